What follows belongs to an exercise in optimizing a design on an open flow for a short achievable clock period and few clock cycles; a production flow would make more cautious choices. In this exercise RTL edits were held to simulation tests only and were not proved equivalent to the original. Runs are listed by start time; runs that overlapped did not see each other's results, and the first one shown may already differ from the original design. Some runs may be left out. An edit can pass the tests and still lose a function that they never use. Power figures rest on the tool's default switching activity, not on a simulated workload.

==> flow/design.v <==
module lcd_packer (
    input  wire        clk,
    input  wire        rst,
    input  wire        clear,       
    input  wire        cw_valid,
    input  wire [8:0]  cw,
    output wire        cw_ready,
    output reg         out_valid,
    output reg  [15:0] out_data,
    output reg         out_last,
    input  wire        out_ready,
    output wire        empty        
);
    reg [31:0] acc;     
    reg [4:0]  nbits;   
    reg [9:0]  cnt;     
    assign cw_ready = !out_valid || out_ready;
    assign empty    = !out_valid;
    wire        push     = cw_valid && cw_ready;
    wire [31:0] cw_align = {cw, 23'd0} >> nbits;
    wire [31:0] acc_new  = acc | cw_align;
    wire [4:0]  nb_new   = nbits + 5'd9;
    wire        emit     = (nb_new >= 5'd16);
    always @(posedge clk) begin
        if (rst) begin
            acc       <= 32'd0;
            nbits     <= 5'd0;
            cnt       <= 10'd0;
            out_valid <= 1'b0;
            out_data  <= 16'd0;
            out_last  <= 1'b0;
        end else begin
            if (out_valid && out_ready)
                out_valid <= 1'b0;
            if (clear) begin
                acc   <= 32'd0;
                nbits <= 5'd0;
                cnt   <= 10'd0;
            end else if (push) begin
                cnt <= cnt + 10'd1;
                if (emit) begin
                    out_valid <= 1'b1;
                    out_data  <= acc_new[31:16];
                    out_last  <= (cnt == 10'd1023);
                    acc       <= acc_new << 16;
                    nbits     <= nb_new - 5'd16;
                end else begin
                    acc   <= acc_new;
                    nbits <= nb_new;
                end
            end
        end
    end
endmodule
module lcd_frame (
    input  wire        clk,
    input  wire        rst,
    input  wire        orient,      
    input  wire        start,
    input  wire [3:0]  first,
    input  wire [3:0]  last,
    input  wire        raw,
    input  wire [8:0]  raw_cw,
    input  wire [15:0] x0,
    input  wire [15:0] y0,
    input  wire [15:0] x1,
    input  wire [15:0] y1,
    input  wire [15:0] col,
    output wire        busy,
    output reg         cw_valid,
    output reg  [8:0]  cw,
    input  wire        cw_ready
);
    localparam [7:0] RAMCMD = 8'h2C;
    localparam [7:0] COLCMD = 8'h2A;
    localparam [7:0] ROWCMD = 8'h2B;
    reg        active;
    reg [3:0]  idx;
    reg [3:0]  end_idx;
    reg        raw_r;
    reg [8:0]  raw_cw_r;
    reg [15:0] x0_r, y0_r, x1_r, y1_r, col_r;
    assign busy = active;
    always @(*) begin
        cw_valid = active;
        if (raw_r) begin
            cw = raw_cw_r;
        end else begin
            case (idx)
                4'd0:    cw = {1'b0, orient ? ROWCMD : COLCMD};
                4'd1:    cw = {1'b1, y0_r[15:8]};
                4'd2:    cw = {1'b1, y0_r[7:0]};
                4'd3:    cw = {1'b1, y1_r[15:8]};
                4'd4:    cw = {1'b1, y1_r[7:0]};
                4'd5:    cw = {1'b0, orient ? COLCMD : ROWCMD};
                4'd6:    cw = {1'b1, x0_r[15:8]};
                4'd7:    cw = {1'b1, x0_r[7:0]};
                4'd8:    cw = {1'b1, x1_r[15:8]};
                4'd9:    cw = {1'b1, x1_r[7:0]};
                4'd10:   cw = {1'b0, RAMCMD};
                4'd11:   cw = {1'b1, col_r[15:8]};
                default: cw = {1'b1, col_r[7:0]};
            endcase
        end
    end
    always @(posedge clk) begin
        if (rst) begin
            active   <= 1'b0;
            idx      <= 4'd0;
            end_idx  <= 4'd0;
            raw_r    <= 1'b0;
            raw_cw_r <= 9'd0;
            x0_r     <= 16'd0;
            y0_r     <= 16'd0;
            x1_r     <= 16'd0;
            y1_r     <= 16'd0;
            col_r    <= 16'd0;
        end else if (!active) begin
            if (start) begin
                active   <= 1'b1;
                idx      <= raw ? 4'd0 : first;
                end_idx  <= raw ? 4'd0 : last;
                raw_r    <= raw;
                raw_cw_r <= raw_cw;
                x0_r     <= x0;
                y0_r     <= y0;
                x1_r     <= x1;
                y1_r     <= y1;
                col_r    <= col;
            end
        end else if (cw_ready) begin
            if (idx == end_idx)
                active <= 1'b0;
            else
                idx <= idx + 4'd1;
        end
    end
endmodule
module lcd_draw (
    input  wire        clk,
    input  wire        rst,
    input  wire        cmd_valid,
    output wire        cmd_ready,
    input  wire [7:0]  cmd_op,
    input  wire [15:0] cmd_a,
    input  wire [15:0] cmd_b,
    input  wire [15:0] cmd_c,
    input  wire [15:0] cmd_d,
    input  wire [15:0] cmd_e,
    output reg         rsp_valid,
    output reg  [7:0]  rsp_status,
    output wire        out_valid,
    output wire [15:0] out_data,
    output wire        out_last,
    input  wire        out_ready
);
    localparam [7:0] OP_PUSH     = 8'h01;
    localparam [7:0] OP_TEARDOWN = 8'h02;
    localparam [7:0] OP_WRREG    = 8'h10;
    localparam [7:0] OP_WRDAT8   = 8'h11;
    localparam [7:0] OP_WRDAT16  = 8'h12;
    localparam [7:0] OP_SETWIN   = 8'h20;
    localparam [7:0] OP_ARMRAM   = 8'h21;
    localparam [7:0] OP_SETCUR   = 8'h22;
    localparam [7:0] OP_POINT    = 8'h30;
    localparam [7:0] OP_FILL     = 8'h31;
    localparam [7:0] OP_CLEAR    = 8'h32;
    localparam [7:0] OP_LINE     = 8'h33;
    localparam [7:0] OP_RECT     = 8'h34;
    localparam [7:0] OP_FRECT    = 8'h35;
    localparam [7:0] OP_CIRCLE   = 8'h36;
    localparam [7:0] OP_INIT     = 8'h50;
    localparam [7:0] OP_SETCOLORS= 8'h51;
    localparam [7:0] ST_OK   = 8'h00;
    localparam [7:0] ST_OPEN = 8'hFE;   
    localparam [7:0] ST_ARG  = 8'hFD;   
    localparam [15:0] WIDTH  = 16'd240;
    localparam [15:0] HEIGHT = 16'd320;
    localparam [3:0] I_WIN  = 4'd0;
    localparam [3:0] I_ARM  = 4'd10;
    localparam [3:0] I_DAT  = 4'd11;
    localparam [3:0] I_END_WIN    = 4'd9;
    localparam [3:0] I_END_WINARM = 4'd10;
    localparam [3:0] I_END_PLOT   = 4'd12;
    localparam [4:0] S_IDLE     = 5'd0;
    localparam [4:0] S_DISPATCH = 5'd1;
    localparam [4:0] S_WAIT     = 5'd2;
    localparam [4:0] S_DRAIN    = 5'd3;
    localparam [4:0] S_RESP     = 5'd4;
    localparam [4:0] S_FILL_PIX = 5'd5;
    localparam [4:0] S_FILL_NXT = 5'd6;
    localparam [4:0] S_FILL_END = 5'd7;
    localparam [4:0] S_LINE_SET = 5'd8;
    localparam [4:0] S_LINE_STP = 5'd9;
    localparam [4:0] S_LINE_NXT = 5'd10;
    localparam [4:0] S_RECT_NXT = 5'd11;
    localparam [4:0] S_CIR_ITER = 5'd12;
    localparam [4:0] S_CIR_PLOT = 5'd13;
    localparam [4:0] S_CIR_NXT  = 5'd14;
    localparam [4:0] S_CIR_UPD  = 5'd15;
    localparam [4:0] S_SETCUR2  = 5'd16;
    reg [4:0]  state, ret_state;
    reg        ready;       
    reg        orient;      
    reg [15:0] fg;          
    reg [7:0]  op;
    reg [15:0] opa, opb, opc, opd, ope;
    reg [7:0]  status;
    reg        fr_start;
    reg [3:0]  fr_first, fr_last;
    reg        fr_raw;
    reg [8:0]  fr_raw_cw;
    reg [15:0] fr_x0, fr_y0, fr_x1, fr_y1, fr_col;
    wire       fr_busy;
    reg        pk_clear;
    reg [15:0] fx0, fy0, fx1, fy1, fcol;
    reg [15:0] fi, fj;           
    reg [15:0] lx1, ly1, lx2, ly2;  
    reg [15:0] lx, ly;
    reg [15:0] ldx, ldy, ldist;
    reg        lsx, lsy;           
    reg [16:0] xerr, yerr;
    reg [15:0] lt;                 
    reg [1:0]  rect_k;
    reg        is_rect;
    reg signed [17:0] cx, cy;
    reg signed [31:0] cd;
    reg [15:0] cyi;
    reg [2:0]  ck;
    reg        cfill;
    wire        cw_valid, cw_ready;
    wire [8:0]  cw;
    wire        pk_empty;
    lcd_frame u_frame (
        .clk(clk), .rst(rst), .orient(orient),
        .start(fr_start), .first(fr_first), .last(fr_last),
        .raw(fr_raw), .raw_cw(fr_raw_cw),
        .x0(fr_x0), .y0(fr_y0), .x1(fr_x1), .y1(fr_y1), .col(fr_col),
        .busy(fr_busy),
        .cw_valid(cw_valid), .cw(cw), .cw_ready(cw_ready)
    );
    lcd_packer u_packer (
        .clk(clk), .rst(rst), .clear(pk_clear),
        .cw_valid(cw_valid), .cw(cw), .cw_ready(cw_ready),
        .out_valid(out_valid), .out_data(out_data), .out_last(out_last),
        .out_ready(out_ready), .empty(pk_empty)
    );
    assign cmd_ready = (state == S_IDLE);
    wire [16:0] xerr_acc = xerr + {1'b0, ldx};
    wire [16:0] yerr_acc = yerr + {1'b0, ldy};
    wire        xstep    = xerr_acc > {1'b0, ldist};
    wire        ystep    = yerr_acc > {1'b0, ldist};
    wire [15:0] lx_nxt   = xstep ? (lsx ? lx - 16'd1 : lx + 16'd1) : lx;
    wire [15:0] ly_nxt   = ystep ? (lsy ? ly - 16'd1 : ly + 16'd1) : ly;
    wire        sx_neg = lx2 < lx1;
    wire        sy_neg = ly2 < ly1;
    wire [15:0] adx    = sx_neg ? lx1 - lx2 : lx2 - lx1;
    wire [15:0] ady    = sy_neg ? ly1 - ly2 : ly2 - ly1;
    wire [15:0] cu    = cx[15:0];
    wire [15:0] cv    = cyi;
    wire [15:0] offx  = ck[2] ? cv : cu;
    wire [15:0] offy  = ck[2] ? cu : cv;
    wire [15:0] cpx   = ck[0] ? opa - offx : opa + offx;
    wire [15:0] cpy   = ck[1] ? opb - offy : opb + offy;
    reg [15:0] rx1, ry1, rx2, ry2;
    always @(*) begin
        case (rect_k)
            2'd0:    begin rx1 = opa; ry1 = opb; rx2 = opc; ry2 = opb; end
            2'd1:    begin rx1 = opa; ry1 = opb; rx2 = opa; ry2 = opd; end
            2'd2:    begin rx1 = opa; ry1 = opd; rx2 = opc; ry2 = opd; end
            default: begin rx1 = opc; ry1 = opb; rx2 = opc; ry2 = opd; end
        endcase
    end
    always @(posedge clk) begin
        if (rst) begin
            state     <= S_IDLE;
            ret_state <= S_IDLE;
            ready     <= 1'b0;
            orient    <= 1'b0;
            fg        <= 16'd0;
            op        <= 8'd0;
            opa <= 16'd0; opb <= 16'd0; opc <= 16'd0; opd <= 16'd0; ope <= 16'd0;
            status    <= ST_OK;
            rsp_valid <= 1'b0;
            rsp_status<= 8'd0;
            fr_start  <= 1'b0;
            fr_first  <= 4'd0;
            fr_last   <= 4'd0;
            fr_raw    <= 1'b0;
            fr_raw_cw <= 9'd0;
            fr_x0 <= 16'd0; fr_y0 <= 16'd0; fr_x1 <= 16'd0; fr_y1 <= 16'd0;
            fr_col    <= 16'd0;
            pk_clear  <= 1'b0;
            fx0 <= 16'd0; fy0 <= 16'd0; fx1 <= 16'd0; fy1 <= 16'd0; fcol <= 16'd0;
            fi <= 16'd0; fj <= 16'd0;
            lx1 <= 16'd0; ly1 <= 16'd0; lx2 <= 16'd0; ly2 <= 16'd0;
            lx <= 16'd0; ly <= 16'd0;
            ldx <= 16'd0; ldy <= 16'd0; ldist <= 16'd0;
            lsx <= 1'b0; lsy <= 1'b0;
            xerr <= 17'd0; yerr <= 17'd0; lt <= 16'd0;
            rect_k <= 2'd0; is_rect <= 1'b0;
            cx <= 18'sd0; cy <= 18'sd0; cd <= 32'sd0; cyi <= 16'd0; ck <= 3'd0;
            cfill <= 1'b0;
        end else begin
            fr_start  <= 1'b0;
            pk_clear  <= 1'b0;
            rsp_valid <= 1'b0;
            case (state)
            S_IDLE: begin
                if (cmd_valid) begin
                    op  <= cmd_op;
                    opa <= cmd_a; opb <= cmd_b; opc <= cmd_c;
                    opd <= cmd_d; ope <= cmd_e;
                    state <= S_DISPATCH;
                end
            end
            S_DISPATCH: begin
                status <= ST_OK;
                state  <= S_DRAIN;
                case (op)
                OP_SETCOLORS: fg <= opa;
                OP_INIT: begin
                    if (opa[7:0] > 8'd1) begin
                        status <= ST_ARG;
                    end else begin
                        orient   <= opa[0];
                        ready    <= 1'b1;
                        pk_clear <= 1'b1;
                    end
                end
                OP_PUSH, OP_TEARDOWN, OP_WRREG, OP_WRDAT8, OP_WRDAT16,
                OP_SETWIN, OP_ARMRAM, OP_SETCUR, OP_POINT, OP_FILL,
                OP_CLEAR, OP_LINE, OP_RECT, OP_FRECT, OP_CIRCLE: begin
                    if (!ready) begin
                        status <= ST_OPEN;
                    end else begin
                        case (op)
                        OP_TEARDOWN: begin
                            ready    <= 1'b0;
                            pk_clear <= 1'b1;
                        end
                        OP_PUSH, OP_WRREG, OP_WRDAT8: begin
                            fr_start  <= 1'b1;
                            fr_raw    <= 1'b1;
                            fr_raw_cw <= (op == OP_PUSH)  ? opa[15:7] :
                                         (op == OP_WRREG) ? {1'b0, opa[7:0]} :
                                                            {1'b1, opa[7:0]};
                            ret_state <= S_DRAIN;
                            state     <= S_WAIT;
                        end
                        OP_WRDAT16: begin
                            fr_start  <= 1'b1;
                            fr_raw    <= 1'b0;
                            fr_first  <= I_DAT;
                            fr_last   <= I_END_PLOT;
                            fr_col    <= opa;
                            ret_state <= S_DRAIN;
                            state     <= S_WAIT;
                        end
                        OP_SETWIN, OP_SETCUR, OP_POINT: begin
                            fr_start  <= 1'b1;
                            fr_raw    <= 1'b0;
                            fr_first  <= I_WIN;
                            fr_last   <= (op == OP_SETWIN) ? I_END_WIN :
                                         (op == OP_SETCUR) ? I_END_WINARM :
                                                             I_END_PLOT;
                            fr_x0     <= opa;
                            fr_y0     <= opb;
                            fr_x1     <= (op == OP_SETWIN) ? opc : opa;
                            fr_y1     <= (op == OP_SETWIN) ? opd : opb;
                            fr_col    <= opc;
                            ret_state <= S_DRAIN;
                            state     <= S_WAIT;
                        end
                        OP_ARMRAM: begin
                            fr_start  <= 1'b1;
                            fr_raw    <= 1'b0;
                            fr_first  <= I_ARM;
                            fr_last   <= I_ARM;
                            ret_state <= S_DRAIN;
                            state     <= S_WAIT;
                        end
                        OP_FILL, OP_FRECT, OP_CLEAR: begin
                            if (op != OP_CLEAR && (opc < opa || opd < opb)) begin
                                status <= ST_ARG;
                            end else begin
                                if (op == OP_CLEAR) begin
                                    fx0 <= 16'd0; fy0 <= 16'd0;
                                    fx1 <= WIDTH - 16'd1; fy1 <= HEIGHT - 16'd1;
                                    fcol <= opa;
                                end else begin
                                    fx0 <= opa; fy0 <= opb; fx1 <= opc; fy1 <= opd;
                                    fcol <= (op == OP_FILL) ? ope : fg;
                                end
                                fi <= 16'd0;
                                fj <= 16'd0;
                                fr_start  <= 1'b1;
                                fr_raw    <= 1'b0;
                                fr_first  <= I_WIN;
                                fr_last   <= I_END_WINARM;
                                fr_x0     <= (op == OP_CLEAR) ? 16'd0 : opa;
                                fr_y0     <= (op == OP_CLEAR) ? 16'd0 : opb;
                                fr_x1     <= (op == OP_CLEAR) ? WIDTH - 16'd1 : opc;
                                fr_y1     <= (op == OP_CLEAR) ? HEIGHT - 16'd1 : opd;
                                ret_state <= S_FILL_PIX;
                                state     <= S_WAIT;
                            end
                        end
                        OP_LINE, OP_RECT: begin
                            is_rect <= (op == OP_RECT);
                            rect_k  <= 2'd0;
                            lx1 <= opa; ly1 <= opb; lx2 <= opc;
                            ly2 <= (op == OP_RECT) ? opb : opd;
                            state <= S_LINE_SET;
                        end
                        OP_CIRCLE: begin
                            if (opd[7:0] > 8'd1) begin
                                status <= ST_ARG;
                            end else begin
                                cfill <= opd[0];
                                cx    <= 18'sd0;
                                cy    <= $signed({2'b00, opc});
                                cd    <= 32'sd3 - $signed({15'd0, opc, 1'b0});
                                state <= S_CIR_ITER;
                            end
                        end
                        default: ;
                        endcase
                    end
                end
                default: status <= ST_ARG;
                endcase
            end
            S_WAIT: begin
                if (!fr_start && !fr_busy)
                    state <= ret_state;
            end
            S_FILL_PIX: begin
                fr_start  <= 1'b1;
                fr_raw    <= 1'b0;
                fr_first  <= I_DAT;
                fr_last   <= I_END_PLOT;
                fr_col    <= fcol;
                ret_state <= S_FILL_NXT;
                state     <= S_WAIT;
            end
            S_FILL_NXT: begin
                if (fi == fx1 - fx0) begin
                    fi <= 16'd0;
                    if (fj == fy1 - fy0) begin
                        state <= S_FILL_END;
                    end else begin
                        fj    <= fj + 16'd1;
                        state <= S_FILL_PIX;
                    end
                end else begin
                    fi    <= fi + 16'd1;
                    state <= S_FILL_PIX;
                end
            end
            S_FILL_END: begin
                fr_start  <= 1'b1;
                fr_raw    <= 1'b0;
                fr_first  <= I_WIN;
                fr_last   <= I_END_WINARM;
                fr_x0     <= 16'd0;
                fr_y0     <= 16'd0;
                fr_x1     <= WIDTH - 16'd1;
                fr_y1     <= HEIGHT - 16'd1;
                ret_state <= S_DRAIN;
                state     <= S_WAIT;
            end
            S_LINE_SET: begin
                lsx  <= sx_neg;
                lsy  <= sy_neg;
                ldx  <= adx;
                ldy  <= ady;
                ldist <= (adx > ady) ? adx : ady;
                lx   <= lx1;
                ly   <= ly1;
                xerr <= 17'd0;
                yerr <= 17'd0;
                lt   <= 16'd0;
                state <= S_LINE_STP;
            end
            S_LINE_STP: begin
                xerr <= xstep ? xerr_acc - {1'b0, ldist} : xerr_acc;
                yerr <= ystep ? yerr_acc - {1'b0, ldist} : yerr_acc;
                lx   <= lx_nxt;
                ly   <= ly_nxt;
                fr_start  <= 1'b1;
                fr_raw    <= 1'b0;
                fr_first  <= I_WIN;
                fr_last   <= I_END_PLOT;
                fr_x0     <= lx_nxt;
                fr_y0     <= ly_nxt;
                fr_x1     <= lx_nxt;
                fr_y1     <= ly_nxt;
                fr_col    <= fg;
                ret_state <= S_LINE_NXT;
                state     <= S_WAIT;
            end
            S_LINE_NXT: begin
                if (lt == ldist) begin
                    state <= is_rect ? S_RECT_NXT : S_DRAIN;
                end else begin
                    lt    <= lt + 16'd1;
                    state <= S_LINE_STP;
                end
            end
            S_RECT_NXT: begin
                if (rect_k == 2'd3) begin
                    state <= S_DRAIN;
                end else begin
                    rect_k <= rect_k + 2'd1;
                    state  <= S_SETCUR2;
                end
            end
            S_SETCUR2: begin
                lx1 <= rx1; ly1 <= ry1; lx2 <= rx2; ly2 <= ry2;
                state <= S_LINE_SET;
            end
            S_CIR_ITER: begin
                if (cx > cy) begin
                    state <= S_DRAIN;
                end else begin
                    ck    <= 3'd0;
                    cyi   <= cfill ? cx[15:0] : cy[15:0];
                    state <= S_CIR_PLOT;
                end
            end
            S_CIR_PLOT: begin
                fr_start  <= 1'b1;
                fr_raw    <= 1'b0;
                fr_first  <= I_WIN;
                fr_last   <= I_END_PLOT;
                fr_x0     <= cpx;
                fr_y0     <= cpy;
                fr_x1     <= cpx;
                fr_y1     <= cpy;
                fr_col    <= fg;
                ret_state <= S_CIR_NXT;
                state     <= S_WAIT;
            end
            S_CIR_NXT: begin
                if (ck != 3'd7) begin
                    ck    <= ck + 3'd1;
                    state <= S_CIR_PLOT;
                end else if (cfill && cyi != cy[15:0]) begin
                    ck    <= 3'd0;
                    cyi   <= cyi + 16'd1;
                    state <= S_CIR_PLOT;
                end else begin
                    state <= S_CIR_UPD;
                end
            end
            S_CIR_UPD: begin
                if (cd < 0) begin
                    cd <= cd + 4 * cx + 6;
                end else begin
                    cd <= cd + 4 * (cx - cy) + 10;
                    cy <= cy - 18'sd1;
                end
                cx    <= cx + 18'sd1;
                state <= S_CIR_ITER;
            end
            S_DRAIN: begin
                if (pk_empty)
                    state <= S_RESP;
            end
            S_RESP: begin
                rsp_valid  <= 1'b1;
                rsp_status <= status;
                state      <= S_IDLE;
            end
            default: state <= S_IDLE;
            endcase
        end
    end
endmodule
==> flow/run.sh <==
#!/bin/bash
# synth_recipe.tcl (not shown) runs the flow's synth.tcl, then flattens the netlist and writes it again
# the make line also repeats each setting of config.mk as NAME=value (left out here)
make -C /OpenROAD-flow-scripts/flow DESIGN_CONFIG=/design/flow/config.mk WORK_HOME=/design/flow/orfs CLKGATE_MAP_FILE= SYNTH_SCRIPT=/design/flow/synth_recipe.tcl finish
==> flow/config.mk <==
export PLATFORM = sky130hd
export DESIGN_NAME = lcd_draw
export DESIGN_NICKNAME = lcd_draw
export VERILOG_FILES = /design/flow/design.v
export SDC_FILE = /design/flow/constraint.sdc
export NUM_CORES = 4
export LEC_CHECK = 0
export CAP_MARGIN = 20
export CORE_MARGIN = 2
export CORE_UTILIZATION = 40
export SLEW_MARGIN = 20
==> flow/constraint.sdc <==
create_clock -name core_clock -period 7.0 [get_ports {clk}]
set_input_delay 1.4000 -clock core_clock [delete_from_list [all_inputs] [get_ports {clk}]]
set_output_delay 1.4000 -clock core_clock [all_outputs]
set_load 0.01 [all_outputs]
==> results of run 1 <==
-- critical path, cell delays in order, from the launching register on --
cell and delay, ps:
dfxtp_1 400, inv_1 150, ha_1 190, inv_1 60, fa_1 420, a211oi_1 310
nor2_1 120, o41ai_1 410, o22ai_1 210, or2_2 350, a21o_1 180, a21oi_1 160
xnor2_1 140, ha_1 250, ha_1 370, nand2_1 90, nor4_1 300, nor2_1 150
o31ai_1 580, a21oi_1 210, o21ai_0 260, xnor2_1 100, o21ai_0 130, o21ai_0 100
a21oi_1 160
-- power by group --
part | internal [mW] | switching, mW | leakage [nW]
clock network | 2.96 | 2.12 | 1.54
logic | 0.510 | 1.05 | 14.6
registers | 4.54 | 0.182 | 6.30
-- routing by layer --
| metal | up-vias | routed length [um] | share of wire |
|---|---|---|---|
| met1 | 24540 | 85280 | 0.43 |
| met4 | 4 | 10500 | 0.053 |
| met2 | 1929 | 86120 | 0.44 |
| li1 | 24570 | - | - |
| met5 | - | 34 | 0.00017 |
| met3 | 446 | 15840 | 0.080 |
-- logic make-up (layout without fill, tap and decap cells) --
family                   Yosys count  in the layout  share of synthesized area
AO/OA/AOI/OAI                   1983           1983                     0.2381
XOR/XNOR                         346            346                    0.05739
adder cells (fa/ha/maj)          432            432                     0.1048
buffers and inverters            771            728                    0.05632
flip-flops                       781            781                     0.2961
multiplexers                     189            189                    0.03817
other                              0              1                          0
AND/OR/NAND/NOR                 2472           2472                     0.2091
-- cell usage after synthesis, types with 77 or more instances --
cell type,count
inv_1,307
nand2_1,934
a21oi_1,731
xor2_1,148
o21ai_0,353
dfxtp_1,781
nor3_1,172
mux2i_1,144
ha_1,415
a311oi_1,88
a21o_1,109
clkbuf_1,402
nand3_1,207
o211ai_1,77
nor2_1,718
xnor2_1,198
a211oi_1,149
-- metrics by stage --
step | setup WS (ps) | hold slack [ps] | instance area, um^2
2_1_floorplan | 1706 | 428.7 | 52800
3_3_place_gp | 1199 | 438.1 | 55550
3_5_place_dp | 1172 | 444.0 | 55550
4_1_cts | 1159 | 424.8 | 58700
5_1_grt | 602.6 | 463.5 | 58700
6_report | 1119 | 426.8 | 58700
-- sequential cells by signal (all words and copies together), names as in the netlist, 17 cells and up --
signal / cells
cd: 31
yerr: 17
cx: 18
cy: 18
xerr: 17
u_packer.acc: 32
-- path summary, 6_finish.rpt --
check	from	end	cells after the start
hold / removal	fr_y1[0]	u_frame.y1_r[0]	2
setup reg to reg	cx[0]	cd[31]	24
hold reg to reg	fr_y1[0]	u_frame.y1_r[0]	2
setup / recovery	cx[0]	cd[31]	24
-- layout make-up --
cell class	instances	share of cell area
inverter	311	0.01989
clock inverter	41	0.009378
tap	1755	0.03741
timing repair buffer	252	0.03760
clock buffer	124	0.04433
sequential	781	0.2664
multi-input combinational	5422	0.5850
antenna	1	0.00004263
==> flow_summary.toml, run 1 <==
[grt]
overflow = 0
met2_usage = 0.4447
grt_busiest_layer = "met2"
use_met1 = 0.3749
grt_usage = 0.2851
grt_pass1_wl_um = 299900
grt_antenna_before_repair = 5
grt_pass1_vias = 48430
grt_max_degree = 130
use_met3 = 0.05781

[sta]
finalMaxSlewViolations = 0
finalSetupTns_ps = 0
setup_viol = 0
rsz0062_at_grt = "false"
hold_viol_final = 0
worstMarginPinSlew_ps = 1110
finalCritPeriodShare = 0.8402
clock_skew_ps = 45.28
clock.fmax_mhz = 170.0
min_period_ps = 5881
relSlewSlack = 0.2571

[detailed_routing]
viasPerCell = 5.927
first_pass_iters = 10
antenna_left = 0
wire_per_inst_um = 22.77
vias = 51490
drc = 0
wl_um = 197800
drtIter0Drc = 5040

[layout]
multiInputGateArea_um2 = 34340
most-common-layout-cells = "nand2_1, dfxtp_1, a21oi_1"
final_common_cell = "nand2_1"
ff_latch_area_um2 = 15640
area_delta_synth_final_pct = 11.17
final-instance-count-excl-fill = 8687
utilization = 0.4471
nNetsFinal = 7384
nFillCells = 13240
drive_gt1_frac = 0.06334

[power]
irDropWorstVdd_mv = 0.1921
leakagePower_nw = 22.49
power.density_nw_per_um2 = 193.5
total_power_mw = 11.36

[yosys]
async_reset_ff_frac = 0
netlist.area_leader.share = 0.2961
ys_types = 102
synth_edf_count = 0
ys_seq_area_frac = 0.2961
synth_area_leader_cell = "dfxtp_1"
syn-cell-area_um2 = 52800
synth.area.top_cells = "dfxtp_1, ha_1, a21oi_1"
ys_warn_count = 3
synth_seq_cells = 781
synthFlopType = "dfxtp_1"
synth_area_per_cell_um2 = 7.571
syn_nets = 7498
netlist_instances = 6974

[clock_tree]
cts_setup_buffers = 0
clock_sinks = 781
clkTransAtPathRegs_ps = 60
cts_made_buffers = 92
htree_levels = 3
cts_tree = "built"
cts_resized = 0
clkLatencyLatePin_ps = 730
root_buffer = "clkbuf_16"
hold_buffers = 0
clk_path_buf_depth = 3

[placement]
port_buffers = 119
dp_cells = 8521
dp_hpwl_um = 144900
gp_congestion = 0.9969

[critical_path]
endpoint_kind = "flip-flop"
crit_arrival_ps = 6520
startpoint_type = "flip-flop"
r2r_slack_ps = 1120
cp_max_fo = 8
crit_type = "flip-flop to flip-flop"
required_ps = 7640

[min_path]
hold_path_class = "flip-flop to flip-flop"

[die]
fp.dieArea_um2 = 134900
rows = 133
core_area_um2 = 131300
io_pins = 120
fp.dieW_um = 367.3
chipHeight_um = 367.3
start_util = 0.4022

[flow_run]
cap_viol_max_count = 0

[status]
status = "no timing/DRC/antenna violations"
Testbench counts, summed over its fixed seeds: cycles 785,803.
==> run 2: changes to the inputs <==
==> flow/design.v (replaced) <==
module lcd_packer (
    input  wire         clk,
    input  wire         rst,
    input  wire         sq_valid,
    input  wire [131:0] sq_data,    
    input  wire [6:0]   sq_len,     
    input  wire         sq_clr,     
    output wire         sq_pop,
    output wire         out_valid,
    output wire [15:0]  out_data,
    output wire         out_last,
    input  wire         out_ready,
    output reg  [15:0]  wtaken      
);
    reg [131:0] acc;
    reg [7:0]   nb;        
    reg [9:0]   wc;        
    reg [16:0]  q0, q1;    
    reg [1:0]   qn;
    wire       emit  = (nb[7:4] != 4'd0) && !qn[1];
    wire [7:0] ne    = emit ? nb - 8'd16 : nb;
    wire       merge = sq_valid && (ne[7:4] == 4'd0);
    assign sq_pop = merge;
    wire [16:0] w_new = {wc == 10'd575, acc[131:116]};
    wire        pop   = (qn != 2'd0) && out_ready;
    assign out_valid = (qn != 2'd0);
    assign out_data  = q0[15:0];
    assign out_last  = q0[16];
    always @(posedge clk) begin
        if (rst) begin
            acc    <= 132'd0;
            nb     <= 8'd0;
            wc     <= 10'd0;
            qn     <= 2'd0;
            wtaken <= 16'd0;
        end else begin
            if (merge && sq_clr)
                acc <= 132'd0;
            else
                acc <= (emit ? {acc[115:0], 16'd0} : acc) | (merge ? sq_data : 132'd0);
            nb <= merge ? (sq_clr ? 8'd0 : ne + {1'b0, sq_len}) : ne;
            if (merge && sq_clr)
                wc <= 10'd0;
            else if (emit)
                wc <= (wc == 10'd575) ? 10'd0 : wc + 10'd1;
            qn <= qn + {1'b0, emit} - {1'b0, pop};
            if (pop)
                wtaken <= wtaken + 16'd1;
        end
        if (pop) begin
            if (qn == 2'd2) q0 <= q1;
            else            q0 <= w_new;
        end else if (emit) begin
            if (qn == 2'd0) q0 <= w_new;
            else            q1 <= w_new;
        end
    end
endmodule
module lcd_frame (
    input  wire         clk,
    input  wire         rst,
    input  wire         in_valid,
    input  wire [116:0] in_bits,
    input  wire [6:0]   in_len,
    input  wire [3:0]   in_off,
    input  wire         in_clr,
    output reg  [2:0]   count,
    output wire         out_valid,
    output wire [131:0] out_data,
    output wire [6:0]   out_len,
    output wire         out_clr,
    input  wire         out_pop
);
    reg [131:0] d0, d1, d2, d3;
    reg [6:0]   l0, l1, l2, l3;
    reg [3:0]   cl;
    reg [1:0]   wp, rp;
    wire [131:0] aligned = {in_bits, 15'd0} >> in_off;
    assign out_valid = (count != 3'd0);
    assign out_data  = (rp == 2'd0) ? d0 : (rp == 2'd1) ? d1 : (rp == 2'd2) ? d2 : d3;
    assign out_len   = (rp == 2'd0) ? l0 : (rp == 2'd1) ? l1 : (rp == 2'd2) ? l2 : l3;
    assign out_clr   = cl[rp];
    always @(posedge clk) begin
        if (rst) begin
            count <= 3'd0;
            wp    <= 2'd0;
            rp    <= 2'd0;
            cl    <= 4'd0;
        end else begin
            count <= count + {2'd0, in_valid} - {2'd0, out_pop};
            if (in_valid) begin
                wp <= wp + 2'd1;
                cl[wp] <= in_clr;
            end
            if (out_pop)
                rp <= rp + 2'd1;
        end
        if (in_valid) begin
            case (wp)
                2'd0: begin d0 <= aligned; l0 <= in_len; end
                2'd1: begin d1 <= aligned; l1 <= in_len; end
                2'd2: begin d2 <= aligned; l2 <= in_len; end
                default: begin d3 <= aligned; l3 <= in_len; end
            endcase
        end
    end
endmodule
module lcd_draw (
    input  wire        clk,
    input  wire        rst,
    input  wire        cmd_valid,
    output wire        cmd_ready,
    input  wire [7:0]  cmd_op,
    input  wire [15:0] cmd_a,
    input  wire [15:0] cmd_b,
    input  wire [15:0] cmd_c,
    input  wire [15:0] cmd_d,
    input  wire [15:0] cmd_e,
    output reg         rsp_valid,
    output reg  [7:0]  rsp_status,
    output wire        out_valid,
    output wire [15:0] out_data,
    output wire        out_last,
    input  wire        out_ready
);
    localparam [7:0] OP_PUSH     = 8'h01;
    localparam [7:0] OP_TEARDOWN = 8'h02;
    localparam [7:0] OP_WRREG    = 8'h10;
    localparam [7:0] OP_WRDAT8   = 8'h11;
    localparam [7:0] OP_WRDAT16  = 8'h12;
    localparam [7:0] OP_SETWIN   = 8'h20;
    localparam [7:0] OP_ARMRAM   = 8'h21;
    localparam [7:0] OP_SETCUR   = 8'h22;
    localparam [7:0] OP_POINT    = 8'h30;
    localparam [7:0] OP_FILL     = 8'h31;
    localparam [7:0] OP_CLEAR    = 8'h32;
    localparam [7:0] OP_LINE     = 8'h33;
    localparam [7:0] OP_RECT     = 8'h34;
    localparam [7:0] OP_FRECT    = 8'h35;
    localparam [7:0] OP_CIRCLE   = 8'h36;
    localparam [7:0] OP_INIT     = 8'h50;
    localparam [7:0] OP_SETCOLORS= 8'h51;
    localparam [7:0] ST_OK   = 8'h00;
    localparam [7:0] ST_OPEN = 8'hFE;   
    localparam [7:0] ST_ARG  = 8'hFD;   
    localparam [7:0] RAMCMD = 8'h2C;
    localparam [7:0] COLCMD = 8'h2A;
    localparam [7:0] ROWCMD = 8'h2B;
    localparam [3:0] G_IDLE  = 4'd0;
    localparam [3:0] G_DEC   = 4'd1;
    localparam [3:0] G_FILL  = 4'd2;
    localparam [3:0] G_FEND  = 4'd3;
    localparam [3:0] G_LS0   = 4'd4;
    localparam [3:0] G_LS1   = 4'd5;
    localparam [3:0] G_LS2   = 4'd6;
    localparam [3:0] G_LSTEP = 4'd7;
    localparam [3:0] G_LPLOT = 4'd8;
    localparam [3:0] G_CITER = 4'd9;
    localparam [3:0] G_CPREP = 4'd10;
    localparam [3:0] G_CPLOT = 4'd11;
    localparam [3:0] G_CNEXT = 4'd12;
    localparam [3:0] G_CUPD  = 4'd13;
    localparam [3:0] G_DONE  = 4'd14;
    localparam [2:0] K_FRAME = 3'd0;    
    localparam [2:0] K_ARM   = 3'd1;
    localparam [2:0] K_RAW   = 3'd2;
    localparam [2:0] K_D16   = 3'd3;
    localparam [2:0] K_FILLD = 3'd4;
    localparam [2:0] K_CLEAR = 3'd5;
    reg  [87:0] cq0, cq1;
    reg         cq_occ0, cq_occ1;
    reg         cq_wp, cq_rp;
    reg         cmd_ready_r;
    assign cmd_ready = cmd_ready_r;
    wire        cq_acc = cmd_valid && cmd_ready_r;
    wire        cq_hv  = cq_rp ? cq_occ1 : cq_occ0;
    wire [87:0] cq_hd  = cq_rp ? cq1 : cq0;
    wire        cq_pop;
    always @(posedge clk) begin
        if (!cq_occ0) cq0 <= {cmd_op, cmd_a, cmd_b, cmd_c, cmd_d, cmd_e};
        if (!cq_occ1) cq1 <= {cmd_op, cmd_a, cmd_b, cmd_c, cmd_d, cmd_e};
    end
    wire occ0_n = (cq_occ0 && !(cq_pop && !cq_rp)) || (cq_acc && !cq_wp);
    wire occ1_n = (cq_occ1 && !(cq_pop &&  cq_rp)) || (cq_acc &&  cq_wp);
    wire wp_n   = cq_wp ^ cq_acc;
    always @(posedge clk) begin
        if (rst) begin
            cq_occ0     <= 1'b0;
            cq_occ1     <= 1'b0;
            cq_wp       <= 1'b0;
            cq_rp       <= 1'b0;
            cmd_ready_r <= 1'b0;
        end else begin
            cq_occ0     <= occ0_n;
            cq_occ1     <= occ1_n;
            cq_wp       <= wp_n;
            cq_rp       <= cq_rp ^ cq_pop;
            cmd_ready_r <= wp_n ? !occ1_n : !occ0_n;
        end
    end
    reg        ready;
    reg        orient;
    reg [15:0] fg;
    reg [3:0]  gst;
    reg [15:0] ra, rb, rc, rd, re;
    reg [7:0]  st;               
    reg        c_raw, c_d16, c_win, c_arm, c_cur, c_pt, c_fill, c_line,
               c_rect, c_circ, c_tear, c_init, c_setc;
    reg [8:0]  raw_cw;
    reg [3:0]  soff;
    reg [15:0] wg;
    wire [2:0] sq_count;
    reg        fr_valid;
    reg [116:0] fr_bits;
    reg [6:0]  fr_len;
    reg [3:0]  fr_off;
    reg        fr_clr;
    wire       seg_room = ({1'b0, sq_count} + {3'b0, fr_valid}) < 4'd4;
    reg        pend_valid;
    reg [7:0]  pend_status;
    reg [2:0]  rq_n;
    wire       rsp_room = ({1'b0, rq_n} + {3'b0, pend_valid}) < 4'd4;
    reg [15:0] fw, fremm1, frowsm1;
    reg [15:0] lx1, ly1, lx2, ly2, lx, ly, adx, ady, ldist, lcnt;
    reg        sxn, syn;
    reg [17:0] ex, ey, kx, ky;
    reg [1:0]  side;
    reg signed [17:0] cx, cy, cyi;
    reg signed [23:0] cd;
    reg        cfill;
    reg [2:0]  ck;
    reg [15:0] p_xpu, p_xmu, p_xpv, p_xmv, p_ypu, p_ymu, p_ypv, p_ymv;
    reg        rq;
    reg [2:0]  rq_kind;
    reg [6:0]  rq_len;
    reg [15:0] qx0, qy0, qx1, qy1, qcol;
    reg [2:0]  qm;               
    reg        done;             
    reg [7:0]  done_st;
    wire [2:0] pick_m = (fremm1 >= 16'd6) ? 3'd6 : fremm1[2:0] + 3'd1;
    wire [15:0] cpx = ck[2] ? (ck[0] ? p_xmv : p_xpv) : (ck[0] ? p_xmu : p_xpu);
    wire [15:0] cpy = ck[2] ? (ck[1] ? p_ymu : p_ypu) : (ck[1] ? p_ymv : p_ypv);
    assign cq_pop = (gst == G_IDLE) && cq_hv;
    always @(*) begin
        rq = 1'b0; rq_kind = K_FRAME; rq_len = 7'd0;
        qx0 = ra; qy0 = rb; qx1 = ra; qy1 = rb; qcol = rc; qm = 3'd0;
        done = 1'b0; done_st = st;
        case (gst)
        G_DEC: begin
            if (st != ST_OK) begin
                done = rsp_room;
            end else if (c_setc) begin
                done = rsp_room;
            end else if (c_init || c_tear) begin
                rq = seg_room && rsp_room; rq_kind = K_CLEAR; rq_len = 7'd0;
                done = rq;
            end else if (c_raw || c_arm || c_d16 || c_win || c_cur || c_pt) begin
                rq = seg_room && rsp_room;
                done = rq;
                if (c_raw) begin rq_kind = K_RAW; rq_len = 7'd9; end
                else if (c_arm) begin rq_kind = K_ARM; rq_len = 7'd9; end
                else if (c_d16) begin rq_kind = K_D16; rq_len = 7'd18; qcol = ra; end
                else if (c_win) begin
                    rq_len = 7'd90; qx1 = rc; qy1 = rd;
                end else if (c_cur) begin
                    rq_len = 7'd99;
                end else begin
                    rq_len = 7'd117;
                end
            end else if (c_fill) begin
                rq = seg_room; rq_len = 7'd99; qx1 = rc; qy1 = rd;
            end
        end
        G_FILL: begin
            rq = seg_room; rq_kind = K_FILLD; qcol = re; qm = pick_m;
            case (pick_m)
                3'd1: rq_len = 7'd18;
                3'd2: rq_len = 7'd36;
                3'd3: rq_len = 7'd54;
                3'd4: rq_len = 7'd72;
                3'd5: rq_len = 7'd90;
                default: rq_len = 7'd108;
            endcase
        end
        G_FEND: begin
            rq = seg_room; rq_len = 7'd99;
            qx0 = 16'd0; qy0 = 16'd0; qx1 = 16'd239; qy1 = 16'd319;
        end
        G_LPLOT: begin
            rq = seg_room; rq_len = 7'd117;
            qx0 = lx; qy0 = ly; qx1 = lx; qy1 = ly; qcol = fg;
        end
        G_CPLOT: begin
            rq = seg_room; rq_len = 7'd117;
            qx0 = cpx; qy0 = cpy; qx1 = cpx; qy1 = cpy; qcol = fg;
        end
        G_DONE: begin
            done = rsp_room;
        end
        default: ;
        endcase
    end
    wire [8:0] c_first  = {1'b0, orient ? ROWCMD : COLCMD};
    wire [8:0] c_second = {1'b0, orient ? COLCMD : ROWCMD};
    wire [116:0] frame13 = {c_first, 1'b1, qy0[15:8], 1'b1, qy0[7:0], 1'b1, qy1[15:8], 1'b1, qy1[7:0],
                            c_second, 1'b1, qx0[15:8], 1'b1, qx0[7:0], 1'b1, qx1[15:8], 1'b1, qx1[7:0],
                            1'b0, RAMCMD, 1'b1, qcol[15:8], 1'b1, qcol[7:0]};
    wire [17:0]  pix    = {1'b1, qcol[15:8], 1'b1, qcol[7:0]};
    wire [116:0] pix6   = {pix, pix, pix, pix, pix, pix, 9'd0};
    reg  [116:0] fmask;
    always @(*) begin
        case (rq_len)
            7'd90:   fmask = {{90{1'b1}}, 27'd0};
            7'd99:   fmask = {{99{1'b1}}, 18'd0};
            default: fmask = {117{1'b1}};
        endcase
    end
    reg  [116:0] pmask;
    always @(*) begin
        case (qm)
            3'd1:    pmask = {{18{1'b1}}, 99'd0};
            3'd2:    pmask = {{36{1'b1}}, 81'd0};
            3'd3:    pmask = {{54{1'b1}}, 63'd0};
            3'd4:    pmask = {{72{1'b1}}, 45'd0};
            3'd5:    pmask = {{90{1'b1}}, 27'd0};
            default: pmask = {{108{1'b1}}, 9'd0};
        endcase
    end
    reg [116:0] rq_bits;
    always @(*) begin
        case (rq_kind)
            K_FRAME: rq_bits = frame13 & fmask;
            K_ARM:   rq_bits = {1'b0, RAMCMD, 108'd0};
            K_RAW:   rq_bits = {raw_cw, 108'd0};
            K_D16:   rq_bits = {pix, 99'd0};
            K_FILLD: rq_bits = pix6 & pmask;
            default: rq_bits = 117'd0;
        endcase
    end
    wire [7:0] s_sum = {4'd0, soff} + {1'b0, rq_len};
    wire [15:0] h_a = cq_hd[79:64];
    wire [15:0] h_b = cq_hd[63:48];
    wire [15:0] h_c = cq_hd[47:32];
    wire [15:0] h_d = cq_hd[31:16];
    wire [15:0] h_e = cq_hd[15:0];
    wire [7:0]  h_op = cq_hd[87:80];
    reg h_known;
    always @(*) begin
        case (h_op)
            OP_PUSH, OP_TEARDOWN, OP_WRREG, OP_WRDAT8, OP_WRDAT16,
            OP_SETWIN, OP_ARMRAM, OP_SETCUR, OP_POINT, OP_FILL,
            OP_CLEAR, OP_LINE, OP_RECT, OP_FRECT, OP_CIRCLE,
            OP_INIT, OP_SETCOLORS: h_known = 1'b1;
            default: h_known = 1'b0;
        endcase
    end
    wire h_init = (h_op == OP_INIT);
    wire h_setc = (h_op == OP_SETCOLORS);
    wire h_bad_fill = ((h_op == OP_FILL) || (h_op == OP_FRECT)) && ((h_c < h_a) || (h_d < h_b));
    wire h_bad_circ = (h_op == OP_CIRCLE) && (h_d[7:0] > 8'd1);
    wire [7:0] h_st = !h_known ? ST_ARG :
                      h_init ? ((h_a[7:0] > 8'd1) ? ST_ARG : ST_OK) :
                      h_setc ? ST_OK :
                      !ready ? ST_OPEN :
                      (h_bad_fill || h_bad_circ) ? ST_ARG : ST_OK;
    wire signed [23:0] cx24 = cx;
    wire signed [23:0] cy24 = cy;
    wire signed [23:0] cx4  = cx24 <<< 2;
    wire signed [23:0] cxy4 = (cx24 - cy24) <<< 2;
    wire        stx = !ex[17];
    wire        sty = !ey[17];
    always @(posedge clk) begin
        if (rst) begin
            gst        <= G_IDLE;
            ready      <= 1'b0;
            orient     <= 1'b0;
            fg         <= 16'd0;
            soff       <= 4'd0;
            wg         <= 16'd0;
            fr_valid   <= 1'b0;
            pend_valid <= 1'b0;
            st         <= ST_OK;
        end else begin
            fr_valid <= rq;
            if (rq) begin
                fr_bits <= rq_bits;
                fr_len  <= rq_len;
                fr_off  <= soff;
                fr_clr  <= (rq_kind == K_CLEAR);
                if (rq_kind == K_CLEAR) begin
                    soff <= 4'd0;
                end else begin
                    soff <= s_sum[3:0];
                    wg   <= wg + {12'd0, s_sum[7:4]};
                end
            end
            pend_valid <= done;
            if (done) pend_status <= done_st;
            case (gst)
            G_IDLE: begin
                if (cq_hv) begin
                    st     <= h_st;
                    c_raw  <= (h_op == OP_PUSH) || (h_op == OP_WRREG) || (h_op == OP_WRDAT8);
                    c_d16  <= (h_op == OP_WRDAT16);
                    c_win  <= (h_op == OP_SETWIN);
                    c_arm  <= (h_op == OP_ARMRAM);
                    c_cur  <= (h_op == OP_SETCUR);
                    c_pt   <= (h_op == OP_POINT);
                    c_fill <= (h_op == OP_FILL) || (h_op == OP_FRECT) || (h_op == OP_CLEAR);
                    c_line <= (h_op == OP_LINE);
                    c_rect <= (h_op == OP_RECT);
                    c_circ <= (h_op == OP_CIRCLE);
                    c_tear <= (h_op == OP_TEARDOWN);
                    c_init <= h_init;
                    c_setc <= h_setc;
                    raw_cw <= (h_op == OP_PUSH)  ? h_a[15:7] :
                              (h_op == OP_WRREG) ? {1'b0, h_a[7:0]} : {1'b1, h_a[7:0]};
                    if (h_op == OP_CLEAR) begin
                        ra <= 16'd0; rb <= 16'd0; rc <= 16'd239; rd <= 16'd319; re <= h_a;
                    end else if (h_op == OP_FRECT) begin
                        ra <= h_a; rb <= h_b; rc <= h_c; rd <= h_d; re <= fg;
                    end else begin
                        ra <= h_a; rb <= h_b; rc <= h_c; rd <= h_d; re <= h_e;
                    end
                    gst <= G_DEC;
                end
            end
            G_DEC: begin
                if (st != ST_OK) begin
                    if (done) gst <= G_IDLE;
                end else if (c_setc) begin
                    if (done) begin fg <= ra; gst <= G_IDLE; end
                end else if (c_init) begin
                    if (done) begin orient <= ra[0]; ready <= 1'b1; gst <= G_IDLE; end
                end else if (c_tear) begin
                    if (done) begin ready <= 1'b0; gst <= G_IDLE; end
                end else if (c_raw || c_arm || c_d16 || c_win || c_cur || c_pt) begin
                    if (done) gst <= G_IDLE;
                end else if (c_fill) begin
                    fw      <= rc - ra;
                    fremm1  <= rc - ra;
                    frowsm1 <= rd - rb;
                    if (rq) gst <= G_FILL;
                end else if (c_line || c_rect) begin
                    side <= 2'd0;
                    lx1 <= ra; ly1 <= rb; lx2 <= rc; ly2 <= c_rect ? rb : rd;
                    gst <= G_LS0;
                end else begin  
                    cfill <= rd[0];
                    cx    <= 18'sd0;
                    cy    <= $signed({2'b00, rc});
                    cd    <= 24'sd3 - $signed({7'd0, rc, 1'b0});
                    gst   <= G_CITER;
                end
            end
            G_FILL: begin
                if (rq) begin
                    if (fremm1 >= 16'd6) begin
                        fremm1 <= fremm1 - 16'd6;
                    end else if (frowsm1 == 16'd0) begin
                        gst <= G_FEND;
                    end else begin
                        frowsm1 <= frowsm1 - 16'd1;
                        fremm1  <= fw;
                    end
                end
            end
            G_FEND: begin
                if (rq) gst <= G_DONE;
            end
            G_LS0: begin
                sxn <= lx2 < lx1;
                syn <= ly2 < ly1;
                adx <= (lx2 < lx1) ? lx1 - lx2 : lx2 - lx1;
                ady <= (ly2 < ly1) ? ly1 - ly2 : ly2 - ly1;
                lx  <= lx1;
                ly  <= ly1;
                gst <= G_LS1;
            end
            G_LS1: begin
                ldist <= (adx > ady) ? adx : ady;
                gst  <= G_LS2;
            end
            G_LS2: begin
                ex   <= {2'b00, adx} - {2'b00, ldist} - 18'd1;
                ey   <= {2'b00, ady} - {2'b00, ldist} - 18'd1;
                kx   <= {2'b00, adx} - {2'b00, ldist};
                ky   <= {2'b00, ady} - {2'b00, ldist};
                lcnt <= ldist;
                gst  <= G_LSTEP;
            end
            G_LSTEP: begin
                ex <= ex + (stx ? kx : {2'b00, adx});
                ey <= ey + (sty ? ky : {2'b00, ady});
                if (stx) lx <= sxn ? lx - 16'd1 : lx + 16'd1;
                if (sty) ly <= syn ? ly - 16'd1 : ly + 16'd1;
                gst <= G_LPLOT;
            end
            G_LPLOT: begin
                if (rq) begin
                    if (lcnt != 16'd0) begin
                        lcnt <= lcnt - 16'd1;
                        gst  <= G_LSTEP;
                    end else if (c_rect && side != 2'd3) begin
                        side <= side + 2'd1;
                        case (side)
                            2'd0: begin lx1 <= ra; ly1 <= rb; lx2 <= ra; ly2 <= rd; end
                            2'd1: begin lx1 <= ra; ly1 <= rd; lx2 <= rc; ly2 <= rd; end
                            default: begin lx1 <= rc; ly1 <= rb; lx2 <= rc; ly2 <= rd; end
                        endcase
                        gst <= G_LS0;
                    end else begin
                        gst <= G_DONE;
                    end
                end
            end
            G_CITER: begin
                if (cx > cy) begin
                    gst <= G_DONE;
                end else begin
                    cyi <= cfill ? cx : cy;
                    gst <= G_CPREP;
                end
            end
            G_CPREP: begin
                p_xpu <= ra + cx[15:0];
                p_xmu <= ra - cx[15:0];
                p_xpv <= ra + cyi[15:0];
                p_xmv <= ra - cyi[15:0];
                p_ypu <= rb + cx[15:0];
                p_ymu <= rb - cx[15:0];
                p_ypv <= rb + cyi[15:0];
                p_ymv <= rb - cyi[15:0];
                ck    <= 3'd0;
                gst   <= G_CPLOT;
            end
            G_CPLOT: begin
                if (rq) begin
                    ck <= ck + 3'd1;
                    if (ck == 3'd7) gst <= G_CNEXT;
                end
            end
            G_CNEXT: begin
                if (cfill && cyi != cy) begin
                    cyi <= cyi + 18'sd1;
                    gst <= G_CPREP;
                end else begin
                    gst <= G_CUPD;
                end
            end
            G_CUPD: begin
                if (cd < 0) begin
                    cd <= cd + cx4 + 24'sd6;
                end else begin
                    cd <= cd + cxy4 + 24'sd10;
                    cy <= cy - 18'sd1;
                end
                cx  <= cx + 18'sd1;
                gst <= G_CITER;
            end
            G_DONE: begin
                if (done) gst <= G_IDLE;
            end
            default: gst <= G_IDLE;
            endcase
        end
    end
    wire         sq_valid, sq_clr, sq_pop;
    wire [131:0] sq_data;
    wire [6:0]   sq_len;
    wire [15:0]  wtaken;
    lcd_frame u_frame (
        .clk(clk), .rst(rst),
        .in_valid(fr_valid), .in_bits(fr_bits), .in_len(fr_len),
        .in_off(fr_off), .in_clr(fr_clr),
        .count(sq_count),
        .out_valid(sq_valid), .out_data(sq_data), .out_len(sq_len),
        .out_clr(sq_clr), .out_pop(sq_pop)
    );
    lcd_packer u_packer (
        .clk(clk), .rst(rst),
        .sq_valid(sq_valid), .sq_data(sq_data), .sq_len(sq_len),
        .sq_clr(sq_clr), .sq_pop(sq_pop),
        .out_valid(out_valid), .out_data(out_data), .out_last(out_last),
        .out_ready(out_ready), .wtaken(wtaken)
    );
    reg [7:0]  rs0, rs1, rs2, rs3;
    reg [15:0] rt0, rt1, rt2, rt3;
    reg [1:0]  rq_wp, rq_rp;
    wire [7:0]  rh_s = (rq_rp == 2'd0) ? rs0 : (rq_rp == 2'd1) ? rs1 : (rq_rp == 2'd2) ? rs2 : rs3;
    wire [15:0] rh_t = (rq_rp == 2'd0) ? rt0 : (rq_rp == 2'd1) ? rt1 : (rq_rp == 2'd2) ? rt2 : rt3;
    wire [15:0] rdiff = wtaken - rh_t;
    wire        rsend = (rq_n != 3'd0) && !rdiff[15];
    always @(posedge clk) begin
        if (rst) begin
            rq_wp      <= 2'd0;
            rq_rp      <= 2'd0;
            rq_n       <= 3'd0;
            rsp_valid  <= 1'b0;
            rsp_status <= 8'd0;
        end else begin
            rq_n <= rq_n + {2'd0, pend_valid} - {2'd0, rsend};
            if (pend_valid) rq_wp <= rq_wp + 2'd1;
            if (rsend) rq_rp <= rq_rp + 2'd1;
            rsp_valid  <= rsend;
            rsp_status <= rh_s;
        end
        if (pend_valid) begin
            case (rq_wp)
                2'd0: begin rs0 <= pend_status; rt0 <= wg; end
                2'd1: begin rs1 <= pend_status; rt1 <= wg; end
                2'd2: begin rs2 <= pend_status; rt2 <= wg; end
                default: begin rs3 <= pend_status; rt3 <= wg; end
            endcase
        end
    end
endmodule
==> run 2 against run 1 <==
Global-route usage down 5.9 points. Non-clock buffer count decreased by 4. Clock power is 110% higher. Combinational power rose to 2.8 times the previous value. Total power is 140% higher. Critical endpoint is now wg[15]. Largest cell class is now registers. Highest routed layer unchanged.
==> flow_summary.toml, run 2 <==
[status]
status = "no timing/DRC/antenna violations"

[clock_tree]
clkTransAtPathRegs_ps = 70
htree_levels = 4
clk_path_buf_depth = 3
hold_buffers = 0
clock_sinks = 1801
cts_made_buffers = 196
cts_resized = 0
clkLatencyLatePin_ps = 890
cts_setup_buffers = 0
cts_tree = "built"
root_buffer = "clkbuf_16"

[sta]
min_period_ps = 5700
relSlewSlack = 0.09296
finalSetupTns_ps = 0
clock.fmax_mhz = 175.4
rsz0062_at_grt = "false"
fin_ws_ps = 1300
worstMarginPinSlew_ps = 1352
setup_viol = 0
hold_viol_final = 0
finalMaxSlewViolations = 0
whs_ps = 457.9
finalCritPeriodShare = 0.8143
clock_skew_ps = 80.56

[critical_path]
cp_max_fo = 22
timing.rr.end = "wg[15]"
critPathCapture = "wg[15]"
endpoint_kind = "flip-flop"
startpoint_type = "flip-flop"
worstRegToRegCells = 19
crit_start = "fremm1[1]"
r2r-start = "fremm1[1]"
crit_type = "flip-flop to flip-flop"
crit_arrival_ps = 6480
required_ps = 7780
r2r_slack_ps = 1300

[grt]
grt_pass1_vias = 66890
grt_usage = 0.2261
grt_pass1_wl_um = 429000
overflow = 0
grt_max_degree = 218
use_met3 = 0.04358
grt_busiest_layer = "met2"
met2_usage = 0.3449
grt_antenna_before_repair = 11
use_met1 = 0.3170

[yosys]
ys_seq_area_frac = 0.5260
synth_area_per_cell_um2 = 10.87
synthFlopType = "edfxtp_1"
synth_xor_area_frac = 0.03994
synth_area_leader_cell = "edfxtp_1"
ys_types = 105
syn_nets = 9684
synth.area.top_cells = "edfxtp_1, ha_1, dfxtp_1"
synth_common_cells = "edfxtp_1, nand2_1, nor2_1"
ys_warn_count = 3
netlist_instances = 9032
syn-cell-area_um2 = 98210
synth_comb_area_leader = "compound AO/OA/AOI/OAI gates"
async_reset_ff_frac = 0
synth.most_common_cell = "edfxtp_1"
synth_seq_cells = 1801
netlist.area_leader.share = 0.4767
synthMuxAreaShare = 0.07853
synth_edf_count = 1559
synth_compound_area_frac = 0.1301
synth-simple-area-share = 0.1175
synth_adder_area_share = 0.07358

[die]
start_util = 0.4030
io_pins = 120
fp.dieArea_um2 = 249500
fp.dieW_um = 499.5
chipHeight_um = 499.5
core_area_um2 = 243700
rows = 181

[layout]
nFillCells = 22440
nNetsFinal = 9671
most-common-layout-cells = "edfxtp_1, nand2_1, nor2_1"
drive_gt1_frac = 0.08554
area_delta_synth_final_pct = 11.54
final_common_cell = "edfxtp_1"

[detailed_routing]
antenna_left = 0
vias = 70110
drc = 0
wire_per_inst_um = 23.40
wl_um = 290100
drtIter0Drc = 7142
viasPerCell = 5.656
first_pass_iters = 8

[power]
power.density_nw_per_um2 = 251.6
irDropWorstVdd_mv = 0.2323
total_power_mw = 27.56
leakagePower_nw = 39.94

[placement]
gp_congestion = 0.9739
dp_hpwl_um = 207800
port_buffers = 119
dp_slack_ps = 1400

[min_path]
hold_path_class = "flip-flop to flip-flop"

[flow_run]
cap_viol_max_count = 0
## run 2: per-layer routing
| metal | vias to the layer above | part of all wire |
|---|---|---|
| met5 | - | 0.000062 |
| met4 | 2 | 0.040 |
| met3 | 486 | 0.072 |
| met2 | 2360 | 0.44 |
| met1 | 34270 | 0.45 |
| li1 | 32990 | - |
## run 2: how the worst min path moves through the flow
stage | startpoint | endpoint | slack [ps] | depth (start not counted)
finish | u_frame.cl[1] | u_frame.cl[1] | 460 | 2
global route | u_packer.acc[125] | u_packer.q1[9] | 480 | 0
CTS | u_frame.cl[1] | u_frame.cl[1] | 460 | 2
detailed placement | u_packer.acc[119] | u_packer.q1[3] | 450 | 0
global placement | u_packer.acc[129] | u_packer.q1[13] | 440 | 0
floorplan | u_packer.acc[116] | u_packer.q1[0] | 420 | 0
## run 2: cell type report
| class | instances | area (um^2) | area share |
|---|---|---|---|
| clock buffers | 263 | 5376 | 0.04908 |
| well taps | 3202 | 4006 | 0.03657 |
| multi-input cells | 6350 | 43450 | 0.3966 |
| diodes | 4 | 10.01 | 0.00009138 |
| inverters | 422 | 1598 | 0.01459 |
| flip-flops and latches | 1801 | 51660 | 0.4716 |
| repair buffers | 248 | 2245 | 0.02049 |
| clock inverters | 105 | 1199 | 0.01094 |
## run 2: through the flow
| step | area [um^2] | std cells | utilization |
|---|---|---|---|
| final | 109500 | 12400 | 0.4495 |
| after global routing | 109500 | 12390 | 0.4495 |
| after CTS | 109500 | 12390 | 0.4494 |
| after detailed placement | 102900 | 12020 | 0.4224 |
| after global placement | 102900 | 12020 | 0.4224 |
| after floorplan | 98230 | 9032 | - |
## run 2: critical path, stage by stage (launching register included)
cell,delay [ps]
edfxtp_1,510
a2111oi_4,490
and4bb_4,340
and2b_2,440
nand2_1,150
nor2_1,380
or2_1,570
o21ai_2,200
ha_1,350
nor2b_1,150
o21a_1,190
xor2_1,170
ha_1,290
a21o_1,100
a21oi_1,70
nor2b_1,140
o21ai_0,80
or3_1,450
or3_1,390
a21oi_1,130
## run 2: where the power goes
| part | switching [mW] | total (mW) | leakage, nW | internal [mW] |
|---|---|---|---|---|
| clock network | 4.51 | 10.5 | 3.18 | 6.04 |
| logic | 2.98 | 4.39 | 20.4 | 1.41 |
| registers | 0.316 | 12.6 | 16.3 | 12.3 |
## run 2: cell families after synthesis
kind of cell	Yosys count
AO/OA/AOI/OAI	2103
XOR/XNOR	447
adder cells (fa/ha/maj)	561
buffers and inverters	881
flip-flops	1801
multiplexers	642
AND/OR/NAND/NOR	2597
Testbench counts for the RTL of run 2, summed over its fixed seeds: cycles 326,704.
==> run 3: changes to the inputs <==
==> flow/design.v (replaced) <==
module lcd_packer (
    input  wire         clk,
    input  wire         rst,
    input  wire         sq_valid,
    input  wire [131:0] sq_data,    
    input  wire [6:0]   sq_len,     
    input  wire         sq_clr,     
    output wire         sq_pop,
    output reg          out_valid,
    output wire [15:0]  out_data,
    output wire         out_last,
    input  wire         out_ready,
    output reg  [9:0]   wtaken      
);
    reg [131:0] acc;
    reg [7:0]   nb;        
    reg         nb_ge16;   
    reg         nb_lt32;   
    reg [9:0]   wc;        
    reg         wc_end;    
    reg [16:0]  q0, q1;    
    reg         qfull;     
    wire       emit  = nb_ge16 && !qfull;
    wire [7:0] ne    = emit ? nb - 8'd16 : nb;
    wire       merge = sq_valid && (emit ? nb_lt32 : !nb_ge16);
    assign sq_pop = merge;
    wire [7:0]  nb_n  = merge ? (sq_clr ? 8'd0 : ne + {1'b0, sq_len}) : ne;
    wire [16:0] w_new = {wc_end, acc[131:116]};
    wire        pop   = out_valid && out_ready;
    assign out_data  = q0[15:0];
    assign out_last  = q0[16];
    always @(posedge clk) begin
        if (rst) begin
            acc       <= 132'd0;
            nb        <= 8'd0;
            nb_ge16   <= 1'b0;
            nb_lt32   <= 1'b1;
            wc        <= 10'd0;
            wc_end    <= 1'b0;
            out_valid <= 1'b0;
            qfull     <= 1'b0;
            wtaken    <= 10'd0;
        end else begin
            if (merge && sq_clr)
                acc <= 132'd0;
            else
                acc <= (emit ? {acc[115:0], 16'd0} : acc) | (merge ? sq_data : 132'd0);
            nb      <= nb_n;
            nb_ge16 <= (nb_n >= 8'd16);
            nb_lt32 <= (nb_n < 8'd32);
            if (merge && sq_clr) begin
                wc     <= 10'd0;
                wc_end <= 1'b0;
            end else if (emit) begin
                wc     <= wc_end ? 10'd0 : wc + 10'd1;
                wc_end <= (wc == 10'd574);
            end
            if (pop && !emit) begin
                out_valid <= qfull;
                qfull     <= 1'b0;
            end else if (emit && !pop) begin
                out_valid <= 1'b1;
                qfull     <= out_valid;
            end
            if (pop)
                wtaken <= wtaken + 10'd1;
        end
        if (pop) begin
            if (qfull) q0 <= q1;
            else       q0 <= w_new;
        end else if (emit) begin
            if (!out_valid) q0 <= w_new;
            else            q1 <= w_new;
        end
    end
endmodule
module lcd_frame (
    input  wire         clk,
    input  wire         rst,
    input  wire         in_valid,
    input  wire [116:0] in_bits,
    input  wire [6:0]   in_len,
    input  wire [3:0]   in_off,
    input  wire         in_clr,
    output reg          out_valid,
    output wire [131:0] out_data,
    output wire [6:0]   out_len,
    output wire         out_clr,
    input  wire         out_pop
);
    reg [131:0] d0, d1, d2, d3;
    reg [6:0]   l0, l1, l2, l3;
    reg [3:0]   cl;
    reg [1:0]   wp, rp;
    reg [2:0]   count;
    wire [131:0] aligned = {in_bits, 15'd0} >> in_off;
    assign out_data  = (rp == 2'd0) ? d0 : (rp == 2'd1) ? d1 : (rp == 2'd2) ? d2 : d3;
    assign out_len   = (rp == 2'd0) ? l0 : (rp == 2'd1) ? l1 : (rp == 2'd2) ? l2 : l3;
    assign out_clr   = cl[rp];
    wire [2:0] count_n = count + {2'd0, in_valid} - {2'd0, out_pop};
    always @(posedge clk) begin
        if (rst) begin
            count     <= 3'd0;
            out_valid <= 1'b0;
            wp        <= 2'd0;
            rp        <= 2'd0;
            cl        <= 4'd0;
        end else begin
            count     <= count_n;
            out_valid <= (count_n != 3'd0);
            if (in_valid) begin
                wp <= wp + 2'd1;
                cl[wp] <= in_clr;
            end
            if (out_pop)
                rp <= rp + 2'd1;
        end
        if (in_valid) begin
            case (wp)
                2'd0: begin d0 <= aligned; l0 <= in_len; end
                2'd1: begin d1 <= aligned; l1 <= in_len; end
                2'd2: begin d2 <= aligned; l2 <= in_len; end
                default: begin d3 <= aligned; l3 <= in_len; end
            endcase
        end
    end
endmodule
module lcd_draw (
    input  wire        clk,
    input  wire        rst,
    input  wire        cmd_valid,
    output wire        cmd_ready,
    input  wire [7:0]  cmd_op,
    input  wire [15:0] cmd_a,
    input  wire [15:0] cmd_b,
    input  wire [15:0] cmd_c,
    input  wire [15:0] cmd_d,
    input  wire [15:0] cmd_e,
    output reg         rsp_valid,
    output reg  [7:0]  rsp_status,
    output wire        out_valid,
    output wire [15:0] out_data,
    output wire        out_last,
    input  wire        out_ready
);
    localparam [7:0] OP_PUSH     = 8'h01;
    localparam [7:0] OP_TEARDOWN = 8'h02;
    localparam [7:0] OP_WRREG    = 8'h10;
    localparam [7:0] OP_WRDAT8   = 8'h11;
    localparam [7:0] OP_WRDAT16  = 8'h12;
    localparam [7:0] OP_SETWIN   = 8'h20;
    localparam [7:0] OP_ARMRAM   = 8'h21;
    localparam [7:0] OP_SETCUR   = 8'h22;
    localparam [7:0] OP_POINT    = 8'h30;
    localparam [7:0] OP_FILL     = 8'h31;
    localparam [7:0] OP_CLEAR    = 8'h32;
    localparam [7:0] OP_LINE     = 8'h33;
    localparam [7:0] OP_RECT     = 8'h34;
    localparam [7:0] OP_FRECT    = 8'h35;
    localparam [7:0] OP_CIRCLE   = 8'h36;
    localparam [7:0] OP_INIT     = 8'h50;
    localparam [7:0] OP_SETCOLORS= 8'h51;
    localparam [7:0] ST_OK   = 8'h00;
    localparam [7:0] ST_OPEN = 8'hFE;   
    localparam [7:0] ST_ARG  = 8'hFD;   
    localparam [7:0] RAMCMD = 8'h2C;
    localparam [7:0] COLCMD = 8'h2A;
    localparam [7:0] ROWCMD = 8'h2B;
    localparam [4:0] G_IDLE  = 5'd0;
    localparam [4:0] G_CHK   = 5'd1;
    localparam [4:0] G_DEC   = 5'd2;
    localparam [4:0] G_FILL  = 5'd3;
    localparam [4:0] G_FEND  = 5'd4;
    localparam [4:0] G_LS0   = 5'd5;
    localparam [4:0] G_LS1   = 5'd6;
    localparam [4:0] G_LS2   = 5'd7;
    localparam [4:0] G_LSTEP = 5'd8;
    localparam [4:0] G_LPLOT = 5'd9;
    localparam [4:0] G_CITER = 5'd10;
    localparam [4:0] G_CPREP = 5'd11;
    localparam [4:0] G_CPLOT = 5'd12;
    localparam [4:0] G_CNEXT = 5'd13;
    localparam [4:0] G_CUPD1 = 5'd14;
    localparam [4:0] G_CUPD2 = 5'd15;
    localparam [4:0] G_DONE  = 5'd16;
    localparam [2:0] K_FRAME = 3'd0;    
    localparam [2:0] K_ARM   = 3'd1;
    localparam [2:0] K_RAW   = 3'd2;
    localparam [2:0] K_D16   = 3'd3;
    localparam [2:0] K_FILLD = 3'd4;
    localparam [2:0] K_CLEAR = 3'd5;
    localparam [3:0] SQ_DEPTH = 4'd4;
    localparam [2:0] RQ_DEPTH = 3'd4;
    reg  [87:0] cq0, cq1;
    reg         cq_occ0, cq_occ1;
    reg         cq_wp, cq_rp;
    reg         cmd_ready_r;
    assign cmd_ready = cmd_ready_r;
    wire        cq_acc = cmd_valid && cmd_ready_r;
    wire        cq_hv  = cq_rp ? cq_occ1 : cq_occ0;
    wire [87:0] cq_hd  = cq_rp ? cq1 : cq0;
    wire        cq_pop;
    always @(posedge clk) begin
        if (!cq_occ0) cq0 <= {cmd_op, cmd_a, cmd_b, cmd_c, cmd_d, cmd_e};
        if (!cq_occ1) cq1 <= {cmd_op, cmd_a, cmd_b, cmd_c, cmd_d, cmd_e};
    end
    wire occ0_n = (cq_occ0 && !(cq_pop && !cq_rp)) || (cq_acc && !cq_wp);
    wire occ1_n = (cq_occ1 && !(cq_pop &&  cq_rp)) || (cq_acc &&  cq_wp);
    wire wp_n   = cq_wp ^ cq_acc;
    always @(posedge clk) begin
        if (rst) begin
            cq_occ0     <= 1'b0;
            cq_occ1     <= 1'b0;
            cq_wp       <= 1'b0;
            cq_rp       <= 1'b0;
            cmd_ready_r <= 1'b0;
        end else begin
            cq_occ0     <= occ0_n;
            cq_occ1     <= occ1_n;
            cq_wp       <= wp_n;
            cq_rp       <= cq_rp ^ cq_pop;
            cmd_ready_r <= wp_n ? !occ1_n : !occ0_n;
        end
    end
    reg        ready;
    reg        orient;
    reg [15:0] fg;
    reg [4:0]  gst;
    reg [15:0] ra, rb, rc, rd, re;
    reg [7:0]  st;               
    reg        c_known, c_raw, c_d16, c_win, c_arm, c_cur, c_pt, c_fill, c_fchk,
               c_line, c_rect, c_circ, c_tear, c_init, c_setc;
    reg [8:0]  raw_cw;
    reg         fr_valid;
    reg [2:0]   fr_kind;
    reg [6:0]   fr_len;
    reg [15:0]  fr_x0, fr_y0, fr_x1, fr_y1, fr_col;
    reg         fr_orient;
    reg [8:0]   fr_raw;
    reg [2:0]   fr_m;
    reg         f2_valid;
    reg [116:0] f2_bits;
    reg [6:0]   f2_len;
    reg [3:0]   f2_off;
    reg         f2_clr;
    reg [3:0]  soff;
    reg [9:0]  wg;
    reg [3:0]  sq_cred;
    reg [2:0]  rq_cred;
    wire       seg_room = (sq_cred != 4'd0);
    wire       rsp_room = (rq_cred != 3'd0);
    reg        pend1, pend2;
    reg [7:0]  pend1_st, pend2_st;
    reg [15:0] fw, fremm1, frowsm1;
    reg        frem_ge6;
    reg [15:0] lx1, ly1, lx2, ly2, lx, ly, adx, ady, ldist, lcnt;
    reg        sxn, syn;
    reg [17:0] ex, ey, kx, ky;
    reg [1:0]  side;
    reg signed [17:0] cx, cy, cyi;
    reg signed [19:0] cd, cterm;
    reg        cdec;
    reg        cfill;
    reg [2:0]  ck;
    reg [15:0] p_xpu, p_xmu, p_xpv, p_xmv, p_ypu, p_ymu, p_ypv, p_ymv;
    reg        rq;               
    reg        done;             
    always @(*) begin
        rq = 1'b0;
        done = 1'b0;
        case (gst)
        G_DEC: begin
            if (st != ST_OK || c_setc) begin
                done = rsp_room;
            end else if (c_init || c_tear || c_raw || c_arm || c_d16 || c_win || c_cur || c_pt) begin
                rq = seg_room && rsp_room;
                done = rq;
            end else if (c_fill) begin
                rq = seg_room;
            end
        end
        G_FILL, G_FEND, G_LPLOT, G_CPLOT: rq = seg_room;
        G_DONE: done = rsp_room;
        default: ;
        endcase
    end
    wire sq_pop;
    wire rsend;
    assign cq_pop = (gst == G_IDLE) && cq_hv;
    wire [15:0] h_a = cq_hd[79:64];
    wire [15:0] h_b = cq_hd[63:48];
    wire [15:0] h_c = cq_hd[47:32];
    wire [15:0] h_d = cq_hd[31:16];
    wire [15:0] h_e = cq_hd[15:0];
    wire [7:0]  h_op = cq_hd[87:80];
    reg h_known;
    always @(*) begin
        case (h_op)
            OP_PUSH, OP_TEARDOWN, OP_WRREG, OP_WRDAT8, OP_WRDAT16,
            OP_SETWIN, OP_ARMRAM, OP_SETCUR, OP_POINT, OP_FILL,
            OP_CLEAR, OP_LINE, OP_RECT, OP_FRECT, OP_CIRCLE,
            OP_INIT, OP_SETCOLORS: h_known = 1'b1;
            default: h_known = 1'b0;
        endcase
    end
    wire [15:0] cpx = ck[2] ? (ck[0] ? p_xmv : p_xpv) : (ck[0] ? p_xmu : p_xpu);
    wire [15:0] cpy = ck[2] ? (ck[1] ? p_ymu : p_ypu) : (ck[1] ? p_ymv : p_ypv);
    wire signed [19:0] cx20 = cx;
    wire signed [19:0] cy20 = cy;
    wire        stx = !ex[17];
    wire        sty = !ey[17];
    wire [17:0] ex_s = ex + kx;
    wire [17:0] ex_n = ex + {2'b00, adx};
    wire [17:0] ey_s = ey + ky;
    wire [17:0] ey_n = ey + {2'b00, ady};
    wire [15:0] lx_p = lx + 16'd1;
    wire [15:0] lx_m = lx - 16'd1;
    wire [15:0] ly_p = ly + 16'd1;
    wire [15:0] ly_m = ly - 16'd1;
    wire [2:0] pick_m = frem_ge6 ? 3'd6 : fremm1[2:0] + 3'd1;
    always @(posedge clk) begin
        if (rst) begin
            gst        <= G_IDLE;
            ready      <= 1'b0;
            orient     <= 1'b0;
            fg         <= 16'd0;
            fr_valid   <= 1'b0;
            st         <= ST_OK;
        end else begin
            fr_valid <= rq;
            case (gst)
            G_IDLE: begin
                if (cq_hv) begin
                    c_known <= h_known;
                    c_raw  <= (h_op == OP_PUSH) || (h_op == OP_WRREG) || (h_op == OP_WRDAT8);
                    c_d16  <= (h_op == OP_WRDAT16);
                    c_win  <= (h_op == OP_SETWIN);
                    c_arm  <= (h_op == OP_ARMRAM);
                    c_cur  <= (h_op == OP_SETCUR);
                    c_pt   <= (h_op == OP_POINT);
                    c_fill <= (h_op == OP_FILL) || (h_op == OP_FRECT) || (h_op == OP_CLEAR);
                    c_fchk <= (h_op == OP_FILL) || (h_op == OP_FRECT);
                    c_line <= (h_op == OP_LINE);
                    c_rect <= (h_op == OP_RECT);
                    c_circ <= (h_op == OP_CIRCLE);
                    c_tear <= (h_op == OP_TEARDOWN);
                    c_init <= (h_op == OP_INIT);
                    c_setc <= (h_op == OP_SETCOLORS);
                    raw_cw <= (h_op == OP_PUSH)  ? h_a[15:7] :
                              (h_op == OP_WRREG) ? {1'b0, h_a[7:0]} : {1'b1, h_a[7:0]};
                    if (h_op == OP_CLEAR) begin
                        ra <= 16'd0; rb <= 16'd0; rc <= 16'd239; rd <= 16'd319; re <= h_a;
                    end else if (h_op == OP_FRECT) begin
                        ra <= h_a; rb <= h_b; rc <= h_c; rd <= h_d; re <= fg;
                    end else begin
                        ra <= h_a; rb <= h_b; rc <= h_c; rd <= h_d; re <= h_e;
                    end
                    gst <= G_CHK;
                end
            end
            G_CHK: begin
                st <= !c_known ? ST_ARG :
                      c_init ? ((ra[7:0] > 8'd1) ? ST_ARG : ST_OK) :
                      c_setc ? ST_OK :
                      !ready ? ST_OPEN :
                      (c_fchk && ((rc < ra) || (rd < rb))) ? ST_ARG :
                      (c_circ && (rd[7:0] > 8'd1)) ? ST_ARG : ST_OK;
                fr_kind   <= c_raw ? K_RAW : c_arm ? K_ARM : c_d16 ? K_D16 :
                             (c_init || c_tear) ? K_CLEAR : K_FRAME;
                fr_len    <= (c_raw || c_arm) ? 7'd9 : c_d16 ? 7'd18 :
                             (c_init || c_tear) ? 7'd0 : c_win ? 7'd90 :
                             (c_cur || c_fill) ? 7'd99 : 7'd117;
                fr_x0     <= ra;
                fr_y0     <= rb;
                fr_x1     <= (c_win || c_fill) ? rc : ra;
                fr_y1     <= (c_win || c_fill) ? rd : rb;
                fr_col    <= c_d16 ? ra : rc;
                fr_orient <= orient;
                fr_raw    <= raw_cw;
                gst <= G_DEC;
            end
            G_DEC: begin
                if (st != ST_OK) begin
                    if (done) gst <= G_IDLE;
                end else if (c_setc) begin
                    if (done) begin fg <= ra; gst <= G_IDLE; end
                end else if (c_init) begin
                    if (done) begin orient <= ra[0]; ready <= 1'b1; gst <= G_IDLE; end
                end else if (c_tear) begin
                    if (done) begin ready <= 1'b0; gst <= G_IDLE; end
                end else if (c_raw || c_arm || c_d16 || c_win || c_cur || c_pt) begin
                    if (done) gst <= G_IDLE;
                end else if (c_fill) begin
                    fw       <= rc - ra;
                    fremm1   <= rc - ra;
                    frem_ge6 <= (rc - ra) >= 16'd6;
                    frowsm1  <= rd - rb;
                    if (rq) gst <= G_FILL;
                end else if (c_line || c_rect) begin
                    side <= 2'd0;
                    lx1 <= ra; ly1 <= rb; lx2 <= rc; ly2 <= c_rect ? rb : rd;
                    gst <= G_LS0;
                end else begin  
                    cfill <= rd[0];
                    cx    <= 18'sd0;
                    cy    <= $signed({2'b00, rc});
                    cd    <= 20'sd3 - $signed({3'd0, rc, 1'b0});
                    gst   <= G_CITER;
                end
            end
            G_FILL: begin
                fr_kind <= K_FILLD;
                fr_col  <= re;
                fr_m    <= pick_m;
                case (pick_m)
                    3'd1: fr_len <= 7'd18;
                    3'd2: fr_len <= 7'd36;
                    3'd3: fr_len <= 7'd54;
                    3'd4: fr_len <= 7'd72;
                    3'd5: fr_len <= 7'd90;
                    default: fr_len <= 7'd108;
                endcase
                if (rq) begin
                    if (frem_ge6) begin
                        fremm1   <= fremm1 - 16'd6;
                        frem_ge6 <= fremm1 >= 16'd12;
                    end else if (frowsm1 == 16'd0) begin
                        gst <= G_FEND;
                    end else begin
                        frowsm1  <= frowsm1 - 16'd1;
                        fremm1   <= fw;
                        frem_ge6 <= fw >= 16'd6;
                    end
                end
            end
            G_FEND: begin
                fr_kind <= K_FRAME;
                fr_len  <= 7'd99;
                fr_x0   <= 16'd0;
                fr_y0   <= 16'd0;
                fr_x1   <= 16'd239;
                fr_y1   <= 16'd319;
                if (rq) gst <= G_DONE;
            end
            G_LS0: begin
                sxn <= lx2 < lx1;
                syn <= ly2 < ly1;
                adx <= (lx2 < lx1) ? lx1 - lx2 : lx2 - lx1;
                ady <= (ly2 < ly1) ? ly1 - ly2 : ly2 - ly1;
                lx  <= lx1;
                ly  <= ly1;
                gst <= G_LS1;
            end
            G_LS1: begin
                ldist <= (adx > ady) ? adx : ady;
                gst   <= G_LS2;
            end
            G_LS2: begin
                ex   <= {2'b00, adx} - {2'b00, ldist} - 18'd1;
                ey   <= {2'b00, ady} - {2'b00, ldist} - 18'd1;
                kx   <= {2'b00, adx} - {2'b00, ldist};
                ky   <= {2'b00, ady} - {2'b00, ldist};
                lcnt <= ldist;
                gst  <= G_LSTEP;
            end
            G_LSTEP: begin
                ex <= stx ? ex_s : ex_n;
                ey <= sty ? ey_s : ey_n;
                if (stx) lx <= sxn ? lx_m : lx_p;
                if (sty) ly <= syn ? ly_m : ly_p;
                gst <= G_LPLOT;
            end
            G_LPLOT: begin
                fr_kind <= K_FRAME;
                fr_len  <= 7'd117;
                fr_x0   <= lx;
                fr_y0   <= ly;
                fr_x1   <= lx;
                fr_y1   <= ly;
                fr_col  <= fg;
                if (rq) begin
                    if (lcnt != 16'd0) begin
                        lcnt <= lcnt - 16'd1;
                        gst  <= G_LSTEP;
                    end else if (c_rect && side != 2'd3) begin
                        side <= side + 2'd1;
                        case (side)
                            2'd0: begin lx1 <= ra; ly1 <= rb; lx2 <= ra; ly2 <= rd; end
                            2'd1: begin lx1 <= ra; ly1 <= rd; lx2 <= rc; ly2 <= rd; end
                            default: begin lx1 <= rc; ly1 <= rb; lx2 <= rc; ly2 <= rd; end
                        endcase
                        gst <= G_LS0;
                    end else begin
                        gst <= G_DONE;
                    end
                end
            end
            G_CITER: begin
                if (cx > cy) begin
                    gst <= G_DONE;
                end else begin
                    cyi <= cfill ? cx : cy;
                    gst <= G_CPREP;
                end
            end
            G_CPREP: begin
                p_xpu <= ra + cx[15:0];
                p_xmu <= ra - cx[15:0];
                p_xpv <= ra + cyi[15:0];
                p_xmv <= ra - cyi[15:0];
                p_ypu <= rb + cx[15:0];
                p_ymu <= rb - cx[15:0];
                p_ypv <= rb + cyi[15:0];
                p_ymv <= rb - cyi[15:0];
                ck    <= 3'd0;
                gst   <= G_CPLOT;
            end
            G_CPLOT: begin
                fr_kind <= K_FRAME;
                fr_len  <= 7'd117;
                fr_x0   <= cpx;
                fr_y0   <= cpy;
                fr_x1   <= cpx;
                fr_y1   <= cpy;
                fr_col  <= fg;
                if (rq) begin
                    ck <= ck + 3'd1;
                    if (ck == 3'd7) gst <= G_CNEXT;
                end
            end
            G_CNEXT: begin
                if (cfill && cyi != cy) begin
                    cyi <= cyi + 18'sd1;
                    gst <= G_CPREP;
                end else begin
                    gst <= G_CUPD1;
                end
            end
            G_CUPD1: begin
                cdec  <= !cd[19];
                cterm <= cd[19] ? (cx20 <<< 2) + 20'sd6 : ((cx20 - cy20) <<< 2) + 20'sd10;
                gst   <= G_CUPD2;
            end
            G_CUPD2: begin
                cd <= cd + cterm;
                if (cdec) cy <= cy - 18'sd1;
                cx  <= cx + 18'sd1;
                gst <= G_CITER;
            end
            G_DONE: begin
                if (done) gst <= G_IDLE;
            end
            default: gst <= G_IDLE;
            endcase
        end
    end
    wire [8:0] c_first  = {1'b0, fr_orient ? ROWCMD : COLCMD};
    wire [8:0] c_second = {1'b0, fr_orient ? COLCMD : ROWCMD};
    wire [116:0] frame13 = {c_first, 1'b1, fr_y0[15:8], 1'b1, fr_y0[7:0], 1'b1, fr_y1[15:8], 1'b1, fr_y1[7:0],
                            c_second, 1'b1, fr_x0[15:8], 1'b1, fr_x0[7:0], 1'b1, fr_x1[15:8], 1'b1, fr_x1[7:0],
                            1'b0, RAMCMD, 1'b1, fr_col[15:8], 1'b1, fr_col[7:0]};
    wire [17:0]  pix    = {1'b1, fr_col[15:8], 1'b1, fr_col[7:0]};
    wire [116:0] pix6   = {pix, pix, pix, pix, pix, pix, 9'd0};
    reg  [116:0] fmask;
    always @(*) begin
        case (fr_len)
            7'd90:   fmask = {{90{1'b1}}, 27'd0};
            7'd99:   fmask = {{99{1'b1}}, 18'd0};
            default: fmask = {117{1'b1}};
        endcase
    end
    reg  [116:0] pmask;
    always @(*) begin
        case (fr_m)
            3'd1:    pmask = {{18{1'b1}}, 99'd0};
            3'd2:    pmask = {{36{1'b1}}, 81'd0};
            3'd3:    pmask = {{54{1'b1}}, 63'd0};
            3'd4:    pmask = {{72{1'b1}}, 45'd0};
            3'd5:    pmask = {{90{1'b1}}, 27'd0};
            default: pmask = {{108{1'b1}}, 9'd0};
        endcase
    end
    reg [116:0] fbits;
    always @(*) begin
        case (fr_kind)
            K_FRAME: fbits = frame13 & fmask;
            K_ARM:   fbits = {1'b0, RAMCMD, 108'd0};
            K_RAW:   fbits = {fr_raw, 108'd0};
            K_D16:   fbits = {pix, 99'd0};
            K_FILLD: fbits = pix6 & pmask;
            default: fbits = 117'd0;
        endcase
    end
    wire [7:0] s_sum = {4'd0, soff} + {1'b0, fr_len};
    wire       fr_clr = (fr_kind == K_CLEAR);
    always @(posedge clk) begin
        if (rst) begin
            f2_valid <= 1'b0;
            soff     <= 4'd0;
            wg       <= 10'd0;
        end else begin
            f2_valid <= fr_valid;
            if (fr_valid) begin
                if (fr_clr) begin
                    soff <= 4'd0;
                end else begin
                    soff <= s_sum[3:0];
                    wg   <= wg + {6'd0, s_sum[7:4]};
                end
            end
        end
        f2_bits <= fbits;
        f2_len  <= fr_len;
        f2_off  <= soff;
        f2_clr  <= fr_clr;
    end
    always @(posedge clk) begin
        if (rst) begin
            sq_cred <= SQ_DEPTH;
            rq_cred <= RQ_DEPTH;
        end else begin
            sq_cred <= sq_cred - {3'd0, rq} + {3'd0, sq_pop};
            rq_cred <= rq_cred - {2'd0, done} + {2'd0, rsend};
        end
    end
    wire         sq_valid, sq_clr;
    wire [131:0] sq_data;
    wire [6:0]   sq_len;
    wire [9:0]   wtaken;
    lcd_frame u_frame (
        .clk(clk), .rst(rst),
        .in_valid(f2_valid), .in_bits(f2_bits), .in_len(f2_len),
        .in_off(f2_off), .in_clr(f2_clr),
        .out_valid(sq_valid), .out_data(sq_data), .out_len(sq_len),
        .out_clr(sq_clr), .out_pop(sq_pop)
    );
    lcd_packer u_packer (
        .clk(clk), .rst(rst),
        .sq_valid(sq_valid), .sq_data(sq_data), .sq_len(sq_len),
        .sq_clr(sq_clr), .sq_pop(sq_pop),
        .out_valid(out_valid), .out_data(out_data), .out_last(out_last),
        .out_ready(out_ready), .wtaken(wtaken)
    );
    reg [7:0]  rs0, rs1, rs2, rs3;
    reg [9:0]  rt0, rt1, rt2, rt3;
    reg [1:0]  rq_wp, rq_rp;
    reg [2:0]  rq_n;
    wire [7:0] rh_s = (rq_rp == 2'd0) ? rs0 : (rq_rp == 2'd1) ? rs1 : (rq_rp == 2'd2) ? rs2 : rs3;
    wire [9:0] rh_t = (rq_rp == 2'd0) ? rt0 : (rq_rp == 2'd1) ? rt1 : (rq_rp == 2'd2) ? rt2 : rt3;
    wire [9:0] rdiff = wtaken - rh_t;
    assign rsend = (rq_n != 3'd0) && !rdiff[9];
    always @(posedge clk) begin
        if (rst) begin
            pend1      <= 1'b0;
            pend2      <= 1'b0;
            rq_wp      <= 2'd0;
            rq_rp      <= 2'd0;
            rq_n       <= 3'd0;
            rsp_valid  <= 1'b0;
            rsp_status <= 8'd0;
        end else begin
            pend1 <= done;
            pend2 <= pend1;
            rq_n <= rq_n + {2'd0, pend2} - {2'd0, rsend};
            if (pend2) rq_wp <= rq_wp + 2'd1;
            if (rsend) rq_rp <= rq_rp + 2'd1;
            rsp_valid  <= rsend;
            rsp_status <= rh_s;
        end
        pend1_st <= st;
        pend2_st <= pend1_st;
        if (pend2) begin
            case (rq_wp)
                2'd0: begin rs0 <= pend2_st; rt0 <= wg; end
                2'd1: begin rs1 <= pend2_st; rt1 <= wg; end
                2'd2: begin rs2 <= pend2_st; rt2 <= wg; end
                default: begin rs3 <= pend2_st; rt3 <= wg; end
            endcase
        end
    end
endmodule
==> run 3 against run 2 <==
Still clean. Routed wire length decreased by 1.4%. Clock-buffer cell count down 3. Non-clock buffer count rose by 1. Clock power rose by 6%. Critical path depth up 1. Sequential share of layout area rose by 1.0 points. Synthesized cell count grew 0.76%. Largest power group unchanged.
==> flow_summary.toml, run 3 <==
[critical_path]
crit_top_cell = "ha_1"
startpoint_type = "flip-flop"
r2r_slack_ps = 2070
timing.rr.end = "rq_cred[2]"
crit_arrival_ps = 5700
r2r-start = "rq_rp[0]"
critPathCapture = "rq_cred[2]"
worstPathCellList = "inv_1 > ha_1 > mux2i_1 > nor2_1 > a21oi_1 > nor2_1 > a21oi_1 > ha_1 > a2111oi_0 > o21ai_0 > a221oi_1 > xnor2_1 > nor2_1 > inv_1 > ha_1 > inv_1 > ha_1 > fa_1 > xnor2_1 > nand2b_1"
worstRegToRegCells = 20
endpoint_kind = "flip-flop"
crit_type = "flip-flop to flip-flop"
crit_start = "rq_rp[0]"
cpMaxStageDelayCell = "ha_1"
cp_slowest_stage_delay_ps = 700
cp_max_fo = 13
required_ps = 7760

[clock_tree]
clock_sinks = 1904
clkTransAtPathRegs_ps = 60
cts_setup_buffers = 0
cts_tree = "built"
htree_levels = 4
clk_path_buf_depth = 3
cts_resized = 0
root_buffer = "clkbuf_16"
clkLatencyLatePin_ps = 870
cts_made_buffers = 207
hold_buffers = 0

[sta]
fin_ws_ps = 2068
setup_viol = 0
min_period_ps = 4932
clock.fmax_mhz = 202.8
finalSetupTns_ps = 0
hold_viol_final = 0
worstMarginPinSlew_ps = 1222
clock_skew_ps = 57.71
rsz0062_at_grt = "false"
relSlewSlack = 0.1764
finalMaxSlewViolations = 0
finalCritPeriodShare = 0.7045

[detailed_routing]
vias = 70190
wl_um = 286100
antenna_left = 0
wire_per_inst_um = 22.76
drc = 0
first_pass_iters = 7
drtIter0Drc = 6040
viasPerCell = 5.583

[layout]
area_delta_synth_final_pct = 11.85
most-common-layout-cells = "edfxtp_1, nand2_1, nor2_1"
nNetsFinal = 9630
utilization = 0.4504
final_common_cell = "edfxtp_1"
drive_gt1_frac = 0.08314

[grt]
grt_max_degree = 104
grt_usage = 0.2214
overflow = 0
grt_antenna_before_repair = 19
grt_pass1_wl_um = 424100
grt_pass1_vias = 67060

[power]
internal_power_mw = 23.18
power.density_nw_per_um2 = 311.5
total_power_mw = 34.53
power_frac_comb = 0.246
p_sw_frac = 0.3288
p_switching_mw = 11.36
irDropWorstVdd_mv = 0.2729
p_clk_frac = 0.322
leakagePower_nw = 40.52
sequentialPowerShare = 0.432

[yosys]
netlist.area_leader.share = 0.4629
ys_types = 91
syn_nets = 9660
ys_warn_count = 3
async_reset_ff_frac = 0
synthFlopType = "edfxtp_1"
netlist_instances = 9101
syn-cell-area_um2 = 99130
synth_common_cells = "edfxtp_1, nand2_1, nor2_1"
synth.area.top_cells = "edfxtp_1, dfxtp_1, ha_1"
synth_area_leader_cell = "edfxtp_1"
synth_seq_cells = 1904
synth.most_common_cell = "edfxtp_1"
synth_edf_count = 1528
ys_seq_area_frac = 0.5388
synth_area_per_cell_um2 = 10.89

[min_path]
hold_path_class = "flip-flop to flip-flop"

[status]
status = "no timing/DRC/antenna violations"

[die]
start_util = 0.4027
core_area_um2 = 246200
fp.dieW_um = 501.8
io_pins = 120
chipHeight_um = 501.8
rows = 182
fp.dieArea_um2 = 251800

[placement]
port_buffers = 119
dp_hpwl_um = 202300
dp_slack_ps = 2142
gp_congestion = 0.9963

[flow_run]
cap_viol_max_count = 0
[run 3: cell count changes after synthesis, sizes merged, moves of 32 or more]
cell    before   now
nand3       92   166
clkbuf     354   394
mux2i      397   452
a21oi      652   618
ha         532   438
o22ai       56    12
dfxtp      242   376
nand2     1062  1094
[run 3: per-stage QoR]
step	area [um^2]	hold slack, ps	std cells
after floorplan	99150	309.6	9101
after global placement	103800	320.6	12170
after detailed placement	103900	324.0	12170
after CTS	110800	339.1	12560
after global routing	110900	349.0	12570
final	110900	334.4	12570
[run 3: cell families (layout without fill, tap and decap cells)]
family | after synthesis | count (layout) | share of synthesized area
AND/OR/NAND/NOR | 2677 | 2677 | 0.1203
AO/OA/AOI/OAI | 2029 | 2029 | 0.1249
flip-flops | 1904 | 1904 | 0.5388
buffers and inverters | 911 | 1059 | 0.03474
multiplexers | 682 | 682 | 0.08211
adder cells (fa/ha/maj) | 467 | 467 | 0.06114
XOR/XNOR | 431 | 431 | 0.03808
other | 0 | 10 | 0
[run 3: cell type report]
class / instances / area [um^2]
clock buffer: 260 / 5635
clock inverter: 127 / 1299
inverter: 423 / 1602
sequential: 1904 / 53430
tap: 3312 / 4144
timing repair buffer: 249 / 2221
multi-input combinational: 6286 / 42520
antenna: 10 / 25.02
fill: 22700 / 135300
[run 3: metal layers]
metal / global-route usage / up-vias / share of wire
li1: - / 33060 / -
met1: 0.3001 / 34330 / 0.43
met2: 0.3610 / 2270 / 0.47
met3: 0.02804 / 523 / 0.058
met4: 0.08553 / 4 / 0.041
met5: 0 / - / 0.000080
[run 3: worst min-delay path by stage]
stage / from / cells past startpoint / end / slack (ps)
floorplan: pend1_st[0] / 0 / pend2_st[0] / 310
global placement: pend1_st[1] / 0 / pend2_st[1] / 320
detailed placement: pend1_st[6] / 0 / pend2_st[6] / 320
CTS: pend1_st[6] / 0 / pend2_st[6] / 340
global route: pend1_st[6] / 0 / pend2_st[6] / 350
finish: pend1_st[6] / 0 / pend2_st[6] / 330
[run 3: worst max-delay path, delay by kind of cell (launching register included)]
kind / cells / cell delay (ps)
flops: 1 / 340
xor+xnor: 2 / 310
simple gates: 4 / 590
compound gates: 5 / 1230
fa+ha+maj: 5 / 1830
mux: 1 / 290
buf+inv: 3 / 230
[run 3: power groups by stage]
stage	registers, mW	logic [mW]	clock network [mW]
2_1_floorplan	14.7	5.88	0
3_3_place_gp	15.1	8.29	0
3_5_place_dp	15.1	8.44	0
4_1_cts	14.9	8.47	11.3
5_1_grt	15.0	9.37	11.7
6_report	14.9	8.51	11.1
Testbench counts for the RTL of run 3, summed over its fixed seeds: cycles 326,745.
==> run 4: changes to the inputs <==
--- a/flow/config.mk
+++ b/flow/config.mk
@@ -5,7 +5,10 @@
 export SDC_FILE = /design/flow/constraint.sdc
 export NUM_CORES = 4
 export LEC_CHECK = 0
+export ABC_CLOCK_PERIOD_IN_PS = 2500
 export CAP_MARGIN = 20
 export CORE_MARGIN = 2
 export CORE_UTILIZATION = 40
+export SETUP_SLACK_MARGIN = 4.0
 export SLEW_MARGIN = 20
+export TNS_END_PERCENT = 100
==> run 4 against run 3 <==
Highest routed layer unchanged. Total power increased by 3.8%. Critical path type unchanged. Cell count increased by 2.9%. Routed wire length increased by 6.1%. Still clean on timing, DRC and antenna.
==> flow_summary.toml, run 4 <==
[status]
status = "no timing/DRC/antenna violations"

[placement]
dp_cells = 12180
gp_congestion = 0.9557
dp_hpwl_um = 206300
port_buffers = 119
place_area_um2 = 104000

[power]
power_frac_comb = 0.266
p_sw_frac = 0.3323
internal_power_mw = 23.94
total_power_mw = 35.85
sequentialPowerShare = 0.414
leakagePower_nw = 43.37
p_switching_mw = 11.91
power.density_nw_per_um2 = 304.2
irDropWorstVdd_mv = 0.2603
p_clk_frac = 0.320

[layout]
drive_gt1_frac = 0.1678
utilization = 0.4788
fin_area_um2 = 117900
nFillCells = 22150
most-common-layout-cells = "edfxtp_1, nand2_1, nor2_1"
final_common_cell = "edfxtp_1"
multiInputGateArea_um2 = 45500
final-instance-count-excl-fill = 12940
ff_latch_area_um2 = 53470
nNetsFinal = 9991
area_delta_synth_final_pct = 18.91

[yosys]
synth_area_leader_cell = "edfxtp_1"
synth_common_cells = "edfxtp_1, nand2_1, nor2_1"
synthFlopType = "edfxtp_1"
synthMuxAreaShare = 0.08211
synth_comb_area_leader = "compound AO/OA/AOI/OAI gates"
synth.most_common_cell = "edfxtp_1"
synth_compound_area_frac = 0.1249
async_reset_ff_frac = 0
synth_seq_cells = 1904
syn_nets = 9660
synth-simple-area-share = 0.1203
ys_seq_area_frac = 0.5388
synth_area_per_cell_um2 = 10.89
synth_xor_area_frac = 0.03808
synth.area.top_cells = "edfxtp_1, dfxtp_1, ha_1"
netlist.area_leader.share = 0.4629
ys_types = 91
synth_adder_area_share = 0.06114
synth_edf_count = 1528
netlist_instances = 9101
syn-cell-area_um2 = 99130
ys_warn_count = 3

[critical_path]
cp_num_buf_inv = 2
critPathCapture = "rq_n[2]"
required_ps = 7760
worstRegToRegCells = 20
crit_arrival_ps = 4520
startpoint_type = "flip-flop"
timing.rr.end = "rq_n[2]"
cp_slowest_stage_delay_ps = 350
cpMaxStageDelayCell = "dfxtp_4"
worstPathCellList = "inv_4 > ha_4 > mux2i_1 > nor2_1 > a21oi_1 > nor2_1 > a21oi_2 > ha_1 > a2111oi_4 > o21ai_1 > a221oi_2 > xnor2_1 > nor2_2 > ha_1 > inv_2 > ha_4 > fa_2 > xnor2_2 > xnor2_1 > nor2_1"
crit_type = "flip-flop to flip-flop"
worstSetupPathDepth = 20
crit_family = "adder cells"
r2r-start = "rq_rp[0]"
cp_max_fo = 4
endpoint_kind = "flip-flop"
crit_start = "rq_rp[0]"
crit_top_cell = "nor2_1"
r2r_slack_ps = 3240

[sta]
clock_skew_ps = 78.35
finalMaxSlewViolations = 0
finalSetupTns_ps = 0
rsz0062_at_grt = "true"
finalCritPeriodShare = 0.5373
worstMarginPinSlew_ps = 1110
hold_viol_final = 0
clock.fmax_mhz = 265.9
setup_viol = 0
relSlewSlack = 0.2601
min_period_ps = 3761

[clock_tree]
cts_tree = "built"
root_buffer = "clkbuf_16"
cts_made_buffers = 208
hold_buffers = 0
clkTransAtPathRegs_ps = 60
clock_sinks = 1904
clk_path_buf_depth = 3
clkLatencyLatePin_ps = 900
htree_levels = 4

[grt]
grt_pass1_wl_um = 445300
grt_usage = 0.2328
overflow = 0
grt_antenna_before_repair = 21
grt_pass1_vias = 69900
grt_max_degree = 140

[detailed_routing]
viasPerCell = 5.623
antenna_left = 0
first_pass_iters = 8
wire_per_inst_um = 23.46
drtIter0Drc = 6719
wl_um = 303500
drc = 0
vias = 72730

[die]
fp.dieArea_um2 = 251800
io_pins = 120
core_area_um2 = 246200
start_util = 0.4027
fp.dieW_um = 501.8
chipHeight_um = 501.8
rows = 182

[flow_run]
cap_viol_max_count = 0

[min_path]
hold_path_class = "flip-flop to flip-flop"
==> run 4: metal layers <==
metal,wire length [um],share of wire,GRT usage
met1,127600,0.42,0.3059
met2,140900,0.46,0.3761
met3,19590,0.065,0.03806
met4,15320,0.050,0.1083
met5,31,0.00010,0
==> run 4: power by group through the flow <==
stage / logic [mW] / clock network (mW) / registers [mW]
after floorplan: 5.92 / 0 / 14.6
after global placement: 8.42 / 0 / 15.1
after detailed placement: 8.57 / 0 / 15.1
after CTS: 9.10 / 11.7 / 14.8
after global routing: 10.4 / 12.1 / 15.0
final: 9.53 / 11.5 / 14.9
==> run 4: cell families after synthesis <==
logic type      Yosys count
mux                     682
xor+xnor                431
fa+ha+maj               467
buf+inv                 911
flops                  1904
simple gates           2677
compound gates         2029
==> run 4: cell type report <==
cell class / instances / share of cell area
antenna: 4 / 0.00008492
clock buffer: 269 / 0.04879
clock inverter: 128 / 0.01279
inverter: 423 / 0.01400
multi-input combinational: 6291 / 0.3860
sequential: 1904 / 0.4536
tap: 3312 / 0.03516
timing repair buffer: 604 / 0.04953
==> run 4: worst reg2reg max path, stage by stage (launching register included) <==
cell and delay [ps]:
dfxtp_4 350, inv_4 60, ha_4 160, mux2i_1 210, nor2_1 60, a21oi_1 120
nor2_1 60, a21oi_2 120, ha_1 280, a2111oi_4 290, o21ai_1 120, a221oi_2 250
xnor2_1 210, nor2_2 110, ha_1 320, inv_2 50, ha_4 150, fa_2 350
xnor2_2 140, xnor2_1 160, nor2_1 60
==> run 4: stage by stage <==
| stage | worst slack (ps) | hold slack [ps] |
|---|---|---|
| floorplan | 1543 | 309.6 |
| global placement | 2374 | 312.8 |
| detailed placement | 2364 | 324.5 |
| CTS | 3225 | 339.1 |
| global route | 3035 | 338.9 |
| finish | 3239 | 334.6 |
==> run 4: how the worst min path moves through the flow <==
stage,from,to,slack [ps],cells after the start
global route,pend1_st[1],pend2_st[1],340,0
finish,pend1_st[1],pend2_st[1],330,0
detailed placement,pend1_st[1],pend2_st[1],320,0
global placement,pend1_st[6],pend2_st[6],310,0
floorplan,pend1_st[0],pend2_st[0],310,0
CTS,pend1_st[1],pend2_st[1],340,0
==> run 4: what timing repair did <==
item	in CTS	in global routing
gates cloned	10	4
gates resized for setup	527	357
pin swaps	197	194
endpoints found under the setup margin	1108	600
endpoints found under the hold margin	0	0
setup buffers	222	119
==> run 5: changes to the inputs <==
==> flow/design.v (replaced) <==
module lcd_packer (
    input  wire         clk,
    input  wire         rst,
    input  wire         sq_valid,
    input  wire [131:0] sq_data,    
    input  wire [7:0]   sq_end,     
    input  wire [2:0]   sq_endf,    
    input  wire         sq_clr,     
    output wire         sq_pop,
    output reg          out_valid,
    output wire [15:0]  out_data,
    output wire         out_last,
    input  wire         out_ready,
    output reg  [9:0]   wtaken      
);
    reg [131:0] acc;
    reg [7:0]   nb;        
    reg         g16, g32, g48;   
    reg [9:0]   wc;        
    reg         wc_end;    
    reg [16:0]  q0, q1;    
    reg         qfull;     
    wire emit  = g16 && !qfull;
    wire merge = sq_valid && (emit ? !g32 : !g16);
    assign sq_pop = merge;
    wire [16:0] w_new = {wc_end, acc[131:116]};
    wire        pop   = out_valid && out_ready;
    assign out_data  = q0[15:0];
    assign out_last  = q0[16];
    always @(posedge clk) begin
        if (rst) begin
            acc       <= 132'd0;
            nb        <= 8'd0;
            g16       <= 1'b0;
            g32       <= 1'b0;
            g48       <= 1'b0;
            wc        <= 10'd0;
            wc_end    <= 1'b0;
            out_valid <= 1'b0;
            qfull     <= 1'b0;
            wtaken    <= 10'd0;
        end else begin
            if (merge && sq_clr)
                acc <= 132'd0;
            else
                acc <= (emit ? {acc[115:0], 16'd0} : acc) | (merge ? sq_data : 132'd0);
            if (merge) begin
                nb  <= sq_end;
                g16 <= sq_endf[0];
                g32 <= sq_endf[1];
                g48 <= sq_endf[2];
            end else if (emit) begin
                nb  <= {nb[7:4] - 4'd1, nb[3:0]};
                g16 <= g32;
                g32 <= g48;
                g48 <= (nb >= 8'd64);
            end
            if (merge && sq_clr) begin
                wc     <= 10'd0;
                wc_end <= 1'b0;
            end else if (emit) begin
                wc     <= wc_end ? 10'd0 : wc + 10'd1;
                wc_end <= (wc == 10'd574);
            end
            if (pop && !emit) begin
                out_valid <= qfull;
                qfull     <= 1'b0;
            end else if (emit && !pop) begin
                out_valid <= 1'b1;
                qfull     <= out_valid;
            end
            if (pop)
                wtaken <= wtaken + 10'd1;
        end
        if (pop) begin
            if (qfull) q0 <= q1;
            else       q0 <= w_new;
        end else if (emit) begin
            if (!out_valid) q0 <= w_new;
            else            q1 <= w_new;
        end
    end
endmodule
module lcd_frame (
    input  wire         clk,
    input  wire         rst,
    input  wire         in_valid,
    input  wire [116:0] in_bits,
    input  wire [3:0]   in_off,
    input  wire [7:0]   in_end,
    input  wire [2:0]   in_endf,
    input  wire         in_clr,
    output reg          out_valid,
    output wire [131:0] out_data,
    output wire [7:0]   out_end,
    output wire [2:0]   out_endf,
    output wire         out_clr,
    input  wire         out_pop
);
    reg [131:0] d0, d1, d2, d3;
    reg [11:0]  e0, e1, e2, e3;    
    reg [1:0]   wp, rp;
    reg [2:0]   count;
    wire [131:0] aligned = {in_bits, 15'd0} >> in_off;
    assign out_data = (rp == 2'd0) ? d0 : (rp == 2'd1) ? d1 : (rp == 2'd2) ? d2 : d3;
    wire [11:0] eh  = (rp == 2'd0) ? e0 : (rp == 2'd1) ? e1 : (rp == 2'd2) ? e2 : e3;
    assign out_end  = eh[7:0];
    assign out_endf = eh[10:8];
    assign out_clr  = eh[11];
    wire [2:0] count_n = count + {2'd0, in_valid} - {2'd0, out_pop};
    always @(posedge clk) begin
        if (rst) begin
            count     <= 3'd0;
            out_valid <= 1'b0;
            wp        <= 2'd0;
            rp        <= 2'd0;
        end else begin
            count     <= count_n;
            out_valid <= (count_n != 3'd0);
            if (in_valid)
                wp <= wp + 2'd1;
            if (out_pop)
                rp <= rp + 2'd1;
        end
        if (in_valid) begin
            case (wp)
                2'd0: begin d0 <= aligned; e0 <= {in_clr, in_endf, in_end}; end
                2'd1: begin d1 <= aligned; e1 <= {in_clr, in_endf, in_end}; end
                2'd2: begin d2 <= aligned; e2 <= {in_clr, in_endf, in_end}; end
                default: begin d3 <= aligned; e3 <= {in_clr, in_endf, in_end}; end
            endcase
        end
    end
endmodule
module lcd_draw (
    input  wire        clk,
    input  wire        rst,
    input  wire        cmd_valid,
    output wire        cmd_ready,
    input  wire [7:0]  cmd_op,
    input  wire [15:0] cmd_a,
    input  wire [15:0] cmd_b,
    input  wire [15:0] cmd_c,
    input  wire [15:0] cmd_d,
    input  wire [15:0] cmd_e,
    output reg         rsp_valid,
    output reg  [7:0]  rsp_status,
    output wire        out_valid,
    output wire [15:0] out_data,
    output wire        out_last,
    input  wire        out_ready
);
    localparam [7:0] OP_PUSH     = 8'h01;
    localparam [7:0] OP_TEARDOWN = 8'h02;
    localparam [7:0] OP_WRREG    = 8'h10;
    localparam [7:0] OP_WRDAT8   = 8'h11;
    localparam [7:0] OP_WRDAT16  = 8'h12;
    localparam [7:0] OP_SETWIN   = 8'h20;
    localparam [7:0] OP_ARMRAM   = 8'h21;
    localparam [7:0] OP_SETCUR   = 8'h22;
    localparam [7:0] OP_POINT    = 8'h30;
    localparam [7:0] OP_FILL     = 8'h31;
    localparam [7:0] OP_CLEAR    = 8'h32;
    localparam [7:0] OP_LINE     = 8'h33;
    localparam [7:0] OP_RECT     = 8'h34;
    localparam [7:0] OP_FRECT    = 8'h35;
    localparam [7:0] OP_CIRCLE   = 8'h36;
    localparam [7:0] OP_INIT     = 8'h50;
    localparam [7:0] OP_SETCOLORS= 8'h51;
    localparam [7:0] ST_OK   = 8'h00;
    localparam [7:0] ST_OPEN = 8'hFE;   
    localparam [7:0] ST_ARG  = 8'hFD;   
    localparam [7:0] RAMCMD = 8'h2C;
    localparam [7:0] COLCMD = 8'h2A;
    localparam [7:0] ROWCMD = 8'h2B;
    localparam [4:0] G_IDLE  = 5'd0;
    localparam [4:0] G_CHK   = 5'd1;
    localparam [4:0] G_CHK2  = 5'd2;
    localparam [4:0] G_DEC   = 5'd3;
    localparam [4:0] G_FILL  = 5'd4;
    localparam [4:0] G_FEND  = 5'd5;
    localparam [4:0] G_LS0   = 5'd6;
    localparam [4:0] G_LS1   = 5'd7;
    localparam [4:0] G_LS2   = 5'd8;
    localparam [4:0] G_LS3   = 5'd9;
    localparam [4:0] G_LS4   = 5'd10;
    localparam [4:0] G_LA    = 5'd11;
    localparam [4:0] G_LB    = 5'd12;
    localparam [4:0] G_LPLOT = 5'd13;
    localparam [4:0] G_CITER = 5'd14;
    localparam [4:0] G_CPREP = 5'd15;
    localparam [4:0] G_CPLOT = 5'd16;
    localparam [4:0] G_CNEXT = 5'd17;
    localparam [4:0] G_CUPD1 = 5'd18;
    localparam [4:0] G_CUPD2 = 5'd19;
    localparam [4:0] G_DONE  = 5'd20;
    localparam [2:0] K_FRAME = 3'd0;    
    localparam [2:0] K_ARM   = 3'd1;
    localparam [2:0] K_RAW   = 3'd2;
    localparam [2:0] K_D16   = 3'd3;
    localparam [2:0] K_FILLD = 3'd4;
    localparam [2:0] K_CLEAR = 3'd5;
    localparam [3:0] SQ_DEPTH = 4'd4;
    localparam [2:0] RQ_DEPTH = 3'd4;
    reg  [87:0] cq0, cq1;
    reg         cq_occ0, cq_occ1;
    reg         cq_wp, cq_rp;
    reg         cmd_ready_r;
    assign cmd_ready = cmd_ready_r;
    wire        cq_acc = cmd_valid && cmd_ready_r;
    wire        cq_hv  = cq_rp ? cq_occ1 : cq_occ0;
    wire [87:0] cq_hd  = cq_rp ? cq1 : cq0;
    wire        cq_pop;
    always @(posedge clk) begin
        if (!cq_occ0) cq0 <= {cmd_op, cmd_a, cmd_b, cmd_c, cmd_d, cmd_e};
        if (!cq_occ1) cq1 <= {cmd_op, cmd_a, cmd_b, cmd_c, cmd_d, cmd_e};
    end
    wire occ0_n = (cq_occ0 && !(cq_pop && !cq_rp)) || (cq_acc && !cq_wp);
    wire occ1_n = (cq_occ1 && !(cq_pop &&  cq_rp)) || (cq_acc &&  cq_wp);
    wire wp_n   = cq_wp ^ cq_acc;
    always @(posedge clk) begin
        if (rst) begin
            cq_occ0     <= 1'b0;
            cq_occ1     <= 1'b0;
            cq_wp       <= 1'b0;
            cq_rp       <= 1'b0;
            cmd_ready_r <= 1'b0;
        end else begin
            cq_occ0     <= occ0_n;
            cq_occ1     <= occ1_n;
            cq_wp       <= wp_n;
            cq_rp       <= cq_rp ^ cq_pop;
            cmd_ready_r <= wp_n ? !occ1_n : !occ0_n;
        end
    end
    reg        ready;
    reg        orient;
    reg [15:0] fg;
    reg [4:0]  gst;
    reg [15:0] ra, rb, rc, rd, re;
    reg [7:0]  st;               
    reg        c_known, c_raw, c_d16, c_win, c_arm, c_cur, c_pt, c_fill, c_fchk,
               c_line, c_rect, c_circ, c_tear, c_init, c_setc;
    reg        c_single;         
    reg [8:0]  raw_cw;
    reg        bad_fill, bad_init, bad_circ;
    reg         fr_valid;
    reg [2:0]   fr_kind;
    reg [6:0]   fr_len;
    reg [15:0]  fr_x0, fr_y0, fr_x1, fr_y1, fr_col;
    reg         fr_orient;
    reg [8:0]   fr_raw;
    reg [2:0]   fr_m;
    reg         f2_valid;
    reg [116:0] f2_bits;
    reg [3:0]   f2_off;
    reg [7:0]   f2_end;
    reg [2:0]   f2_endf;
    reg         f2_clr;
    reg [3:0]   f2_wadd;
    reg [3:0]  soff;
    reg [9:0]  wg;
    reg [3:0]  sq_cred;
    reg [2:0]  rq_cred;
    wire       seg_room = (sq_cred != 4'd0);
    wire       rsp_room = (rq_cred != 3'd0);
    reg        pend1, pend2, pend3;
    reg [7:0]  pend1_st, pend2_st, pend3_st;
    reg [15:0] fwm1, fhm1;           
    reg [13:0] fq;                   
    reg        fq_zero, fq_one;
    reg        fwq_zero, fwq_one;    
    reg [15:0] frow;                 
    reg        frow_zero, frow_one;
    reg [6:0]  flast_len;            
    reg [2:0]  flast_m;
    reg [15:0] lx1, ly1, lx2, ly2, lx, ly, adx, ady, ldist, lcnt;
    reg [16:0] dxp, dyp;
    reg [15:0] dxm, dym;
    reg        adx_gt;
    reg        sxn, syn;
    reg [17:0] ex, ey, kx, ky, ex_s, ex_n, ey_s, ey_n;
    reg        sgx, sgy;
    reg [15:0] lx_p, lx_m, ly_p, ly_m;
    reg        lcnt_zero;
    reg [1:0]  side;
    reg signed [17:0] cx, cy, cyi, ndxy;       
    reg signed [17:0] cx_p, cy_m, ndxy_m1, ndxy_m2;
    reg signed [19:0] cd, ca, cb;              
    reg signed [19:0] cd_a, cd_b, ca_4, cb_4, cb_8;
    reg        cneg;
    reg        cfill;
    reg [15:0] yrem;
    reg        yi_last;
    reg [2:0]  ck;
    reg [15:0] p_xpu, p_xmu, p_xpv, p_xmv, p_ypu, p_ymu, p_ypv, p_ymv;
    reg        rq;               
    reg        done;             
    always @(*) begin
        rq = 1'b0;
        done = 1'b0;
        case (gst)
        G_DEC: begin
            if (st != ST_OK || c_setc) begin
                done = rsp_room;
            end else if (c_single) begin
                rq = seg_room && rsp_room;
                done = rq;
            end else if (c_fill) begin
                rq = seg_room;
            end
        end
        G_FILL, G_FEND, G_LPLOT, G_CPLOT: rq = seg_room;
        G_DONE: done = rsp_room;
        default: ;
        endcase
    end
    wire sq_pop;
    wire rsend;
    assign cq_pop = (gst == G_IDLE) && cq_hv;
    wire [15:0] h_a = cq_hd[79:64];
    wire [15:0] h_b = cq_hd[63:48];
    wire [15:0] h_c = cq_hd[47:32];
    wire [15:0] h_d = cq_hd[31:16];
    wire [15:0] h_e = cq_hd[15:0];
    wire [7:0]  h_op = cq_hd[87:80];
    reg h_known;
    always @(*) begin
        case (h_op)
            OP_PUSH, OP_TEARDOWN, OP_WRREG, OP_WRDAT8, OP_WRDAT16,
            OP_SETWIN, OP_ARMRAM, OP_SETCUR, OP_POINT, OP_FILL,
            OP_CLEAR, OP_LINE, OP_RECT, OP_FRECT, OP_CIRCLE,
            OP_INIT, OP_SETCOLORS: h_known = 1'b1;
            default: h_known = 1'b0;
        endcase
    end
    wire [15:0] cpx = ck[2] ? (ck[0] ? p_xmv : p_xpv) : (ck[0] ? p_xmu : p_xpu);
    wire [15:0] cpy = ck[2] ? (ck[1] ? p_ymu : p_ypu) : (ck[1] ? p_ymv : p_ypv);
    always @(posedge clk) begin
        if (rst) begin
            gst        <= G_IDLE;
            ready      <= 1'b0;
            orient     <= 1'b0;
            fg         <= 16'd0;
            fr_valid   <= 1'b0;
            st         <= ST_OK;
        end else begin
            fr_valid <= rq;
            case (gst)
            G_IDLE: begin
                c_known <= h_known;
                c_raw  <= (h_op == OP_PUSH) || (h_op == OP_WRREG) || (h_op == OP_WRDAT8);
                c_d16  <= (h_op == OP_WRDAT16);
                c_win  <= (h_op == OP_SETWIN);
                c_arm  <= (h_op == OP_ARMRAM);
                c_cur  <= (h_op == OP_SETCUR);
                c_pt   <= (h_op == OP_POINT);
                c_fill <= (h_op == OP_FILL) || (h_op == OP_FRECT) || (h_op == OP_CLEAR);
                c_fchk <= (h_op == OP_FILL) || (h_op == OP_FRECT);
                c_line <= (h_op == OP_LINE);
                c_rect <= (h_op == OP_RECT);
                c_circ <= (h_op == OP_CIRCLE);
                c_tear <= (h_op == OP_TEARDOWN);
                c_init <= (h_op == OP_INIT);
                c_setc <= (h_op == OP_SETCOLORS);
                raw_cw <= (h_op == OP_PUSH)  ? h_a[15:7] :
                          (h_op == OP_WRREG) ? {1'b0, h_a[7:0]} : {1'b1, h_a[7:0]};
                if (h_op == OP_CLEAR) begin
                    ra <= 16'd0; rb <= 16'd0; rc <= 16'd239; rd <= 16'd319; re <= h_a;
                end else if (h_op == OP_FRECT) begin
                    ra <= h_a; rb <= h_b; rc <= h_c; rd <= h_d; re <= fg;
                end else begin
                    ra <= h_a; rb <= h_b; rc <= h_c; rd <= h_d; re <= h_e;
                end
                if (cq_hv) gst <= G_CHK;
            end
            G_CHK: begin
                bad_fill <= c_fchk && ((rc < ra) || (rd < rb));
                bad_init <= (ra[7:0] > 8'd1);
                bad_circ <= c_circ && (rd[7:0] > 8'd1);
                c_single <= c_init || c_tear || c_raw || c_arm || c_d16 || c_win || c_cur || c_pt;
                fwm1     <= rc - ra;
                fhm1     <= rd - rb;
                fr_kind   <= c_raw ? K_RAW : c_arm ? K_ARM : c_d16 ? K_D16 :
                             (c_init || c_tear) ? K_CLEAR : K_FRAME;
                fr_len    <= (c_raw || c_arm) ? 7'd9 : c_d16 ? 7'd18 :
                             (c_init || c_tear) ? 7'd0 : c_win ? 7'd90 :
                             (c_cur || c_fill) ? 7'd99 : 7'd117;
                fr_x0     <= ra;
                fr_y0     <= rb;
                fr_x1     <= (c_win || c_fill) ? rc : ra;
                fr_y1     <= (c_win || c_fill) ? rd : rb;
                fr_col    <= c_d16 ? ra : rc;
                fr_orient <= orient;
                fr_raw    <= raw_cw;
                side <= 2'd0;
                lx1 <= ra; ly1 <= rb; lx2 <= rc; ly2 <= c_rect ? rb : rd;
                cfill <= rd[0];
                cx    <= 18'sd0;
                cy    <= $signed({2'b00, rc});
                ndxy  <= $signed({2'b00, rc});
                cd    <= 20'sd3 - $signed({3'd0, rc, 1'b0});
                ca    <= 20'sd6;
                cb    <= 20'sd10 - $signed({2'd0, rc, 2'b00});
                gst <= G_CHK2;
            end
            G_CHK2: begin
                st <= !c_known ? ST_ARG :
                      c_init ? (bad_init ? ST_ARG : ST_OK) :
                      c_setc ? ST_OK :
                      !ready ? ST_OPEN :
                      (bad_fill || bad_circ) ? ST_ARG : ST_OK;
                fq        <= fwm1[15:2];
                fq_zero   <= (fwm1[15:2] == 14'd0);
                fq_one    <= (fwm1[15:2] == 14'd1);
                fwq_zero  <= (fwm1[15:2] == 14'd0);
                fwq_one   <= (fwm1[15:2] == 14'd1);
                frow      <= fhm1;
                frow_zero <= (fhm1 == 16'd0);
                frow_one  <= (fhm1 == 16'd1);
                flast_m   <= {1'b0, fwm1[1:0]} + 3'd1;
                case (fwm1[1:0])
                    2'd0: flast_len <= 7'd18;
                    2'd1: flast_len <= 7'd36;
                    2'd2: flast_len <= 7'd54;
                    default: flast_len <= 7'd72;
                endcase
                gst <= G_DEC;
            end
            G_DEC: begin
                if (st != ST_OK) begin
                    if (done) gst <= G_IDLE;
                end else if (c_setc) begin
                    if (done) begin fg <= ra; gst <= G_IDLE; end
                end else if (c_single) begin
                    if (done) begin
                        if (c_init) begin orient <= ra[0]; ready <= 1'b1; end
                        if (c_tear) ready <= 1'b0;
                        gst <= G_IDLE;
                    end
                end else if (c_fill) begin
                    if (rq) gst <= G_FILL;
                end else if (c_line || c_rect) begin
                    gst <= G_LS0;
                end else begin
                    gst <= G_CITER;
                end
            end
            G_FILL: begin
                fr_kind <= K_FILLD;
                fr_col  <= re;
                fr_m    <= fq_zero ? flast_m : 3'd4;
                fr_len  <= fq_zero ? flast_len : 7'd72;
                if (rq) begin
                    if (!fq_zero) begin
                        fq      <= fq - 14'd1;
                        fq_zero <= fq_one;
                        fq_one  <= (fq == 14'd2);
                    end else if (frow_zero) begin
                        gst <= G_FEND;
                    end else begin
                        frow      <= frow - 16'd1;
                        frow_zero <= frow_one;
                        frow_one  <= (frow == 16'd2);
                        fq        <= fwm1[15:2];
                        fq_zero   <= fwq_zero;
                        fq_one    <= fwq_one;
                    end
                end
            end
            G_FEND: begin
                fr_kind <= K_FRAME;
                fr_len  <= 7'd99;
                fr_x0   <= 16'd0;
                fr_y0   <= 16'd0;
                fr_x1   <= 16'd239;
                fr_y1   <= 16'd319;
                if (rq) gst <= G_DONE;
            end
            G_LS0: begin
                dxp <= {1'b0, lx2} - {1'b0, lx1};
                dyp <= {1'b0, ly2} - {1'b0, ly1};
                dxm <= lx1 - lx2;
                dym <= ly1 - ly2;
                lx  <= lx1;
                ly  <= ly1;
                gst <= G_LS1;
            end
            G_LS1: begin
                sxn <= dxp[16];
                syn <= dyp[16];
                adx <= dxp[16] ? dxm : dxp[15:0];
                ady <= dyp[16] ? dym : dyp[15:0];
                gst <= G_LS2;
            end
            G_LS2: begin
                adx_gt <= adx > ady;
                gst    <= G_LS3;
            end
            G_LS3: begin
                ldist <= adx_gt ? adx : ady;
                gst   <= G_LS4;
            end
            G_LS4: begin
                ex   <= {2'b00, adx} + {2'b11, ~ldist};
                ey   <= {2'b00, ady} + {2'b11, ~ldist};
                kx   <= {2'b00, adx} - {2'b00, ldist};
                ky   <= {2'b00, ady} - {2'b00, ldist};
                lcnt <= ldist;
                lcnt_zero <= (ldist == 16'd0);
                gst  <= G_LA;
            end
            G_LA: begin
                ex_s <= ex + kx;
                ex_n <= ex + {2'b00, adx};
                ey_s <= ey + ky;
                ey_n <= ey + {2'b00, ady};
                sgx  <= ex[17];
                sgy  <= ey[17];
                lx_p <= lx + 16'd1;
                lx_m <= lx - 16'd1;
                ly_p <= ly + 16'd1;
                ly_m <= ly - 16'd1;
                gst  <= G_LB;
            end
            G_LB: begin
                ex <= sgx ? ex_n : ex_s;
                ey <= sgy ? ey_n : ey_s;
                if (!sgx) lx <= sxn ? lx_m : lx_p;
                if (!sgy) ly <= syn ? ly_m : ly_p;
                gst <= G_LPLOT;
            end
            G_LPLOT: begin
                fr_kind <= K_FRAME;
                fr_len  <= 7'd117;
                fr_x0   <= lx;
                fr_y0   <= ly;
                fr_x1   <= lx;
                fr_y1   <= ly;
                fr_col  <= fg;
                case (side)
                    2'd0: begin lx1 <= ra; ly1 <= rb; lx2 <= ra; ly2 <= rd; end
                    2'd1: begin lx1 <= ra; ly1 <= rd; lx2 <= rc; ly2 <= rd; end
                    default: begin lx1 <= rc; ly1 <= rb; lx2 <= rc; ly2 <= rd; end
                endcase
                if (rq) begin
                    if (!lcnt_zero) begin
                        lcnt      <= lcnt - 16'd1;
                        lcnt_zero <= (lcnt == 16'd1);
                        gst       <= G_LA;
                    end else if (c_rect && side != 2'd3) begin
                        side <= side + 2'd1;
                        gst  <= G_LS0;
                    end else begin
                        gst <= G_DONE;
                    end
                end
            end
            G_CITER: begin
                cyi     <= cfill ? cx : cy;
                yrem    <= cfill ? ndxy[15:0] : 16'd0;
                yi_last <= !cfill || (ndxy == 18'sd0);
                if (ndxy[17])
                    gst <= G_DONE;       
                else
                    gst <= G_CPREP;
            end
            G_CPREP: begin
                p_xpu <= ra + cx[15:0];
                p_xmu <= ra - cx[15:0];
                p_xpv <= ra + cyi[15:0];
                p_xmv <= ra - cyi[15:0];
                p_ypu <= rb + cx[15:0];
                p_ymu <= rb - cx[15:0];
                p_ypv <= rb + cyi[15:0];
                p_ymv <= rb - cyi[15:0];
                ck    <= 3'd0;
                gst   <= G_CPLOT;
            end
            G_CPLOT: begin
                fr_kind <= K_FRAME;
                fr_len  <= 7'd117;
                fr_x0   <= cpx;
                fr_y0   <= cpy;
                fr_x1   <= cpx;
                fr_y1   <= cpy;
                fr_col  <= fg;
                if (rq) begin
                    ck <= ck + 3'd1;
                    if (ck == 3'd7) gst <= G_CNEXT;
                end
            end
            G_CNEXT: begin
                cyi     <= cyi + 18'sd1;
                yrem    <= yrem - 16'd1;
                yi_last <= (yrem == 16'd1);
                if (yi_last)
                    gst <= G_CUPD1;
                else
                    gst <= G_CPREP;
            end
            G_CUPD1: begin
                cneg    <= cd[19];
                cd_a    <= cd + ca;
                cd_b    <= cd + cb;
                ca_4    <= ca + 20'sd4;
                cb_4    <= cb + 20'sd4;
                cb_8    <= cb + 20'sd8;
                cx_p    <= cx + 18'sd1;
                cy_m    <= cy - 18'sd1;
                ndxy_m1 <= ndxy - 18'sd1;
                ndxy_m2 <= ndxy - 18'sd2;
                gst     <= G_CUPD2;
            end
            G_CUPD2: begin
                cd   <= cneg ? cd_a : cd_b;
                ca   <= ca_4;
                cb   <= cneg ? cb_4 : cb_8;
                cx   <= cx_p;
                if (!cneg) cy <= cy_m;
                ndxy <= cneg ? ndxy_m1 : ndxy_m2;
                gst  <= G_CITER;
            end
            G_DONE: begin
                if (done) gst <= G_IDLE;
            end
            default: gst <= G_IDLE;
            endcase
        end
    end
    wire [8:0] c_first  = {1'b0, fr_orient ? ROWCMD : COLCMD};
    wire [8:0] c_second = {1'b0, fr_orient ? COLCMD : ROWCMD};
    wire [116:0] frame13 = {c_first, 1'b1, fr_y0[15:8], 1'b1, fr_y0[7:0], 1'b1, fr_y1[15:8], 1'b1, fr_y1[7:0],
                            c_second, 1'b1, fr_x0[15:8], 1'b1, fr_x0[7:0], 1'b1, fr_x1[15:8], 1'b1, fr_x1[7:0],
                            1'b0, RAMCMD, 1'b1, fr_col[15:8], 1'b1, fr_col[7:0]};
    wire [17:0]  pix    = {1'b1, fr_col[15:8], 1'b1, fr_col[7:0]};
    wire [116:0] pix4   = {pix, pix, pix, pix, 45'd0};
    reg  [116:0] fmask;
    always @(*) begin
        case (fr_len)
            7'd90:   fmask = {{90{1'b1}}, 27'd0};
            7'd99:   fmask = {{99{1'b1}}, 18'd0};
            default: fmask = {117{1'b1}};
        endcase
    end
    reg  [116:0] pmask;
    always @(*) begin
        case (fr_m)
            3'd1:    pmask = {{18{1'b1}}, 99'd0};
            3'd2:    pmask = {{36{1'b1}}, 81'd0};
            3'd3:    pmask = {{54{1'b1}}, 63'd0};
            default: pmask = {{72{1'b1}}, 45'd0};
        endcase
    end
    reg [116:0] fbits;
    always @(*) begin
        case (fr_kind)
            K_FRAME: fbits = frame13 & fmask;
            K_ARM:   fbits = {1'b0, RAMCMD, 108'd0};
            K_RAW:   fbits = {fr_raw, 108'd0};
            K_D16:   fbits = {pix, 99'd0};
            K_FILLD: fbits = pix4 & pmask;
            default: fbits = 117'd0;
        endcase
    end
    wire [7:0] s_sum  = {4'd0, soff} + {1'b0, fr_len};
    wire       fr_clr = (fr_kind == K_CLEAR);
    always @(posedge clk) begin
        if (rst) begin
            f2_valid <= 1'b0;
            soff     <= 4'd0;
            wg       <= 10'd0;
        end else begin
            f2_valid <= fr_valid;
            if (fr_valid)
                soff <= fr_clr ? 4'd0 : s_sum[3:0];
            if (f2_valid && !f2_clr)
                wg <= wg + {6'd0, f2_wadd};
        end
        f2_bits <= fbits;
        f2_off  <= soff;
        f2_end  <= fr_clr ? 8'd0 : s_sum;
        f2_endf <= fr_clr ? 3'd0 : {s_sum >= 8'd48, s_sum >= 8'd32, s_sum >= 8'd16};
        f2_clr  <= fr_clr;
        f2_wadd <= s_sum[7:4];
    end
    always @(posedge clk) begin
        if (rst) begin
            sq_cred <= SQ_DEPTH;
            rq_cred <= RQ_DEPTH;
        end else begin
            sq_cred <= sq_cred - {3'd0, rq} + {3'd0, sq_pop};
            rq_cred <= rq_cred - {2'd0, done} + {2'd0, rsend};
        end
    end
    wire         sq_valid, sq_clr;
    wire [131:0] sq_data;
    wire [7:0]   sq_end;
    wire [2:0]   sq_endf;
    wire [9:0]   wtaken;
    lcd_frame u_frame (
        .clk(clk), .rst(rst),
        .in_valid(f2_valid), .in_bits(f2_bits), .in_off(f2_off),
        .in_end(f2_end), .in_endf(f2_endf), .in_clr(f2_clr),
        .out_valid(sq_valid), .out_data(sq_data), .out_end(sq_end),
        .out_endf(sq_endf), .out_clr(sq_clr), .out_pop(sq_pop)
    );
    lcd_packer u_packer (
        .clk(clk), .rst(rst),
        .sq_valid(sq_valid), .sq_data(sq_data), .sq_end(sq_end),
        .sq_endf(sq_endf), .sq_clr(sq_clr), .sq_pop(sq_pop),
        .out_valid(out_valid), .out_data(out_data), .out_last(out_last),
        .out_ready(out_ready), .wtaken(wtaken)
    );
    reg [7:0]  rs0, rs1, rs2, rs3;
    reg [9:0]  rt0, rt1, rt2, rt3;
    reg [3:0]  rok;
    reg [1:0]  rq_wp, rq_rp;
    reg        rq_nz;
    reg [2:0]  rq_n;
    wire [7:0] rh_s = (rq_rp == 2'd0) ? rs0 : (rq_rp == 2'd1) ? rs1 : (rq_rp == 2'd2) ? rs2 : rs3;
    wire [9:0] rd0 = wtaken - rt0;
    wire [9:0] rd1 = wtaken - rt1;
    wire [9:0] rd2 = wtaken - rt2;
    wire [9:0] rd3 = wtaken - rt3;
    assign rsend = rq_nz && rok[rq_rp];
    wire [2:0] rq_n_n = rq_n + {2'd0, pend3} - {2'd0, rsend};
    always @(posedge clk) begin
        if (rst) begin
            pend1      <= 1'b0;
            pend2      <= 1'b0;
            pend3      <= 1'b0;
            rq_wp      <= 2'd0;
            rq_rp      <= 2'd0;
            rq_n       <= 3'd0;
            rq_nz      <= 1'b0;
            rok        <= 4'd0;
            rsp_valid  <= 1'b0;
            rsp_status <= 8'd0;
        end else begin
            pend1 <= done;
            pend2 <= pend1;
            pend3 <= pend2;
            rq_n  <= rq_n_n;
            rq_nz <= (rq_n_n != 3'd0);
            if (pend3) rq_wp <= rq_wp + 2'd1;
            if (rsend) rq_rp <= rq_rp + 2'd1;
            rsp_valid  <= rsend;
            rsp_status <= rh_s;
            rok[0] <= !(pend3 && rq_wp == 2'd0) && !rd0[9];
            rok[1] <= !(pend3 && rq_wp == 2'd1) && !rd1[9];
            rok[2] <= !(pend3 && rq_wp == 2'd2) && !rd2[9];
            rok[3] <= !(pend3 && rq_wp == 2'd3) && !rd3[9];
        end
        pend1_st <= st;
        pend2_st <= pend1_st;
        pend3_st <= pend2_st;
        if (pend3) begin
            case (rq_wp)
                2'd0: begin rs0 <= pend3_st; rt0 <= wg; end
                2'd1: begin rs1 <= pend3_st; rt1 <= wg; end
                2'd2: begin rs2 <= pend3_st; rt2 <= wg; end
                default: begin rs3 <= pend3_st; rt3 <= wg; end
            endcase
        end
    end
endmodule
==> run 5 against run 4 <==
Still clean. Utilization is 2.1 points lower. Register-to-register slack better by 620 ps. Hold slack lost 10 ps. Global-route usage shrank 0.79 points. Cell area rose by 12%. Sequential power is about 30% higher. Clock-buffer cell count grew 83. Die area grew 17%. Cell count increased by 8.8%.
==> flow_summary.toml, run 5 <==
[status]
status = "no timing/DRC/antenna violations"

[yosys]
syn-cell-area_um2 = 115900
synth.most_common_cell = "edfxtp_1"
synth_common_cells = "edfxtp_1, nand2_1, nor2_1"
synth.area.top_cells = "edfxtp_1, dfxtp_1, ha_1"
async_reset_ff_frac = 0
syn_nets = 10590
synthFlopType = "edfxtp_1"
netlist_instances = 9988
ys_types = 87
synth_area_leader_cell = "edfxtp_1"
synth_edf_count = 1979
ys_seq_area_frac = 0.5770
synth_seq_cells = 2352
netlist.area_leader.share = 0.5126
synth_area_per_cell_um2 = 11.61
ys_warn_count = 3

[die]
io_pins = 120
fp.dieW_um = 542.4
fp.dieArea_um2 = 294200
core_area_um2 = 288100
chipHeight_um = 542.4
rows = 197
start_util = 0.4024

[min_path]
hold_path_class = "flip-flop to flip-flop"

[grt]
overflow = 0
grt_max_degree = 233
grt_pass1_wl_um = 501700
grt_antenna_before_repair = 14
grt_usage = 0.2249
grt_pass1_vias = 77090

[detailed_routing]
first_pass_iters = 6
vias = 79230
antenna_left = 0
wl_um = 340000
viasPerCell = 5.630
drtIter0Drc = 7674
drc = 0
wire_per_inst_um = 24.16

[sta]
rsz0062_at_grt = "true"
clock_skew_ps = 82.78
whs_ps = 324.5
setup_viol = 0
finalMaxSlewViolations = 0
min_period_ps = 3139
hold_viol_final = 0
relSlewSlack = 0.1127
finalSetupTns_ps = 0
clock.fmax_mhz = 318.6
finalCritPeriodShare = 0.4484
worstMarginPinSlew_ps = 1331

[placement]
port_buffers = 119
gp_congestion = 0.9516
dp_hpwl_um = 237100

[layout]
drive_gt1_frac = 0.1057
area_delta_synth_final_pct = 13.82
nFillCells = 25960
nNetsFinal = 10670
utilization = 0.4580
final_common_cell = "edfxtp_1"
most-common-layout-cells = "edfxtp_1, nand2_1, nor2_1"

[critical_path]
endpoint_kind = "flip-flop"
required_ps = 7620
crit_top_cell = "buf_4"
startpoint_type = "flip-flop"
cp_max_fo = 9
cpMaxStageDelayCell = "edfxtp_1"
crit_arrival_ps = 3760
crit_type = "flip-flop to flip-flop"
worstPathCellList = "inv_1 > ha_1 > or3_1 > o21ai_0 > a21oi_2 > buf_4 > buf_4 > a31o_2 > a21oi_1 > xnor2_1"
cp_slowest_stage_delay_ps = 710

[clock_tree]
htree_levels = 5
cts_made_buffers = 269
clock_sinks = 2352
root_buffer = "clkbuf_16"
clkLatencyLatePin_ps = 910
cts_tree = "built"
clkTransAtPathRegs_ps = 60
clk_path_buf_depth = 4
hold_buffers = 0

[flow_run]
cap_viol_max_count = 0

[power]
irDropWorstVdd_mv = 0.2997
leakagePower_nw = 47.73
total_power_mw = 46.34
power.density_nw_per_um2 = 351.2
==> run 5: cell count changes after synthesis, sizes merged, moves of 42 or more <==
| cell | change |
|---|---|
| edfxtp | +451 |
| xnor2 | +153 |
| mux2i | +93 |
| and2 | +59 |
| o21ai | +57 |
| a21oi | -51 |
| clkbuf | +42 |
==> run 5: stage by stage <==
stage | setup WS (ps) | std cells | cell area [um^2]
CTS | 3947 | 14000 | 130800
floorplan | -317.7 | 9988 | 116200
finish | 3861 | 14070 | 132000
detailed placement | 2924 | 13470 | 121200
global route | 3824 | 14070 | 131900
global placement | 3009 | 13460 | 121100
==> run 5: final cells by class <==
class	count	area (um^2)	area share
flip-flops and latches	2352	66940	0.5072
repair buffers	355	3316	0.02513
well taps	3781	4731	0.03585
clock inverters	130	1464	0.01109
clock buffers	352	7331	0.05555
diodes	5	12.51	0.00009482
inverters	456	1785	0.01353
multi-input cells	6641	46380	0.3515
==> run 5: routing by layer <==
| layer | share of wire | track usage | vias up | routed length, um |
|---|---|---|---|---|
| li1 | - | - | 36480 | - |
| met4 | 0.045 | 0.09362 | 8 | 15350 |
| met5 | 0.00016 | 0 | - | 54 |
| met1 | 0.43 | 0.3080 | 39190 | 146500 |
| met3 | 0.065 | 0.02936 | 695 | 22140 |
| met2 | 0.46 | 0.3594 | 2853 | 156000 |
==> run 5: timing repair <==
action                     4_1_cts  5_1_grt
gates cloned                     1        0
pin swaps                       18       63
setup buffers                   54       63
gates resized for setup        154      137
setup endpoints to repair     1355      472
==> run 5: kinds of logic (layout without fill, tap and decap cells) <==
logic type      after synthesis  count (layout)  synth area share
simple gates               2760            2760            0.1076
flops                      2352            2352            0.5770
compound gates             2014            2015            0.1052
buf+inv                     996            1293           0.03267
mux                         749             749           0.07483
xor+xnor                    612             612           0.04623
fa+ha+maj                   505             505           0.05644
other cells                   0               5                 0
==> run 5: final timing paths <==
check | from | endpoint | slack, ps | depth (start not counted)
worst min-delay path | pend2_st[0] | pend3_st[0] | 320 | 0
worst max-delay path | ra[6] | fwm1[10] | 3860 | 10
worst max register to register | ra[6] | fwm1[10] | 3860 | 10
worst min register to register | pend2_st[0] | pend3_st[0] | 320 | 0
==> run 5: report_power, final <==
| group | total [mW] | leakage, nW | switching (mW) | internal, mW |
|---|---|---|---|---|
| Combinational | 12.8 | 22.2 | 8.32 | 4.52 |
| Sequential | 19.4 | 21.2 | 1.61 | 17.8 |
| Clock | 14.1 | 4.29 | 5.87 | 8.24 |
==> run 5: worst max-delay path, delay by kind of cell, from the launching register on <==
family	cells	cell delay (ps)
AOI/OAI and AO/OA	4	720
xor gates and xnor gates	1	80
adders and majority gates	1	340
buffers and inverters	3	630
DFF	1	710
and+or+nand+nor	1	390
Testbench counts for the RTL of run 5, summed over its fixed seeds: cycles 326,841.
==> run 6: changes to the inputs <==
==> flow/flow/run.sh (new file) <==
#!/bin/bash
# Layout flow: the standard flow (standard.sh, unchanged synthesis, floorplan,
# power grid, placement, CTS and routing), with two resizer settings changed:
#   MATCH_CELL_FOOTPRINT=0  lets timing repair resize cells to other footprints
#   BUFFER_PORTS_ARGS       buffers the ports with buf_4 instead of the default pick
# Each make step writes its own log under orfs/logs; the make output goes to standard.log.
set -euo pipefail
bash standard.sh MATCH_CELL_FOOTPRINT=0 "BUFFER_PORTS_ARGS=-buffer_cell sky130_fd_sc_hd__buf_4" finish > standard.log 2>&1
==> flow/standard.sh (new file) <==
#!/bin/bash
# synth_recipe.tcl (not shown) runs the flow's synth.tcl, then flattens the netlist and writes it again
# the make line also repeats each setting of config.mk as NAME=value (left out here)
make -C /OpenROAD-flow-scripts/flow DESIGN_CONFIG=/design/flow/config.mk WORK_HOME=/design/flow/orfs CLKGATE_MAP_FILE= SYNTH_SCRIPT=/design/flow/synth_recipe.tcl "${@:-finish}"
==> flow/config.mk (replaced) <==
export PLATFORM = sky130hd
export DESIGN_NAME = lcd_draw
export DESIGN_NICKNAME = lcd_draw
export VERILOG_FILES = /design/flow/design.v
export SDC_FILE = /design/flow/constraint.sdc
export NUM_CORES = 4
export LEC_CHECK = 0
export ABC_CLOCK_PERIOD_IN_PS = 2000
export CAP_MARGIN = 20
export CORE_MARGIN = 2
export CORE_UTILIZATION = 40
export CTS_CLUSTER_DIAMETER = 100
export CTS_CLUSTER_SIZE = 30
export SETUP_SLACK_MARGIN = 4.6
export SLEW_MARGIN = 20
export TNS_END_PERCENT = 100
removed: flow/run.sh
==> run 6 against run 5 <==
Sequential share of layout area is 1.7 points lower. Total power down 8.0%. Critical path depth grew 3. First-iteration DRC count up 10%. Cell area rose by 3.5%. Clock-buffer cell count decreased by 215. Setup slack improved by 220 ps. Still clean. Die area is the same. Hold slack gained 11 ps. Clock skew shrank 9.8 ps. Cell count up 1.8%. Maximum frequency grew 7.5%.
==> flow_summary.toml, run 6 <==
[status]
status = "no timing/DRC/antenna violations"

[critical_path]
startpoint_type = "flip-flop"
cpMaxStageDelayCell = "edfxtp_1"
cp_max_fo = 3
endpoint_kind = "flip-flop"
crit_type = "flip-flop to flip-flop"
crit_arrival_ps = 3450
cp_num_buf_inv = 3
crit_family = "compound AO/OA/AOI/OAI gates"
r2r-start = "ra[0]"
crit_top_cell = "buf_6"
worstRegToRegCells = 13
r2r_slack_ps = 4080
cp_slowest_stage_delay_ps = 460
required_ps = 7530
worstPathCellList = "buf_6 > buf_6 > ha_4 > inv_2 > fa_2 > o21bai_1 > a21o_1 > a21oi_4 > o31ai_4 > a211oi_2 > o41ai_2 > a21oi_1 > xnor2_1"
timing.rr.end = "p_xpv[14]"

[yosys]
synth_edf_count = 1979
synth.area.top_cells = "edfxtp_1, dfxtp_1, ha_1"
async_reset_ff_frac = 0
syn-cell-area_um2 = 115900
netlist_instances = 9988
synth.most_common_cell = "edfxtp_1"
ys_seq_area_frac = 0.5770
synth_seq_cells = 2352
synth_area_per_cell_um2 = 11.61
synth_area_leader_cell = "edfxtp_1"
netlist.area_leader.share = 0.5126
syn_nets = 10590
synthFlopType = "edfxtp_1"
ys_warn_count = 3
synth_common_cells = "edfxtp_1, nand2_1, nor2_1"
ys_types = 87

[sta]
min_period_ps = 2919
finalCritPeriodShare = 0.4170
worstMarginPinSlew_ps = 1094
relSlewSlack = 0.2707
finalMaxSlewViolations = 0
clock.fmax_mhz = 342.6
finalSetupTns_ps = 0
setup_viol = 0
hold_viol_final = 0
rsz0062_at_grt = "true"
clock_skew_ps = 72.99

[detailed_routing]
drc = 0
first_pass_iters = 6
vias = 80990
wl_um = 360100
drtIter0Drc = 8466
antenna_left = 0
wire_per_inst_um = 25.14
viasPerCell = 5.654

[grt]
grt_max_degree = 122
grt_pass1_vias = 77890
grt_usage = 0.2332
overflow = 0
grt_antenna_before_repair = 17
grt_pass1_wl_um = 515200

[clock_tree]
clkTransAtPathRegs_ps = 120
htree_levels = 3
cts_tree = "built"
clkLatencyLatePin_ps = 840
root_buffer = "clkbuf_16"
clk_path_buf_depth = 3
clock_sinks = 2352
cts_made_buffers = 100

[layout]
area_delta_synth_final_pct = 17.80
drive_gt1_frac = 0.2047
ff_latch_area_um2 = 66960
nNetsFinal = 11060
nFillCells = 25450
final-instance-count-excl-fill = 14320
multiInputGateArea_um2 = 50640
final_common_cell = "edfxtp_1"
most-common-layout-cells = "edfxtp_1, nand2_1, nor2_1"

[die]
fp.dieArea_um2 = 294200
fp.dieW_um = 542.4
io_pins = 120
rows = 197
start_util = 0.4024
chipHeight_um = 542.4
core_area_um2 = 288100

[flow_run]
cap_viol_max_count = 0

[power]
leakagePower_nw = 49.10
irDropWorstVdd_mv = 0.2814
total_power_mw = 42.65
power.density_nw_per_um2 = 312.3

[placement]
dp_hpwl_um = 232000
port_buffers = 119
dp_cells = 13470
gp_congestion = 0.9766

[min_path]
worst_hold_startpoint = "pend1_st[0]"
holdPathEnd = "pend2_st[0]"
hold_path_class = "flip-flop to flip-flop"
min_path_cells = 0
## run 6: cell counts after synthesis
Identical to the previous run, type by type.
## run 6: metal layers
metal / GRT usage / share of wire
met4: 0.1059 / 0.051
met1: 0.3044 / 0.41
met5: 0 / 0.00016
met3: 0.03027 / 0.066
met2: 0.3861 / 0.48
## run 6: final cells by class
type	instances	share of cell area
Antenna cell	6	0.0001099
Clock buffer	137	0.02010
Multi-Input combinational cell	6650	0.3708
Inverter	456	0.01372
Timing Repair inverter	2	0.0001466
Tap cell	3781	0.03464
Clock inverter	43	0.004223
Sequential cell	2352	0.4903
Timing Repair Buffer	897	0.06602
## run 6: power by group
part	internal, mW	switching (mW)
clock	2.98	4.71
combinational	6.15	9.68
sequential	17.7	1.39
total	26.9	15.8
## run 6: logic make-up after synthesis
group,share of synthesized area
buffers and inverters,0.03267
adders and majority gates,0.05644
AOI/OAI and AO/OA,0.1052
muxes,0.07483
xor gates and xnor gates,0.04623
DFF,0.5770
and+or+nand+nor,0.1076
## run 6: metrics by stage
step | util | area (um^2) | setup WS, ps | hold slack (ps)
2_1_floorplan | - | 116100 | -288.9 | 309.6
3_3_place_gp | 0.4194 | 120900 | 2819 | 313.0
3_5_place_dp | 0.4196 | 120900 | 3029 | 312.1
4_1_cts | 0.4615 | 133000 | 3984 | 336.7
5_1_grt | 0.4739 | 136600 | 3950 | 343.4
6_report | 0.4740 | 136600 | 4081 | 335.8
## run 6: repair_timing
item,CTS,global route
hold buffers,0,0
cloned,35,11
resized for setup,1110,471
pin swaps,385,336
endpoints found under the setup margin,2632,1352
setup buffers,453,168
## run 6: worst max-delay path by stage
stage                     end  start  depth (start not counted)
global placement        ly[9]    rst                          4
finish              p_xpv[14]  ra[0]                         13
CTS                  cd_a[18]  ca[0]                         11
detailed placement     ly[11]    rst                          5
global route         cd_a[18]  cd[0]                         11
floorplan             ca_4[0]    rst                          2
==> run 7: changes to the inputs <==
--- a/flow/design.v
+++ b/flow/design.v
@@ -19,6 +19,7 @@
     reg [9:0]   wc;        
     reg         wc_end;    
     reg [16:0]  q0, q1;    
+    reg [16:0]  q0s;       
     reg         qfull;     
     wire emit  = g16 && !qfull;
     wire merge = sq_valid && (emit ? !g32 : !g16);
@@ -62,23 +63,19 @@
                 wc     <= wc_end ? 10'd0 : wc + 10'd1;
                 wc_end <= (wc == 10'd574);
             end
-            if (pop && !emit) begin
-                out_valid <= qfull;
-                qfull     <= 1'b0;
-            end else if (emit && !pop) begin
-                out_valid <= 1'b1;
-                qfull     <= out_valid;
-            end
+            out_valid <= emit || qfull || (out_valid && !pop);
+            qfull     <= !pop && (qfull || (emit && out_valid));
             if (pop)
                 wtaken <= wtaken + 10'd1;
         end
-        if (pop) begin
-            if (qfull) q0 <= q1;
-            else       q0 <= w_new;
-        end else if (emit) begin
-            if (!out_valid) q0 <= w_new;
-            else            q1 <= w_new;
-        end
+        if (pop)
+            q0 <= qfull ? q1 : w_new;
+        else
+            q0 <= out_valid ? q0s : w_new;
+        if (pop ? 1'b1 : !out_valid)
+            q0s <= pop ? (qfull ? q1 : w_new) : w_new;
+        if (emit && !pop && out_valid)
+            q1 <= w_new;
     end
 endmodule
 module lcd_frame (
@@ -97,13 +94,13 @@
     output wire         out_clr,
     input  wire         out_pop
 );
-    reg [131:0] d0, d1, d2, d3;
-    reg [11:0]  e0, e1, e2, e3;    
+    reg [131:0] d0, d1, d2;
+    reg [11:0]  e0, e1, e2;        
     reg [1:0]   wp, rp;
     reg [2:0]   count;
     wire [131:0] aligned = {in_bits, 15'd0} >> in_off;
-    assign out_data = (rp == 2'd0) ? d0 : (rp == 2'd1) ? d1 : (rp == 2'd2) ? d2 : d3;
-    wire [11:0] eh  = (rp == 2'd0) ? e0 : (rp == 2'd1) ? e1 : (rp == 2'd2) ? e2 : e3;
+    assign out_data = (rp == 2'd0) ? d0 : (rp == 2'd1) ? d1 : d2;
+    wire [11:0] eh  = (rp == 2'd0) ? e0 : (rp == 2'd1) ? e1 : e2;
     assign out_end  = eh[7:0];
     assign out_endf = eh[10:8];
     assign out_clr  = eh[11];
@@ -118,16 +115,15 @@
             count     <= count_n;
             out_valid <= (count_n != 3'd0);
             if (in_valid)
-                wp <= wp + 2'd1;
+                wp <= (wp == 2'd2) ? 2'd0 : wp + 2'd1;
             if (out_pop)
-                rp <= rp + 2'd1;
+                rp <= (rp == 2'd2) ? 2'd0 : rp + 2'd1;
         end
         if (in_valid) begin
             case (wp)
                 2'd0: begin d0 <= aligned; e0 <= {in_clr, in_endf, in_end}; end
                 2'd1: begin d1 <= aligned; e1 <= {in_clr, in_endf, in_end}; end
-                2'd2: begin d2 <= aligned; e2 <= {in_clr, in_endf, in_end}; end
-                default: begin d3 <= aligned; e3 <= {in_clr, in_endf, in_end}; end
+                default: begin d2 <= aligned; e2 <= {in_clr, in_endf, in_end}; end
             endcase
         end
     end
@@ -194,43 +190,36 @@
     localparam [4:0] G_CUPD1 = 5'd18;
     localparam [4:0] G_CUPD2 = 5'd19;
     localparam [4:0] G_DONE  = 5'd20;
+    localparam [4:0] G_CHK3  = 5'd21;
+    localparam [4:0] G_LS0B  = 5'd22;
+    localparam [4:0] G_LS2B  = 5'd23;
+    localparam [4:0] G_LS4B  = 5'd24;
+    localparam [4:0] G_LA2   = 5'd25;
+    localparam [4:0] G_CPREP2= 5'd26;
+    localparam [4:0] G_CUPD1B= 5'd27;
     localparam [2:0] K_FRAME = 3'd0;    
     localparam [2:0] K_ARM   = 3'd1;
     localparam [2:0] K_RAW   = 3'd2;
     localparam [2:0] K_D16   = 3'd3;
     localparam [2:0] K_FILLD = 3'd4;
     localparam [2:0] K_CLEAR = 3'd5;
-    localparam [3:0] SQ_DEPTH = 4'd4;
+    localparam [3:0] SQ_DEPTH = 4'd3;
     localparam [2:0] RQ_DEPTH = 3'd4;
-    reg  [87:0] cq0, cq1;
-    reg         cq_occ0, cq_occ1;
-    reg         cq_wp, cq_rp;
+    reg  [87:0] cq_hd;
+    reg         cq_hv;
     reg         cmd_ready_r;
     assign cmd_ready = cmd_ready_r;
     wire        cq_acc = cmd_valid && cmd_ready_r;
-    wire        cq_hv  = cq_rp ? cq_occ1 : cq_occ0;
-    wire [87:0] cq_hd  = cq_rp ? cq1 : cq0;
     wire        cq_pop;
+    wire        cq_hv_n = (cq_hv && !cq_pop) || cq_acc;
     always @(posedge clk) begin
-        if (!cq_occ0) cq0 <= {cmd_op, cmd_a, cmd_b, cmd_c, cmd_d, cmd_e};
-        if (!cq_occ1) cq1 <= {cmd_op, cmd_a, cmd_b, cmd_c, cmd_d, cmd_e};
-    end
-    wire occ0_n = (cq_occ0 && !(cq_pop && !cq_rp)) || (cq_acc && !cq_wp);
-    wire occ1_n = (cq_occ1 && !(cq_pop &&  cq_rp)) || (cq_acc &&  cq_wp);
-    wire wp_n   = cq_wp ^ cq_acc;
-    always @(posedge clk) begin
+        if (!cq_hv) cq_hd <= {cmd_op, cmd_a, cmd_b, cmd_c, cmd_d, cmd_e};
         if (rst) begin
-            cq_occ0     <= 1'b0;
-            cq_occ1     <= 1'b0;
-            cq_wp       <= 1'b0;
-            cq_rp       <= 1'b0;
+            cq_hv       <= 1'b0;
             cmd_ready_r <= 1'b0;
         end else begin
-            cq_occ0     <= occ0_n;
-            cq_occ1     <= occ1_n;
-            cq_wp       <= wp_n;
-            cq_rp       <= cq_rp ^ cq_pop;
-            cmd_ready_r <= wp_n ? !occ1_n : !occ0_n;
+            cq_hv       <= cq_hv_n;
+            cmd_ready_r <= !cq_hv_n;
         end
     end
     reg        ready;
@@ -244,6 +233,8 @@
     reg        c_single;         
     reg [8:0]  raw_cw;
     reg        bad_fill, bad_init, bad_circ;
+    reg        st_ok, k_resp, k_single, k_fill;
+    reg [8:0]  fxl, fyl;             
     reg         fr_valid;
     reg [2:0]   fr_kind;
     reg [6:0]   fr_len;
@@ -268,6 +259,8 @@
     reg [7:0]  pend1_st, pend2_st, pend3_st;
     reg [15:0] fwm1, fhm1;           
     reg [13:0] fq;                   
+    reg [13:0] fq_m1, fwq_m1;        
+    reg [15:0] frow_m1;
     reg        fq_zero, fq_one;
     reg        fwq_zero, fwq_one;    
     reg [15:0] frow;                 
@@ -279,10 +272,15 @@
     reg [15:0] dxm, dym;
     reg        adx_gt;
     reg        sxn, syn;
-    reg [17:0] ex, ey, kx, ky, ex_s, ex_n, ey_s, ey_n;
-    reg        sgx, sgy;
-    reg [15:0] lx_p, lx_m, ly_p, ly_m;
-    reg        lcnt_zero;
+    reg [17:0] ex, ey, kx, ky;
+    reg [8:0]  dxl, dyl, dxml, dyml;
+    reg [8:0]  g1l, g2l, h1l, h2l;           
+    reg [16:0] dxy, dxy1, dyx, dyx1;         
+    reg        adx_z, ady_z;
+    reg [9:0]  exl, eyl;                     
+    reg [15:0] lx_n, ly_n;                   
+    reg        lcnt_zero, lcnt_one;
+    reg [15:0] lcnt_m1;
     reg [1:0]  side;
     reg signed [17:0] cx, cy, cyi, ndxy;       
     reg signed [17:0] cx_p, cy_m, ndxy_m1, ndxy_m2;
@@ -293,7 +291,9 @@
     reg [15:0] yrem;
     reg        yi_last;
     reg [2:0]  ck;
-    reg [15:0] p_xpu, p_xmu, p_xpv, p_xmv, p_ypu, p_ymu, p_ypv, p_ymv;
+    reg [15:0] cpx, cpy;                     
+    reg [8:0]  cpxl, cpyl;
+    reg [10:0] cdal, cdbl;
     reg        rq;               
     reg        done;             
     always @(*) begin
@@ -301,12 +301,12 @@
         done = 1'b0;
         case (gst)
         G_DEC: begin
-            if (st != ST_OK || c_setc) begin
+            if (k_resp) begin
                 done = rsp_room;
-            end else if (c_single) begin
+            end else if (k_single) begin
                 rq = seg_room && rsp_room;
                 done = rq;
-            end else if (c_fill) begin
+            end else if (k_fill) begin
                 rq = seg_room;
             end
         end
@@ -334,8 +334,10 @@
             default: h_known = 1'b0;
         endcase
     end
-    wire [15:0] cpx = ck[2] ? (ck[0] ? p_xmv : p_xpv) : (ck[0] ? p_xmu : p_xpu);
-    wire [15:0] cpy = ck[2] ? (ck[1] ? p_ymu : p_ypu) : (ck[1] ? p_ymv : p_ypv);
+    wire [15:0] offx = ck[2] ? cyi[15:0] : cx[15:0];
+    wire [15:0] offy = ck[2] ? cx[15:0] : cyi[15:0];
+    wire [15:0] oxs  = ck[0] ? ~offx : offx;
+    wire [15:0] oys  = ck[1] ? ~offy : offy;
     always @(posedge clk) begin
         if (rst) begin
             gst        <= G_IDLE;
@@ -375,12 +377,11 @@
                 if (cq_hv) gst <= G_CHK;
             end
             G_CHK: begin
-                bad_fill <= c_fchk && ((rc < ra) || (rd < rb));
+                fxl      <= {1'b0, rc[7:0]} + {1'b0, ~ra[7:0]} + 9'd1;
+                fyl      <= {1'b0, rd[7:0]} + {1'b0, ~rb[7:0]} + 9'd1;
                 bad_init <= (ra[7:0] > 8'd1);
                 bad_circ <= c_circ && (rd[7:0] > 8'd1);
                 c_single <= c_init || c_tear || c_raw || c_arm || c_d16 || c_win || c_cur || c_pt;
-                fwm1     <= rc - ra;
-                fhm1     <= rd - rb;
                 fr_kind   <= c_raw ? K_RAW : c_arm ? K_ARM : c_d16 ? K_D16 :
                              (c_init || c_tear) ? K_CLEAR : K_FRAME;
                 fr_len    <= (c_raw || c_arm) ? 7'd9 : c_d16 ? 7'd18 :
@@ -405,12 +406,26 @@
                 gst <= G_CHK2;
             end
             G_CHK2: begin
+                {bad_fill, fwm1[15:8]} <= {1'b0, rc[15:8]} + {1'b0, ~ra[15:8]} + {8'd0, fxl[8]};
+                fwm1[7:0] <= fxl[7:0];
+                {st_ok, fhm1[15:8]}    <= {1'b0, rd[15:8]} + {1'b0, ~rb[15:8]} + {8'd0, fyl[8]};
+                fhm1[7:0] <= fyl[7:0];
+                gst <= G_CHK3;
+            end
+            G_CHK3: begin
                 st <= !c_known ? ST_ARG :
                       c_init ? (bad_init ? ST_ARG : ST_OK) :
                       c_setc ? ST_OK :
                       !ready ? ST_OPEN :
-                      (bad_fill || bad_circ) ? ST_ARG : ST_OK;
+                      ((c_fchk && !(bad_fill && st_ok)) || bad_circ) ? ST_ARG : ST_OK;
+                k_resp   <= !c_known || (c_init && bad_init) || c_setc ||
+                            (!c_init && (!ready || (c_fchk && !(bad_fill && st_ok)) || bad_circ));
+                k_single <= c_single;
+                k_fill   <= c_fill;
                 fq        <= fwm1[15:2];
+                fq_m1     <= fwm1[15:2] - 14'd1;
+                fwq_m1    <= fwm1[15:2] - 14'd1;
+                frow_m1   <= fhm1 - 16'd1;
                 fq_zero   <= (fwm1[15:2] == 14'd0);
                 fq_one    <= (fwm1[15:2] == 14'd1);
                 fwq_zero  <= (fwm1[15:2] == 14'd0);
@@ -428,10 +443,11 @@
                 gst <= G_DEC;
             end
             G_DEC: begin
-                if (st != ST_OK) begin
-                    if (done) gst <= G_IDLE;
-                end else if (c_setc) begin
-                    if (done) begin fg <= ra; gst <= G_IDLE; end
+                if (k_resp) begin
+                    if (done) begin
+                        if (c_setc) fg <= ra;
+                        gst <= G_IDLE;
+                    end
                 end else if (c_single) begin
                     if (done) begin
                         if (c_init) begin orient <= ra[0]; ready <= 1'b1; end
@@ -453,16 +469,19 @@
                 fr_len  <= fq_zero ? flast_len : 7'd72;
                 if (rq) begin
                     if (!fq_zero) begin
-                        fq      <= fq - 14'd1;
+                        fq      <= fq_m1;
+                        fq_m1   <= fq_m1 - 14'd1;
                         fq_zero <= fq_one;
                         fq_one  <= (fq == 14'd2);
                     end else if (frow_zero) begin
                         gst <= G_FEND;
                     end else begin
-                        frow      <= frow - 16'd1;
+                        frow      <= frow_m1;
+                        frow_m1   <= frow_m1 - 16'd1;
                         frow_zero <= frow_one;
                         frow_one  <= (frow == 16'd2);
                         fq        <= fwm1[15:2];
+                        fq_m1     <= fwq_m1;
                         fq_zero   <= fwq_zero;
                         fq_one    <= fwq_one;
                     end
@@ -478,12 +497,21 @@
                 if (rq) gst <= G_DONE;
             end
             G_LS0: begin
-                dxp <= {1'b0, lx2} - {1'b0, lx1};
-                dyp <= {1'b0, ly2} - {1'b0, ly1};
-                dxm <= lx1 - lx2;
-                dym <= ly1 - ly2;
+                dxl  <= {1'b0, lx2[7:0]} + {1'b0, ~lx1[7:0]} + 9'd1;
+                dyl  <= {1'b0, ly2[7:0]} + {1'b0, ~ly1[7:0]} + 9'd1;
+                dxml <= {1'b0, lx1[7:0]} + {1'b0, ~lx2[7:0]} + 9'd1;
+                dyml <= {1'b0, ly1[7:0]} + {1'b0, ~ly2[7:0]} + 9'd1;
                 lx  <= lx1;
                 ly  <= ly1;
+                gst <= G_LS0B;
+            end
+            G_LS0B: begin
+                {dxp[16], dxp[15:8]} <= {1'b1, lx2[15:8]} + {1'b0, ~lx1[15:8]} + {8'd0, dxl[8]};
+                dxp[7:0] <= dxl[7:0];
+                {dyp[16], dyp[15:8]} <= {1'b1, ly2[15:8]} + {1'b0, ~ly1[15:8]} + {8'd0, dyl[8]};
+                dyp[7:0] <= dyl[7:0];
+                dxm <= {lx1[15:8] + ~lx2[15:8] + {7'd0, dxml[8]}, dxml[7:0]};
+                dym <= {ly1[15:8] + ~ly2[15:8] + {7'd0, dyml[8]}, dyml[7:0]};
                 gst <= G_LS1;
             end
             G_LS1: begin
@@ -494,40 +522,54 @@
                 gst <= G_LS2;
             end
             G_LS2: begin
-                adx_gt <= adx > ady;
-                gst    <= G_LS3;
+                g1l   <= {1'b0, adx[7:0]} + {1'b0, ~ady[7:0]} + 9'd1;
+                g2l   <= {1'b0, adx[7:0]} + {1'b0, ~ady[7:0]};
+                h1l   <= {1'b0, ady[7:0]} + {1'b0, ~adx[7:0]} + 9'd1;
+                h2l   <= {1'b0, ady[7:0]} + {1'b0, ~adx[7:0]};
+                adx_z <= (adx == 16'd0);
+                ady_z <= (ady == 16'd0);
+                gst   <= G_LS2B;
+            end
+            G_LS2B: begin
+                dxy  <= {{1'b0, adx[15:8]} + {1'b1, ~ady[15:8]} + {8'd0, g1l[8]}, g1l[7:0]};
+                dxy1 <= {{1'b0, adx[15:8]} + {1'b1, ~ady[15:8]} + {8'd0, g2l[8]}, g2l[7:0]};
+                dyx  <= {{1'b0, ady[15:8]} + {1'b1, ~adx[15:8]} + {8'd0, h1l[8]}, h1l[7:0]};
+                dyx1 <= {{1'b0, ady[15:8]} + {1'b1, ~adx[15:8]} + {8'd0, h2l[8]}, h2l[7:0]};
+                gst  <= G_LS3;
             end
             G_LS3: begin
-                ldist <= adx_gt ? adx : ady;
-                gst   <= G_LS4;
-            end
-            G_LS4: begin
-                ex   <= {2'b00, adx} + {2'b11, ~ldist};
-                ey   <= {2'b00, ady} + {2'b11, ~ldist};
-                kx   <= {2'b00, adx} - {2'b00, ldist};
-                ky   <= {2'b00, ady} - {2'b00, ldist};
-                lcnt <= ldist;
-                lcnt_zero <= (ldist == 16'd0);
+                if (!dxy1[16]) begin
+                    ldist <= adx;
+                    kx    <= 18'd0;
+                    ex    <= {18{1'b1}};
+                    ky    <= {dyx[16], dyx};
+                    ey    <= {dyx1[16], dyx1};
+                    lcnt_zero <= adx_z;
+                end else begin
+                    ldist <= ady;
+                    ky    <= 18'd0;
+                    ey    <= {18{1'b1}};
+                    kx    <= {dxy[16], dxy};
+                    ex    <= {dxy1[16], dxy1};
+                    lcnt_zero <= ady_z;
+                end
+                lcnt <= dxy1[16] ? ady : adx;
                 gst  <= G_LA;
             end
             G_LA: begin
-                ex_s <= ex + kx;
-                ex_n <= ex + {2'b00, adx};
-                ey_s <= ey + ky;
-                ey_n <= ey + {2'b00, ady};
-                sgx  <= ex[17];
-                sgy  <= ey[17];
-                lx_p <= lx + 16'd1;
-                lx_m <= lx - 16'd1;
-                ly_p <= ly + 16'd1;
-                ly_m <= ly - 16'd1;
-                gst  <= G_LB;
-            end
-            G_LB: begin
-                ex <= sgx ? ex_n : ex_s;
-                ey <= sgy ? ey_n : ey_s;
-                if (!sgx) lx <= sxn ? lx_m : lx_p;
-                if (!sgy) ly <= syn ? ly_m : ly_p;
+                exl  <= {1'b0, ex[8:0]} + {1'b0, ex[17] ? adx[8:0] : kx[8:0]};
+                eyl  <= {1'b0, ey[8:0]} + {1'b0, ey[17] ? ady[8:0] : ky[8:0]};
+                lx_n <= sxn ? lx - 16'd1 : lx + 16'd1;
+                ly_n <= syn ? ly - 16'd1 : ly + 16'd1;
+                lcnt_m1  <= lcnt - 16'd1;
+                lcnt_one <= (lcnt == 16'd1);
+                gst  <= G_LA2;
+            end
+            G_LA2: begin
+                ex <= {ex[17:9] + (ex[17] ? {2'b00, adx[15:9]} : kx[17:9]) + {8'd0, exl[9]}, exl[8:0]};
+                ey <= {ey[17:9] + (ey[17] ? {2'b00, ady[15:9]} : ky[17:9]) + {8'd0, eyl[9]}, eyl[8:0]};
+                if (!ex[17]) lx <= lx_n;
+                if (!ey[17]) ly <= ly_n;
                 gst <= G_LPLOT;
             end
             G_LPLOT: begin
@@ -545,8 +587,8 @@
                 endcase
                 if (rq) begin
                     if (!lcnt_zero) begin
-                        lcnt      <= lcnt - 16'd1;
-                        lcnt_zero <= (lcnt == 16'd1);
+                        lcnt      <= lcnt_m1;
+                        lcnt_zero <= lcnt_one;
                         gst       <= G_LA;
                     end else if (c_rect && side != 2'd3) begin
                         side <= side + 2'd1;
@@ -558,6 +600,7 @@
             end
             G_CITER: begin
                 cyi     <= cfill ? cx : cy;
+                ck      <= 3'd0;
                 yrem    <= cfill ? ndxy[15:0] : 16'd0;
                 yi_last <= !cfill || (ndxy == 18'sd0);
                 if (ndxy[17])
@@ -566,16 +609,14 @@
                     gst <= G_CPREP;
             end
             G_CPREP: begin
-                p_xpu <= ra + cx[15:0];
-                p_xmu <= ra - cx[15:0];
-                p_xpv <= ra + cyi[15:0];
-                p_xmv <= ra - cyi[15:0];
-                p_ypu <= rb + cx[15:0];
-                p_ymu <= rb - cx[15:0];
-                p_ypv <= rb + cyi[15:0];
-                p_ymv <= rb - cyi[15:0];
-                ck    <= 3'd0;
-                gst   <= G_CPLOT;
+                cpxl <= {1'b0, ra[7:0]} + {1'b0, oxs[7:0]} + {8'd0, ck[0]};
+                cpyl <= {1'b0, rb[7:0]} + {1'b0, oys[7:0]} + {8'd0, ck[1]};
+                gst  <= G_CPREP2;
+            end
+            G_CPREP2: begin
+                cpx <= {ra[15:8] + oxs[15:8] + {7'd0, cpxl[8]}, cpxl[7:0]};
+                cpy <= {rb[15:8] + oys[15:8] + {7'd0, cpyl[8]}, cpyl[7:0]};
+                gst <= G_CPLOT;
             end
             G_CPLOT: begin
                 fr_kind <= K_FRAME;
@@ -588,6 +629,7 @@
                 if (rq) begin
                     ck <= ck + 3'd1;
                     if (ck == 3'd7) gst <= G_CNEXT;
+                    else            gst <= G_CPREP;
                 end
             end
             G_CNEXT: begin
@@ -601,8 +643,8 @@
             end
             G_CUPD1: begin
                 cneg    <= cd[19];
-                cd_a    <= cd + ca;
-                cd_b    <= cd + cb;
+                cdal    <= {1'b0, cd[9:0]} + {1'b0, ca[9:0]};
+                cdbl    <= {1'b0, cd[9:0]} + {1'b0, cb[9:0]};
                 ca_4    <= ca + 20'sd4;
                 cb_4    <= cb + 20'sd4;
                 cb_8    <= cb + 20'sd8;
@@ -610,7 +652,12 @@
                 cy_m    <= cy - 18'sd1;
                 ndxy_m1 <= ndxy - 18'sd1;
                 ndxy_m2 <= ndxy - 18'sd2;
-                gst     <= G_CUPD2;
+                gst     <= G_CUPD1B;
+            end
+            G_CUPD1B: begin
+                cd_a <= {cd[19:10] + ca[19:10] + {9'd0, cdal[10]}, cdal[9:0]};
+                cd_b <= {cd[19:10] + cb[19:10] + {9'd0, cdbl[10]}, cdbl[9:0]};
+                gst  <= G_CUPD2;
             end
             G_CUPD2: begin
                 cd   <= cneg ? cd_a : cd_b;
--- a/flow/config.mk
+++ b/flow/config.mk
@@ -8,9 +8,9 @@
 export ABC_CLOCK_PERIOD_IN_PS = 2000
 export CAP_MARGIN = 20
 export CORE_MARGIN = 2
-export CORE_UTILIZATION = 40
+export CORE_UTILIZATION = 50
 export CTS_CLUSTER_DIAMETER = 100
 export CTS_CLUSTER_SIZE = 30
-export SETUP_SLACK_MARGIN = 4.6
+export SETUP_SLACK_MARGIN = 4.7
 export SLEW_MARGIN = 20
 export TNS_END_PERCENT = 100
==> run 7 against run 6 <==
Clock-buffer cell count decreased by 13. Via count decreased by 14%. Largest cell class unchanged. Sequential power decreased by 8%. Clock power decreased by 8.3%. Largest power group unchanged. Global-route usage increased by 3.9 points. Critical path type is now flip-flop to output port. Highest routed layer unchanged. Critical path depth decreased by 11. Synthesized cell count decreased by 13%. Utilization increased by 11 points. Non-clock buffer count decreased by 138. Routed wire length decreased by 17%. Hold slack improved by 4.2 ps.
==> flow_summary.toml, run 7 <==
[critical_path]
crit_type = "flip-flop to output port"
worstRegToRegCells = 12
required_ps = 5600
r2r-start = "ck[2]"
endpoint_kind = "output port"
timing.rr.end = "cpxl[6]"
r2r_slack_ps = 4190
critPathCapture = "out_valid"
cp_max_fo = 2
crit_start = "u_packer.out_valid"
crit_arrival_ps = 1410
startpoint_type = "flip-flop"

[yosys]
netlist_instances = 8668
synth_seq_cells = 2204
synth.area.top_cells = "edfxtp_1, dfxtp_1, mux2i_1"
synthFlopType = "edfxtp_1"
synth.most_common_cell = "edfxtp_1"
syn-cell-area_um2 = 103500
ys_seq_area_frac = 0.6018
netlist.area_leader.share = 0.5270
ys_types = 89
syn_nets = 9152
async_reset_ff_frac = 0
synth_edf_count = 1817
synth_area_leader_cell = "edfxtp_1"
ys_warn_count = 3
synth_area_per_cell_um2 = 11.95
synth_common_cells = "edfxtp_1, nand2_1, o21ai_0"

[power]
leakagePower_nw = 43.36
irDropWorstVdd_mv = 0.2425
power.density_nw_per_um2 = 289.5

[sta]
min_period_ps = 2808
hold_viol_final = 0
finalCritPeriodShare = 0.4012
rsz0062_at_grt = "true"
clock.fmax_mhz = 356.1
worstMarginPinSlew_ps = 1062
relSlewSlack = 0.2917
clock_skew_ps = 52.26
finalMaxSlewViolations = 0
finalSetupTns_ps = 0
setup_viol = 0

[detailed_routing]
vias = 69270
wire_per_inst_um = 25.14
viasPerCell = 5.834
antenna_left = 0
drc = 0
wl_um = 298500
drtIter0Drc = 6536
first_pass_iters = 6

[layout]
multiInputGateArea_um2 = 41740
area_delta_synth_final_pct = 15.69
final_common_cell = "edfxtp_1"
most-common-layout-cells = "edfxtp_1, nand2_1, buf_4"
nFillCells = 16690
final-instance-count-excl-fill = 11870
nNetsFinal = 9578
drive_gt1_frac = 0.1939
ff_latch_area_um2 = 62400

[placement]
gp_congestion = 0.9497
port_buffers = 119
dp_hpwl_um = 189600
dp_cells = 11160

[grt]
grt_pass1_wl_um = 429700
grt_pass1_vias = 65840
grt_usage = 0.2725
grt_antenna_before_repair = 20
grt_max_degree = 150
overflow = 0

[die]
fp.dieArea_um2 = 210700
start_util = 0.5015
core_area_um2 = 206400
fp.dieW_um = 459.1
rows = 167
io_pins = 120
chipHeight_um = 459.1

[clock_tree]
cts_tree = "built"
clkTransAtPathRegs_ps = 110
hold_buffers = 0
root_buffer = "clkbuf_16"
clock_sinks = 2204
cts_made_buffers = 93
clk_path_buf_depth = 3
clkLatencyLatePin_ps = 790
htree_levels = 3

[min_path]
hold_path_class = "flip-flop to flip-flop"

[status]
status = "no timing/DRC/antenna violations"

[flow_run]
cap_viol_max_count = 0
[run 7: cells by family after synthesis]
| group | share of synthesized area |
|---|---|
| compound gates | 0.08884 |
| xor+xnor | 0.04517 |
| fa+ha+maj | 0.05085 |
| buf+inv | 0.03089 |
| flops | 0.6018 |
| mux | 0.07229 |
| simple gates | 0.1102 |
[run 7: per-layer routing]
layer | vias up | global-route usage | part of all wire
li1 | 31940 | - | -
met1 | 34470 | 0.3856 | 0.43
met2 | 2374 | 0.4271 | 0.46
met3 | 472 | 0.03529 | 0.068
met4 | 16 | 0.1095 | 0.044
met5 | - | 0 | 0.00036
[run 7: worst min-delay path by stage]
stage	startpoint	end	slack (ps)	cells after the start
global placement	pend2_st[6]	pend3_st[6]	320	0
global route	pend2_st[0]	pend3_st[0]	340	0
detailed placement	pend2_st[1]	pend3_st[1]	320	0
finish	pend2_st[1]	pend3_st[1]	340	0
CTS	pend2_st[0]	pend3_st[0]	340	0
floorplan	pend1_st[0]	pend2_st[0]	310	0
[run 7: power by group]
part	leakage (nW)	total, mW	internal (mW)	switching [mW]
combinational	22.0	10.1	3.90	6.24
sequential	19.9	17.5	16.2	1.29
clock	1.46	7.05	2.80	4.25
total	43.4	34.7	22.9	11.8
[run 7: cell type report]
class                      instances  share of cell area
antenna                            7           0.0001462
clock buffer                     124             0.02110
clock inverter                    38            0.004042
inverter                         387             0.01277
multi-input combinational       5646              0.3485
sequential                      2204              0.5209
tap                             2704             0.02824
timing repair buffer             759             0.06405
timing repair inverter             3           0.0002820
[run 7: what timing repair did]
item                                    CTS  global route
setup endpoints to repair              2469          1297
gates cloned                             38            13
endpoints found under the hold margin     0             0
pin swaps                               234           231
resized for setup                       784           376
setup buffers                           304           186
[run 7: worst max-delay path: stages (launching register included)]
cell and delay (ps):
dfxtp_4 370, buf_12 130, buf_6 110
[run 7: metrics by stage]
step	utilization	power, mW	setup WS (ps)	cell area, um^2	hold WS (ps)
floorplan	-	22.60	196.4	103600	309.6
CTS	0.5646	34.03	4125	116600	344.1
finish	0.5803	34.68	4192	119800	340.0
global placement	0.5197	25.78	2696	107300	315.5
detailed placement	0.5198	25.95	2663	107300	318.4
global route	0.5802	36.07	4142	119800	341.0
Testbench counts for the RTL of run 7, summed over its fixed seeds: cycles 327,100.
==> run 8: changes to the inputs <==
--- a/flow/design.v
+++ b/flow/design.v
@@ -21,11 +21,12 @@
     reg [16:0]  q0, q1;    
     reg [16:0]  q0s;       
     reg         qfull;     
+    reg         qne;       
     wire emit  = g16 && !qfull;
     wire merge = sq_valid && (emit ? !g32 : !g16);
     assign sq_pop = merge;
     wire [16:0] w_new = {wc_end, acc[131:116]};
-    wire        pop   = out_valid && out_ready;
+    wire        pop   = qne && out_ready;
     assign out_data  = q0[15:0];
     assign out_last  = q0[16];
     always @(posedge clk) begin
@@ -38,6 +39,7 @@
             wc        <= 10'd0;
             wc_end    <= 1'b0;
             out_valid <= 1'b0;
+            qne       <= 1'b0;
             qfull     <= 1'b0;
             wtaken    <= 10'd0;
         end else begin
@@ -64,17 +66,18 @@
                 wc_end <= (wc == 10'd574);
             end
             out_valid <= emit || qfull || (out_valid && !pop);
-            qfull     <= !pop && (qfull || (emit && out_valid));
+            qne       <= emit || qfull || (qne && !pop);
+            qfull     <= !pop && (qfull || (emit && qne));
             if (pop)
                 wtaken <= wtaken + 10'd1;
         end
         if (pop)
             q0 <= qfull ? q1 : w_new;
         else
-            q0 <= out_valid ? q0s : w_new;
-        if (pop ? 1'b1 : !out_valid)
+            q0 <= qne ? q0s : w_new;
+        if (pop ? 1'b1 : !qne)
             q0s <= pop ? (qfull ? q1 : w_new) : w_new;
-        if (emit && !pop && out_valid)
+        if (emit && !pop && qne)
             q1 <= w_new;
     end
 endmodule
@@ -197,6 +200,7 @@
     localparam [4:0] G_LA2   = 5'd25;
     localparam [4:0] G_CPREP2= 5'd26;
     localparam [4:0] G_CUPD1B= 5'd27;
+    localparam [4:0] G_CPREP0= 5'd28;
     localparam [2:0] K_FRAME = 3'd0;    
     localparam [2:0] K_ARM   = 3'd1;
     localparam [2:0] K_RAW   = 3'd2;
@@ -209,14 +213,14 @@
     reg         cq_hv;
     reg         cmd_ready_r;
     assign cmd_ready = cmd_ready_r;
-    wire        cq_acc = cmd_valid && cmd_ready_r;
+    wire        cq_acc = cmd_valid && !cq_hv;
     wire        cq_pop;
     wire        cq_hv_n = (cq_hv && !cq_pop) || cq_acc;
     always @(posedge clk) begin
         if (!cq_hv) cq_hd <= {cmd_op, cmd_a, cmd_b, cmd_c, cmd_d, cmd_e};
         if (rst) begin
             cq_hv       <= 1'b0;
-            cmd_ready_r <= 1'b0;
+            cmd_ready_r <= 1'b1;
         end else begin
             cq_hv       <= cq_hv_n;
             cmd_ready_r <= !cq_hv_n;
@@ -278,6 +282,7 @@
     reg [16:0] dxy, dxy1, dyx, dyx1;         
     reg        adx_z, ady_z;
     reg [9:0]  exl, eyl;                     
+    reg [8:0]  exh_op, eyh_op;               
     reg [15:0] lx_n, ly_n;                   
     reg        lcnt_zero, lcnt_one;
     reg [15:0] lcnt_m1;
@@ -293,6 +298,8 @@
     reg [2:0]  ck;
     reg [15:0] cpx, cpy;                     
     reg [8:0]  cpxl, cpyl;
+    reg [15:0] oxs_r, oys_r;
+    reg        ox_c, oy_c;
     reg [10:0] cdal, cdbl;
     reg        rq;               
     reg        done;             
@@ -559,6 +566,8 @@
             G_LA: begin
                 exl  <= {1'b0, ex[8:0]} + {1'b0, ex[17] ? adx[8:0] : kx[8:0]};
                 eyl  <= {1'b0, ey[8:0]} + {1'b0, ey[17] ? ady[8:0] : ky[8:0]};
+                exh_op <= ex[17] ? {2'b00, adx[15:9]} : kx[17:9];
+                eyh_op <= ey[17] ? {2'b00, ady[15:9]} : ky[17:9];
                 lx_n <= sxn ? lx - 16'd1 : lx + 16'd1;
                 ly_n <= syn ? ly - 16'd1 : ly + 16'd1;
                 lcnt_m1  <= lcnt - 16'd1;
@@ -566,8 +575,8 @@
                 gst  <= G_LA2;
             end
             G_LA2: begin
-                ex <= {ex[17:9] + (ex[17] ? {2'b00, adx[15:9]} : kx[17:9]) + {8'd0, exl[9]}, exl[8:0]};
-                ey <= {ey[17:9] + (ey[17] ? {2'b00, ady[15:9]} : ky[17:9]) + {8'd0, eyl[9]}, eyl[8:0]};
+                ex <= {ex[17:9] + exh_op + {8'd0, exl[9]}, exl[8:0]};
+                ey <= {ey[17:9] + eyh_op + {8'd0, eyl[9]}, eyl[8:0]};
                 if (!ex[17]) lx <= lx_n;
                 if (!ey[17]) ly <= ly_n;
                 gst <= G_LPLOT;
@@ -606,16 +615,23 @@
                 if (ndxy[17])
                     gst <= G_DONE;       
                 else
-                    gst <= G_CPREP;
+                    gst <= G_CPREP0;
+            end
+            G_CPREP0: begin
+                oxs_r <= oxs;
+                oys_r <= oys;
+                ox_c  <= ck[0];
+                oy_c  <= ck[1];
+                gst   <= G_CPREP;
             end
             G_CPREP: begin
-                cpxl <= {1'b0, ra[7:0]} + {1'b0, oxs[7:0]} + {8'd0, ck[0]};
-                cpyl <= {1'b0, rb[7:0]} + {1'b0, oys[7:0]} + {8'd0, ck[1]};
+                cpxl <= {1'b0, ra[7:0]} + {1'b0, oxs_r[7:0]} + {8'd0, ox_c};
+                cpyl <= {1'b0, rb[7:0]} + {1'b0, oys_r[7:0]} + {8'd0, oy_c};
                 gst  <= G_CPREP2;
             end
             G_CPREP2: begin
-                cpx <= {ra[15:8] + oxs[15:8] + {7'd0, cpxl[8]}, cpxl[7:0]};
-                cpy <= {rb[15:8] + oys[15:8] + {7'd0, cpyl[8]}, cpyl[7:0]};
+                cpx <= {ra[15:8] + oxs_r[15:8] + {7'd0, cpxl[8]}, cpxl[7:0]};
+                cpy <= {rb[15:8] + oys_r[15:8] + {7'd0, cpyl[8]}, cpyl[7:0]};
                 gst <= G_CPLOT;
             end
             G_CPLOT: begin
@@ -629,7 +645,7 @@
                 if (rq) begin
                     ck <= ck + 3'd1;
                     if (ck == 3'd7) gst <= G_CNEXT;
-                    else            gst <= G_CPREP;
+                    else            gst <= G_CPREP0;
                 end
             end
             G_CNEXT: begin
@@ -639,7 +655,7 @@
                 if (yi_last)
                     gst <= G_CUPD1;
                 else
-                    gst <= G_CPREP;
+                    gst <= G_CPREP0;
             end
             G_CUPD1: begin
                 cneg    <= cd[19];
--- a/flow/config.mk
+++ b/flow/config.mk
@@ -9,8 +9,8 @@
 export CAP_MARGIN = 20
 export CORE_MARGIN = 2
 export CORE_UTILIZATION = 50
-export CTS_CLUSTER_DIAMETER = 100
-export CTS_CLUSTER_SIZE = 30
+export CTS_CLUSTER_DIAMETER = 80
+export CTS_CLUSTER_SIZE = 24
 export SETUP_SLACK_MARGIN = 4.7
 export SLEW_MARGIN = 20
 export TNS_END_PERCENT = 100
==> run 8 against run 7 <==
Still clean on timing, DRC and antenna. Critical path depth fell by 1. Global-route usage rose by 0.31 points. Utilization rose by 1.1 points. Sequential share of layout area fell by 0.57 points. Die area rose by 2.0%. Clock power rose by 26%. Clock skew fell by 13 ps. Total power rose by 12%. Area after synthesis rose by 2.0%.
==> flow_summary.toml, run 8 <==
[yosys]
ys_types = 97
synth_comb_area_leader = "simple AND/OR/NAND/NOR gates"
synth_seq_cells = 2255
synth_edf_count = 1867
syn_nets = 9302
synth-simple-area-share = 0.1119
netlist_instances = 8816
synth_xor_area_frac = 0.04230
async_reset_ff_frac = 0
synthFlopType = "edfxtp_1"
netlist.area_leader.share = 0.5309
synth_area_leader_cell = "edfxtp_1"
synth_area_per_cell_um2 = 11.98
ys_warn_count = 3
synthMuxAreaShare = 0.06845
syn-cell-area_um2 = 105600
synth_common_cells = "edfxtp_1, nand2_1, o21ai_0"
synth_compound_area_frac = 0.09112
ys_seq_area_frac = 0.6045
synth.most_common_cell = "edfxtp_1"
synth.area.top_cells = "edfxtp_1, dfxtp_1, mux2i_1"
synth_adder_area_share = 0.05024

[sta]
rsz0062_at_grt = "true"
relSlewSlack = 0.1301
clock_skew_ps = 39.16
finalCritPeriodShare = 0.3889
finalSetupTns_ps = 0
setup_viol = 0
min_period_ps = 2723
finalMaxSlewViolations = 0
worstMarginPinSlew_ps = 1305
clock.fmax_mhz = 367.3
hold_viol_final = 0

[critical_path]
crit_family = "flip-flops"
worstPathCellList = "buf_4"
cp_max_fo = 6
required_ps = 5600
startpoint_type = "flip-flop"
crit_arrival_ps = 1320
crit_type = "flip-flop to output port"
r2r-start = "sq_cred[2]"
worstRegToRegCells = 15
timing.rr.end = "rq_cred[2]"
cpMaxStageDelayCell = "dfxtp_4"
cp_num_buf_inv = 1
r2r_slack_ps = 4290
worstSetupPathDepth = 1
endpoint_kind = "output port"
crit_start = "rsp_status[6]"
critPathCapture = "rsp_status[7]"
cp_slowest_stage_delay_ps = 370

[clock_tree]
clk_path_buf_depth = 3
cts_tree = "built"
clkLatencyLatePin_ps = 840
cts_made_buffers = 133
clock_sinks = 2255
htree_levels = 4
hold_buffers = 0
root_buffer = "clkbuf_16"
clkTransAtPathRegs_ps = 80

[power]
power.density_nw_per_um2 = 312.0
leakagePower_nw = 44.95
irDropWorstVdd_mv = 0.3319

[flow_run]
cap_viol_max_count = 0

[grt]
overflow = 0
use_met1 = 0.3893
grt_antenna_before_repair = 15
use_met3 = 0.03132
grt_max_degree = 142
grt_pass1_wl_um = 444600
grt_pass1_vias = 67420
grt_busiest_layer = "met2"
grt_usage = 0.2756
met2_usage = 0.4306

[placement]
port_buffers = 119
dp_cells = 11410
dp_hpwl_um = 197100
gp_congestion = 0.9748
place_area_um2 = 109500

[detailed_routing]
first_pass_iters = 7
antenna_left = 0
viasPerCell = 5.897
wl_um = 315600
vias = 71920
wire_per_inst_um = 25.88
drc = 0
drtIter0Drc = 8262

[die]
core_area_um2 = 209800
rows = 168
fp.dieW_um = 463.6
chipHeight_um = 463.6
io_pins = 120
fp.dieArea_um2 = 214900
start_util = 0.5034

[layout]
final_common_cell = "edfxtp_1"
nNetsFinal = 9770
area_delta_synth_final_pct = 17.50
most-common-layout-cells = "edfxtp_1, nand2_1, o21ai_0"
drive_gt1_frac = 0.1992
nFillCells = 16890
final-instance-count-excl-fill = 12200
fin_area_um2 = 124100

[min_path]
hold_path_class = "flip-flop to flip-flop"

[status]
status = "no timing/DRC/antenna violations"
==> run 8: cell count changes after synthesis, sizes merged, moves of 21 or more <==
cell    change
a21oi      -36
o21ai      +24
a21o       -21
xor2       -24
inv        +25
edfxtp     +50
==> run 8: worst min path at each step <==
stage                      startpoint          end  slack [ps]  cells after the start
after CTS                 pend2_st[6]  pend3_st[6]         340                      0
after floorplan           pend1_st[0]  pend2_st[0]         310                      0
after global routing      pend2_st[6]  pend3_st[6]         340                      0
after global placement    pend2_st[6]  pend3_st[6]         310                      0
final                     pend2_st[6]  pend3_st[6]         330                      0
after detailed placement  pend2_st[6]  pend3_st[6]         310                      0
==> run 8: cell type report <==
class,instances,area [um^2],area share
repair buffers,765,8267,0.06663
flip-flops and latches,2255,63920,0.5152
diodes,6,15.01,0.0001210
clock inverters,70,813.3,0.006555
multi-input cells,5712,42240,0.3404
clock buffers,165,3664,0.02953
inverters,416,1642,0.01323
well taps,2805,3510,0.02829
repair inverters,1,8.758,0.00007059
==> run 8: report_power, final <==
group / leakage (nW) / switching [mW] / internal (mW)
Clock: 2.19 / 4.75 / 4.12
Sequential: 20.2 / 1.56 / 16.9
Combinational: 22.5 / 6.90 / 4.50
==> run 8: through the flow <==
stage          setup slack, ps  utilization  hold WS [ps]  power (mW)
4_1_cts                   4228       0.5718         335.2       37.70
3_3_place_gp              3050       0.5220         312.7       27.48
6_report                  4277       0.5914         331.9       38.71
2_1_floorplan             1064            -         309.6       24.01
3_5_place_dp              3003       0.5220         314.4       27.69
5_1_grt                   4179       0.5914         342.4       40.23
==> run 8: layer usage <==
layer	share of wire	wire, um
met5	0.000051	16
met4	0.054	17010
met3	0.069	21740
met2	0.45	143300
met1	0.42	133500
==> run 8: timing repair <==
item,4_1_cts,5_1_grt
endpoints found under the hold margin,0,0
cloned,43,45
gates resized for setup,736,483
setup buffers,291,170
pin swaps,184,217
endpoints found under the setup margin,2561,1564
==> run 8: logic make-up after synthesis <==
| group | after synthesis |
|---|---|
| buf+inv | 864 |
| flops | 2255 |
| mux | 661 |
| xor+xnor | 510 |
| simple gates | 2543 |
| fa+ha+maj | 394 |
| compound gates | 1589 |
Testbench counts for the RTL of run 8, summed over its fixed seeds: cycles 327,108.
==> run 9: changes to the inputs <==
--- a/flow/design.v
+++ b/flow/design.v
@@ -201,6 +201,7 @@
     localparam [4:0] G_CPREP2= 5'd26;
     localparam [4:0] G_CUPD1B= 5'd27;
     localparam [4:0] G_CPREP0= 5'd28;
+    localparam [4:0] G_LOP   = 5'd29;
     localparam [2:0] K_FRAME = 3'd0;    
     localparam [2:0] K_ARM   = 3'd1;
     localparam [2:0] K_RAW   = 3'd2;
@@ -282,7 +283,7 @@
     reg [16:0] dxy, dxy1, dyx, dyx1;         
     reg        adx_z, ady_z;
     reg [9:0]  exl, eyl;                     
-    reg [8:0]  exh_op, eyh_op;               
+    reg [17:0] xop, yop;                     
     reg [15:0] lx_n, ly_n;                   
     reg        lcnt_zero, lcnt_one;
     reg [15:0] lcnt_m1;
@@ -561,13 +562,16 @@
                     lcnt_zero <= ady_z;
                 end
                 lcnt <= dxy1[16] ? ady : adx;
-                gst  <= G_LA;
+                gst  <= G_LOP;
+            end
+            G_LOP: begin
+                xop <= ex[17] ? {2'b00, adx} : kx;
+                yop <= ey[17] ? {2'b00, ady} : ky;
+                gst <= G_LA;
             end
             G_LA: begin
-                exl  <= {1'b0, ex[8:0]} + {1'b0, ex[17] ? adx[8:0] : kx[8:0]};
-                eyl  <= {1'b0, ey[8:0]} + {1'b0, ey[17] ? ady[8:0] : ky[8:0]};
-                exh_op <= ex[17] ? {2'b00, adx[15:9]} : kx[17:9];
-                eyh_op <= ey[17] ? {2'b00, ady[15:9]} : ky[17:9];
+                exl  <= {1'b0, ex[8:0]} + {1'b0, xop[8:0]};
+                eyl  <= {1'b0, ey[8:0]} + {1'b0, yop[8:0]};
                 lx_n <= sxn ? lx - 16'd1 : lx + 16'd1;
                 ly_n <= syn ? ly - 16'd1 : ly + 16'd1;
                 lcnt_m1  <= lcnt - 16'd1;
@@ -575,13 +579,15 @@
                 gst  <= G_LA2;
             end
             G_LA2: begin
-                ex <= {ex[17:9] + exh_op + {8'd0, exl[9]}, exl[8:0]};
-                ey <= {ey[17:9] + eyh_op + {8'd0, eyl[9]}, eyl[8:0]};
+                ex <= {ex[17:9] + xop[17:9] + {8'd0, exl[9]}, exl[8:0]};
+                ey <= {ey[17:9] + yop[17:9] + {8'd0, eyl[9]}, eyl[8:0]};
                 if (!ex[17]) lx <= lx_n;
                 if (!ey[17]) ly <= ly_n;
                 gst <= G_LPLOT;
             end
             G_LPLOT: begin
+                xop     <= ex[17] ? {2'b00, adx} : kx;
+                yop     <= ey[17] ? {2'b00, ady} : ky;
                 fr_kind <= K_FRAME;
                 fr_len  <= 7'd117;
                 fr_x0   <= lx;
==> run 9 against run 8 <==
First-iteration DRC count fell by 13%. Highest routed layer is now met4. Maximum frequency fell by 0.93%. Clock power barely moved. Synthesized cell count fell by 0.51%. Area after synthesis barely moved. Routed wire length fell by 5.6%. Still clean on timing, DRC and antenna. Hold slack improved by 1.6 ps. Global-route usage fell by 0.76 points. Total power fell by 2.3%. Utilization fell by 1.2 points.
==> flow_summary.toml, run 9 <==
[clock_tree]
htree_levels = 4
clkTransAtPathRegs_ps = 90
clk_path_buf_depth = 3
cts_made_buffers = 133
hold_buffers = 0
root_buffer = "clkbuf_16"
clock_sinks = 2273
cts_tree = "built"
clkLatencyLatePin_ps = 850

[detailed_routing]
antenna_left = 0
vias = 69390
first_pass_iters = 6
viasPerCell = 5.770
wire_per_inst_um = 24.77
drc = 0
wl_um = 297900
drtIter0Drc = 7173

[min_path]
holdPathEnd = "pend3_st[6]"
worst_hold_startpoint = "pend2_st[6]"
min_path_cells = 0
hold_path_class = "flip-flop to flip-flop"

[yosys]
ys_warn_count = 3
synth_area_leader_cell = "edfxtp_1"
syn_nets = 9257
synth_seq_cells = 2273
netlist_instances = 8771
synth.most_common_cell = "edfxtp_1"
synth_edf_count = 1885
syn-cell-area_um2 = 105700
async_reset_ff_frac = 0
ys_types = 97
synth.area.top_cells = "edfxtp_1, dfxtp_1, mux2i_1"
ys_seq_area_frac = 0.6092
synth_common_cells = "edfxtp_1, nand2_1, o21ai_0"
netlist.area_leader.share = 0.5357
synthFlopType = "edfxtp_1"
synth_area_per_cell_um2 = 12.05

[sta]
setup_viol = 0
whs_ps = 333.5
relSlewSlack = 0.2735
finalCritPeriodShare = 0.3926
rsz0062_at_grt = "true"
hold_viol_final = 0
worstMarginPinSlew_ps = 1089
clock_skew_ps = 42.63
finalMaxSlewViolations = 0
finalSetupTns_ps = 0
min_period_ps = 2748
clock.fmax_mhz = 363.9

[placement]
dp_cells = 11360
gp_congestion = 0.9504
place_area_um2 = 109600
dp_hpwl_um = 192000
port_buffers = 119

[critical_path]
cp_num_buf_inv = 1
r2r_slack_ps = 4280
worstPathCellList = "buf_4"
startpoint_type = "flip-flop"
r2r-start = "ady[8]"
timing.rr.end = "dyx1[15]"
worstSetupPathDepth = 1
crit_family = "flip-flops"
required_ps = 5600
crit_type = "flip-flop to output port"
endpoint_kind = "output port"
crit_arrival_ps = 1350
cp_slowest_stage_delay_ps = 370
cp_max_fo = 6
worstRegToRegCells = 12
cpMaxStageDelayCell = "dfxtp_4"

[grt]
grt_max_degree = 243
use_met1 = 0.3784
grt_antenna_before_repair = 5
grt_usage = 0.2680
use_met3 = 0.03498
grt_busiest_layer = "met2"
grt_pass1_vias = 66300
overflow = 0
met2_usage = 0.4221
grt_pass1_wl_um = 432500

[power]
p_sw_frac = 0.3364
p_switching_mw = 12.72
internal_power_mw = 25.09
power_frac_comb = 0.281
sequentialPowerShare = 0.484
power.density_nw_per_um2 = 311.3
leakagePower_nw = 43.71
irDropWorstVdd_mv = 0.3051
total_power_mw = 37.82
p_clk_frac = 0.235

[die]
chipHeight_um = 463.7
core_area_um2 = 209800
fp.dieW_um = 463.7
fp.dieArea_um2 = 215000
rows = 168
io_pins = 120
start_util = 0.5037

[layout]
final-instance-count-excl-fill = 12030
fin_area_um2 = 121500
final_common_cell = "edfxtp_1"
area_delta_synth_final_pct = 14.97
nFillCells = 17170
most-common-layout-cells = "edfxtp_1, nand2_1, o21ai_0"
nNetsFinal = 9597
drive_gt1_frac = 0.1766

[status]
status = "no timing/DRC/antenna violations"

[flow_run]
cap_viol_max_count = 0
-- run 9: power by group through the flow --
stage               clock [mW]  sequential (mW)  combinational, mW
floorplan                    0             17.8               5.98
global placement             0             18.6               8.56
detailed placement           0             18.6               8.70
CTS                       9.05             18.3               9.93
global route              9.50             18.4               11.5
finish                    8.87             18.3               10.6
-- run 9: layer usage --
| metal | part of all wire | wire, um | vias up |
|---|---|---|---|
| li1 | - | - | 32170 |
| met1 | 0.43 | 129500 | 34420 |
| met2 | 0.46 | 136600 | 2306 |
| met3 | 0.064 | 18940 | 489 |
| met4 | 0.043 | 12830 | 0 |
| met5 | 0 | 0 | - |
-- run 9: worst max-delay path by stage --
stage,start,to,slack [ps]
finish,rsp_status[6],rsp_status[6],4250
CTS,rsp_status[6],rsp_status[6],4180
global placement,gst[2],fr_y1[4],2570
detailed placement,gst[2],fr_y1[8],2460
floorplan,rst,ca_4[0],1340
global route,ady[8],dyx1[15],4150
-- run 9: cells by family (layout without fill, tap and decap cells) --
family          after synthesis  in the layout  share of synthesized area
mux                         657            657                    0.06808
xor+xnor                    544            544                    0.04516
compound gates             1561           1564                    0.08777
simple gates               2501           2509                     0.1088
fa+ha+maj                   395            395                    0.05030
flops                      2273           2273                     0.6092
other cells                   0              5                          0
buf+inv                     840           1275                    0.03067
-- run 9: metrics by stage --
| step | worst slack (ps) | utilization |
|---|---|---|
| after global routing | 4154 | 0.5790 |
| final | 4252 | 0.5791 |
| after detailed placement | 2458 | 0.5225 |
| after global placement | 2571 | 0.5225 |
| after floorplan | 1342 | - |
| after CTS | 4183 | 0.5666 |
-- run 9: what timing repair did --
action / in CTS / in global routing
resized for setup: 599 / 336
gates cloned: 32 / 11
setup endpoints to repair: 2658 / 1051
hold endpoints to repair: 0 / 0
pin swaps: 160 / 195
setup buffers: 243 / 134
-- run 9: cell type report --
type | count | area (um^2) | area share
diodes | 5 | 12.51 | 0.0001030
clock buffers | 169 | 3632 | 0.02990
clock inverters | 72 | 848.3 | 0.006983
inverters | 396 | 1574 | 0.01296
multi-input cells | 5669 | 41100 | 0.3383
flip-flops and latches | 2273 | 64450 | 0.5306
well taps | 2805 | 3510 | 0.02889
repair buffers | 638 | 6351 | 0.05228
Testbench counts for the RTL of run 9, summed over its fixed seeds: cycles 327,187.
==> run 10: changes to the inputs <==
--- a/flow/design.v
+++ b/flow/design.v
@@ -201,7 +201,6 @@
     localparam [4:0] G_CPREP2= 5'd26;
     localparam [4:0] G_CUPD1B= 5'd27;
     localparam [4:0] G_CPREP0= 5'd28;
-    localparam [4:0] G_LOP   = 5'd29;
     localparam [2:0] K_FRAME = 3'd0;    
     localparam [2:0] K_ARM   = 3'd1;
     localparam [2:0] K_RAW   = 3'd2;
@@ -283,7 +282,7 @@
     reg [16:0] dxy, dxy1, dyx, dyx1;         
     reg        adx_z, ady_z;
     reg [9:0]  exl, eyl;                     
-    reg [17:0] xop, yop;                     
+    reg [8:0]  exh_op, eyh_op;               
     reg [15:0] lx_n, ly_n;                   
     reg        lcnt_zero, lcnt_one;
     reg [15:0] lcnt_m1;
@@ -562,16 +561,13 @@
                     lcnt_zero <= ady_z;
                 end
                 lcnt <= dxy1[16] ? ady : adx;
-                gst  <= G_LOP;
-            end
-            G_LOP: begin
-                xop <= ex[17] ? {2'b00, adx} : kx;
-                yop <= ey[17] ? {2'b00, ady} : ky;
-                gst <= G_LA;
+                gst  <= G_LA;
             end
             G_LA: begin
-                exl  <= {1'b0, ex[8:0]} + {1'b0, xop[8:0]};
-                eyl  <= {1'b0, ey[8:0]} + {1'b0, yop[8:0]};
+                exl  <= {1'b0, ex[8:0]} + {1'b0, ex[17] ? adx[8:0] : kx[8:0]};
+                eyl  <= {1'b0, ey[8:0]} + {1'b0, ey[17] ? ady[8:0] : ky[8:0]};
+                exh_op <= ex[17] ? {2'b00, adx[15:9]} : kx[17:9];
+                eyh_op <= ey[17] ? {2'b00, ady[15:9]} : ky[17:9];
                 lx_n <= sxn ? lx - 16'd1 : lx + 16'd1;
                 ly_n <= syn ? ly - 16'd1 : ly + 16'd1;
                 lcnt_m1  <= lcnt - 16'd1;
@@ -579,15 +575,13 @@
                 gst  <= G_LA2;
             end
             G_LA2: begin
-                ex <= {ex[17:9] + xop[17:9] + {8'd0, exl[9]}, exl[8:0]};
-                ey <= {ey[17:9] + yop[17:9] + {8'd0, eyl[9]}, eyl[8:0]};
+                ex <= {ex[17:9] + exh_op + {8'd0, exl[9]}, exl[8:0]};
+                ey <= {ey[17:9] + eyh_op + {8'd0, eyl[9]}, eyl[8:0]};
                 if (!ex[17]) lx <= lx_n;
                 if (!ey[17]) ly <= ly_n;
                 gst <= G_LPLOT;
             end
             G_LPLOT: begin
-                xop     <= ex[17] ? {2'b00, adx} : kx;
-                yop     <= ey[17] ? {2'b00, ady} : ky;
                 fr_kind <= K_FRAME;
                 fr_len  <= 7'd117;
                 fr_x0   <= lx;
==> flow/config.mk (replaced) <==
export PLATFORM = sky130hd
export DESIGN_NAME = lcd_draw
export DESIGN_NICKNAME = lcd_draw
export VERILOG_FILES = /design/flow/design.v
export SDC_FILE = /design/flow/constraint.sdc
export NUM_CORES = 4
export LEC_CHECK = 0
export ABC_CLOCK_PERIOD_IN_PS = 1500
export CAP_MARGIN = 20
export CORE_MARGIN = 2
export CORE_UTILIZATION = 50
export CTS_CLUSTER_DIAMETER = 80
export CTS_CLUSTER_SIZE = 24
export SETUP_SLACK_MARGIN = 5.0
export SLEW_MARGIN = 20
export TNS_END_PERCENT = 100
==> run 10 against run 9 <==
Critical endpoint is now gst[4]. Highest routed layer is now met5. Routed wire length up 24%. Synthesized cell count is 0.51% higher. Die area hardly changed. Clock power rose by 0.7%. Clock-buffer cell count fell by 4.
==> flow_summary.toml, run 10 <==
[grt]
grt_busiest_layer = "met2"
grt_pass1_vias = 72670
grt_pass1_wl_um = 491500
use_met3 = 0.04662
grt_antenna_before_repair = 9
use_met1 = 0.4178
grt_usage = 0.3080
grt_max_degree = 142
overflow = 0
met2_usage = 0.4795

[detailed_routing]
antenna_left = 0
wire_per_inst_um = 28.79
wl_um = 369300
first_pass_iters = 7
drc = 0
drtIter0Drc = 10190
vias = 78670
viasPerCell = 6.133

[yosys]
ys_seq_area_frac = 0.6045
synth_adder_area_share = 0.05024
synth_edf_count = 1867
synth-simple-area-share = 0.1119
synth_compound_area_frac = 0.09112
synthFlopType = "edfxtp_1"
ys_warn_count = 3
synth_xor_area_frac = 0.04230
synthMuxAreaShare = 0.06845
syn-cell-area_um2 = 105600
synth.area.top_cells = "edfxtp_1, dfxtp_1, mux2i_1"
synth_comb_area_leader = "simple AND/OR/NAND/NOR gates"
synth_area_leader_cell = "edfxtp_1"
synth_seq_cells = 2255
netlist_instances = 8816
synth_area_per_cell_um2 = 11.98
syn_nets = 9302
async_reset_ff_frac = 0
synth.most_common_cell = "edfxtp_1"
synth_common_cells = "edfxtp_1, nand2_1, o21ai_0"
ys_types = 97
netlist.area_leader.share = 0.5309

[placement]
dp_hpwl_um = 197100
place_area_um2 = 109500
dp_slack_ps = 3003
port_buffers = 119
gp_congestion = 0.9748
dp_cells = 11410

[critical_path]
timing.rr.end = "gst[4]"
crit_type = "flip-flop to flip-flop"
crit_arrival_ps = 3440
r2r-start = "c_rect"
crit_start = "c_rect"
r2r_slack_ps = 4260
cp_max_fo = 7
endpoint_kind = "flip-flop"
startpoint_type = "flip-flop"
required_ps = 7700
critPathCapture = "gst[4]"
worstRegToRegCells = 6

[die]
rows = 168
fp.dieArea_um2 = 214900
core_area_um2 = 209800
chipHeight_um = 463.6
start_util = 0.5034
io_pins = 120
fp.dieW_um = 463.6

[sta]
relSlewSlack = 0.05493
rsz0062_at_grt = "true"
clock.fmax_mhz = 365.0
whs_ps = 331.6
finalCritPeriodShare = 0.3914
clock_skew_ps = 54.50
hold_viol_final = 0
min_period_ps = 2740
worstMarginPinSlew_ps = 1418
fin_ws_ps = 4260
finalMaxSlewViolations = 0
finalSetupTns_ps = 0
setup_viol = 0

[status]
status = "no timing/DRC/antenna violations"

[clock_tree]
clock_sinks = 2255
clkLatencyLatePin_ps = 840
cts_tree = "built"
root_buffer = "clkbuf_16"
clk_path_buf_depth = 3
cts_made_buffers = 133
htree_levels = 4
clkTransAtPathRegs_ps = 90

[flow_run]
cap_viol_max_count = 0

[layout]
nFillCells = 14760
final_common_cell = "edfxtp_1"
fin_area_um2 = 140100
nNetsFinal = 10400
most-common-layout-cells = "edfxtp_1, nand2_1, buf_4"
drive_gt1_frac = 0.3461
final-instance-count-excl-fill = 12830
area_delta_synth_final_pct = 32.63

[power]
leakagePower_nw = 50.93
irDropWorstVdd_mv = 0.3388
power.density_nw_per_um2 = 305.1

[min_path]
hold_path_class = "flip-flop to flip-flop"
[run 10: worst max-delay path, stage by stage (launching register included)]
cell	delay, ps
edfxtp_1	1300
nand2b_1	230
a21boi_0	330
o31a_1	200
o221ai_1	220
a2bb2oi_2	200
nor2_1	80
[run 10: layout make-up]
cell class | count | area, um^2 | share of cell area
Sequential cell | 2255 | 63940 | 0.4565
Clock inverter | 70 | 813.3 | 0.005807
Tap cell | 2805 | 3510 | 0.02506
Multi-Input combinational cell | 5728 | 49010 | 0.3500
Clock buffer | 165 | 3664 | 0.02616
Timing Repair inverter | 1 | 8.758 | 0.00006254
Antenna cell | 6 | 15.01 | 0.0001072
Inverter | 416 | 1668 | 0.01191
Timing Repair Buffer | 1380 | 17420 | 0.1244
[run 10: logic make-up after synthesis]
| logic type | after synthesis |
|---|---|
| adder cells (fa/ha/maj) | 394 |
| XOR/XNOR | 510 |
| multiplexers | 661 |
| AO/OA/AOI/OAI | 1589 |
| flip-flops | 2255 |
| buffers and inverters | 864 |
| AND/OR/NAND/NOR | 2543 |
[run 10: how the worst min path moves through the flow]
| stage | from | endpoint | slack (ps) | cells past startpoint |
|---|---|---|---|---|
| CTS | pend2_st[6] | pend3_st[6] | 340 | 0 |
| global route | pend2_st[6] | pend3_st[6] | 340 | 0 |
| finish | pend2_st[6] | pend3_st[6] | 330 | 0 |
| detailed placement | pend2_st[6] | pend3_st[6] | 310 | 0 |
| floorplan | pend1_st[0] | pend2_st[0] | 310 | 0 |
| global placement | pend2_st[6] | pend3_st[6] | 310 | 0 |
[run 10: routing by layer]
layer,part of all wire,wire length (um)
met5,0.00046,170
met4,0.075,27660
met3,0.089,32780
met2,0.45,166400
met1,0.39,142300
[run 10: timing repair]
| item | CTS | global route |
|---|---|---|
| hold buffers | 0 | 0 |
| resized for setup | 1919 | 1512 |
| cloned | 166 | 106 |
| setup buffers | 620 | 288 |
| endpoints found under the setup margin | 2961 | 2665 |
| pin swaps | 422 | 514 |
[run 10: report_power, final]
part           total (mW)  internal [mW]  switching, mW  leakage (nW)
clock                8.93           4.12           4.81          2.19
combinational        15.3           6.61           8.69          28.5
sequential           18.5           16.9           1.62          20.2
total                42.7           27.6           15.1          50.9
[run 10: metrics by stage]
stage | power (mW) | utilization
CTS | 39.89 | 0.6181
global route | 44.06 | 0.6675
floorplan | 24.01 | -
finish | 42.72 | 0.6676
detailed placement | 27.69 | 0.5220
global placement | 27.48 | 0.5220
Testbench counts for the RTL of run 10, summed over its fixed seeds: cycles 327,108.

==> what the ideal ports hide <==
No port has a modelled driver above. Below, the same layouts with a new extraction and two added sets of constraints. Step 1 sets driving cells, clkbuf_16 on the clock port and buf_2 on the other inputs (assumed; they add their load-dependent delay and slew). Step 2 times the ports against the registers' clock, not the clock port: input delays grow and output delays shrink by t, the midpoint of the rising clock arrivals with the driver on. Three values: no drivers, after step 1, after step 2; two values: the first two.
run | shift t [ns] | setup slack, ns | hold WS [ns] | clock arrival spread, ns | worst slew at a driven data input, ns
run 1 | 0.782 | 1.119 / 1.119 / 1.119 | 0.427 / 0.427 / 0.427 | 0.046 / 0.045 | 0.08
run 2 | 0.956 | 1.300 / 1.300 / 1.300 | 0.458 / 0.458 / 0.458 | 0.084 / 0.083 | 0.07
run 3 | 0.940 | 2.068 / 2.068 / 2.068 | 0.334 / 0.334 / 0.334 | 0.062 / 0.063 | 0.14
run 4 | 0.968 | 3.239 / 3.239 / 3.239 | 0.335 / 0.335 / 0.335 | 0.081 / 0.081 | 0.09
run 5 | 0.973 | 3.861 / 3.861 / 3.240 | 0.325 / 0.325 / 0.325 | 0.090 / 0.090 | 0.05
run 6 | 0.904 | 4.081 / 4.081 / 3.673 | 0.336 / 0.336 / 0.336 | 0.073 / 0.073 | 0.11
run 7 | 0.873 | 4.192 / 4.096 / 3.706 | 0.340 / 0.340 / 0.340 | 0.073 / 0.073 | 0.29
run 8 | 0.911 | 4.277 / 4.183 / 3.775 | 0.332 / 0.332 / 0.332 | 0.043 / 0.043 | 0.09
run 9 | 0.932 | 4.252 / 4.155 / 3.667 | 0.333 / 0.333 / 0.333 | 0.054 / 0.054 | 0.28
run 10 | 0.916 | 4.260 / 4.199 / 3.793 | 0.332 / 0.332 / 0.332 | 0.061 / 0.061 | 0.16
After both steps setup and hold are still met in every run listed. The setup slack of run 5, which loses most, moves by 0.000 ns with the drivers and by -0.621 ns with both steps.
